This is an optimization exercise on Yosys and OpenROAD, whose aim is small area, not a production implementation.
In this exercise RTL edits were held to simulation tests only and were not proved equivalent to the original.
The runs stand in the order in which they began. Some may have run side by side, so a run need not build on the results above it, and the first need not be the original design.
Not every run is shown, and edits may drop behaviour that the tests do not exercise.

==> flow/design.v <==
module tf_deb_step (
    input  wire [15:0] cnt,
    input  wire [15:0] clr,
    input  wire        latched,
    input  wire        cond,
    input  wire [15:0] confirm_t,
    input  wire [15:0] clear_t,
    output reg  [15:0] cnt_n,
    output reg  [15:0] clr_n,
    output reg         latched_n,
    output reg         set_ev,
    output reg         clr_ev
);
    always @* begin
        cnt_n     = cnt;
        clr_n     = clr;
        latched_n = latched;
        set_ev    = 1'b0;
        clr_ev    = 1'b0;
        if (!latched) begin
            if (cond) begin
                cnt_n = (cnt == 16'hFFFF) ? cnt : cnt + 16'd1;
                if (cnt_n >= confirm_t) begin
                    latched_n = 1'b1;
                    set_ev    = 1'b1;
                end
            end else begin
                cnt_n = 16'd0;
            end
        end else begin
            if (cond) begin
                clr_n = 16'd0;
            end else begin
                clr_n = (clr == 16'hFFFF) ? clr : clr + 16'd1;
                if (clr_n >= clear_t) begin
                    latched_n = 1'b0;
                    cnt_n     = 16'd0;
                    clr_n     = 16'd0;
                    clr_ev    = 1'b1;
                end
            end
        end
    end
endmodule
module tf_cwd_step (
    input  wire [15:0] prev,
    input  wire [15:0] tcnt,
    input  wire [15:0] rcnt,
    input  wire        timed_out,
    input  wire [15:0] value,
    input  wire [15:0] timeout_c,
    input  wire [15:0] rec_c,
    output reg  [15:0] prev_n,
    output reg  [15:0] tcnt_n,
    output reg  [15:0] rcnt_n,
    output reg         timed_out_n,
    output reg         to_ev,
    output reg         rec_ev
);
    always @* begin
        tcnt_n      = tcnt;
        rcnt_n      = rcnt;
        timed_out_n = timed_out;
        to_ev       = 1'b0;
        rec_ev      = 1'b0;
        if (value == prev) begin
            tcnt_n = (tcnt == 16'hFFFF) ? tcnt : tcnt + 16'd1;
            if (tcnt_n >= timeout_c && !timed_out) begin
                timed_out_n = 1'b1;
                to_ev       = 1'b1;
            end
        end else begin
            tcnt_n = 16'd0;
            if (timed_out) begin
                rcnt_n = (rcnt == 16'hFFFF) ? rcnt : rcnt + 16'd1;
                if (rcnt_n >= rec_c) begin
                    timed_out_n = 1'b0;
                    rcnt_n      = 16'd0;
                    tcnt_n      = 16'd0;
                    rec_ev      = 1'b1;
                end
            end
        end
        prev_n = value;
    end
endmodule
module tf_crc8 #(
    parameter [7:0] POLY = 8'h1D
) (
    input  wire [7:0]  init,
    input  wire [63:0] buf_bytes,    
    input  wire [3:0]  len,
    output reg  [7:0]  crc
);
    integer k, b;
    always @* begin
        crc = init;
        for (k = 1; k < 8; k = k + 1) begin
            if (k < len) begin
                crc = crc ^ buf_bytes[8*k +: 8];
                for (b = 0; b < 8; b = b + 1)
                    crc = crc[7] ? ({crc[6:0], 1'b0} ^ POLY) : {crc[6:0], 1'b0};
            end
        end
    end
endmodule
module tf_steer_step #(
    parameter signed [15:0] ANG_MIN     = -16'sd900,
    parameter signed [15:0] ANG_MAX     = 16'sd900,
    parameter        [15:0] PLAUS_THR   = 16'd50,
    parameter        [15:0] PLAUS_DEB   = 16'd5,
    parameter        [15:0] TO_CYCLES   = 16'd10,
    parameter        [15:0] REC_COUNT   = 16'd3,
    parameter        [15:0] RETURN_RATE = 16'd20,
    parameter        [15:0] MAX_STEP    = 16'd100,
    parameter        [15:0] CLEAR_CYC   = 16'd50,
    parameter        [15:0] OUT_CENTER  = 16'd1500,
    parameter signed [4:0]  OUT_NUM     = 5'sd5,
    parameter        [3:0]  OUT_DEN     = 4'd9,
    parameter        [15:0] OUT_MIN     = 16'd1000,
    parameter        [15:0] OUT_MAX     = 16'd2000
) (
    input  wire signed [15:0] last_out,
    input  wire        [15:0] plaus_cnt,
    input  wire        [15:0] clr_cnt,
    input  wire               latched,
    input  wire        [7:0]  latch_code,
    input  wire               prev_det,
    input  wire        [1:0]  level,
    input  wire        [15:0] wd_prev,
    input  wire        [15:0] wd_tcnt,
    input  wire        [15:0] wd_rcnt,
    input  wire               wd_to,
    input  wire               cmd_ok,
    input  wire               fb_ok,
    input  wire signed [15:0] cmd,
    input  wire signed [15:0] fb,
    output reg  signed [15:0] last_out_n,
    output reg         [15:0] plaus_cnt_n,
    output reg         [15:0] clr_cnt_n,
    output reg                latched_n,
    output reg         [7:0]  latch_code_n,
    output reg                prev_det_n,
    output reg         [1:0]  level_n,
    output wire        [15:0] wd_prev_n,
    output wire        [15:0] wd_tcnt_n,
    output wire        [15:0] wd_rcnt_n,
    output wire               wd_to_n,
    output wire        [31:0] res0,
    output wire        [31:0] res1
);
    localparam [7:0] FC_NONE = 8'd0, FC_FB_READ = 8'd1, FC_CMD_READ = 8'd2,
                     FC_RANGE = 8'd3, FC_PLAUS = 8'd4, FC_TIMEOUT = 8'd5;
    wire [15:0] cw_prev, cw_tcnt, cw_rcnt;
    wire        cw_to, cw_to_ev, cw_rec_ev;
    tf_cwd_step u_wd (
        .prev(wd_prev), .tcnt(wd_tcnt), .rcnt(wd_rcnt), .timed_out(wd_to),
        .value(cmd), .timeout_c(TO_CYCLES), .rec_c(REC_COUNT),
        .prev_n(cw_prev), .tcnt_n(cw_tcnt), .rcnt_n(cw_rcnt), .timed_out_n(cw_to),
        .to_ev(cw_to_ev), .rec_ev(cw_rec_ev)
    );
    assign wd_prev_n = cmd_ok ? cw_prev : wd_prev;
    assign wd_tcnt_n = cmd_ok ? cw_tcnt : wd_tcnt;
    assign wd_rcnt_n = cmd_ok ? cw_rcnt : wd_rcnt;
    assign wd_to_n   = cmd_ok ? cw_to   : wd_to;
    reg               fb_fail, cmd_fail, range_fail, plaus_mis, plaus_fail, det;
    reg        [7:0]  code;
    reg  signed [16:0] diff;
    reg        [16:0] diff_abs;
    reg               set_ev, clr_ev;
    reg  signed [17:0] last, tgt, delta, out_w;
    reg  signed [15:0] out;
    reg  signed [19:0] scaled;
    reg  signed [20:0] phys_w;
    reg        [15:0] phys;
    reg        [7:0]  fault_code;
    always @* begin
        fb_fail    = !fb_ok;
        cmd_fail   = !cmd_ok;
        range_fail = cmd_ok && (cmd < ANG_MIN || cmd > ANG_MAX);
        diff       = last_out - fb;
        diff_abs   = diff[16] ? -diff : diff;
        plaus_mis  = fb_ok && (diff_abs >= {1'b0, PLAUS_THR});
        if (plaus_mis)
            plaus_cnt_n = (plaus_cnt == 16'hFFFF) ? plaus_cnt : plaus_cnt + 16'd1;
        else
            plaus_cnt_n = 16'd0;
        plaus_fail = plaus_mis && (plaus_cnt_n >= PLAUS_DEB);
        det        = fb_fail || cmd_fail || range_fail || plaus_fail;
        if (fb_fail)         code = FC_FB_READ;
        else if (cmd_fail)   code = FC_CMD_READ;
        else if (range_fail) code = FC_RANGE;
        else if (plaus_fail) code = FC_PLAUS;
        else                 code = FC_NONE;
        set_ev       = 1'b0;
        clr_ev       = 1'b0;
        latched_n    = latched;
        latch_code_n = latch_code;
        clr_cnt_n    = clr_cnt;
        level_n      = level;
        if (!latched) begin
            if (det) begin
                latched_n    = 1'b1;
                latch_code_n = code;
                clr_cnt_n    = 16'd0;
                level_n      = 2'd1;
                set_ev       = 1'b1;
            end
        end else begin
            if (det) begin
                clr_cnt_n = 16'd0;
                if (!prev_det && level != 2'd3)
                    level_n = level + 2'd1;
            end else begin
                clr_cnt_n = (clr_cnt == 16'hFFFF) ? clr_cnt : clr_cnt + 16'd1;
                if (clr_cnt_n >= CLEAR_CYC) begin
                    latched_n    = 1'b0;
                    clr_cnt_n    = 16'd0;
                    plaus_cnt_n  = 16'd0;
                    latch_code_n = FC_NONE;
                    level_n      = 2'd0;
                    clr_ev       = 1'b1;
                end
            end
        end
        prev_det_n = det;
        last  = last_out;
        delta = 18'sd0;
        if (wd_to_n) begin
            if (last > $signed({2'b00, RETURN_RATE}))
                tgt = last - $signed({2'b00, RETURN_RATE});
            else if (last < -$signed({2'b00, RETURN_RATE}))
                tgt = last + $signed({2'b00, RETURN_RATE});
            else
                tgt = 18'sd0;
        end else if (cmd_ok && !range_fail) begin
            tgt = cmd;
        end else begin
            tgt = last;
        end
        if (tgt == last) begin
            out_w = tgt;
        end else if ((last >= 0 && tgt >= 0 && tgt < last) ||
                     (last <= 0 && tgt > last && tgt <= 0)) begin
            out_w = tgt;
        end else if ((last > 0 && tgt < 0) || (last < 0 && tgt > 0)) begin
            if (tgt > $signed({2'b00, MAX_STEP}))       out_w = $signed({2'b00, MAX_STEP});
            else if (tgt < -$signed({2'b00, MAX_STEP})) out_w = -$signed({2'b00, MAX_STEP});
            else                                        out_w = tgt;
        end else begin
            delta = tgt - last;
            if (delta > $signed({2'b00, MAX_STEP}))       delta = $signed({2'b00, MAX_STEP});
            else if (delta < -$signed({2'b00, MAX_STEP})) delta = -$signed({2'b00, MAX_STEP});
            out_w = last + delta;
        end
        if (latched_n) out_w = 18'sd0;
        out        = out_w[15:0];
        last_out_n = out;
        scaled = out * OUT_NUM;
        scaled = scaled / $signed({1'b0, OUT_DEN});
        phys_w = $signed({5'd0, OUT_CENTER}) + scaled;
        if (phys_w < $signed({5'd0, OUT_MIN}))      phys = OUT_MIN;
        else if (phys_w > $signed({5'd0, OUT_MAX})) phys = OUT_MAX;
        else                                         phys = phys_w[15:0];
        if (latched_n)    fault_code = latch_code_n;
        else if (wd_to_n) fault_code = FC_TIMEOUT;
        else              fault_code = FC_NONE;
    end
    assign res0 = {phys, out};
    assign res1 = {17'd0, (fault_code != FC_NONE), clr_ev, set_ev, level_n,
                   wd_to_n, latched_n, fault_code};
endmodule
module tf_motor_step #(
    parameter [15:0] TORQUE_FULL = 16'd100,
    parameter [7:0]  AUTH_STARTUP = 8'd0,
    parameter [7:0]  AUTH_RUN     = 8'd100,
    parameter [7:0]  AUTH_DEGR    = 8'd75,
    parameter [7:0]  AUTH_SSTOP   = 8'd0,
    parameter [7:0]  AUTH_SHUT    = 8'd0,
    parameter [7:0]  DUTY_MAX_PCT = 8'd95,
    parameter [15:0] PWM_FULL     = 16'd1000,
    parameter [15:0] TO_CYCLES    = 16'd10,
    parameter [15:0] REC_COUNT    = 16'd5,
    parameter [15:0] CONFIRM      = 16'd3,
    parameter [15:0] CLEAR        = 16'd10
) (
    input  wire [2:0]  mode,
    input  wire        bus_loss,
    input  wire [1:0]  dir,
    input  wire        dead_time,
    input  wire        terminal,
    input  wire [15:0] rd_cnt,
    input  wire [15:0] rd_clr,
    input  wire        rd_latched,
    input  wire [15:0] wd_prev,
    input  wire [15:0] wd_tcnt,
    input  wire [15:0] wd_rcnt,
    input  wire        wd_to,
    input  wire        cmd_ok,
    input  wire        estop,
    input  wire signed [15:0] torque,
    input  wire [7:0]  derate,
    output reg  [1:0]  dir_n,
    output reg         dead_time_n,
    output reg         terminal_n,
    output reg  [15:0] rd_cnt_n,
    output reg  [15:0] rd_clr_n,
    output reg         rd_latched_n,
    output reg  [15:0] wd_prev_n,
    output reg  [15:0] wd_tcnt_n,
    output reg  [15:0] wd_rcnt_n,
    output reg         wd_to_n,
    output wire [31:0] res0,
    output wire [31:0] res1
);
    localparam [2:0] M_STARTUP = 3'd0, M_RUN = 3'd1, M_DEGR = 3'd2,
                     M_SSTOP = 3'd3, M_SHUT = 3'd4;
    localparam [1:0] D_STOP = 2'd0, D_FWD = 2'd1, D_REV = 2'd2;
    localparam [7:0] FC_NONE = 8'd0, FC_CMD_READ = 8'd2, FC_TIMEOUT = 8'd5,
                     FC_SHOOT = 8'd6;
    wire [15:0] db_cnt, db_clr;
    wire        db_latched, db_set, db_clr_ev;
    tf_deb_step u_rd (
        .cnt(rd_cnt), .clr(rd_clr), .latched(rd_latched), .cond(!cmd_ok),
        .confirm_t(CONFIRM), .clear_t(CLEAR),
        .cnt_n(db_cnt), .clr_n(db_clr), .latched_n(db_latched),
        .set_ev(db_set), .clr_ev(db_clr_ev)
    );
    wire [15:0] cw_prev, cw_tcnt, cw_rcnt;
    wire        cw_to, cw_to_ev, cw_rec_ev;
    tf_cwd_step u_wd (
        .prev(wd_prev), .tcnt(wd_tcnt), .rcnt(wd_rcnt), .timed_out(wd_to),
        .value(torque), .timeout_c(TO_CYCLES), .rec_c(REC_COUNT),
        .prev_n(cw_prev), .tcnt_n(cw_tcnt), .rcnt_n(cw_rcnt), .timed_out_n(cw_to),
        .to_ev(cw_to_ev), .rec_ev(cw_rec_ev)
    );
    reg         was_latched, latched, now_latched, safe_state, en, drive_a, drive_b;
    localparam integer TW = $clog2(TORQUE_FULL + 1) + 1;     
    localparam integer PW = $clog2(PWM_FULL + 1);            
    localparam signed [TW-1:0] LIM_STARTUP = (TORQUE_FULL * AUTH_STARTUP) / 100;
    localparam signed [TW-1:0] LIM_RUN     = (TORQUE_FULL * AUTH_RUN) / 100;
    localparam signed [TW-1:0] LIM_DEGR    = (TORQUE_FULL * AUTH_DEGR) / 100;
    localparam signed [TW-1:0] LIM_SSTOP   = (TORQUE_FULL * AUTH_SSTOP) / 100;
    localparam signed [TW-1:0] LIM_SHUT    = (TORQUE_FULL * AUTH_SHUT) / 100;
    reg  signed [TW-1:0]  lim;
    reg  signed [16:0]    t_in;
    reg  signed [TW-1:0]  t;
    reg  signed [TW+8:0]  t_der;
    reg  [TW-1:0]         t_abs;
    reg  [TW+7:0]         pct_w;
    reg  [7:0]            duty_pct;
    reg  [PW+7:0]         duty_w;
    reg  [15:0]           duty;
    reg  [1:0]  new_dir, app_dir;
    reg  [7:0]  fault_code;
    always @* begin
        was_latched  = rd_latched || terminal;
        dir_n        = dir;
        dead_time_n  = dead_time;
        terminal_n   = terminal;
        rd_cnt_n     = rd_cnt;
        rd_clr_n     = rd_clr;
        rd_latched_n = rd_latched;
        wd_prev_n    = wd_prev;
        wd_tcnt_n    = wd_tcnt;
        wd_rcnt_n    = wd_rcnt;
        wd_to_n      = wd_to;
        duty         = 16'd0;
        app_dir      = D_STOP;
        en           = 1'b0;
        latched      = was_latched;
        new_dir      = D_STOP;
        t_in         = 17'sd0;
        t            = {TW{1'b0}};
        t_der        = {(TW+9){1'b0}};
        t_abs        = {TW{1'b0}};
        pct_w        = {(TW+8){1'b0}};
        duty_pct     = 8'd0;
        duty_w       = {(PW+8){1'b0}};
        drive_a      = 1'b0;
        drive_b      = 1'b0;
        case (mode)
            M_STARTUP: lim = LIM_STARTUP;
            M_RUN:     lim = LIM_RUN;
            M_DEGR:    lim = LIM_DEGR;
            M_SSTOP:   lim = LIM_SSTOP;
            default:   lim = LIM_SHUT;
        endcase
        if (estop || mode == M_STARTUP || mode == M_SHUT) begin
            safe_state  = 1'b1;
            dir_n       = D_STOP;
            dead_time_n = 1'b0;
        end else begin
            safe_state   = 1'b0;
            rd_cnt_n     = db_cnt;
            rd_clr_n     = db_clr;
            rd_latched_n = db_latched;
            if (cmd_ok) begin
                wd_prev_n = cw_prev;
                wd_tcnt_n = cw_tcnt;
                wd_rcnt_n = cw_rcnt;
                wd_to_n   = cw_to;
            end
            t_in = cmd_ok ? torque : 17'sd0;
            if (mode == M_SSTOP) t_in = 17'sd0;
            if (t_in < -lim)     t = -lim;
            else if (t_in > lim) t = lim;
            else                 t = t_in[TW-1:0];
            t_der = t * $signed({1'b0, derate});
            t_der = t_der / $signed(10'sd100);
            t     = t_der[TW-1:0];
            if (wd_to_n) t = {TW{1'b0}};
            latched = rd_latched_n || terminal;
            if (latched) t = {TW{1'b0}};
            if (t > 0)      new_dir = D_FWD;
            else if (t < 0) new_dir = D_REV;
            else            new_dir = D_STOP;
            if (dir != D_STOP && new_dir != D_STOP && new_dir != dir) begin
                dead_time_n = 1'b1;
                app_dir     = D_STOP;
                duty        = 16'd0;
            end else begin
                dead_time_n = 1'b0;
                app_dir     = new_dir;
                t_abs       = (t < 0) ? -t : t;
                pct_w       = (t_abs * 8'd100) / TORQUE_FULL;
                duty_pct    = (pct_w > DUTY_MAX_PCT) ? DUTY_MAX_PCT : pct_w[7:0];
                duty_w      = (duty_pct * PWM_FULL) / 7'd100;
                duty        = duty_w[15:0];
            end
            drive_a = (app_dir == D_FWD) && (duty != 16'd0);
            drive_b = (app_dir == D_REV) && (duty != 16'd0);
            if (drive_a && drive_b) begin
                terminal_n = 1'b1;
                latched    = 1'b1;
                duty       = 16'd0;
                app_dir    = D_STOP;
            end
            dir_n = app_dir;
            en    = (app_dir != D_STOP) && (duty != 16'd0) && !latched && !bus_loss;
        end
        now_latched = rd_latched_n || terminal_n;
        if (terminal_n)        fault_code = FC_SHOOT;
        else if (rd_latched_n) fault_code = FC_CMD_READ;
        else if (wd_to_n)      fault_code = FC_TIMEOUT;
        else                   fault_code = FC_NONE;
    end
    assign res0 = {10'd0, safe_state, dead_time_n, en, en, app_dir, duty};
    assign res1 = {17'd0, (fault_code != FC_NONE), (was_latched && !now_latched),
                   (!was_latched && now_latched), 1'b0, terminal_n, wd_to_n,
                   now_latched, fault_code};
endmodule
module tf_supervisor_step #(
    parameter [15:0] SILENCE_LIMIT = 16'd20,
    parameter [15:0] WARN_LIMIT    = 16'd10,
    parameter [15:0] CRIT_MASK     = 16'h000F,
    parameter [15:0] FAULT_MASK    = 16'h000F
) (
    input  wire [2:0]  mode,
    input  wire        bus_loss,
    input  wire [15:0] silence,
    input  wire [15:0] warn,
    input  wire        wdg_pin,
    input  wire [1:0]  transport,
    input  wire        rx_activity,
    input  wire        estop,
    input  wire [1:0]  self_test,
    input  wire [15:0] flags,
    output reg         bus_loss_n,
    output reg  [15:0] silence_n,
    output reg  [15:0] warn_n,
    output reg         wdg_pin_n,
    output wire [31:0] res0,
    output wire [31:0] res1
);
    localparam [1:0] TR_ACTIVE = 2'd0, TR_WARNING = 2'd1, TR_BUS_OFF = 2'd2;
    localparam [1:0] ST_FAIL = 2'd2;
    localparam [1:0] S_OK = 2'd0, S_DEGRADED = 2'd1, S_FAULT = 2'd2;
    localparam [2:0] M_SHUT = 3'd4;
    reg [15:0] mask;
    reg [1:0]  status;
    reg        fed;
    always @* begin
        bus_loss_n = bus_loss;
        if (transport == TR_BUS_OFF) bus_loss_n = 1'b1;
        if (rx_activity) silence_n = 16'd0;
        else             silence_n = (silence == 16'hFFFF) ? silence : silence + 16'd1;
        if (silence_n > SILENCE_LIMIT) bus_loss_n = 1'b1;
        if (transport == TR_WARNING) warn_n = (warn == 16'hFFFF) ? warn : warn + 16'd1;
        else                         warn_n = 16'd0;
        if (warn_n > WARN_LIMIT) bus_loss_n = 1'b1;
        mask = flags | {12'd0, bus_loss_n, 3'd0};
        if ((mask & FAULT_MASK) != 16'd0) status = S_FAULT;
        else if (estop)                   status = S_FAULT;
        else if (mask != 16'd0)           status = S_DEGRADED;
        else                              status = S_OK;
        fed = ((mask & CRIT_MASK) == 16'd0) && (mode != M_SHUT) &&
              (self_test != ST_FAIL) && (transport != TR_BUS_OFF);
        wdg_pin_n = fed ? !wdg_pin : wdg_pin;
    end
    assign res0 = {9'd0, !fed, bus_loss_n, bus_loss_n, wdg_pin_n, fed, status, mask};
    assign res1 = {warn_n, silence_n};
endmodule
module tf_safety_core (
    input  wire        clk,
    input  wire        rst_n,
    input  wire        wr_en,
    input  wire [2:0]  wr_addr,
    input  wire [31:0] wr_data,
    input  wire [2:0]  rd_addr,
    output reg  [31:0] rd_data,
    output wire        wdg_pin
);
    localparam integer NUM_TX  = 4;
    localparam integer NUM_RX  = 4;
    localparam integer NUM_DEB = 4;
    localparam integer NUM_CWD = 4;
    localparam [31:0]  DATA_ID_TX = 32'h030201A5;    
    localparam [31:0]  DATA_ID_RX = 32'h030201A5;
    localparam [2:0] A_CMD = 3'd0, A_ARG0 = 3'd1, A_BUF0 = 3'd2, A_BUF1 = 3'd3,
                     A_RES0 = 3'd4, A_RES1 = 3'd5, A_ERR = 3'd6, A_MODE = 3'd7;
    localparam [7:0] OP_NOP = 8'h00, OP_DEB = 8'h10, OP_CWD = 8'h20,
                     OP_STEER = 8'h30, OP_MOTOR = 8'h40, OP_SUP = 8'h50,
                     OP_MODE = 8'h60, OP_PROTECT = 8'h70, OP_CHECK = 8'h71,
                     OP_INIT = 8'hF0;
    localparam [2:0] E_OK = 3'd0, E_ILLEGAL = 3'd1, E_INSTANCE = 3'd2,
                     E_OPERAND = 3'd3, E_LENGTH = 3'd4;
    localparam [2:0] M_STARTUP = 3'd0, M_RUN = 3'd1, M_SHUT = 3'd4;
    reg [31:0] arg0;
    reg [63:0] msg;             
    reg [31:0] res0, res1;
    reg [2:0]  err;
    reg [2:0]  mode;
    reg [3:0]  tx_cnt  [0:NUM_TX-1];
    reg [3:0]  rx_last [0:NUM_RX-1];
    reg [7:0]  rx_fail [0:NUM_RX-1];
    reg [15:0] deb_cnt [0:NUM_DEB-1];
    reg [15:0] deb_clr [0:NUM_DEB-1];
    reg        deb_lat [0:NUM_DEB-1];
    reg [15:0] cwd_prev [0:NUM_CWD-1];
    reg [15:0] cwd_tcnt [0:NUM_CWD-1];
    reg [15:0] cwd_rcnt [0:NUM_CWD-1];
    reg        cwd_to   [0:NUM_CWD-1];
    reg [15:0] st_last;
    reg [15:0] st_plaus;
    reg [15:0] st_clr;
    reg        st_lat;
    reg [7:0]  st_code;
    reg        st_prev_det;
    reg [1:0]  st_level;
    reg [15:0] st_wd_prev, st_wd_tcnt, st_wd_rcnt;
    reg        st_wd_to;
    reg [1:0]  mo_dir;
    reg        mo_dead;
    reg        mo_term;
    reg [15:0] mo_rd_cnt, mo_rd_clr;
    reg        mo_rd_lat;
    reg [15:0] mo_wd_prev, mo_wd_tcnt, mo_wd_rcnt;
    reg        mo_wd_to;
    reg        su_bus_loss;
    reg [15:0] su_silence, su_warn;
    reg        su_wdg;
    assign wdg_pin = su_wdg;
    always @* begin
        case (rd_addr)
            A_ARG0:  rd_data = arg0;
            A_BUF0:  rd_data = msg[31:0];
            A_BUF1:  rd_data = msg[63:32];
            A_RES0:  rd_data = res0;
            A_RES1:  rd_data = res1;
            A_ERR:   rd_data = {29'd0, err};
            A_MODE:  rd_data = {29'd0, mode};
            default: rd_data = 32'd0;
        endcase
    end
    wire        cmd_wr = wr_en && (wr_addr == A_CMD);
    wire [7:0]  opc    = wr_data[31:24];
    wire [7:0]  inst   = wr_data[23:16];
    wire [15:0] imm    = wr_data[15:0];
    reg  [2:0]  verr;
    always @* begin
        verr = E_OK;
        case (opc)
            OP_NOP, OP_INIT: begin
                if (inst != 8'd0)            verr = E_INSTANCE;
                else if (imm != 16'd0)       verr = E_OPERAND;
            end
            OP_DEB: begin
                if (inst >= NUM_DEB)         verr = E_INSTANCE;
                else if (imm[15:1] != 0)     verr = E_OPERAND;
            end
            OP_CWD: begin
                if (inst >= NUM_CWD)         verr = E_INSTANCE;
            end
            OP_STEER: begin
                if (inst >= 1)               verr = E_INSTANCE;
                else if (imm[15:2] != 0)     verr = E_OPERAND;
            end
            OP_MOTOR: begin
                if (inst >= 1)               verr = E_INSTANCE;
                else if (imm[15:2] != 0 || arg0[31:24] != 0) verr = E_OPERAND;
                else if (arg0[23:16] > 8'd100)              verr = E_OPERAND;
            end
            OP_SUP: begin
                if (inst != 8'd0)            verr = E_INSTANCE;
                else if (imm[15:6] != 0 || arg0[31:16] != 0) verr = E_OPERAND;
                else if (imm[1:0] == 2'd3 || imm[5:4] == 2'd3) verr = E_OPERAND;
            end
            OP_MODE: begin
                if (inst != 8'd0)            verr = E_INSTANCE;
                else if (imm[15:3] != 0)     verr = E_OPERAND;
                else if (imm[2:0] > 3'd4)    verr = E_OPERAND;
            end
            OP_PROTECT: begin
                if (inst >= NUM_TX)          verr = E_INSTANCE;
                else if (imm[15:4] != 0)     verr = E_OPERAND;
                else if (imm[3:0] < 4'd2 || imm[3:0] > 4'd8) verr = E_LENGTH;
            end
            OP_CHECK: begin
                if (inst >= NUM_RX)          verr = E_INSTANCE;
                else if (imm[15:4] != 0)     verr = E_OPERAND;
                else if (imm[3:0] < 4'd2 || imm[3:0] > 4'd8) verr = E_LENGTH;
            end
            default: verr = E_ILLEGAL;
        endcase
    end
    wire       do_op = cmd_wr && (verr == E_OK);
    wire [1:0] sel   = inst[1:0];
    wire [15:0] db_cnt_n, db_clr_n;
    wire        db_lat_n, db_set, db_clrev;
    tf_deb_step u_deb (
        .cnt(deb_cnt[sel]), .clr(deb_clr[sel]), .latched(deb_lat[sel]),
        .cond(imm[0]), .confirm_t(arg0[15:0]), .clear_t(arg0[31:16]),
        .cnt_n(db_cnt_n), .clr_n(db_clr_n), .latched_n(db_lat_n),
        .set_ev(db_set), .clr_ev(db_clrev)
    );
    wire [15:0] cw_prev_n, cw_tcnt_n, cw_rcnt_n;
    wire        cw_to_n, cw_to_ev, cw_rec_ev;
    tf_cwd_step u_cwd (
        .prev(cwd_prev[sel]), .tcnt(cwd_tcnt[sel]), .rcnt(cwd_rcnt[sel]),
        .timed_out(cwd_to[sel]), .value(imm),
        .timeout_c(arg0[15:0]), .rec_c(arg0[31:16]),
        .prev_n(cw_prev_n), .tcnt_n(cw_tcnt_n), .rcnt_n(cw_rcnt_n),
        .timed_out_n(cw_to_n), .to_ev(cw_to_ev), .rec_ev(cw_rec_ev)
    );
    wire [15:0] sn_last, sn_plaus, sn_clr, sn_wd_prev, sn_wd_tcnt, sn_wd_rcnt;
    wire        sn_lat, sn_prev_det, sn_wd_to;
    wire [7:0]  sn_code;
    wire [1:0]  sn_level;
    wire [31:0] st_res0, st_res1;
    tf_steer_step u_steer (
        .last_out(st_last), .plaus_cnt(st_plaus), .clr_cnt(st_clr),
        .latched(st_lat), .latch_code(st_code), .prev_det(st_prev_det),
        .level(st_level), .wd_prev(st_wd_prev), .wd_tcnt(st_wd_tcnt),
        .wd_rcnt(st_wd_rcnt), .wd_to(st_wd_to),
        .cmd_ok(imm[0]), .fb_ok(imm[1]), .cmd(arg0[15:0]), .fb(arg0[31:16]),
        .last_out_n(sn_last), .plaus_cnt_n(sn_plaus), .clr_cnt_n(sn_clr),
        .latched_n(sn_lat), .latch_code_n(sn_code), .prev_det_n(sn_prev_det),
        .level_n(sn_level), .wd_prev_n(sn_wd_prev), .wd_tcnt_n(sn_wd_tcnt),
        .wd_rcnt_n(sn_wd_rcnt), .wd_to_n(sn_wd_to),
        .res0(st_res0), .res1(st_res1)
    );
    wire [1:0]  mn_dir;
    wire        mn_dead, mn_term, mn_rd_lat, mn_wd_to;
    wire [15:0] mn_rd_cnt, mn_rd_clr, mn_wd_prev, mn_wd_tcnt, mn_wd_rcnt;
    wire [31:0] mo_res0, mo_res1;
    tf_motor_step u_motor (
        .mode(mode), .bus_loss(su_bus_loss),
        .dir(mo_dir), .dead_time(mo_dead), .terminal(mo_term),
        .rd_cnt(mo_rd_cnt), .rd_clr(mo_rd_clr), .rd_latched(mo_rd_lat),
        .wd_prev(mo_wd_prev), .wd_tcnt(mo_wd_tcnt), .wd_rcnt(mo_wd_rcnt),
        .wd_to(mo_wd_to),
        .cmd_ok(imm[0]), .estop(imm[1]), .torque(arg0[15:0]), .derate(arg0[23:16]),
        .dir_n(mn_dir), .dead_time_n(mn_dead), .terminal_n(mn_term),
        .rd_cnt_n(mn_rd_cnt), .rd_clr_n(mn_rd_clr), .rd_latched_n(mn_rd_lat),
        .wd_prev_n(mn_wd_prev), .wd_tcnt_n(mn_wd_tcnt), .wd_rcnt_n(mn_wd_rcnt),
        .wd_to_n(mn_wd_to),
        .res0(mo_res0), .res1(mo_res1)
    );
    wire        sp_bus_loss, sp_wdg;
    wire [15:0] sp_silence, sp_warn;
    wire [31:0] su_res0, su_res1;
    tf_supervisor_step u_sup (
        .mode(mode), .bus_loss(su_bus_loss), .silence(su_silence), .warn(su_warn),
        .wdg_pin(su_wdg), .transport(imm[1:0]), .rx_activity(imm[2]),
        .estop(imm[3]), .self_test(imm[5:4]), .flags(arg0[15:0]),
        .bus_loss_n(sp_bus_loss), .silence_n(sp_silence), .warn_n(sp_warn),
        .wdg_pin_n(sp_wdg), .res0(su_res0), .res1(su_res1)
    );
    wire [2:0] mreq = imm[2:0];
    wire       mode_ok = (mreq == mode) ||
                         (mode != M_SHUT && mreq > mode &&
                          (mode != M_STARTUP || mreq == M_RUN));
    wire [2:0] mode_n = mode_ok ? mreq : mode;
    wire [3:0]  clen     = imm[3:0];
    wire [3:0]  tx_c     = tx_cnt[sel];
    wire [63:0] prot_msg = {msg[63:16], msg[15:12], tx_c, msg[7:0]};
    wire [7:0]  prot_crc, chk_crc;
    tf_crc8 u_crc_tx (.init(DATA_ID_TX[8*sel +: 8]), .buf_bytes(prot_msg),
                      .len(clen), .crc(prot_crc));
    tf_crc8 u_crc_rx (.init(DATA_ID_RX[8*sel +: 8]), .buf_bytes(msg),
                      .len(clen), .crc(chk_crc));
    wire [3:0]  rc       = msg[11:8];
    wire [3:0]  r_last   = rx_last[sel];
    wire [7:0]  r_fail   = rx_fail[sel];
    wire [7:0]  r_fail_i = (r_fail == 8'hFF) ? r_fail : r_fail + 8'd1;
    reg  [3:0]  chk_last_n;
    reg  [7:0]  chk_fail_n;
    reg         chk_ok;
    reg  [1:0]  chk_reason;
    always @* begin
        if (chk_crc != msg[7:0]) begin
            chk_fail_n = r_fail_i; chk_last_n = r_last; chk_ok = 1'b0; chk_reason = 2'd1;
        end else if (rc != r_last + 4'd1) begin
            chk_fail_n = r_fail_i; chk_last_n = rc;     chk_ok = 1'b0; chk_reason = 2'd2;
        end else begin
            chk_fail_n = 8'd0;     chk_last_n = rc;     chk_ok = 1'b1; chk_reason = 2'd0;
        end
    end
    reg [31:0] op_res0, op_res1;
    always @* begin
        op_res0 = 32'd0;
        op_res1 = 32'd0;
        case (opc)
            OP_DEB: begin
                op_res0 = {28'd0, db_clrev, db_set, db_lat_n, db_lat_n & imm[0]};
                op_res1 = {db_clr_n, db_cnt_n};
            end
            OP_CWD: begin
                op_res0 = {29'd0, cw_rec_ev, cw_to_ev, cw_to_n};
                op_res1 = {cw_rcnt_n, cw_tcnt_n};
            end
            OP_STEER: begin
                op_res0 = st_res0;
                op_res1 = st_res1;
            end
            OP_MOTOR: begin
                op_res0 = mo_res0;
                op_res1 = mo_res1;
            end
            OP_SUP: begin
                op_res0 = su_res0;
                op_res1 = su_res1;
            end
            OP_MODE: begin
                op_res0 = {21'd0, mode_n, 7'd0, mode_ok};
            end
            OP_PROTECT: begin
                op_res0 = {16'd0, prot_crc, 4'd0, tx_c};
            end
            OP_CHECK: begin
                op_res0 = {4'd0, chk_last_n, chk_crc, chk_fail_n, rc, 1'b0,
                           chk_reason, chk_ok};
            end
            default: ;
        endcase
    end
    integer i;
    always @(posedge clk) begin
        if (!rst_n || (do_op && opc == OP_INIT)) begin
            arg0 <= 32'd0;
            msg  <= 64'd0;
            res0 <= 32'd0;
            res1 <= 32'd0;
            err  <= E_OK;
            mode <= M_STARTUP;
            for (i = 0; i < NUM_TX; i = i + 1) tx_cnt[i] <= 4'd0;
            for (i = 0; i < NUM_RX; i = i + 1) begin
                rx_last[i] <= 4'd0;
                rx_fail[i] <= 8'd0;
            end
            for (i = 0; i < NUM_DEB; i = i + 1) begin
                deb_cnt[i] <= 16'd0;
                deb_clr[i] <= 16'd0;
                deb_lat[i] <= 1'b0;
            end
            for (i = 0; i < NUM_CWD; i = i + 1) begin
                cwd_prev[i] <= 16'd0;
                cwd_tcnt[i] <= 16'd0;
                cwd_rcnt[i] <= 16'd0;
                cwd_to[i]   <= 1'b0;
            end
            st_last <= 16'd0; st_plaus <= 16'd0; st_clr <= 16'd0; st_lat <= 1'b0;
            st_code <= 8'd0; st_prev_det <= 1'b0; st_level <= 2'd0;
            st_wd_prev <= 16'd0; st_wd_tcnt <= 16'd0; st_wd_rcnt <= 16'd0;
            st_wd_to <= 1'b0;
            mo_dir <= 2'd0; mo_dead <= 1'b0;
            mo_rd_cnt <= 16'd0; mo_rd_clr <= 16'd0; mo_rd_lat <= 1'b0;
            mo_wd_prev <= 16'd0; mo_wd_tcnt <= 16'd0; mo_wd_rcnt <= 16'd0;
            mo_wd_to <= 1'b0;
            su_bus_loss <= 1'b0; su_silence <= 16'd0; su_warn <= 16'd0;
            su_wdg <= 1'b0;
            if (!rst_n) mo_term <= 1'b0;
        end else if (cmd_wr) begin
            err <= verr;
            if (verr != E_OK) begin
                res0 <= 32'd0;
                res1 <= 32'd0;
            end else begin
                res0 <= op_res0;
                res1 <= op_res1;
                case (opc)
                    OP_DEB: begin
                        deb_cnt[sel] <= db_cnt_n;
                        deb_clr[sel] <= db_clr_n;
                        deb_lat[sel] <= db_lat_n;
                    end
                    OP_CWD: begin
                        cwd_prev[sel] <= cw_prev_n;
                        cwd_tcnt[sel] <= cw_tcnt_n;
                        cwd_rcnt[sel] <= cw_rcnt_n;
                        cwd_to[sel]   <= cw_to_n;
                    end
                    OP_STEER: begin
                        st_last <= sn_last; st_plaus <= sn_plaus; st_clr <= sn_clr;
                        st_lat <= sn_lat; st_code <= sn_code;
                        st_prev_det <= sn_prev_det; st_level <= sn_level;
                        st_wd_prev <= sn_wd_prev; st_wd_tcnt <= sn_wd_tcnt;
                        st_wd_rcnt <= sn_wd_rcnt; st_wd_to <= sn_wd_to;
                    end
                    OP_MOTOR: begin
                        mo_dir <= mn_dir; mo_dead <= mn_dead; mo_term <= mn_term;
                        mo_rd_cnt <= mn_rd_cnt; mo_rd_clr <= mn_rd_clr;
                        mo_rd_lat <= mn_rd_lat;
                        mo_wd_prev <= mn_wd_prev; mo_wd_tcnt <= mn_wd_tcnt;
                        mo_wd_rcnt <= mn_wd_rcnt; mo_wd_to <= mn_wd_to;
                    end
                    OP_SUP: begin
                        su_bus_loss <= sp_bus_loss; su_silence <= sp_silence;
                        su_warn <= sp_warn; su_wdg <= sp_wdg;
                    end
                    OP_MODE: mode <= mode_n;
                    OP_PROTECT: begin
                        msg[15:0]   <= {prot_msg[15:8], prot_crc};
                        tx_cnt[sel] <= tx_c + 4'd1;
                    end
                    OP_CHECK: begin
                        rx_last[sel] <= chk_last_n;
                        rx_fail[sel] <= chk_fail_n;
                    end
                    default: ;
                endcase
            end
        end else if (wr_en) begin
            case (wr_addr)
                A_ARG0: arg0       <= wr_data;
                A_BUF0: msg[31:0]  <= wr_data;
                A_BUF1: msg[63:32] <= wr_data;
                default: ;
            endcase
        end
    end
endmodule
==> flow/run.sh <==
#!/bin/bash
# synth_recipe.tcl (not shown) runs the flow's synth.tcl, then flattens the netlist and writes it again
# the make line also repeats each setting of config.mk as NAME=value (left out here)
make -C /OpenROAD-flow-scripts/flow DESIGN_CONFIG=/design/flow/config.mk WORK_HOME=/design/flow/orfs CLKGATE_MAP_FILE= SYNTH_SCRIPT=/design/flow/synth_recipe.tcl finish
==> flow/config.mk <==
export PLATFORM = sky130hd
export DESIGN_NAME = tf_safety_core
export DESIGN_NICKNAME = tf_safety_core
export VERILOG_FILES = /design/flow/design.v
export SDC_FILE = /design/flow/constraint.sdc
export NUM_CORES = 4
export LEC_CHECK = 0
export CAP_MARGIN = 20
export CORE_MARGIN = 2
export CORE_UTILIZATION = 40
export SLEW_MARGIN = 20
==> flow/constraint.sdc <==
create_clock -name core_clock -period 70.0 [get_ports {clk}]
set_input_delay 14.0000 -clock core_clock [delete_from_list [all_inputs] [get_ports {clk}]]
set_output_delay 14.0000 -clock core_clock [all_outputs]
set_load 0.01 [all_outputs]
==> results of run 1 <==
==> per-stage QoR <==
step	setup WS [ps]	util, %	hold WS, ps	cells
2_1_floorplan	16740	-	433	8264
3_3_place_gp	11360	42.2	445	10300
3_5_place_dp	10030	42.2	451	10300
4_1_cts	10590	44.0	459	10400
5_1_grt	6040	44.0	477	10400
6_report	10190	44.0	469	10400
==> layout by cell type, fill, tap and decap left out, types with 62 or more instances in the layout <==
| master | instances |
|---|---|
| a21oi_1 | 641 |
| ha_1 | 319 |
| nand3_1 | 223 |
| o22ai_1 | 73 |
| clkdlybuf4s50_1 | 69 |
| inv_1 | 393 |
| mux2i_1 | 121 |
| fa_1 | 66 |
| and3_1 | 122 |
| dfxtp_1 | 393 |
| mux4_2 | 97 |
| edfxtp_1 | 393 |
| clkbuf_16 | 89 |
| and2_1 | 106 |
| xnor2_1 | 576 |
| nand4_1 | 90 |
| nand2b_1 | 111 |
| a211oi_1 | 62 |
| o21ai_0 | 332 |
| xor2_1 | 232 |
| nor3_1 | 182 |
| nor2b_1 | 83 |
| nand2_1 | 923 |
| buf_4 | 144 |
| nor2_1 | 1011 |
| a31oi_1 | 98 |
| a22oi_1 | 117 |
==> registers in the layout, indices dropped and copies added, names as in the netlist, 32 cells and up <==
register	count
res0	32
deb_cnt	64
rx_fail	32
res1	32
arg0	32
deb_clr	64
cwd_tcnt	64
cwd_rcnt	64
cwd_prev	64
msg	64
==> kinds of logic after synthesis <==
logic type	synth area share (%)
compound gates	19.6
other cells	0.0111
xor+xnor	10.7
simple gates	21.8
flops	29.2
buf+inv	4.67
fa+ha+maj	7.99
mux	6.14
==> layout make-up <==
type                       count  area (um^2)
timing repair buffer         219         1850
sequential                   786        19700
tap                         2204         2760
inverter                     397         1490
antenna                        1         2.50
fill                       16700        93800
multi-input combinational   6656        44900
clock buffer                 117         2390
clock inverter                48          553
==> critical path, delay by kind of cell <==
kind / cells / cell delay (ps)
adder cells (fa/ha/maj): 22 / 8620
multiplexers: 5 / 2240
buffers and inverters: 13 / 1540
AND/OR/NAND/NOR: 36 / 10070
XOR/XNOR: 11 / 3640
AO/OA/AOI/OAI: 75 / 20260
==> how the worst max path moves through the flow <==
stage,startpoint,end,slack [ps],cells after the start
6_report,wr_data[0],res0[0]$_SDFFE_PP0P_,10190,162
5_1_grt,wr_data[0],res0[0]$_SDFFE_PP0P_,6040,162
4_1_cts,wr_data[0],res0[0]$_SDFFE_PP0P_,10590,162
3_5_place_dp,wr_data[0],res0[0]$_SDFFE_PP0P_,10030,162
3_3_place_gp,wr_data[0],res0[0]$_SDFFE_PP0P_,11360,161
2_1_floorplan,wr_data[0],res0[0]$_SDFFE_PP0P_,16740,171
==> layer usage <==
| layer | wire length (um) | up-vias |
|---|---|---|
| met5 | 0 | - |
| met4 | 12300 | 0 |
| met3 | 19600 | 542 |
| met2 | 105000 | 2707 |
| met1 | 100000 | 30200 |
| li1 | - | 29400 |
==> metrics.csv, run 1 <==
stage,metric,value,unit
cells_and_area,share of cells above drive strength 1,7.84,%
worst_setup_path,Critical Path Sink Type,flip-flop,
die,Initial Util,40.3,%
clock_network,clk buf depth,3,
synthesis,synth unique cells,139,
sta,setup TNS,0,ps
worst_setup_path,worst reg2reg path depth,161,
synthesis,cells after synthesis,8260,
worst_setup_path,Critical Path Max Stage Delay,860,ps
worst_setup_path,CP max stage cell,o311ai_1,
worst_setup_path,RR Endpoint,res0[0]$_SDFFE_PP0P_,
sta,maximum clock frequency,16.7,MHz
worst_setup_path,"Arr. time, crit path",60470,ps
synthesis,Synth area leaders,"edfxtp_1 17%, dfxtp_1 12%, xnor2_1 7.5%, ha_1 5.9%, nor2_1 5.7%",
clock_network,CTS tree,done,
sta,final hold viol count,0,
worst_setup_path,Critical Path Most Common Cell,a21oi_1,
die,row count,150,
worst_setup_path,Crit Reg-Reg Startpoint,mode[1]$_SDFFE_PP0P_,
global_routing,GR Overflow Total,0,
clock_network,clock root cell,clkbuf_16,
clock_network,clk sinks,786,
global_routing,vias in the first global route,58700,
route,Vias/cell,6.03,
synthesis,register bit total from synthesis,786,
synthesis,Yosys warning count,7,
flow_run,Max Cap Violations,0,
min_path,hold path depth,2,
clock_network,Num CTS Buffers,88,
synthesis,Post-synth EDFFs,393,
synthesis,cell taking the most area after synthesis,edfxtp_1,
global_routing,initial antenna violation count,8,
worst_setup_path,Worst setup SP type,input port,
placement,Port Buffers,73,
cells_and_area,area added between synthesis and finish,9.10,%
global_routing,All-Layer GR Usage,26.6,%
synthesis,Synth top area share,17.5,%
min_path,worst min path class,reg -> reg,
worst_setup_path,Crit Path Max Fanout,22,
synthesis,asr flop ratio synth,0,%
clock_network,H-tree levels,3,
sta,Clock Skews,79.3,ps
placement,Post-DP Area,0.0707,mm^2
worst_setup_path,CP Class,in -> reg,
synthesis,Synth Flop Type,edfxtp_1,
sta,Tcrit/Tclk final,85.4,%
route,post-DR wirelength/cell,22.8,um
clock_network,post-CTS setup buffers,0,
route,Routed WL,238000,um
synthesis,post-synthesis sequential area ratio,29.2,%
clock_network,clk slew on worst S/H paths,80,ps
synthesis,synthesized area,0.0675,mm^2
die,I/O Pins,74,
route,initial DRC count,6725,
die,Die Span Y,415,um
die,Die ar.,0.172,mm^2
global_routing,met2 Track Usage GR,41.9,%
min_path,Hold Startpoint,mo_dir[1]$_SDFFE_PP0P_,
die,core area,0.167,mm^2
worst_setup_path,"setup slack, reg-to-reg",22660,ps
placement,RD Place Congestion,0.978,
clock_network,cts repair resizes,0,
sta,Slew Limit Fails,0,
cells_and_area,Final Instance Area,0.0736,mm^2
sta,post-layout min period,59810,ps
status,status,finished clean,
sta,RSZ-0062 raised after global routing,false,
synthesis,most frequent cell after synthesis,nor2_1,
min_path,Hold Path End,mo_dir[1]$_SDFFE_PP0P_,
global_routing,first-pass GRT wire length,359000,um
synthesis,syn_area_per_cell,8.17,um^2
cells_and_area,Nets,8574,
clock_network,CTS Hold Bufs,0,
sta,Worst-Margin Slew,1250,ps
clock_network,clock latency (worst-skew pair),760,ps
synthesis,Synth top cells by count,"1016 x nor2_1, 926 x nand2_1, 642 x a21oi_1",
sta,Slew headroom,16.2,%
sta,endpoints failing setup,0,
die,Die X,415,um
route,routed via count,62900,
route,TritonRoute pass-1 iters,6,
global_routing,grt met1 use,35.5,%
placement,half-perimeter wire length after placement,175000,um
global_routing,largest net degree at the start of global routing,148,
worst_setup_path,required time of the critical path,70660,ps
global_routing,met3 Track Usage GR,4.28,%
global_routing,"Most Used Layer, Global Route",met2,
route,# DRC,0,
route,Post-DRT Antenna Nets,0,
Power of run 1 is left out: the tool's default activity adds up to more than one toggle a clock period on the data nets, which glitch-free logic cannot reach.
==> run 2: changes to the inputs <==
==> flow/design.v (replaced) <==
module tf_safety_core (
    input  wire        clk,
    input  wire        rst_n,
    input  wire        wr_en,
    input  wire [2:0]  wr_addr,
    input  wire [31:0] wr_data,
    input  wire [2:0]  rd_addr,
    output reg  [31:0] rd_data,
    output wire        wdg_pin
);
    reg [31:0] arg0;
    reg [63:0] msg;
    reg [31:0] res0, res1;
    reg [2:0]  err;
    reg [2:0]  mode;
    reg [15:0] tx_cnt;           
    reg [15:0] rx_last;          
    reg [31:0] rx_fail;          
    reg [63:0] deb_cnt, deb_clr;    
    reg [3:0]  deb_lat;
    reg [63:0] cwd_prev, cwd_tcnt, cwd_rcnt;
    reg [3:0]  cwd_to;
    reg [10:0] st_last;          
    reg [2:0]  st_plaus;         
    reg [5:0]  st_clr;           
    reg        st_lat;
    reg [2:0]  st_code;
    reg        st_pdet;
    reg [1:0]  st_lvl;
    reg [15:0] st_wprev;
    reg [3:0]  st_wt;            
    reg [1:0]  st_wr;            
    reg        st_wto;
    reg [1:0]  mo_dir;
    reg        mo_dead;
    reg [1:0]  mo_rc;            
    reg [3:0]  mo_rclr;          
    reg        mo_rlat;
    reg [15:0] mo_wprev;
    reg [3:0]  mo_wt;            
    reg [2:0]  mo_wr;            
    reg        mo_wto;
    reg        su_bl;
    reg [15:0] su_sil, su_warn;
    reg        su_wdg;
    assign wdg_pin = su_wdg;
    always @* begin
        case (rd_addr)
            3'd1:    rd_data = arg0;
            3'd2:    rd_data = msg[31:0];
            3'd3:    rd_data = msg[63:32];
            3'd4:    rd_data = res0;
            3'd5:    rd_data = res1;
            3'd6:    rd_data = {29'd0, err};
            3'd7:    rd_data = {29'd0, mode};
            default: rd_data = 32'd0;
        endcase
    end
    wire        cmd_wr = wr_en && (wr_addr == 3'd0);
    wire [7:0]  opc    = wr_data[31:24];
    wire [7:0]  inst   = wr_data[23:16];
    wire [15:0] imm    = wr_data[15:0];
    reg  [2:0]  verr;
    always @* begin
        verr = 3'd0;
        case (opc)
            8'h00, 8'hF0: begin
                if (inst != 8'd0)            verr = 3'd2;
                else if (imm != 16'd0)       verr = 3'd3;
            end
            8'h10: begin
                if (inst >= 8'd4)            verr = 3'd2;
                else if (imm[15:1] != 0)     verr = 3'd3;
            end
            8'h20: begin
                if (inst >= 8'd4)            verr = 3'd2;
            end
            8'h30: begin
                if (inst != 8'd0)            verr = 3'd2;
                else if (imm[15:2] != 0)     verr = 3'd3;
            end
            8'h40: begin
                if (inst != 8'd0)            verr = 3'd2;
                else if (imm[15:2] != 0 || arg0[31:24] != 0) verr = 3'd3;
                else if (arg0[23:16] > 8'd100)              verr = 3'd3;
            end
            8'h50: begin
                if (inst != 8'd0)            verr = 3'd2;
                else if (imm[15:6] != 0 || arg0[31:16] != 0) verr = 3'd3;
                else if (imm[1:0] == 2'd3 || imm[5:4] == 2'd3) verr = 3'd3;
            end
            8'h60: begin
                if (inst != 8'd0)            verr = 3'd2;
                else if (imm[15:3] != 0)     verr = 3'd3;
                else if (imm[2:0] > 3'd4)    verr = 3'd3;
            end
            8'h70, 8'h71: begin
                if (inst >= 8'd4)            verr = 3'd2;
                else if (imm[15:4] != 0)     verr = 3'd3;
                else if (imm[3:0] < 4'd2 || imm[3:0] > 4'd8) verr = 3'd4;
            end
            default: verr = 3'd1;
        endcase
    end
    wire do_op = cmd_wr && (verr == 3'd0);
    wire op_init  = do_op &&  opc[7];
    wire op_deb   = do_op && !opc[7] && opc[6:4] == 3'd1;
    wire op_cwd   = do_op && !opc[7] && opc[6:4] == 3'd2;
    wire op_steer = do_op && !opc[7] && opc[6:4] == 3'd3;
    wire op_motor = do_op && !opc[7] && opc[6:4] == 3'd4;
    wire op_sup   = do_op && !opc[7] && opc[6:4] == 3'd5;
    wire op_mode  = do_op && !opc[7] && opc[6:4] == 3'd6;
    wire op_codec = do_op && !opc[7] && opc[6:4] == 3'd7;
    wire op_prot  = op_codec && !opc[0];
    wire op_check = op_codec &&  opc[0];
    wire init     = !rst_n || op_init;
    wire [1:0] sel = inst[1:0];
    wire [15:0] d_c = deb_cnt[16*sel +: 16];
    wire [15:0] d_l = deb_clr[16*sel +: 16];
    wire        d_L = deb_lat[sel];
    wire        cond = imm[0];
    wire [15:0] w_p = cwd_prev[16*sel +: 16];
    wire [15:0] w_t = cwd_tcnt[16*sel +: 16];
    wire [15:0] w_r = cwd_rcnt[16*sel +: 16];
    wire        w_o = cwd_to[sel];
    wire        w_eq = (imm == w_p);
    wire        is_cwd = opc[5];
    wire [15:0] cx  = is_cwd ? (w_eq ? w_t : w_r) : (d_L ? d_l : d_c);
    wire        chi = is_cwd ? !w_eq : d_L;
    wire [15:0] cth = chi ? arg0[31:16] : arg0[15:0];
    wire [15:0] cxi = (&cx) ? cx : cx + 16'd1;
    wire        cge = (cxi >= cth);
    wire        db_set  = !d_L &&  cond && cge;
    wire        db_clev =  d_L && !cond && cge;
    wire        db_L    = d_L ? !db_clev : db_set;
    wire [15:0] db_c    = (!d_L && cond) ? cxi : ((d_L && !db_clev) ? d_c : 16'd0);
    wire [15:0] db_l    = (d_L && !cond && !cge) ? cxi : 16'd0;
    wire        cw_toev  =  w_eq && cge && !w_o;
    wire        cw_recev = !w_eq && w_o && cge;
    wire        cw_o     = w_o ? !cw_recev : cw_toev;
    wire [15:0] cw_t     = w_eq ? cxi : 16'd0;
    wire [15:0] cw_r     = w_eq ? w_r : ((w_o && !cge) ? cxi : 16'd0);
    wire signed [15:0] s_cmd = arg0[15:0];
    wire signed [15:0] s_fb  = arg0[31:16];
    wire        s_cok = imm[0];
    wire        s_fok = imm[1];
    wire        s_rng = s_cok && (s_cmd < -16'sd900 || s_cmd > 16'sd900);
    wire signed [16:0] s_diff = {{6{st_last[10]}}, st_last} - {s_fb[15], s_fb};
    wire        s_mis = s_fok && (s_diff >= 17'sd50 || s_diff <= -17'sd50);
    wire [2:0]  s_pi  = (st_plaus >= 3'd5) ? 3'd5 : st_plaus + 3'd1;
    wire        s_pf  = s_mis && (st_plaus >= 3'd4);
    wire        s_det = !s_fok || !s_cok || s_rng || s_pf;
    wire [2:0]  s_code = !s_fok ? 3'd1 : !s_cok ? 3'd2 : s_rng ? 3'd3 : s_pf ? 3'd4 : 3'd0;
    wire        s_set  = !st_lat && s_det;
    wire        s_clev =  st_lat && !s_det && (st_clr == 6'd49);
    wire        s_lat  = st_lat ? !s_clev : s_det;
    wire [2:0]  s_lcode = s_set ? s_code : (s_clev ? 3'd0 : st_code);
    wire [5:0]  s_clr  = (st_lat && !s_det && !s_clev) ? st_clr + 6'd1 : 6'd0;
    wire [1:0]  s_lvl  = s_set ? 2'd1 : s_clev ? 2'd0 :
                         (st_lat && s_det && !st_pdet && st_lvl != 2'd3) ? st_lvl + 2'd1 : st_lvl;
    wire [2:0]  s_plaus = (s_mis && !s_clev) ? s_pi : 3'd0;
    wire        s_weq  = (s_cmd == st_wprev);
    wire        s_wrec = !s_weq && st_wto && (st_wr == 2'd2);
    wire        s_wto  = !s_cok ? st_wto :
                         s_weq ? (st_wto || st_wt >= 4'd9) : (st_wto && !s_wrec);
    wire [3:0]  s_wt   = !s_cok ? st_wt : s_weq ? ((st_wt >= 4'd10) ? 4'd10 : st_wt + 4'd1) : 4'd0;
    wire [1:0]  s_wr   = !s_cok ? st_wr : (s_weq || !st_wto || s_wrec) ? (s_weq ? st_wr : 2'd0) : st_wr + 2'd1;
    wire signed [10:0] s_last = st_last;
    wire signed [10:0] s_teff = s_wto ? 11'sd0 : (s_cok && !s_rng) ? s_cmd[10:0] : s_last;
    wire        s_up   = s_teff > s_last;
    wire signed [10:0] s_base = s_wto ? s_last :
                                s_up ? (s_last[10] ? 11'sd0 : s_last) : (s_last[10] ? s_last : 11'sd0);
    wire signed [10:0] s_k    = s_up ? (s_wto ? 11'sd20 : 11'sd100) : (s_wto ? -11'sd20 : -11'sd100);
    wire signed [10:0] s_bnd  = s_base + s_k;
    wire signed [10:0] s_o    = s_up ? ((s_teff < s_bnd) ? s_teff : s_bnd)
                                     : ((s_teff > s_bnd) ? s_teff : s_bnd);
    wire signed [10:0] s_out  = s_lat ? 11'sd0 : s_o;
    wire signed [23:0] s_pw   = $signed(s_out) * 24'sd569 + 24'sd1536000 +
                                (s_out[10] ? 24'sd1023 : 24'sd0);
    wire [10:0] s_phys = s_pw[20:10];
    wire [2:0]  s_fc   = s_lat ? s_lcode : s_wto ? 3'd5 : 3'd0;
    wire [31:0] st_r0  = {5'd0, s_phys, {5{s_out[10]}}, s_out};
    wire [31:0] st_r1  = {17'd0, (s_lat || s_wto), s_clev, s_set, s_lvl, s_wto, s_lat, 5'd0, s_fc};
    wire        m_cok  = imm[0];
    wire        m_safe = imm[1] || mode == 3'd0 || mode == 3'd4;
    wire signed [15:0] m_tq = arg0[15:0];
    wire [6:0]  m_der  = arg0[22:16];
    wire        m_rset = !mo_rlat && !m_cok && (mo_rc == 2'd2);
    wire        m_rclr =  mo_rlat &&  m_cok && (mo_rclr == 4'd9);
    wire        m_rlat = m_safe ? mo_rlat : (mo_rlat ? !m_rclr : m_rset);
    wire [1:0]  m_rc   = m_safe ? mo_rc :
                         !mo_rlat ? (m_cok ? 2'd0 : mo_rc + 2'd1) : (m_rclr ? 2'd0 : mo_rc);
    wire [3:0]  m_rcl  = (m_safe || !mo_rlat) ? mo_rclr :
                         (m_cok && !m_rclr) ? mo_rclr + 4'd1 : 4'd0;
    wire        m_wstep = !m_safe && m_cok;
    wire        m_weq  = (m_tq == mo_wprev);
    wire        m_wrec = !m_weq && mo_wto && (mo_wr == 3'd4);
    wire        m_wto  = !m_wstep ? mo_wto :
                         m_weq ? (mo_wto || mo_wt >= 4'd9) : (mo_wto && !m_wrec);
    wire [3:0]  m_wt   = !m_wstep ? mo_wt : m_weq ? ((mo_wt >= 4'd10) ? 4'd10 : mo_wt + 4'd1) : 4'd0;
    wire [2:0]  m_wr   = !m_wstep ? mo_wr : (m_weq || !mo_wto || m_wrec) ? (m_weq ? mo_wr : 3'd0) : mo_wr + 3'd1;
    wire [6:0]  m_lim  = (mode == 3'd2) ? 7'd75 : 7'd100;
    wire        m_neg  = m_tq[15];
    wire [7:0]  m_tabs = m_neg ? -m_tq[7:0] : m_tq[7:0];
    wire        m_big  = m_neg ? (m_tq < -$signed({9'd0, m_lim})) : (m_tq > $signed({9'd0, m_lim}));
    wire        m_tok  = m_cok && mode != 3'd3;
    wire [6:0]  m_a    = !m_tok ? 7'd0 : m_big ? m_lim : m_tabs[6:0];
    wire [13:0] m_p    = m_a * m_der;
    wire [22:0] m_pq   = m_p[13:2] * 11'd1311;
    wire [6:0]  m_q    = (m_wto || m_rlat) ? 7'd0 : m_pq[21:15];
    wire        m_nz   = (m_q != 7'd0);
    wire [1:0]  m_ndir = !m_nz ? 2'd0 : m_neg ? 2'd2 : 2'd1;
    wire        m_dead = !m_safe && mo_dir != 2'd0 && m_nz && m_ndir != mo_dir;
    wire [1:0]  m_app  = (m_safe || m_dead) ? 2'd0 : m_ndir;
    wire [6:0]  m_dpct = (m_safe || m_dead) ? 7'd0 : (m_q > 7'd95) ? 7'd95 : m_q;
    wire [9:0]  m_duty = {m_dpct, 3'd0} + {2'd0, m_dpct, 1'd0};
    wire        m_en   = (m_app != 2'd0) && !su_bl;
    wire [2:0]  m_fc   = m_rlat ? 3'd2 : m_wto ? 3'd5 : 3'd0;
    wire [31:0] mo_r0  = {10'd0, m_safe, m_dead, m_en, m_en, m_app, 6'd0, m_duty};
    wire [31:0] mo_r1  = {17'd0, (m_rlat || m_wto), (mo_rlat && !m_rlat), (!mo_rlat && m_rlat),
                          2'd0, m_wto, m_rlat, 5'd0, m_fc};
    wire [1:0]  u_tr  = imm[1:0];
    wire [15:0] u_sil = imm[2] ? 16'd0 : ((&su_sil) ? su_sil : su_sil + 16'd1);
    wire [15:0] u_wrn = (u_tr == 2'd1) ? ((&su_warn) ? su_warn : su_warn + 16'd1) : 16'd0;
    wire        u_bl  = su_bl || u_tr == 2'd2 || u_sil > 16'd20 || u_wrn > 16'd10;
    wire [15:0] u_mask = arg0[15:0] | {12'd0, u_bl, 3'd0};
    wire        u_crit = (u_mask[3:0] != 4'd0);
    wire [1:0]  u_stat = (u_crit || imm[3]) ? 2'd2 : (u_mask != 16'd0) ? 2'd1 : 2'd0;
    wire        u_fed  = !u_crit && mode != 3'd4 && imm[5:4] != 2'd2 && u_tr != 2'd2;
    wire        u_wdg  = su_wdg ^ u_fed;
    wire [31:0] su_r0  = {9'd0, !u_fed, u_bl, u_bl, u_wdg, u_fed, u_stat, u_mask};
    wire [2:0]  mreq    = imm[2:0];
    wire        mode_ok = (mreq == mode) ||
                          (mode != 3'd4 && mreq > mode && (mode != 3'd0 || mreq == 3'd1));
    wire [2:0]  mode_n  = mode_ok ? mreq : mode;
    localparam [31:0] DATA_ID = 32'h030201A5;
    wire [3:0]  tx_c   = tx_cnt[4*sel +: 4];
    wire [3:0]  b1lo   = opc[0] ? msg[11:8] : tx_c;
    wire [63:0] cbuf   = {msg[63:12], b1lo, msg[7:0]};
    reg  [7:0]  crc_s [1:7];
    reg  [7:0]  cs;
    integer k, b;
    always @* begin
        cs = DATA_ID[8*sel +: 8];
        for (k = 1; k < 8; k = k + 1) begin
            cs = cs ^ cbuf[8*k +: 8];
            for (b = 0; b < 8; b = b + 1)
                cs = cs[7] ? ({cs[6:0], 1'b0} ^ 8'h1D) : {cs[6:0], 1'b0};
            crc_s[k] = cs;
        end
    end
    reg [7:0] crc;
    always @* begin
        case (imm[2:0])
            3'd2:    crc = crc_s[1];
            3'd3:    crc = crc_s[2];
            3'd4:    crc = crc_s[3];
            3'd5:    crc = crc_s[4];
            3'd6:    crc = crc_s[5];
            3'd7:    crc = crc_s[6];
            default: crc = crc_s[7];
        endcase
    end
    wire [3:0]  rc      = msg[11:8];
    wire [3:0]  r_last  = rx_last[4*sel +: 4];
    wire [7:0]  r_fail  = rx_fail[8*sel +: 8];
    wire [7:0]  r_fi    = (&r_fail) ? r_fail : r_fail + 8'd1;
    wire        k_bad   = (crc != msg[7:0]);
    wire        k_seq   = (rc != r_last + 4'd1);
    wire [3:0]  k_last  = k_bad ? r_last : rc;
    wire [7:0]  k_fail  = (k_bad || k_seq) ? r_fi : 8'd0;
    wire [1:0]  k_rsn   = k_bad ? 2'd1 : k_seq ? 2'd2 : 2'd0;
    wire        k_ok    = !k_bad && !k_seq;
    reg [31:0] op_res0, op_res1;
    always @* begin
        op_res0 = 32'd0;
        op_res1 = 32'd0;
        case (opc)
            8'h10: begin
                op_res0 = {28'd0, db_clev, db_set, db_L, db_L & cond};
                op_res1 = {db_l, db_c};
            end
            8'h20: begin
                op_res0 = {29'd0, cw_recev, cw_toev, cw_o};
                op_res1 = {cw_r, cw_t};
            end
            8'h30: begin op_res0 = st_r0; op_res1 = st_r1; end
            8'h40: begin op_res0 = mo_r0; op_res1 = mo_r1; end
            8'h50: begin op_res0 = su_r0; op_res1 = {u_wrn, u_sil}; end
            8'h60: op_res0 = {21'd0, mode_n, 7'd0, mode_ok};
            8'h70: op_res0 = {16'd0, crc, 4'd0, tx_c};
            8'h71: op_res0 = {4'd0, k_last, crc, k_fail, rc, 1'b0, k_rsn, k_ok};
            default: ;
        endcase
    end
    wire [31:0] wdm = init ? 32'd0 : wr_data;
    always @(posedge clk) begin
        if (init || (wr_en && wr_addr == 3'd1)) arg0 <= wdm;
        if (init || (wr_en && wr_addr == 3'd2)) msg[31:12] <= wdm[31:12];
        if (init || (wr_en && wr_addr == 3'd3)) msg[63:32] <= wdm;
        if (init || (wr_en && wr_addr == 3'd2) || op_prot)
            msg[11:0] <= (op_prot && !init) ? {tx_c, crc} : wdm[11:0];
        if (init || cmd_wr) begin
            err  <= init ? 3'd0 : verr;
            res0 <= (init || !do_op) ? 32'd0 : op_res0;
            res1 <= (init || !do_op) ? 32'd0 : op_res1;
        end
        if (init || op_mode) mode <= init ? 3'd0 : mode_n;
    end
    genvar gi;
    generate
        for (gi = 0; gi < 4; gi = gi + 1) begin : g_inst
            wire hit = (sel == gi);
            always @(posedge clk) begin
                if (init || (op_deb && hit)) begin
                    deb_cnt[16*gi +: 16] <= init ? 16'd0 : db_c;
                    deb_clr[16*gi +: 16] <= init ? 16'd0 : db_l;
                    deb_lat[gi]          <= init ? 1'b0  : db_L;
                end
                if (init || (op_cwd && hit)) begin
                    cwd_prev[16*gi +: 16] <= init ? 16'd0 : imm;
                    cwd_tcnt[16*gi +: 16] <= init ? 16'd0 : cw_t;
                    cwd_rcnt[16*gi +: 16] <= init ? 16'd0 : cw_r;
                    cwd_to[gi]            <= init ? 1'b0  : cw_o;
                end
                if (init || (op_prot && hit))
                    tx_cnt[4*gi +: 4] <= init ? 4'd0 : tx_c + 4'd1;
                if (init || (op_check && hit)) begin
                    rx_last[4*gi +: 4] <= init ? 4'd0 : k_last;
                    rx_fail[8*gi +: 8] <= init ? 8'd0 : k_fail;
                end
            end
        end
    endgenerate
    always @(posedge clk) begin
        if (init || op_steer) begin
            st_last  <= init ? 11'd0 : s_out;
            st_plaus <= init ? 3'd0  : s_plaus;
            st_clr   <= init ? 6'd0  : s_clr;
            st_lat   <= init ? 1'b0  : s_lat;
            st_code  <= init ? 3'd0  : s_lcode;
            st_pdet  <= init ? 1'b0  : s_det;
            st_lvl   <= init ? 2'd0  : s_lvl;
            st_wprev <= init ? 16'd0 : (s_cok ? s_cmd : st_wprev);
            st_wt    <= init ? 4'd0  : s_wt;
            st_wr    <= init ? 2'd0  : s_wr;
            st_wto   <= init ? 1'b0  : s_wto;
        end
        if (init || op_motor) begin
            mo_dir   <= init ? 2'd0  : m_app;
            mo_dead  <= init ? 1'b0  : m_dead;
            mo_rc    <= init ? 2'd0  : m_rc;
            mo_rclr  <= init ? 4'd0  : m_rcl;
            mo_rlat  <= init ? 1'b0  : m_rlat;
            mo_wprev <= init ? 16'd0 : (m_wstep ? m_tq : mo_wprev);
            mo_wt    <= init ? 4'd0  : m_wt;
            mo_wr    <= init ? 3'd0  : m_wr;
            mo_wto   <= init ? 1'b0  : m_wto;
        end
        if (init || op_sup) begin
            su_bl   <= init ? 1'b0  : u_bl;
            su_sil  <= init ? 16'd0 : u_sil;
            su_warn <= init ? 16'd0 : u_wrn;
            su_wdg  <= init ? 1'b0  : u_wdg;
        end
    end
endmodule
==> run 2 against run 1 <==
  * Non-clock buffer count shrank 59
  * Fmax grew 96%
  * Synthesized cell count shrank 54%
  * Die area shrank 34%
  * Clock skew shrank 20 ps
  * Largest cell class unchanged
  * Global-route usage shrank 1.8 points
  * Register-to-register slack gained 32000 ps
  * Worst setup slack gained 29000 ps
  * Flip-flop and latch count shrank 115
  * Highest routed layer is now met5
  * Still clean
==> metrics.csv, run 2 <==
stage,metric,value,unit,change
die,Initial Util,40.2,%,-0.10 points
synthesis,register bit total from synthesis,671,,-15%
flow_run,Max Cap Violations,0,,unchanged
synthesis,multiplexer area fraction after synthesis,8.12,%,+2.0 points
synthesis,Adder-Cell Fraction of Synth Area,12.8,%,+4.8 points
sta,maximum clock frequency,32.7,MHz,+96%
cells_and_area,Reg area,0.0201,mm^2,+2.4%
worst_setup_path,Critical Path Max Stage Delay,630,ps,-230 ps
worst_setup_path,"CP delay by family, top",buffers and inverters,,
sta,Tcrit/Tclk final,43.7,%,-42 points
worst_setup_path,Critical Path Sink Type,output pin,,
sta,Slew headroom,26.7,%,+11 points
worst_setup_path,worst path cell trace,"clkdlybuf4s50_1, buf_4, nand2b_1, buf_4, o21ai_0, clkdlybuf4s50_1",,
synthesis,cells after synthesis,3794,,-54%
clock_network,CTS tree,done,,
sta,post-layout min period,30590,ps,-29220 ps
cells_and_area,"commonest non-fill, non-tap cell in the layout",edfxtp_1,,
route,post-DR wirelength/cell,26.1,um,+14%
global_routing,GR Overflow Total,0,,unchanged
die,Die Span Y,337,um,-19%
cells_and_area,final design utilization,44.9,%,+0.90 points
worst_setup_path,Crit Path Max Fanout,37,,+68%
die,core area,0.110,mm^2,-34%
sta,endpoints failing setup,0,,unchanged
worst_setup_path,number of buffers and inverters on the critical path,4,,-9
die,row count,122,,-19%
cells_and_area,area added between synthesis and finish,11.6,%,
cells_and_area,share of cells above drive strength 1,10.1,%,+2.3 points
global_routing,initial antenna violation count,9,,+1
synthesis,synthesized area,0.0443,mm^2,-34%
cells_and_area,Nets,4287,,-50%
synthesis,combinational family with the most area after synthesis,adder cells,,
route,Vias/cell,5.84,,-3.2%
placement,half-perimeter wire length after placement,104000,um,-41%
die,I/O Pins,74,,unchanged
synthesis,complex-gate fraction of the synthesized area,9.32,%,-10 points
synthesis,Synth area leaders,"edfxtp_1 45%, ha_1 8.2%, mux4_2 5.0%, fa_1 4.6%, xnor2_1 4.5%",,
global_routing,largest net degree at the start of global routing,64,,-57%
cells_and_area,most frequent cells in the layout,"671 x edfxtp_1, 308 x inv_1, 302 x nor2_1, 291 x ha_1, 230 x xnor2_1",,
synthesis,Synth Flop Type,edfxtp_1,,
sta,final hold viol count,0,,unchanged
clock_network,clock root cell,clkbuf_16,,
synthesis,simple-gate area share of the yosys netlist,10.3,%,-12 points
clock_network,clk sinks,671,,-15%
cells_and_area,area occupied by multi-input gates,0.0225,mm^2,-50%
synthesis,cell taking the most area after synthesis,edfxtp_1,,
placement,Port Buffers,73,,unchanged
synthesis,Yosys warning count,2,,-5
placement,RD Place Congestion,1.00,,+2.7%
global_routing,first-pass GRT wire length,206000,um,-43%
route,initial DRC count,3808,,-43%
synthesis,Synth top area share,45.5,%,+28 points
die,Die ar.,0.113,mm^2,-34%
worst_setup_path,Worst setup SP type,input port,,
synthesis,post-synthesis sequential area ratio,45.5,%,+16 points
worst_setup_path,"Arr. time, crit path",16590,ps,-43880 ps
clock_network,clock latency (worst-skew pair),670,ps,-90 ps
die,Die X,337,um,-19%
route,Routed WL,141000,um,-41%
clock_network,H-tree levels,3,,unchanged
status,status,finished clean,,
synthesis,synth unique cells,82,,-41%
synthesis,XOR/XNOR share of the synthesized area,9.78,%,-0.88 points
worst_setup_path,CP Class,in -> out,,
route,TritonRoute pass-1 iters,6,,unchanged
clock_network,clk buf depth,3,,unchanged
worst_setup_path,CP max stage cell,clkdlybuf4s50_1,,
worst_setup_path,required time of the critical path,56000,ps,-14660 ps
clock_network,cts repair resizes,0,,unchanged
global_routing,vias in the first global route,30600,,-48%
sta,Slew Limit Fails,0,,unchanged
route,routed via count,31500,,-50%
global_routing,All-Layer GR Usage,24.7,%,-1.8 points
synthesis,most frequent cell after synthesis,edfxtp_1,,
synthesis,asr flop ratio synth,0,%,unchanged
sta,RSZ-0062 raised after global routing,false,,
placement,Post-DP Area,0.0470,mm^2,-33%
clock_network,CTS Hold Bufs,0,,unchanged
cells_and_area,number of fill cells in the layout,10200,,-39%
synthesis,Post-synth EDFFs,671,,+71%
synthesis,syn_area_per_cell,11.7,um^2,+43%
route,# DRC,0,,unchanged
min_path,worst min path class,reg -> reg,,
cells_and_area,Final Instance Area,0.0495,mm^2,-33%
sta,Worst-Margin Slew,1090,ps,-155 ps
synthesis,Synth top cells by count,"671 x edfxtp_1, 308 x inv_1, 305 x nor2_1",,
clock_network,post-CTS setup buffers,0,,unchanged
sta,setup TNS,0,ps,unchanged
clock_network,clk slew on worst S/H paths,60,ps,-20 ps
clock_network,Num CTS Buffers,74,,-16%
route,Post-DRT Antenna Nets,0,,unchanged
sta,Clock Skews,58.9,ps,-20.4 ps
sta,hold slack,552,ps,+83.6 ps
==> run 2: cell type report <==
type	count	share of cell area, %
multi-input cells	2637	45.5
flip-flops and latches	671	40.7
clock buffers	88	3.89
well taps	1488	3.76
repair buffers	160	2.76
inverters	310	2.35
clock inverters	45	0.969
diodes	1	0.00506
==> run 2: per-stage QoR <==
stage          worst slack (ps)  std cells
2_1_floorplan             40460       3794
3_3_place_gp              39470       5265
3_5_place_dp              39500       5265
4_1_cts                   39500       5398
5_1_grt                   39300       5399
6_report                  39410       5400
==> run 2: logic make-up after synthesis <==
| logic type | count (synthesis) |
|---|---|
| flops | 671 |
| mux | 230 |
| xor+xnor | 417 |
| compound gates | 643 |
| simple gates | 953 |
| fa+ha+maj | 394 |
| buf+inv | 486 |
==> run 2: final timing paths <==
check | from | end | slack, ps | cells past startpoint
worst min register to register | st_wr[0]$_SDFFCE_PP0P_ | st_wr[0]$_SDFFCE_PP0P_ | 550 | 1
worst max-delay path | rd_addr[1] | rd_data[0] | 39410 | 6
worst max register to register | arg0[1]$_DFFE_PP_ | res0[26]$_SDFFCE_PP0P_ | 54600 | 58
worst min-delay path | st_wr[0]$_SDFFCE_PP0P_ | st_wr[0]$_SDFFCE_PP0P_ | 550 | 1
==> run 2: worst reg2reg max path: cells and delay by family (launching register included) <==
family | cells | cell delay [ps]
adder cells (fa/ha/maj) | 9 | 3600
multiplexers | 2 | 290
AO/OA/AOI/OAI | 25 | 4960
buffers and inverters | 9 | 2150
XOR/XNOR | 3 | 1200
flip-flops | 1 | 620
AND/OR/NAND/NOR | 10 | 2320
==> run 2: metal layers <==
metal,GRT usage (%),share of wire (%),vias to the layer above
li1,-,-,14000
met1,34.9,42,15700
met2,36.3,43,1531
met3,5.27,10,314
met4,11.7,5.2,8
met5,0,0.034,-
Power of run 2 is left out for the same reason.
==> run 3: changes to the inputs <==
--- a/flow/config.mk
+++ b/flow/config.mk
@@ -5,6 +5,7 @@
 export SDC_FILE = /design/flow/constraint.sdc
 export NUM_CORES = 4
 export LEC_CHECK = 0
+export ABC_AREA = 1
 export CAP_MARGIN = 20
 export CORE_MARGIN = 2
 export CORE_UTILIZATION = 40
==> run 3 against run 2 <==
  * Still clean
  * Non-clock buffer count fell by 18
  * Register-to-register slack got worse by 890 ps
  * Worst setup slack worse by 510 ps
  * Critical path depth grew 3
  * Worst hold slack better by 0.89 ps
  * Clock-buffer cell count up 10
  * Critical endpoint is now rd_data[1]
  * Largest cell class unchanged
==> metrics.csv, run 3 <==
stage,metric,value,unit,change
route,routed via count,38300,,+22%
sta,setup TNS,0,ps,unchanged
sta,post-layout min period,31100,ps,+513 ps
sta,endpoints failing setup,0,,unchanged
global_routing,All-Layer GR Usage,28.3,%,+3.5 points
route,topmost layer with routed signal wires,met5,,
placement,Post-DP Area,0.0481,mm^2,+2.3%
worst_setup_path,Crit Path Max Fanout,20,,-46%
status,status,finished clean,,
synthesis,synth unique cells,68,,-17%
route,M1 WL,67600,um,+15%
global_routing,first-pass GRT wire length,242000,um,+17%
die,Die Span Y,341,um,+1.2%
cells_and_area,"commonest non-fill, non-tap cell in the layout",nand2_1,,
sta,Tcrit/Tclk final,44.4,%,+0.73 points
worst_setup_path,Crit Reg-Reg Startpoint,mode[2]$_SDFFCE_PP0P_,,
placement,Port Buffers,73,,unchanged
cells_and_area,Nets,5602,,+31%
synthesis,register bit total from synthesis,671,,unchanged
clock_network,CTS Hold Bufs,0,,unchanged
synthesis,most frequent cell after synthesis,nand2_1,,
cells_and_area,Reg area,0.0201,mm^2,unchanged
flow_run,Max Cap Violations,0,,unchanged
global_routing,largest net degree at the start of global routing,120,,+88%
synthesis,post-synthesis sequential area ratio,44.4,%,-1.1 points
cells_and_area,Final Instance Area,0.0507,mm^2,+2.5%
route,Post-DRT Antenna Nets,0,,unchanged
worst_setup_path,CP Class,in -> out,,
clock_network,clock latency (worst-skew pair),660,ps,about the same
synthesis,Yosys warning count,2,,unchanged
synthesis,synthesized area,0.0454,mm^2,+2.4%
synthesis,Synth area leaders,"edfxtp_1 44%, nand2_1 8.4%, ha_1 8.0%, inv_1 5.7%, fa_1 4.5%",,
synthesis,Synth Flop Type,edfxtp_1,,
clock_network,clk slew on worst S/H paths,60,ps,about the same
sta,Slew headroom,24.9,%,-1.8 points
min_path,worst min path class,reg -> reg,,
route,TritonRoute pass-1 iters,6,,unchanged
clock_network,Num CTS Buffers,78,,+5.4%
synthesis,Synth top area share,44.4,%,-1.1 points
route,Routed WL,167000,um,+18%
worst_setup_path,Worst setup SP type,input port,,
route,met3 wire len,16200,um,+15%
route,initial DRC count,4674,,+23%
cells_and_area,area added between synthesis and finish,11.7,%,about the same
die,I/O Pins,74,,unchanged
synthesis,asr flop ratio synth,0,%,unchanged
clock_network,post-CTS setup buffers,0,,unchanged
cells_and_area,area occupied by multi-input gates,0.0221,mm^2,-1.9%
synthesis,cell taking the most area after synthesis,edfxtp_1,,
clock_network,clk sinks,671,,unchanged
synthesis,syn_area_per_cell,8.91,um^2,-24%
sta,Clock Skews,32.7,ps,-26.2 ps
cells_and_area,share of cells above drive strength 1,7.59,%,-2.5 points
synthesis,Synth top cells by count,"1016 x nand2_1, 684 x inv_1, 671 x edfxtp_1",,
global_routing,initial antenna violation count,13,,+4
worst_setup_path,Critical Path Sink Type,output pin,,
global_routing,GR Overflow Total,0,,unchanged
route,post-DR wirelength/cell,24.7,um,-5.1%
synthesis,Post-synth EDFFs,671,,unchanged
worst_setup_path,"Arr. time, crit path",17100,ps,+510 ps
die,core area,0.112,mm^2,+2.1%
cells_and_area,number of fill cells in the layout,10900,,+7.0%
route,Vias/cell,5.69,,-2.6%
placement,RD Place Congestion,1.03,,+2.8%
sta,Slew Limit Fails,0,,unchanged
clock_network,clock root cell,clkbuf_16,,
die,Die ar.,0.116,mm^2,+2.4%
global_routing,vias in the first global route,36000,,+18%
placement,half-perimeter wire length after placement,128000,um,+23%
route,met2 WL post-DR,73900,um,+22%
worst_setup_path,required time of the critical path,56000,ps,about the same
sta,Worst-Margin Slew,1120,ps,+34.1 ps
die,Die X,341,um,+1.2%
die,Initial Util,40.3,%,+0.13 points
min_path,Hold Startpoint,mo_rc[0]$_SDFFCE_PP0P_,,
route,# DRC,0,,unchanged
clock_network,H-tree levels,3,,unchanged
sta,maximum clock frequency,32.2,MHz,-1.7%
clock_network,clk buf depth,3,,unchanged
worst_setup_path,crit path from,rd_addr[0],,
clock_network,CTS tree,done,,
sta,RSZ-0062 raised after global routing,false,,
clock_network,cts repair resizes,0,,unchanged
die,row count,123,,+0.82%
sta,final hold viol count,0,,unchanged
cells_and_area,most frequent cells in the layout,"1016 x nand2_1, 683 x inv_1, 671 x edfxtp_1, 455 x nor2_1, 400 x nand3_1",,
synthesis,cells after synthesis,5090,,+34%
[run 3: kinds of logic after synthesis]
logic type	after synthesis	synth area share (%)
fa+ha+maj	392	12.5
compound gates	779	11.0
flops	671	44.4
buf+inv	871	7.32
mux	1	0.0248
simple gates	2245	22.1
xor+xnor	131	2.57
[run 3: per-stage QoR]
step | setup WS, ps | util [%] | hold WS (ps) | std cells
after CTS | 39110 | 45.0 | 554 | 6732
after floorplan | 40560 | - | 529 | 5090
after global routing | 38850 | 45.0 | 561 | 6732
after detailed placement | 39120 | 42.8 | 545 | 6589
after global placement | 39050 | 42.8 | 541 | 6589
final | 38900 | 45.0 | 553 | 6738
[run 3: worst paths after layout]
kind	cells past startpoint	endpoint	slack, ps
max reg2reg	82	res0[9]$_SDFFCE_PP0P_	53710
max	9	rd_data[1]	38900
min	1	mo_rc[0]$_SDFFCE_PP0P_	550
min reg2reg	1	mo_rc[0]$_SDFFCE_PP0P_	550
[run 3: final cells by class]
| type | count | share of cell area, % |
|---|---|---|
| timing repair buffer | 142 | 2.49 |
| multi-input combinational | 3548 | 43.6 |
| inverter | 728 | 5.41 |
| clock inverter | 45 | 0.931 |
| antenna | 6 | 0.0296 |
| sequential | 671 | 39.8 |
| tap | 1500 | 3.70 |
| clock buffer | 98 | 4.08 |
[run 3: worst max-delay path, stage by stage]
cell and delay, ps:
clkdlybuf4s50_1 490, inv_1 170, nor3_1 60, buf_4 200, inv_1 570, o22ai_1 170, a21oi_1 200, nand4_1 550
clkdlybuf4s50_1 680
[run 3: per-layer routing]
| layer | global-route usage (%) | vias to the layer above |
|---|---|---|
| met1 | 37.6 | 18400 |
| met3 | 6.25 | 348 |
| li1 | - | 17700 |
| met2 | 43.8 | 1803 |
| met5 | 0 | - |
| met4 | 13.5 | 4 |
Power of run 3 is left out for the same reason.
==> run 4: changes to the inputs <==
--- a/flow/design.v
+++ b/flow/design.v
@@ -8,6 +8,44 @@
     output reg  [31:0] rd_data,
     output wire        wdg_pin
 );
+    function [24:0] add24;               
+        input [23:0] a, b;
+        input        ci;
+        integer i;
+        reg c;
+        begin
+            c = ci;
+            for (i = 0; i < 24; i = i + 1) begin
+                add24[i] = a[i] ^ b[i] ^ c;
+                c = (a[i] & b[i]) | (c & (a[i] ^ b[i]));
+            end
+            add24[24] = c;
+        end
+    endfunction
+    function geu24;                      
+        input [23:0] a, b;
+        integer i;
+        reg c;
+        begin
+            c = 1'b1;
+            for (i = 0; i < 24; i = i + 1)
+                c = (a[i] & ~b[i]) | ((a[i] | ~b[i]) & c);
+            geu24 = c;
+        end
+    endfunction
+    function [15:0] sinc16;              
+        input [15:0] x;
+        integer i;
+        reg c;
+        begin
+            c = 1'b1;
+            for (i = 0; i < 16; i = i + 1) begin
+                sinc16[i] = x[i] ^ c;
+                c = c & x[i];
+            end
+            if (c) sinc16 = x;
+        end
+    endfunction
     reg [31:0] arg0;
     reg [63:0] msg;
     reg [31:0] res0, res1;
@@ -128,8 +166,8 @@
     wire [15:0] cx  = is_cwd ? (w_eq ? w_t : w_r) : (d_L ? d_l : d_c);
     wire        chi = is_cwd ? !w_eq : d_L;
     wire [15:0] cth = chi ? arg0[31:16] : arg0[15:0];
-    wire [15:0] cxi = (&cx) ? cx : cx + 16'd1;
-    wire        cge = (cxi >= cth);
+    wire [15:0] cxi = sinc16(cx);
+    wire        cge = geu24({8'd0, cxi}, {8'd0, cth});
     wire        db_set  = !d_L &&  cond && cge;
     wire        db_clev =  d_L && !cond && cge;
     wire        db_L    = d_L ? !db_clev : db_set;
@@ -145,7 +183,8 @@
     wire        s_cok = imm[0];
     wire        s_fok = imm[1];
     wire        s_rng = s_cok && (s_cmd < -16'sd900 || s_cmd > 16'sd900);
-    wire signed [16:0] s_diff = {{6{st_last[10]}}, st_last} - {s_fb[15], s_fb};
+    wire [24:0] s_dsum = add24({{13{st_last[10]}}, st_last}, ~{{8{s_fb[15]}}, s_fb}, 1'b1);
+    wire signed [16:0] s_diff = s_dsum[16:0];
     wire        s_mis = s_fok && (s_diff >= 17'sd50 || s_diff <= -17'sd50);
     wire [2:0]  s_pi  = (st_plaus >= 3'd5) ? 3'd5 : st_plaus + 3'd1;
     wire        s_pf  = s_mis && (st_plaus >= 3'd4);
@@ -167,16 +206,26 @@
     wire [1:0]  s_wr   = !s_cok ? st_wr : (s_weq || !st_wto || s_wrec) ? (s_weq ? st_wr : 2'd0) : st_wr + 2'd1;
     wire signed [10:0] s_last = st_last;
     wire signed [10:0] s_teff = s_wto ? 11'sd0 : (s_cok && !s_rng) ? s_cmd[10:0] : s_last;
-    wire        s_up   = s_teff > s_last;
+    wire        s_up   = !geu24({13'd0, ~s_last[10], s_last[9:0]}, {13'd0, ~s_teff[10], s_teff[9:0]});
     wire signed [10:0] s_base = s_wto ? s_last :
                                 s_up ? (s_last[10] ? 11'sd0 : s_last) : (s_last[10] ? s_last : 11'sd0);
     wire signed [10:0] s_k    = s_up ? (s_wto ? 11'sd20 : 11'sd100) : (s_wto ? -11'sd20 : -11'sd100);
-    wire signed [10:0] s_bnd  = s_base + s_k;
-    wire signed [10:0] s_o    = s_up ? ((s_teff < s_bnd) ? s_teff : s_bnd)
-                                     : ((s_teff > s_bnd) ? s_teff : s_bnd);
+    wire [24:0] s_bsum = add24({13'd0, s_base}, {13'd0, s_k}, 1'b0);
+    wire signed [10:0] s_bnd  = s_bsum[10:0];
+    wire        s_tgeb = geu24({13'd0, ~s_teff[10], s_teff[9:0]}, {13'd0, ~s_bnd[10], s_bnd[9:0]});
+    wire signed [10:0] s_o    = (s_up ^ s_tgeb) ? s_teff : s_bnd;
     wire signed [10:0] s_out  = s_lat ? 11'sd0 : s_o;
-    wire signed [23:0] s_pw   = $signed(s_out) * 24'sd569 + 24'sd1536000 +
-                                (s_out[10] ? 24'sd1023 : 24'sd0);
+    wire [23:0] s_x    = {{13{s_out[10]}}, s_out};
+    wire [23:0] s_pa   = s_x << 9, s_pb = s_x << 6, s_pc = ~(s_x << 3), s_pd = s_x;
+    wire [23:0] s_pe   = 24'd1536001 + (s_out[10] ? 24'd1023 : 24'd0);
+    wire [23:0] s_c1s  = s_pa ^ s_pb ^ s_pc;
+    wire [23:0] s_c1c  = ((s_pa & s_pb) | (s_pa & s_pc) | (s_pb & s_pc)) << 1;
+    wire [23:0] s_c2s  = s_c1s ^ s_c1c ^ s_pd;
+    wire [23:0] s_c2c  = ((s_c1s & s_c1c) | (s_c1s & s_pd) | (s_c1c & s_pd)) << 1;
+    wire [23:0] s_c3s  = s_c2s ^ s_c2c ^ s_pe;
+    wire [23:0] s_c3c  = ((s_c2s & s_c2c) | (s_c2s & s_pe) | (s_c2c & s_pe)) << 1;
+    wire [24:0] s_pws  = add24(s_c3s, s_c3c, 1'b0);
+    wire [23:0] s_pw   = s_pws[23:0];
     wire [10:0] s_phys = s_pw[20:10];
     wire [2:0]  s_fc   = s_lat ? s_lcode : s_wto ? 3'd5 : 3'd0;
     wire [31:0] st_r0  = {5'd0, s_phys, {5{s_out[10]}}, s_out};
@@ -205,24 +254,36 @@
     wire        m_big  = m_neg ? (m_tq < -$signed({9'd0, m_lim})) : (m_tq > $signed({9'd0, m_lim}));
     wire        m_tok  = m_cok && mode != 3'd3;
     wire [6:0]  m_a    = !m_tok ? 7'd0 : m_big ? m_lim : m_tabs[6:0];
-    wire [13:0] m_p    = m_a * m_der;
-    wire [22:0] m_pq   = m_p[13:2] * 11'd1311;
+    reg  [24:0] m_acc;
+    integer mj;
+    always @* begin
+        m_acc = {18'd0, m_der[0] ? m_a : 7'd0};
+        for (mj = 1; mj < 7; mj = mj + 1)
+            m_acc = add24(m_acc[23:0], {17'd0, m_der[mj] ? m_a : 7'd0} << mj, 1'b0);
+    end
+    wire [13:0] m_p    = m_acc[13:0];
+    wire [11:0] m_n    = m_p[13:2];
+    wire [24:0] m_u    = add24({7'd0, m_n, 5'd0}, ~{12'd0, m_n}, 1'b1);      
+    wire [24:0] m_v    = add24(m_u[23:0], {4'd0, m_n, 8'd0}, 1'b0);           
+    wire [24:0] m_w    = add24(m_v[23:0], {2'd0, m_n, 10'd0}, 1'b0);          
+    wire [22:0] m_pq   = m_w[22:0];
     wire [6:0]  m_q    = (m_wto || m_rlat) ? 7'd0 : m_pq[21:15];
     wire        m_nz   = (m_q != 7'd0);
     wire [1:0]  m_ndir = !m_nz ? 2'd0 : m_neg ? 2'd2 : 2'd1;
     wire        m_dead = !m_safe && mo_dir != 2'd0 && m_nz && m_ndir != mo_dir;
     wire [1:0]  m_app  = (m_safe || m_dead) ? 2'd0 : m_ndir;
     wire [6:0]  m_dpct = (m_safe || m_dead) ? 7'd0 : (m_q > 7'd95) ? 7'd95 : m_q;
-    wire [9:0]  m_duty = {m_dpct, 3'd0} + {2'd0, m_dpct, 1'd0};
+    wire [24:0] m_dsum = add24({14'd0, m_dpct, 3'd0}, {16'd0, m_dpct, 1'd0}, 1'b0);
+    wire [9:0]  m_duty = m_dsum[9:0];
     wire        m_en   = (m_app != 2'd0) && !su_bl;
     wire [2:0]  m_fc   = m_rlat ? 3'd2 : m_wto ? 3'd5 : 3'd0;
     wire [31:0] mo_r0  = {10'd0, m_safe, m_dead, m_en, m_en, m_app, 6'd0, m_duty};
     wire [31:0] mo_r1  = {17'd0, (m_rlat || m_wto), (mo_rlat && !m_rlat), (!mo_rlat && m_rlat),
                           2'd0, m_wto, m_rlat, 5'd0, m_fc};
     wire [1:0]  u_tr  = imm[1:0];
-    wire [15:0] u_sil = imm[2] ? 16'd0 : ((&su_sil) ? su_sil : su_sil + 16'd1);
-    wire [15:0] u_wrn = (u_tr == 2'd1) ? ((&su_warn) ? su_warn : su_warn + 16'd1) : 16'd0;
-    wire        u_bl  = su_bl || u_tr == 2'd2 || u_sil > 16'd20 || u_wrn > 16'd10;
+    wire [15:0] u_sil = imm[2] ? 16'd0 : sinc16(su_sil);
+    wire [15:0] u_wrn = (u_tr == 2'd1) ? sinc16(su_warn) : 16'd0;
+    wire        u_bl  = su_bl || u_tr == 2'd2 || (|u_sil[15:5]) || (u_sil[4] && (u_sil[3] || (u_sil[2] && (u_sil[1] || u_sil[0])))) || (|u_wrn[15:4]) || (u_wrn[3] && (u_wrn[2] || (u_wrn[1] && u_wrn[0])));
     wire [15:0] u_mask = arg0[15:0] | {12'd0, u_bl, 3'd0};
     wire        u_crit = (u_mask[3:0] != 4'd0);
     wire [1:0]  u_stat = (u_crit || imm[3]) ? 2'd2 : (u_mask != 16'd0) ? 2'd1 : 2'd0;
--- a/flow/config.mk
+++ b/flow/config.mk
@@ -5,7 +5,6 @@
 export SDC_FILE = /design/flow/constraint.sdc
 export NUM_CORES = 4
 export LEC_CHECK = 0
-export ABC_AREA = 1
 export CAP_MARGIN = 20
 export CORE_MARGIN = 2
 export CORE_UTILIZATION = 40
==> run 4 against run 3 <==
  * Die area shrank 8.4%
  * Wire length fell by 20%
  * Cell count down 29%
  * First-iteration DRC count fell by 21%
  * Clock skew grew 9.7 ps
  * Synthesized cell count down 34%
  * Global-route usage down 3.5 points
  * Flip-flop and latch count unchanged
  * Non-clock buffer count rose by 14
  * Core utilization down 0.14 points
  * Cell area fell by 8.5%
  * Worst setup slack got worse by 220 ps
==> metrics.csv, run 4 <==
stage,metric,value,unit,change
die,Die X,326,um,-4.3%
synthesis,register bit total from synthesis,671,,unchanged
sta,Worst-Margin Slew,1130,ps,+10.0 ps
global_routing,initial antenna violation count,2,,-11
clock_network,Num CTS Buffers,71,,-9.0%
global_routing,vias in the first global route,27600,,-23%
synthesis,cell taking the most area after synthesis,edfxtp_1,,
worst_setup_path,CP Class,in -> reg,,
clock_network,clk slew on worst S/H paths,70,ps,about the same
synthesis,cells after synthesis,3338,,-34%
clock_network,H-tree levels,3,,unchanged
cells_and_area,area added between synthesis and finish,11.7,%,about the same
worst_setup_path,worst reg2reg path depth,71,,-13%
clock_network,clock root cell,clkbuf_16,,
global_routing,largest net degree at the start of global routing,64,,-47%
worst_setup_path,Critical Path Sink Type,flip-flop,,
route,M1 WL,56600,um,-16%
status,status,finished clean,,
sta,hold slack,558,ps,+4.99 ps
clock_network,cts repair resizes,0,,unchanged
synthesis,syn_area_per_cell,12.4,um^2,+39%
synthesis,synthesized area,0.0415,mm^2,-8.5%
synthesis,synth unique cells,93,,+37%
route,Vias/cell,5.97,,+4.9%
min_path,worst min path class,reg -> reg,,
route,post-DR wirelength/cell,27.8,um,+12%
placement,RD Place Congestion,0.997,,-3.4%
route,met2 WL post-DR,58700,um,-21%
die,Initial Util,40.2,%,-0.11 points
route,Routed WL,134000,um,-20%
sta,endpoints failing setup,0,,unchanged
die,core area,0.103,mm^2,-8.3%
synthesis,Synth Flop Type,edfxtp_1,,
die,I/O Pins,74,,unchanged
placement,half-perimeter wire length after placement,96800,um,-24%
die,Die Span Y,326,um,-4.3%
worst_setup_path,required time of the critical path,70360,ps,+14360 ps
route,# DRC,0,,unchanged
sta,Slew Limit Fails,0,,unchanged
sta,maximum clock frequency,31.9,MHz,-0.70%
worst_setup_path,"setup slack, reg-to-reg",49870,ps,-3840 ps
synthesis,asr flop ratio synth,0,%,unchanged
die,Die ar.,0.106,mm^2,-8.4%
cells_and_area,share of cells above drive strength 1,11.8,%,+4.2 points
synthesis,Yosys warning count,2,,unchanged
clock_network,post-CTS setup buffers,0,,unchanged
worst_setup_path,crit path from,wr_data[0],,
global_routing,first-pass GRT wire length,194000,um,-20%
sta,final hold viol count,0,,unchanged
sta,RSZ-0062 raised after global routing,false,,
sta,Tcrit/Tclk final,44.7,%,+0.32 points
route,Post-DRT Antenna Nets,0,,unchanged
cells_and_area,"commonest non-fill, non-tap cell in the layout",edfxtp_1,,
sta,Clock Skews,42.4,ps,+9.70 ps
route,topmost layer with routed signal wires,met5,,
worst_setup_path,"CP delay by family, top",adder cells,,
clock_network,clk buf depth,3,,unchanged
clock_network,CTS tree,done,,
clock_network,clock latency (worst-skew pair),650,ps,about the same
cells_and_area,Nets,3662,,-35%
clock_network,CTS Hold Bufs,0,,unchanged
worst_setup_path,"Arr. time, crit path",31680,ps,+14580 ps
worst_setup_path,Worst setup SP type,input port,,
synthesis,post-synthesis sequential area ratio,48.6,%,+4.1 points
route,initial DRC count,3678,,-21%
cells_and_area,most frequent cells in the layout,"671 x edfxtp_1, 296 x nor2_1, 199 x nand2_1, 180 x xnor2_1, 165 x inv_1",,
global_routing,GR Overflow Total,0,,unchanged
route,met3 wire len,12700,um,-22%
synthesis,Synth area leaders,"edfxtp_1 49%, mux4_2 5.3%, fa_1 4.9%, ha_1 4.3%, xnor2_1 3.8%",,
synthesis,Post-synth EDFFs,671,,unchanged
flow_run,Max Cap Violations,0,,unchanged
worst_setup_path,Crit Reg-Reg Startpoint,mode[1]$_SDFFCE_PP0P_,,
worst_setup_path,CP max stage cell,fa_1,,
route,routed via count,28700,,-25%
placement,Port Buffers,73,,unchanged
synthesis,Synth top area share,48.6,%,+4.1 points
worst_setup_path,Critical Path Max Stage Delay,620,ps,-60 ps
worst_setup_path,number of buffers and inverters on the critical path,10,,+5
worst_setup_path,Levels on crit path,63,,+54
worst_setup_path,Worst Setup EP,res0[9]$_SDFFCE_PP0P_,,
sta,setup TNS,0,ps,unchanged
synthesis,most frequent cell after synthesis,edfxtp_1,,
die,row count,118,,-4.1%
sta,Slew headroom,24.1,%,-0.87 points
worst_setup_path,Crit Path Max Fanout,16,,-20%
clock_network,clk sinks,671,,unchanged
worst_setup_path,RR Endpoint,res0[9]$_SDFFCE_PP0P_,,
sta,post-layout min period,31320,ps,+221 ps
worst_setup_path,Critical Path Most Common Cell,fa_1,,
synthesis,Synth top cells by count,"671 x edfxtp_1, 297 x nor2_1, 202 x nand2_1",,
route,TritonRoute pass-1 iters,9,,+3
global_routing,All-Layer GR Usage,24.8,%,-3.5 points
-- run 4: changes by cell type after synthesis, moves of 86 or more --
cell	previous run	this run
nand2_2	86	0
nand2_1	1016	202
ha_1	291	142
xnor2_1	29	180
nor2_1	461	297
mux2i_1	0	123
nand3_1	400	43
mux4_2	0	97
inv_1	684	165
-- run 4: kinds of logic after synthesis --
logic type	count (synthesis)	synth area share, %
AO/OA/AOI/OAI	515	8.31
XOR/XNOR	367	10.4
adder cells (fa/ha/maj)	252	9.40
buffers and inverters	360	3.32
flip-flops	671	48.6
multiplexers	268	9.57
AND/OR/NAND/NOR	905	10.5
-- run 4: metal layers --
| metal | up-vias | track usage [%] |
|---|---|---|
| li1 | 12500 | - |
| met1 | 14500 | 36.0 |
| met2 | 1482 | 37.0 |
| met3 | 292 | 4.31 |
| met4 | 2 | 10.0 |
| met5 | - | 0 |
-- run 4: metrics by stage --
| step | utilization [%] | area, um^2 | cells | worst slack [ps] |
|---|---|---|---|---|
| global route | 44.9 | 46300 | 4812 | 37870 |
| CTS | 44.9 | 46300 | 4812 | 38700 |
| global placement | 42.6 | 44000 | 4683 | 38380 |
| finish | 44.9 | 46300 | 4813 | 38680 |
| detailed placement | 42.6 | 44000 | 4684 | 37980 |
| floorplan | - | 41500 | 3338 | 38580 |
-- run 4: how the worst min path moves through the flow --
stage                            from                     end  cells past startpoint
2_1_floorplan  st_wr[0]$_SDFFCE_PP0P_  st_wr[0]$_SDFFCE_PP0P_                      1
3_3_place_gp   st_wr[0]$_SDFFCE_PP0P_  st_wr[0]$_SDFFCE_PP0P_                      1
3_5_place_dp   st_wr[0]$_SDFFCE_PP0P_  st_wr[0]$_SDFFCE_PP0P_                      1
4_1_cts        st_wr[0]$_SDFFCE_PP0P_  st_wr[0]$_SDFFCE_PP0P_                      1
5_1_grt        st_wr[0]$_SDFFCE_PP0P_  st_wr[0]$_SDFFCE_PP0P_                      1
6_report       st_wr[0]$_SDFFCE_PP0P_  st_wr[0]$_SDFFCE_PP0P_                      1
-- run 4: final cells by class --
| type | instances | area, um^2 |
|---|---|---|
| multi-input cells | 2307 | 20100 |
| inverters | 170 | 638 |
| clock buffers | 88 | 1860 |
| well taps | 1380 | 1730 |
| repair buffers | 156 | 1340 |
| flip-flops and latches | 671 | 20100 |
| fillers | 9374 | 56900 |
| clock inverters | 40 | 477 |
| diodes | 1 | 2.50 |
Power of run 4 is left out for the same reason.
==> run 5: changes to the inputs <==
--- a/flow/config.mk
+++ b/flow/config.mk
@@ -7,5 +7,5 @@
 export LEC_CHECK = 0
 export CAP_MARGIN = 20
 export CORE_MARGIN = 2
-export CORE_UTILIZATION = 40
+export CORE_UTILIZATION = 65
 export SLEW_MARGIN = 20
==> run 5 against run 4 <==
  * Global-route usage is 16 points higher
  * Clock-buffer cell count shrank 12
  * Worst setup slack got worse by 52 ps
  * Fmax is 0.17% lower
  * Wire length decreased by 0.78%
  * Flip-flop and latch count did not move
  * Sequential share of layout area is 0.57 points higher
  * Via count up 4.5%
  * Core utilization grew 28 points
  * Still clean
==> metrics.csv, run 5 <==
stage,metric,value,unit,change
status,status,finished clean,,
global_routing,All-Layer GR Usage,40.6,%,+16 points
placement,RD Place Congestion,1.03,,+3.3%
clock_network,post-CTS setup buffers,0,,unchanged
die,Die ar.,0.0659,mm^2,-38%
synthesis,Synth Flop Type,edfxtp_1,,
synthesis,asr flop ratio synth,0,%,unchanged
die,row count,92,,-22%
synthesis,Post-synth EDFFs,671,,unchanged
sta,Clock Skews,45.8,ps,+3.40 ps
global_routing,GR Overflow Total,0,,unchanged
min_path,worst min path class,reg -> reg,,
sta,Slew headroom,25.2,%,+1.2 points
route,# DRC,0,,unchanged
synthesis,Synth top area share,48.6,%,unchanged
synthesis,synthesized area,0.0415,mm^2,unchanged
die,Die X,257,um,-21%
cells_and_area,Nets,3655,,-0.19%
clock_network,clock latency (worst-skew pair),660,ps,about the same
die,I/O Pins,74,,unchanged
worst_setup_path,"CP delay by family, top",adder cells,,
sta,Worst-Margin Slew,1090,ps,-44.8 ps
synthesis,post-synthesis sequential area ratio,48.6,%,unchanged
clock_network,clk slew on worst S/H paths,60,ps,about the same
global_routing,vias in the first global route,29600,,+7.3%
synthesis,Yosys warning count,2,,unchanged
global_routing,first-pass GRT wire length,196000,um,+1.2%
route,Vias/cell,7.01,,+18%
route,Post-DRT Antenna Nets,0,,unchanged
cells_and_area,share of cells above drive strength 1,12.0,%,+0.27 points
die,core area,0.0631,mm^2,-39%
clock_network,Num CTS Buffers,72,,+1.4%
cells_and_area,"commonest non-fill, non-tap cell in the layout",edfxtp_1,,
clock_network,cts repair resizes,0,,unchanged
clock_network,H-tree levels,3,,unchanged
flow_run,Max Cap Violations,0,,unchanged
synthesis,syn_area_per_cell,12.4,um^2,unchanged
sta,endpoints failing setup,0,,unchanged
synthesis,Synth top cells by count,"671 x edfxtp_1, 297 x nor2_1, 202 x nand2_1",,
cells_and_area,number of fill cells in the layout,4186,,-55%
clock_network,CTS Hold Bufs,0,,unchanged
synthesis,register bit total from synthesis,671,,unchanged
sta,post-layout min period,31370,ps,+52.1 ps
worst_setup_path,Crit Path Max Fanout,16,,unchanged
clock_network,clock root cell,clkbuf_16,,
sta,final hold viol count,0,,unchanged
synthesis,synth unique cells,93,,unchanged
die,Die Span Y,257,um,-21%
worst_setup_path,number of buffers and inverters on the critical path,11,,+1
sta,setup TNS,0,ps,unchanged
route,initial DRC count,4745,,+29%
die,Initial Util,65.8,%,+26 points
synthesis,Synth area leaders,"edfxtp_1 49%, mux4_2 5.3%, fa_1 4.9%, ha_1 4.3%, xnor2_1 3.8%",,
worst_setup_path,Worst setup SP type,input port,,
clock_network,CTS tree,done,,
placement,half-perimeter wire length after placement,93500,um,-3.5%
route,TritonRoute pass-1 iters,12,,+3
worst_setup_path,CP max stage cell,fa_1,,
worst_setup_path,CP Class,in -> reg,,
cells_and_area,Reg area,0.0201,mm^2,unchanged
sta,Tcrit/Tclk final,44.8,%,+0.074 points
worst_setup_path,required time of the critical path,70360,ps,about the same
placement,dpl cells,4141,,-12%
worst_setup_path,"setup slack, reg-to-reg",49790,ps,-80 ps
worst_setup_path,Critical Path Sink Type,flip-flop,,
synthesis,cells after synthesis,3338,,unchanged
route,routed via count,30000,,+4.5%
cells_and_area,area occupied by multi-input gates,0.0201,mm^2,about the same
cells_and_area,fin cells,4281,,-11%
clock_network,clk sinks,671,,unchanged
synthesis,most frequent cell after synthesis,edfxtp_1,,
sta,RSZ-0062 raised after global routing,false,,
route,Routed WL,133000,um,-0.78%
clock_network,clk buf depth,3,,unchanged
placement,Port Buffers,73,,unchanged
cells_and_area,most frequent cells in the layout,"671 x edfxtp_1, 295 x nor2_1, 200 x nand2_1, 180 x xnor2_1, 165 x inv_1",,
route,post-DR wirelength/cell,31.0,um,+12%
global_routing,initial antenna violation count,6,,+4
synthesis,cell taking the most area after synthesis,edfxtp_1,,
worst_setup_path,"Arr. time, crit path",31740,ps,+60 ps
cells_and_area,area added between synthesis and finish,10.2,%,
global_routing,largest net degree at the start of global routing,54,,-16%
sta,Slew Limit Fails,0,,unchanged
sta,maximum clock frequency,31.9,MHz,-0.17%
worst_setup_path,Critical Path Most Common Cell,fa_1,,
worst_setup_path,Critical Path Max Stage Delay,540,ps,-80 ps
==> run 5: routing by layer <==
layer	GRT usage (%)	share of wire, %
met4	22.3	7.0
met3	9.70	13
met1	54.9	36
met5	0	0.026
met2	61.1	44
==> run 5: path summary, 6_finish.rpt <==
kind	from	endpoint	cells after the start
worst min register to register	st_wr[0]$_SDFFCE_PP0P_	st_wr[0]$_SDFFCE_PP0P_	1
worst min-delay path	st_wr[0]$_SDFFCE_PP0P_	st_wr[0]$_SDFFCE_PP0P_	1
worst max-delay path	wr_data[0]	res0[9]$_SDFFCE_PP0P_	67
worst max register to register	mode[1]$_SDFFCE_PP0P_	res0[9]$_SDFFCE_PP0P_	74
==> run 5: area by class of cell <==
| type | instances | share of cell area [%] |
|---|---|---|
| antenna | 6 | 0.0328 |
| clock inverter | 57 | 1.38 |
| clock buffer | 76 | 3.97 |
| tap | 846 | 2.31 |
| multi-input combinational | 2307 | 44.0 |
| inverter | 170 | 1.40 |
| timing repair buffer | 148 | 2.83 |
| sequential | 671 | 44.1 |
==> run 5: cells by family after synthesis <==
group / Yosys count / share of synthesized area [%]
adders and majority gates: 252 / 9.40
DFF: 671 / 48.6
muxes: 268 / 9.57
and+or+nand+nor: 905 / 10.5
AOI/OAI and AO/OA: 515 / 8.31
xor gates and xnor gates: 367 / 10.4
buffers and inverters: 360 / 3.32
==> run 5: worst reg2reg max path, delay by kind of cell, from the launching register on <==
kind	cells	cell delay, ps
buffers and inverters	11	810
xor gates and xnor gates	3	500
DFF	1	550
AOI/OAI and AO/OA	14	2500
and+or+nand+nor	10	1910
adders and majority gates	36	13670
==> run 5: stage by stage <==
step / area (um^2) / worst slack, ps / util, % / hold WS [ps]
global placement: 43200 / 38490 / 68.5 / 542
detailed placement: 43200 / 38000 / 68.6 / 555
floorplan: 41500 / 38580 / - / 530
CTS: 45700 / 38720 / 72.4 / 564
finish: 45700 / 38630 / 72.5 / 557
global route: 45700 / 37770 / 72.5 / 584
Power of run 5 is left out for the same reason.
==> run 6: changes to the inputs <==
--- a/flow/design.v
+++ b/flow/design.v
@@ -120,7 +120,7 @@
             8'h40: begin
                 if (inst != 8'd0)            verr = 3'd2;
                 else if (imm[15:2] != 0 || arg0[31:24] != 0) verr = 3'd3;
-                else if (arg0[23:16] > 8'd100)              verr = 3'd3;
+                else if (geu24({16'd0, arg0[23:16]}, 24'd101))              verr = 3'd3;
             end
             8'h50: begin
                 if (inst != 8'd0)            verr = 3'd2;
@@ -182,10 +182,12 @@
     wire signed [15:0] s_fb  = arg0[31:16];
     wire        s_cok = imm[0];
     wire        s_fok = imm[1];
-    wire        s_rng = s_cok && (s_cmd < -16'sd900 || s_cmd > 16'sd900);
+    wire        s_rng = s_cok && (s_cmd[15] ? !geu24({9'd0, s_cmd[14:0]}, 24'd31868)
+                                         :  geu24({9'd0, s_cmd[14:0]}, 24'd901));
     wire [24:0] s_dsum = add24({{13{st_last[10]}}, st_last}, ~{{8{s_fb[15]}}, s_fb}, 1'b1);
     wire signed [16:0] s_diff = s_dsum[16:0];
-    wire        s_mis = s_fok && (s_diff >= 17'sd50 || s_diff <= -17'sd50);
+    wire        s_mis = s_fok && (s_diff[16] ? !geu24({8'd0, s_diff[15:0]}, 24'd65487)
+                                          :  geu24({8'd0, s_diff[15:0]}, 24'd50));
     wire [2:0]  s_pi  = (st_plaus >= 3'd5) ? 3'd5 : st_plaus + 3'd1;
     wire        s_pf  = s_mis && (st_plaus >= 3'd4);
     wire        s_det = !s_fok || !s_cok || s_rng || s_pf;
@@ -250,8 +252,10 @@
     wire [2:0]  m_wr   = !m_wstep ? mo_wr : (m_weq || !mo_wto || m_wrec) ? (m_weq ? mo_wr : 3'd0) : mo_wr + 3'd1;
     wire [6:0]  m_lim  = (mode == 3'd2) ? 7'd75 : 7'd100;
     wire        m_neg  = m_tq[15];
-    wire [7:0]  m_tabs = m_neg ? -m_tq[7:0] : m_tq[7:0];
-    wire        m_big  = m_neg ? (m_tq < -$signed({9'd0, m_lim})) : (m_tq > $signed({9'd0, m_lim}));
+    wire [24:0] m_nsum = add24({16'd0, ~m_tq[7:0]}, 24'd0, 1'b1);
+    wire [7:0]  m_tabs = m_neg ? m_nsum[7:0] : m_tq[7:0];
+    wire        m_big  = m_neg ? ((mode == 3'd2) ? !geu24({9'd0, m_tq[14:0]}, 24'd32693) : !geu24({9'd0, m_tq[14:0]}, 24'd32668))
+                               : ((mode == 3'd2) ?  geu24({9'd0, m_tq[14:0]}, 24'd76)    :  geu24({9'd0, m_tq[14:0]}, 24'd101));
     wire        m_tok  = m_cok && mode != 3'd3;
     wire [6:0]  m_a    = !m_tok ? 7'd0 : m_big ? m_lim : m_tabs[6:0];
     reg  [24:0] m_acc;
@@ -272,7 +276,7 @@
     wire [1:0]  m_ndir = !m_nz ? 2'd0 : m_neg ? 2'd2 : 2'd1;
     wire        m_dead = !m_safe && mo_dir != 2'd0 && m_nz && m_ndir != mo_dir;
     wire [1:0]  m_app  = (m_safe || m_dead) ? 2'd0 : m_ndir;
-    wire [6:0]  m_dpct = (m_safe || m_dead) ? 7'd0 : (m_q > 7'd95) ? 7'd95 : m_q;
+    wire [6:0]  m_dpct = (m_safe || m_dead) ? 7'd0 : geu24({17'd0, m_q}, 24'd96) ? 7'd95 : m_q;
     wire [24:0] m_dsum = add24({14'd0, m_dpct, 3'd0}, {16'd0, m_dpct, 1'd0}, 1'b0);
     wire [9:0]  m_duty = m_dsum[9:0];
     wire        m_en   = (m_app != 2'd0) && !su_bl;
@@ -336,24 +340,29 @@
     always @* begin
         op_res0 = 32'd0;
         op_res1 = 32'd0;
-        case (opc)
-            8'h10: begin
+        case (opc[6:4])
+            3'd1: begin
                 op_res0 = {28'd0, db_clev, db_set, db_L, db_L & cond};
                 op_res1 = {db_l, db_c};
             end
-            8'h20: begin
+            3'd2: begin
                 op_res0 = {29'd0, cw_recev, cw_toev, cw_o};
                 op_res1 = {cw_r, cw_t};
             end
-            8'h30: begin op_res0 = st_r0; op_res1 = st_r1; end
-            8'h40: begin op_res0 = mo_r0; op_res1 = mo_r1; end
-            8'h50: begin op_res0 = su_r0; op_res1 = {u_wrn, u_sil}; end
-            8'h60: op_res0 = {21'd0, mode_n, 7'd0, mode_ok};
-            8'h70: op_res0 = {16'd0, crc, 4'd0, tx_c};
-            8'h71: op_res0 = {4'd0, k_last, crc, k_fail, rc, 1'b0, k_rsn, k_ok};
+            3'd3: begin op_res0 = st_r0; op_res1 = st_r1; end
+            3'd4: begin op_res0 = mo_r0; op_res1 = mo_r1; end
+            3'd5: begin op_res0 = su_r0; op_res1 = {u_wrn, u_sil}; end
+            3'd6: op_res0 = {21'd0, mode_n, 7'd0, mode_ok};
+            3'd7: op_res0 = opc[0] ? {4'd0, k_last, crc, k_fail, rc, 1'b0, k_rsn, k_ok}
+                                   : {16'd0, crc, 4'd0, tx_c};
             default: ;
         endcase
     end
+    wire [15:0] db_cw = (!init && !d_L && cond) ? cxi : 16'd0;
+    wire [15:0] db_lw = init ? 16'd0 : db_l;
+    wire [15:0] cw_tw = init ? 16'd0 : cw_t;
+    wire [15:0] cw_rw = (!init && w_o && !cge) ? cxi : 16'd0;
+    wire [15:0] a0m   = init ? 16'd0 : arg0[15:0];
     wire [31:0] wdm = init ? 32'd0 : wr_data;
     always @(posedge clk) begin
         if (init || (wr_en && wr_addr == 3'd1)) arg0 <= wdm;
@@ -373,17 +382,19 @@
         for (gi = 0; gi < 4; gi = gi + 1) begin : g_inst
             wire hit = (sel == gi);
             always @(posedge clk) begin
+                if (init || (op_deb && hit && (!d_L || db_clev)))
+                    deb_cnt[16*gi +: 16] <= db_cw;
                 if (init || (op_deb && hit)) begin
-                    deb_cnt[16*gi +: 16] <= init ? 16'd0 : db_c;
-                    deb_clr[16*gi +: 16] <= init ? 16'd0 : db_l;
+                    deb_clr[16*gi +: 16] <= db_lw;
                     deb_lat[gi]          <= init ? 1'b0  : db_L;
                 end
                 if (init || (op_cwd && hit)) begin
-                    cwd_prev[16*gi +: 16] <= init ? 16'd0 : imm;
-                    cwd_tcnt[16*gi +: 16] <= init ? 16'd0 : cw_t;
-                    cwd_rcnt[16*gi +: 16] <= init ? 16'd0 : cw_r;
+                    cwd_prev[16*gi +: 16] <= wdm[15:0];
+                    cwd_tcnt[16*gi +: 16] <= cw_tw;
                     cwd_to[gi]            <= init ? 1'b0  : cw_o;
                 end
+                if (init || (op_cwd && hit && !w_eq))
+                    cwd_rcnt[16*gi +: 16] <= cw_rw;
                 if (init || (op_prot && hit))
                     tx_cnt[4*gi +: 4] <= init ? 4'd0 : tx_c + 4'd1;
                 if (init || (op_check && hit)) begin
@@ -402,7 +413,9 @@
             st_code  <= init ? 3'd0  : s_lcode;
             st_pdet  <= init ? 1'b0  : s_det;
             st_lvl   <= init ? 2'd0  : s_lvl;
-            st_wprev <= init ? 16'd0 : (s_cok ? s_cmd : st_wprev);
+        end
+        if (init || (op_steer && s_cok)) begin
+            st_wprev <= a0m;
             st_wt    <= init ? 4'd0  : s_wt;
             st_wr    <= init ? 2'd0  : s_wr;
             st_wto   <= init ? 1'b0  : s_wto;
@@ -410,10 +423,14 @@
         if (init || op_motor) begin
             mo_dir   <= init ? 2'd0  : m_app;
             mo_dead  <= init ? 1'b0  : m_dead;
+        end
+        if (init || (op_motor && !m_safe)) begin
             mo_rc    <= init ? 2'd0  : m_rc;
             mo_rclr  <= init ? 4'd0  : m_rcl;
             mo_rlat  <= init ? 1'b0  : m_rlat;
-            mo_wprev <= init ? 16'd0 : (m_wstep ? m_tq : mo_wprev);
+        end
+        if (init || (op_motor && m_wstep)) begin
+            mo_wprev <= a0m;
             mo_wt    <= init ? 4'd0  : m_wt;
             mo_wr    <= init ? 3'd0  : m_wr;
             mo_wto   <= init ? 1'b0  : m_wto;
--- a/flow/config.mk
+++ b/flow/config.mk
@@ -7,5 +7,6 @@
 export LEC_CHECK = 0
 export CAP_MARGIN = 20
 export CORE_MARGIN = 2
-export CORE_UTILIZATION = 65
+export CORE_UTILIZATION = 40
+export CTS_BUF_LIST = sky130_fd_sc_hd__clkbuf_8
 export SLEW_MARGIN = 20
==> run 6 against run 5 <==
  * Still clean
  * Sequential share of layout area is 0.74 points higher
  * Cell area down 1.6%
  * Worst setup slack lost 620 ps
  * Clock-buffer cell count up 36
  * Synthesized area down 2.7%
  * Critical path type unchanged
  * Highest routed layer unchanged
==> metrics.csv, run 6 <==
stage,metric,value,unit,change
sta,maximum clock frequency,31.3,MHz,-1.9%
synthesis,asr flop ratio synth,0,%,unchanged
die,row count,116,,+26%
worst_setup_path,"CP delay by family, top",adder cells,,
synthesis,cells after synthesis,3233,,-3.1%
route,TritonRoute pass-1 iters,6,,-6
clock_network,cts repair resizes,0,,unchanged
synthesis,cell taking the most area after synthesis,edfxtp_1,,
synthesis,Yosys warning count,2,,unchanged
clock_network,Num CTS Buffers,112,,+56%
clock_network,clk slew on worst S/H paths,60,ps,about the same
die,Die Span Y,322,um,+25%
cells_and_area,share of cells above drive strength 1,14.1,%,+2.0 points
synthesis,syn_area_per_cell,12.5,um^2,+0.42%
global_routing,GR Overflow Total,0,,unchanged
global_routing,vias in the first global route,27300,,-7.8%
cells_and_area,Nets,3618,,-1.0%
synthesis,synth unique cells,84,,-9.7%
sta,final hold viol count,0,,unchanged
synthesis,synthesized area,0.0404,mm^2,-2.7%
synthesis,Synth Flop Type,edfxtp_1,,
worst_setup_path,required time of the critical path,70470,ps,+110 ps
placement,Port Buffers,73,,unchanged
synthesis,Synth top area share,49.9,%,+1.4 points
sta,Slew Limit Fails,0,,unchanged
flow_run,Max Cap Violations,0,,unchanged
route,post-DR wirelength/cell,28.0,um,-9.9%
global_routing,initial antenna violation count,8,,+2
sta,Clock Skews,69.2,ps,+23.3 ps
clock_network,CTS Hold Bufs,0,,unchanged
worst_setup_path,CP max stage cell,fa_1,,
sta,Tcrit/Tclk final,45.7,%,+0.89 points
status,status,finished clean,,
route,Post-DRT Antenna Nets,0,,unchanged
global_routing,All-Layer GR Usage,25.3,%,-15 points
route,# DRC,0,,unchanged
sta,post-layout min period,31990,ps,+620 ps
worst_setup_path,"setup slack, reg-to-reg",49280,ps,-510 ps
clock_network,clock root cell,clkbuf_8,,
clock_network,clk buf depth,3,,unchanged
min_path,worst min path class,reg -> reg,,
cells_and_area,most frequent cells in the layout,"671 x edfxtp_1, 350 x nor2_1, 184 x inv_1, 178 x nand2_1, 177 x xnor2_1",,
die,core area,0.100,mm^2,+59%
synthesis,Post-synth EDFFs,671,,unchanged
sta,RSZ-0062 raised after global routing,false,,
clock_network,H-tree levels,3,,unchanged
worst_setup_path,Critical Path Sink Type,flip-flop,,
placement,RD Place Congestion,0.974,,-5.4%
clock_network,clk sinks,671,,unchanged
synthesis,Synth area leaders,"edfxtp_1 50%, mux4_2 5.6%, fa_1 5.1%, ha_1 4.3%, xnor2_1 3.8%",,
die,Die ar.,0.103,mm^2,+57%
global_routing,first-pass GRT wire length,190000,um,-3.2%
worst_setup_path,CP Class,in -> reg,,
worst_setup_path,Worst setup SP type,input port,,
synthesis,register bit total from synthesis,671,,unchanged
synthesis,most frequent cell after synthesis,edfxtp_1,,
route,Vias/cell,5.91,,-16%
worst_setup_path,Critical Path Most Common Cell,fa_1,,
clock_network,CTS tree,done,,
die,Initial Util,40.4,%,-25 points
placement,half-perimeter wire length after placement,96600,um,+3.3%
worst_setup_path,Critical Path Max Stage Delay,680,ps,+140 ps
cells_and_area,"commonest non-fill, non-tap cell in the layout",edfxtp_1,,
sta,endpoints failing setup,0,,unchanged
worst_setup_path,Crit Path Max Fanout,41,,+25
worst_setup_path,number of buffers and inverters on the critical path,10,,-1
worst_setup_path,"Arr. time, crit path",32460,ps,+720 ps
cells_and_area,area added between synthesis and finish,11.5,%,
die,Die X,322,um,+25%
route,initial DRC count,3241,,-32%
sta,Slew headroom,18.7,%,-6.5 points
synthesis,post-synthesis sequential area ratio,49.9,%,+1.4 points
route,Routed WL,132000,um,-0.62%
route,routed via count,27900,,-7.1%
clock_network,post-CTS setup buffers,0,,unchanged
sta,Worst-Margin Slew,1210,ps,+116 ps
clock_network,clock latency (worst-skew pair),800,ps,+140 ps
die,I/O Pins,74,,unchanged
synthesis,Synth top cells by count,"671 x edfxtp_1, 352 x nor2_1, 180 x nand2_1",,
global_routing,largest net degree at the start of global routing,64,,+19%
sta,setup TNS,0,ps,unchanged
-- run 6: cell types whose count changed after synthesis, moves of 12 or more --
cell	before	now
nor2_1	297	352
nor3_1	78	49
and2_1	83	56
xnor3_1	48	24
nand2_1	202	180
a222oi_1	21	3
a211oi_1	33	17
inv_1	165	150
o22ai_1	63	51
-- run 6: path summary, 6_finish.rpt --
path | startpoint | end | cells past startpoint
worst max-delay path | wr_data[0] | res0[9]$_SDFFCE_PP0P_ | 61
worst min-delay path | st_wr[0]$_SDFFCE_PP0P_ | st_wr[0]$_SDFFCE_PP0P_ | 1
worst max register to register | arg0[0]$_DFFE_PP_ | res0[9]$_SDFFCE_PP0P_ | 69
worst min register to register | st_wr[0]$_SDFFCE_PP0P_ | st_wr[0]$_SDFFCE_PP0P_ | 1
-- run 6: routing by layer --
layer | up-vias | routed length, um | GRT usage [%]
met5 | - | 37 | 0
li1 | 12100 | - | -
met1 | 14100 | 54200 | 34.9
met3 | 257 | 13800 | 6.77
met2 | 1392 | 58500 | 38.1
met4 | 6 | 5600 | 9.88
-- run 6: metrics by stage --
| step | util [%] | hold slack, ps | worst slack (ps) | area (um^2) | std cells |
|---|---|---|---|---|---|
| after floorplan | - | 530 | 38120 | 40400 | 3233 |
| after global placement | 42.8 | 544 | 37680 | 42800 | 4516 |
| after detailed placement | 42.9 | 558 | 37270 | 42900 | 4517 |
| after CTS | 44.9 | 567 | 38100 | 44900 | 4719 |
| after global routing | 45.0 | 577 | 37310 | 45000 | 4721 |
| final | 45.0 | 562 | 38010 | 45000 | 4722 |
-- run 6: cells by family (layout without fill, tap and decap cells) --
kind of cell	after synthesis	in the layout	synth area share, %
other	0	2	0
buffers and inverters	331	520	3.11
AO/OA/AOI/OAI	484	484	7.78
AND/OR/NAND/NOR	881	881	10.1
multiplexers	272	272	10.1
XOR/XNOR	343	343	9.30
adder cells (fa/ha/maj)	251	251	9.65
flip-flops	671	671	49.9
-- run 6: cell type report --
| cell class | count | area, um^2 |
|---|---|---|
| antenna | 2 | 5.00 |
| tap | 1298 | 1620 |
| clock inverter | 90 | 542 |
| timing repair buffer | 164 | 1420 |
| sequential | 671 | 20100 |
| inverter | 154 | 578 |
| clock buffer | 112 | 1540 |
| multi-input combinational | 2231 | 19100 |
| fill | 9090 | 55000 |
Power of run 6 is left out for the same reason.
==> run 7: changes to the inputs <==
--- a/flow/design.v
+++ b/flow/design.v
@@ -54,7 +54,7 @@
     reg [15:0] tx_cnt;           
     reg [15:0] rx_last;          
     reg [31:0] rx_fail;          
-    reg [63:0] deb_cnt, deb_clr;    
+    reg [63:0] deb_a, deb_b;        
     reg [3:0]  deb_lat;
     reg [63:0] cwd_prev, cwd_tcnt, cwd_rcnt;
     reg [3:0]  cwd_to;
@@ -153,8 +153,8 @@
     wire op_check = op_codec &&  opc[0];
     wire init     = !rst_n || op_init;
     wire [1:0] sel = inst[1:0];
-    wire [15:0] d_c = deb_cnt[16*sel +: 16];
-    wire [15:0] d_l = deb_clr[16*sel +: 16];
+    wire [15:0] d_a = deb_a[16*sel +: 16];
+    wire [15:0] d_b = deb_b[16*sel +: 16];
     wire        d_L = deb_lat[sel];
     wire        cond = imm[0];
     wire [15:0] w_p = cwd_prev[16*sel +: 16];
@@ -163,7 +163,8 @@
     wire        w_o = cwd_to[sel];
     wire        w_eq = (imm == w_p);
     wire        is_cwd = opc[5];
-    wire [15:0] cx  = is_cwd ? (w_eq ? w_t : w_r) : (d_L ? d_l : d_c);
+    wire [15:0] cx  = opc[6] ? (opc[5] ? {8'hFF, rx_fail[8*sel +: 8]} : su_sil)
+                             : (is_cwd ? (w_eq ? w_t : w_r) : d_a);
     wire        chi = is_cwd ? !w_eq : d_L;
     wire [15:0] cth = chi ? arg0[31:16] : arg0[15:0];
     wire [15:0] cxi = sinc16(cx);
@@ -171,7 +172,7 @@
     wire        db_set  = !d_L &&  cond && cge;
     wire        db_clev =  d_L && !cond && cge;
     wire        db_L    = d_L ? !db_clev : db_set;
-    wire [15:0] db_c    = (!d_L && cond) ? cxi : ((d_L && !db_clev) ? d_c : 16'd0);
+    wire [15:0] db_c    = (!d_L && cond) ? cxi : ((d_L && !db_clev) ? d_b : 16'd0);
     wire [15:0] db_l    = (d_L && !cond && !cge) ? cxi : 16'd0;
     wire        cw_toev  =  w_eq && cge && !w_o;
     wire        cw_recev = !w_eq && w_o && cge;
@@ -285,7 +286,7 @@
     wire [31:0] mo_r1  = {17'd0, (m_rlat || m_wto), (mo_rlat && !m_rlat), (!mo_rlat && m_rlat),
                           2'd0, m_wto, m_rlat, 5'd0, m_fc};
     wire [1:0]  u_tr  = imm[1:0];
-    wire [15:0] u_sil = imm[2] ? 16'd0 : sinc16(su_sil);
+    wire [15:0] u_sil = imm[2] ? 16'd0 : cxi;
     wire [15:0] u_wrn = (u_tr == 2'd1) ? sinc16(su_warn) : 16'd0;
     wire        u_bl  = su_bl || u_tr == 2'd2 || (|u_sil[15:5]) || (u_sil[4] && (u_sil[3] || (u_sil[2] && (u_sil[1] || u_sil[0])))) || (|u_wrn[15:4]) || (u_wrn[3] && (u_wrn[2] || (u_wrn[1] && u_wrn[0])));
     wire [15:0] u_mask = arg0[15:0] | {12'd0, u_bl, 3'd0};
@@ -329,7 +330,7 @@
     wire [3:0]  rc      = msg[11:8];
     wire [3:0]  r_last  = rx_last[4*sel +: 4];
     wire [7:0]  r_fail  = rx_fail[8*sel +: 8];
-    wire [7:0]  r_fi    = (&r_fail) ? r_fail : r_fail + 8'd1;
+    wire [7:0]  r_fi    = cxi[7:0];
     wire        k_bad   = (crc != msg[7:0]);
     wire        k_seq   = (rc != r_last + 4'd1);
     wire [3:0]  k_last  = k_bad ? r_last : rc;
@@ -358,8 +359,8 @@
             default: ;
         endcase
     end
-    wire [15:0] db_cw = (!init && !d_L && cond) ? cxi : 16'd0;
-    wire [15:0] db_lw = init ? 16'd0 : db_l;
+    wire [15:0] db_aw = (!init && (cond ^ d_L) && !cge) ? cxi : 16'd0;
+    wire [15:0] db_bw = (!init && db_set) ? cxi : 16'd0;
     wire [15:0] cw_tw = init ? 16'd0 : cw_t;
     wire [15:0] cw_rw = (!init && w_o && !cge) ? cxi : 16'd0;
     wire [15:0] a0m   = init ? 16'd0 : arg0[15:0];
@@ -382,10 +383,10 @@
         for (gi = 0; gi < 4; gi = gi + 1) begin : g_inst
             wire hit = (sel == gi);
             always @(posedge clk) begin
-                if (init || (op_deb && hit && (!d_L || db_clev)))
-                    deb_cnt[16*gi +: 16] <= db_cw;
+                if (init || (op_deb && hit && (db_set || db_clev)))
+                    deb_b[16*gi +: 16] <= db_bw;
                 if (init || (op_deb && hit)) begin
-                    deb_clr[16*gi +: 16] <= db_lw;
+                    deb_a[16*gi +: 16] <= db_aw;
                     deb_lat[gi]          <= init ? 1'b0  : db_L;
                 end
                 if (init || (op_cwd && hit)) begin
==> flow/flow/run.sh (new file) <==
#!/bin/bash
set -euo pipefail
export CTS_ARGS="-sink_clustering_enable -repair_clock_nets -dont_use_dummy_load -sink_clustering_size 24 -sink_clustering_max_diameter 80 -buf_list sky130_fd_sc_hd__clkbuf_16"
export BUFFER_PORTS_ARGS="-buffer_cell sky130_fd_sc_hd__buf_1"
bash standard.sh > flow.log 2>&1
==> flow/standard.sh (new file) <==
#!/bin/bash
# synth_recipe.tcl (not shown) runs the flow's synth.tcl, then flattens the netlist and writes it again
# the make line also repeats each setting of config.mk as NAME=value (left out here)
make -C /OpenROAD-flow-scripts/flow DESIGN_CONFIG=/design/flow/config.mk WORK_HOME=/design/flow/orfs CLKGATE_MAP_FILE= SYNTH_SCRIPT=/design/flow/synth_recipe.tcl "${@:-finish}"
--- a/flow/config.mk
+++ b/flow/config.mk
@@ -8,5 +8,4 @@
 export CAP_MARGIN = 20
 export CORE_MARGIN = 2
 export CORE_UTILIZATION = 40
-export CTS_BUF_LIST = sky130_fd_sc_hd__clkbuf_8
 export SLEW_MARGIN = 20
removed: flow/run.sh
==> run 7 against run 6 <==
  * Still clean
  * Worst setup slack gained 82 ps
  * Critical endpoint is now res0[8]$_SDFFCE_PP0P_
  * Largest cell class unchanged
  * Wire length shrank 5.8%
  * Highest routed layer unchanged
  * Die area shrank 0.96%
==> metrics.csv, run 7 <==
stage,metric,value,unit,change
status,status,finished clean,,
flow_run,Max Cap Violations,0,,unchanged
worst_setup_path,Worst setup SP type,input port,,
clock_network,clock latency (worst-skew pair),620,ps,-180 ps
placement,worst slack at placement,37460,ps,+186 ps
die,Initial Util,40.5,%,+0.13 points
clock_network,cts repair resizes,0,,unchanged
placement,Post-DP Area,0.0419,mm^2,-2.2%
synthesis,Post-synth EDFFs,671,,unchanged
global_routing,largest net degree at the start of global routing,56,,-13%
synthesis,post-synthesis sequential area ratio,50.4,%,+0.49 points
worst_setup_path,Critical Path Sink Type,flip-flop,,
clock_network,post-CTS setup buffers,0,,unchanged
route,Routed WL,124000,um,-5.8%
synthesis,Adder-Cell Fraction of Synth Area,9.51,%,-0.14 points
global_routing,GR Overflow Total,0,,unchanged
clock_network,H-tree levels,2,,-1
synthesis,combinational family with the most area after synthesis,multiplexers,,
synthesis,asr flop ratio synth,0,%,unchanged
synthesis,complex-gate fraction of the synthesized area,7.74,%,-0.030 points
synthesis,Yosys warning count,2,,unchanged
worst_setup_path,required time of the critical path,70280,ps,-190 ps
die,Die ar.,0.102,mm^2,-0.96%
sta,Clock Skews,76.2,ps,+7.02 ps
clock_network,Num CTS Buffers,40,,-64%
worst_setup_path,Levels on crit path,62,,+1.6%
sta,Slew Limit Fails,0,,unchanged
global_routing,All-Layer GR Usage,24.0,%,-1.3 points
min_path,hold path depth,1,,unchanged
synthesis,XOR/XNOR share of the synthesized area,9.37,%,+0.072 points
worst_setup_path,Crit Path Max Fanout,17,,-59%
die,row count,115,,-0.86%
worst_setup_path,CP max stage cell,fa_1,,
sta,endpoints failing setup,0,,unchanged
global_routing,vias in the first global route,26000,,-4.8%
synthesis,simple-gate area share of the yosys netlist,9.67,%,-0.48 points
synthesis,synth unique cells,89,,+6.0%
clock_network,clock root cell,clkbuf_16,,
worst_setup_path,crit path from,wr_data[0],,
global_routing,initial antenna violation count,2,,-6
route,Vias/cell,6.02,,+1.9%
synthesis,Synth area leaders,"edfxtp_1 50%, mux4_2 6.0%, fa_1 5.1%, xnor2_1 4.1%, ha_1 4.1%",,
worst_setup_path,CP Class,in -> reg,,
clock_network,CTS tree,done,,
die,core area,0.0987,mm^2,-1.3%
worst_setup_path,Critical Path Max Stage Delay,570,ps,-110 ps
synthesis,synthesized area,0.0400,mm^2,-0.97%
sta,setup TNS,0,ps,unchanged
sta,post-layout min period,31910,ps,-81.5 ps
route,TritonRoute pass-1 iters,6,,unchanged
synthesis,Synth Flop Type,edfxtp_1,,
cells_and_area,final design utilization,43.5,%,-1.5 points
sta,maximum clock frequency,31.3,MHz,+0.26%
placement,RD Place Congestion,0.997,,+2.3%
placement,half-perimeter wire length after placement,91100,um,-5.7%
die,Die X,320,um,-0.48%
sta,Slew headroom,21.0,%,+2.3 points
clock_network,CTS Hold Bufs,0,,unchanged
sta,setup ws final,38090,ps,+81.5 ps
sta,Worst-Margin Slew,1180,ps,-26.2 ps
cells_and_area,most frequent cells in the layout,"671 x edfxtp_1, 332 x nor2_1, 188 x xnor2_1, 180 x inv_1, 180 x nand2_1",,
die,Die Span Y,320,um,-0.48%
worst_setup_path,worst reg2reg path depth,67,,-2.9%
synthesis,cell taking the most area after synthesis,edfxtp_1,,
synthesis,Synth top area share,50.4,%,+0.49 points
route,post-DR wirelength/cell,27.9,um,-0.32%
cells_and_area,"commonest non-fill, non-tap cell in the layout",edfxtp_1,,
min_path,worst min path class,reg -> reg,,
synthesis,register bit total from synthesis,671,,unchanged
global_routing,first-pass GRT wire length,180000,um,-5.0%
min_path,Hold Startpoint,st_wr[0]$_SDFFCE_PP0P_,,
cells_and_area,area added between synthesis and finish,7.43,%,
worst_setup_path,Critical Path Most Common Cell,fa_1,,
sta,Tcrit/Tclk final,45.6,%,-0.12 points
clock_network,clk sinks,671,,unchanged
sta,RSZ-0062 raised after global routing,false,,
route,initial DRC count,3544,,+9.3%
synthesis,syn_area_per_cell,12.6,um^2,+1.2%
die,I/O Pins,74,,unchanged
cells_and_area,n_diodes,0,,-2
worst_setup_path,"CP delay by family, top",adder cells,,
cells_and_area,share of cells above drive strength 1,11.4,%,-2.7 points
placement,Port Buffers,73,,unchanged
cells_and_area,Final Instance Area,0.0429,mm^2,-4.6%
route,Post-DRT Antenna Nets,0,,unchanged
synthesis,Synth top cells by count,"671 x edfxtp_1, 332 x nor2_1, 188 x xnor2_1",,
route,# DRC,0,,unchanged
synthesis,cells after synthesis,3164,,-2.1%
worst_setup_path,number of buffers and inverters on the critical path,11,,+1
sta,final hold viol count,0,,unchanged
synthesis,multiplexer area fraction after synthesis,9.79,%,-0.31 points
cells_and_area,number of fill cells in the layout,8999,,-1.0%
clock_network,clk buf depth,3,,unchanged
cells_and_area,Nets,3451,,-4.6%
worst_setup_path,Crit Reg-Reg Startpoint,arg0[1]$_DFFE_PP_,,
route,routed via count,26900,,-3.6%
clock_network,clk slew on worst S/H paths,80,ps,+20 ps
worst_setup_path,"Arr. time, crit path",32190,ps,-270 ps
synthesis,most frequent cell after synthesis,edfxtp_1,,
run 7: cell count changes after synthesis, sizes merged, moves of 11 or more:
cell	change
nand3	-24
and3	-11
nor2	-20
xnor2	+14
mux2i	-20
a21oi	-11
inv	+30
xor2	-32
run 7: cells by family (layout without fill, tap and decap cells):
| kind of cell | count (synthesis) | in the layout |
|---|---|---|
| fa+ha+maj | 246 | 246 |
| simple gates | 832 | 832 |
| compound gates | 467 | 467 |
| mux | 249 | 249 |
| xor+xnor | 333 | 333 |
| flops | 671 | 671 |
| buf+inv | 366 | 378 |
run 7: routing by layer:
layer | up-vias | part of all wire (%) | GRT usage [%]
met5 | - | 0.020 | 0
met4 | 4 | 4.0 | 8.20
met3 | 252 | 9.7 | 3.93
met2 | 1405 | 45 | 36.9
met1 | 13600 | 42 | 34.4
li1 | 11600 | - | -
run 7: cell type report:
| class | instances | area, um^2 | area share, % |
|---|---|---|---|
| Clock buffer | 40 | 1000 | 2.33 |
| Timing Repair Buffer | 155 | 908 | 2.12 |
| Multi-Input combinational cell | 2127 | 18600 | 43.3 |
| Tap cell | 1287 | 1610 | 3.75 |
| Inverter | 183 | 687 | 1.60 |
| Sequential cell | 671 | 20100 | 46.9 |
run 7: metrics by stage:
step | instances | hold WS, ps
2_1_floorplan | 3164 | 528
3_3_place_gp | 4423 | 545
3_5_place_dp | 4423 | 553
4_1_cts | 4463 | 561
5_1_grt | 4463 | 568
6_report | 4463 | 560
run 7: worst reg2reg max path, delay by kind of cell, from the launching register on:
| family | cells | cell delay (ps) |
|---|---|---|
| fa+ha+maj | 37 | 14300 |
| buf+inv | 11 | 1090 |
| mux | 1 | 260 |
| flops | 1 | 620 |
| xor+xnor | 2 | 330 |
| simple gates | 7 | 770 |
| compound gates | 9 | 2130 |
run 7: path summary, 6_finish.rpt:
| path | end | slack [ps] |
|---|---|---|
| max | res0[8]$_SDFFCE_PP0P_ | 38090 |
| max reg2reg | res0[8]$_SDFFCE_PP0P_ | 50160 |
| min | st_wr[0]$_SDFFCE_PP0P_ | 560 |
| min reg2reg | st_wr[0]$_SDFFCE_PP0P_ | 560 |
Power of run 7 is left out for the same reason.
==> run 8: changes to the inputs <==
==> flow/flow/run.sh (replaced) <==
#!/bin/bash
set -euo pipefail
export CTS_ARGS="-sink_clustering_enable -repair_clock_nets -dont_use_dummy_load -sink_clustering_size 16 -sink_clustering_max_diameter 60 -buf_list sky130_fd_sc_hd__clkbuf_8"
export BUFFER_PORTS_ARGS="-buffer_cell sky130_fd_sc_hd__buf_1"
bash standard.sh > flow.log 2>&1
==> run 8 against run 7 <==
  * Still clean
  * Synthesized area stayed put
  * Fmax is 0.46% higher
  * Flip-flop and latch count stayed put
  * Cell count is 0.52% higher
  * Critical path type unchanged
==> metrics.csv, run 8 <==
stage,metric,value,unit,change
cells_and_area,"commonest non-fill, non-tap cell in the layout",edfxtp_1,,
synthesis,syn_area_per_cell,12.6,um^2,unchanged
worst_setup_path,Critical Path Max Stage Delay,570,ps,about the same
worst_setup_path,Crit Reg-Reg Startpoint,arg0[1]$_DFFE_PP_,,
route,initial DRC count,3559,,+0.42%
clock_network,clk sinks,671,,unchanged
synthesis,Synth Flop Type,edfxtp_1,,
sta,setup TNS,0,ps,unchanged
synthesis,synth unique cells,89,,unchanged
cells_and_area,share of cells above drive strength 1,11.9,%,+0.47 points
synthesis,Synth top area share,50.4,%,unchanged
min_path,worst min path class,reg -> reg,,
clock_network,clk buf depth,3,,unchanged
clock_network,clock latency (worst-skew pair),750,ps,+130 ps
synthesis,Yosys warning count,2,,unchanged
clock_network,clock root cell,clkbuf_8,,
sta,Slew headroom,18.3,%,-2.7 points
clock_network,Num CTS Buffers,57,,+43%
route,Routed WL,125000,um,+0.39%
cells_and_area,area added between synthesis and finish,6.91,%,
clock_network,cts repair resizes,0,,unchanged
die,I/O Pins,74,,unchanged
worst_setup_path,CP max stage cell,fa_1,,
die,Die Span Y,320,um,unchanged
cells_and_area,Final Instance Area,0.0427,mm^2,-0.48%
synthesis,asr flop ratio synth,0,%,unchanged
worst_setup_path,Critical Path Most Common Cell,fa_1,,
worst_setup_path,Worst setup SP type,input port,,
synthesis,Synth area leaders,"edfxtp_1 50%, mux4_2 6.0%, fa_1 5.1%, xnor2_1 4.1%, ha_1 4.1%",,
min_path,Hold Startpoint,st_wr[0]$_SDFFCE_PP0P_,,
route,post-DR wirelength/cell,27.8,um,-0.13%
worst_setup_path,"Arr. time, crit path",32170,ps,-20 ps
worst_setup_path,"setup slack, reg-to-reg",50210,ps,+50 ps
placement,dpl cells,4423,,unchanged
status,status,finished clean,,
sta,Worst-Margin Slew,1220,ps,+40.4 ps
global_routing,first-pass GRT wire length,181000,um,+0.35%
synthesis,register bit total from synthesis,671,,unchanged
sta,final hold viol count,0,,unchanged
worst_setup_path,crit path from,wr_data[0],,
synthesis,synthesized area,0.0400,mm^2,unchanged
cells_and_area,fin cells,4486,,+0.52%
die,Initial Util,40.5,%,unchanged
route,Vias/cell,6.00,,-0.34%
sta,Clock Skews,103,ps,+26.4 ps
flow_run,Max Cap Violations,0,,unchanged
sta,Tcrit/Tclk final,45.4,%,-0.21 points
die,Die ar.,0.102,mm^2,unchanged
cells_and_area,most frequent cells in the layout,"671 x edfxtp_1, 332 x nor2_1, 188 x xnor2_1, 180 x inv_1, 180 x nand2_1",,
synthesis,Synth top cells by count,"671 x edfxtp_1, 332 x nor2_1, 188 x xnor2_1",,
synthesis,most frequent cell after synthesis,edfxtp_1,,
clock_network,CTS tree,done,,
placement,Post-DP Area,0.0419,mm^2,unchanged
sta,endpoints failing setup,0,,unchanged
route,TritonRoute pass-1 iters,7,,+1
clock_network,H-tree levels,2,,unchanged
cells_and_area,final design utilization,43.3,%,-0.21 points
global_routing,All-Layer GR Usage,24.0,%,+0.060 points
sta,maximum clock frequency,31.5,MHz,+0.46%
sta,Slew Limit Fails,0,,unchanged
worst_setup_path,Crit Path Max Fanout,17,,unchanged
global_routing,initial antenna violation count,3,,+1
synthesis,post-synthesis sequential area ratio,50.4,%,unchanged
placement,Port Buffers,73,,unchanged
sta,post-layout min period,31760,ps,-147 ps
placement,half-perimeter wire length after placement,91100,um,unchanged
worst_setup_path,CP Class,in -> reg,,
die,Die X,320,um,unchanged
sta,RSZ-0062 raised after global routing,false,,
synthesis,cell taking the most area after synthesis,edfxtp_1,,
die,core area,0.0987,mm^2,unchanged
clock_network,CTS Hold Bufs,0,,unchanged
clock_network,clk slew on worst S/H paths,110,ps,+30 ps
synthesis,Post-synth EDFFs,671,,unchanged
global_routing,largest net degree at the start of global routing,56,,unchanged
route,# DRC,0,,unchanged
worst_setup_path,Critical Path Sink Type,flip-flop,,
die,row count,115,,unchanged
global_routing,GR Overflow Total,0,,unchanged
min_path,Hold Path End,st_wr[0]$_SDFFCE_PP0P_,,
cells_and_area,Nets,3468,,+0.49%
worst_setup_path,worst reg2reg path depth,67,,unchanged
min_path,hold path depth,1,,unchanged
clock_network,post-CTS setup buffers,0,,unchanged
route,routed via count,26900,,+0.17%
worst_setup_path,required time of the critical path,70410,ps,+130 ps
route,Post-DRT Antenna Nets,0,,unchanged
global_routing,vias in the first global route,26100,,+0.36%
synthesis,cells after synthesis,3164,,unchanged
worst_setup_path,RR Endpoint,res0[8]$_SDFFCE_PP0P_,,
placement,RD Place Congestion,0.997,,unchanged
[run 8: worst max path at each step]
stage	slack, ps	endpoint
floorplan	38220	res0[8]$_SDFFCE_PP0P_
global placement	37900	res0[8]$_SDFFCE_PP0P_
detailed placement	37460	res0[8]$_SDFFCE_PP0P_
CTS	38280	res0[8]$_SDFFCE_PP0P_
global route	37260	res0[8]$_SDFFCE_PP0P_
finish	38240	res0[8]$_SDFFCE_PP0P_
[run 8: logic make-up (layout without fill, tap and decap cells)]
group	Yosys count	after routing	share of synthesized area [%]
other	0	6	0
adders and majority gates	246	246	9.51
xor gates and xnor gates	333	333	9.37
DFF	671	671	50.4
muxes	249	249	9.79
buffers and inverters	366	395	3.51
and+or+nand+nor	832	832	9.67
AOI/OAI and AO/OA	467	467	7.74
[run 8: worst max-delay path, delay by kind of cell]
| kind | cells | cell delay (ps) |
|---|---|---|
| AOI/OAI and AO/OA | 8 | 1830 |
| muxes | 1 | 260 |
| buffers and inverters | 11 | 1030 |
| adders and majority gates | 35 | 13700 |
| xor gates and xnor gates | 2 | 330 |
| and+or+nand+nor | 5 | 960 |
[run 8: per-stage QoR]
step	hold slack [ps]	worst slack [ps]
2_1_floorplan	528	38220
3_3_place_gp	545	37900
3_5_place_dp	553	37460
4_1_cts	565	38280
5_1_grt	572	37260
6_report	564	38240
[run 8: final cells by class]
class / instances / area, um^2
multi-input cells: 2127 / 18600
well taps: 1287 / 1610
repair buffers: 155 / 908
clock buffers: 57 / 785
flip-flops and latches: 671 / 20100
diodes: 6 / 15.0
fillers: 9047 / 56000
inverters: 183 / 687
[run 8: per-layer routing]
metal	track usage [%]	vias to the layer above	share of wire, %
li1	-	11600	-
met1	34.2	13600	42
met2	36.7	1394	45
met3	4.58	259	9.6
met4	8.61	2	4.0
met5	0	-	0.014
Power of run 8 is left out for the same reason.
==> run 9: changes to the inputs <==
==> flow/flow/run.sh (replaced) <==
#!/bin/bash
set -euo pipefail
export CTS_ARGS="-sink_clustering_enable -repair_clock_nets -dont_use_dummy_load -sink_clustering_size 10 -sink_clustering_max_diameter 50 -buf_list sky130_fd_sc_hd__clkbuf_4"
export BUFFER_PORTS_ARGS="-buffer_cell sky130_fd_sc_hd__buf_1"
bash standard.sh > flow.log 2>&1
==> run 9 against run 8 <==
  * Still clean on timing, DRC and antenna
  * Worst setup slack improved by 97 ps
  * Wire length increased by 0.15%
  * Clock skew increased by 8.4 ps
  * First-iteration DRC count decreased by 0.96%
  * Critical path type unchanged
  * Largest cell class unchanged
==> metrics.csv, run 9 <==
stage,metric,value,unit,change
worst_setup_path,number of buffers and inverters on the critical path,11,,unchanged
sta,setup TNS,0,ps,unchanged
synthesis,XOR/XNOR share of the synthesized area,9.37,%,unchanged
synthesis,syn_area_per_cell,12.6,um^2,unchanged
synthesis,Synth top cells by count,"671 x edfxtp_1, 332 x nor2_1, 188 x xnor2_1",,
cells_and_area,area added between synthesis and finish,6.58,%,
synthesis,asr flop ratio synth,0,%,unchanged
synthesis,Adder-Cell Fraction of Synth Area,9.51,%,unchanged
worst_setup_path,"CP delay by family, top",adder cells,,
sta,Slew headroom,24.5,%,+6.2 points
clock_network,post-CTS setup buffers,0,,unchanged
die,row count,115,,unchanged
route,# DRC,0,,unchanged
placement,RD Place Congestion,0.997,,unchanged
cells_and_area,most frequent cells in the layout,"671 x edfxtp_1, 332 x nor2_1, 188 x xnor2_1, 180 x inv_1, 180 x nand2_1",,
synthesis,Yosys warning count,2,,unchanged
global_routing,initial antenna violation count,4,,+1
synthesis,combinational family with the most area after synthesis,multiplexers,,
synthesis,complex-gate fraction of the synthesized area,7.74,%,unchanged
global_routing,largest net degree at the start of global routing,56,,unchanged
placement,Post-DP Area,0.0419,mm^2,unchanged
route,Vias/cell,5.99,,-0.20%
synthesis,synth unique cells,89,,unchanged
cells_and_area,"commonest non-fill, non-tap cell in the layout",edfxtp_1,,
clock_network,Num CTS Buffers,88,,+54%
synthesis,Synth area leaders,"edfxtp_1 50%, mux4_2 6.0%, fa_1 5.1%, xnor2_1 4.1%, ha_1 4.1%",,
clock_network,H-tree levels,3,,+1
synthesis,post-synthesis sequential area ratio,50.4,%,unchanged
clock_network,clock latency (worst-skew pair),910,ps,+160 ps
global_routing,All-Layer GR Usage,24.2,%,+0.21 points
synthesis,Post-synth EDFFs,671,,unchanged
route,Routed WL,125000,um,+0.15%
sta,Clock Skews,111,ps,+8.36 ps
worst_setup_path,required time of the critical path,70560,ps,+150 ps
global_routing,vias in the first global route,26400,,+1.1%
synthesis,Synth Flop Type,edfxtp_1,,
worst_setup_path,Critical Path Most Common Cell,fa_1,,
synthesis,cell taking the most area after synthesis,edfxtp_1,,
worst_setup_path,Crit Reg-Reg Startpoint,arg0[1]$_DFFE_PP_,,
clock_network,CTS tree,done,,
global_routing,GR Overflow Total,0,,unchanged
route,initial DRC count,3525,,-0.96%
cells_and_area,share of cells above drive strength 1,12.7,%,+0.85 points
status,status,finished clean,,
worst_setup_path,CP max stage cell,fa_1,,
clock_network,CTS Hold Bufs,0,,unchanged
cells_and_area,fin cells,4512,,+0.58%
route,Post-DRT Antenna Nets,0,,unchanged
sta,RSZ-0062 raised after global routing,false,,
sta,Worst-Margin Slew,1130,ps,-92.1 ps
sta,Tcrit/Tclk final,45.2,%,-0.14 points
synthesis,cells after synthesis,3164,,unchanged
worst_setup_path,"Arr. time, crit path",32230,ps,+60 ps
sta,endpoints failing setup,0,,unchanged
worst_setup_path,crit path from,wr_data[0],,
synthesis,register bit total from synthesis,671,,unchanged
cells_and_area,Reg area,0.0201,mm^2,unchanged
sta,final hold viol count,0,,unchanged
global_routing,first-pass GRT wire length,182000,um,+0.56%
cells_and_area,area occupied by multi-input gates,0.0186,mm^2,about the same
die,Initial Util,40.5,%,unchanged
route,post-DR wirelength/cell,27.7,um,-0.43%
clock_network,clk sinks,671,,unchanged
sta,post-layout min period,31670,ps,-97.4 ps
die,Die X,320,um,unchanged
sta,Slew Limit Fails,0,,unchanged
synthesis,most frequent cell after synthesis,edfxtp_1,,
cells_and_area,Nets,3499,,+0.89%
worst_setup_path,Worst setup SP type,input port,,
die,Die ar.,0.102,mm^2,unchanged
flow_run,Max Cap Violations,0,,unchanged
min_path,worst min path class,reg -> reg,,
placement,half-perimeter wire length after placement,91100,um,unchanged
die,core area,0.0987,mm^2,unchanged
sta,maximum clock frequency,31.6,MHz,+0.31%
synthesis,synthesized area,0.0400,mm^2,unchanged
worst_setup_path,Critical Path Max Stage Delay,570,ps,about the same
synthesis,multiplexer area fraction after synthesis,9.79,%,unchanged
min_path,Hold Startpoint,st_wr[0]$_SDFFCE_PP0P_,,
clock_network,clk buf depth,3,,unchanged
synthesis,Synth top area share,50.4,%,unchanged
worst_setup_path,Critical Path Sink Type,flip-flop,,
cells_and_area,Final Instance Area,0.0426,mm^2,-0.31%
route,TritonRoute pass-1 iters,7,,unchanged
clock_network,clk slew on worst S/H paths,90,ps,-20 ps
clock_network,cts repair resizes,0,,unchanged
placement,dpl cells,4423,,unchanged
die,Die Span Y,320,um,unchanged
cells_and_area,number of fill cells in the layout,9084,,+0.41%
placement,Port Buffers,73,,unchanged
die,I/O Pins,74,,unchanged
route,routed via count,27000,,+0.38%
worst_setup_path,Crit Path Max Fanout,17,,unchanged
worst_setup_path,CP Class,in -> reg,,
synthesis,simple-gate area share of the yosys netlist,9.67,%,unchanged
clock_network,clock root cell,clkbuf_4,,
run 9: metrics by stage:
stage | util [%] | hold WS (ps) | setup WS (ps)
after floorplan | - | 528 | 38220
after CTS | 43.2 | 565 | 38480
final | 43.2 | 564 | 38330
after detailed placement | 42.5 | 553 | 37460
after global routing | 43.2 | 573 | 37480
after global placement | 42.5 | 545 | 37900
run 9: path summary, 6_finish.rpt:
| kind | to | slack, ps | cells after the start |
|---|---|---|---|
| worst max register to register | res0[8]$_SDFFCE_PP0P_ | 50130 | 67 |
| worst min register to register | st_wr[0]$_SDFFCE_PP0P_ | 560 | 1 |
| worst min-delay path | st_wr[0]$_SDFFCE_PP0P_ | 560 | 1 |
| worst max-delay path | res0[8]$_SDFFCE_PP0P_ | 38330 | 62 |
run 9: kinds of logic (layout without fill, tap and decap cells):
kind of cell	after synthesis	after routing
multiplexers	249	249
other	0	1
XOR/XNOR	333	333
AND/OR/NAND/NOR	832	832
adder cells (fa/ha/maj)	246	246
AO/OA/AOI/OAI	467	467
buffers and inverters	366	426
flip-flops	671	671
run 9: area by class of cell:
type | instances | share of cell area (%)
flip-flops and latches | 671 | 47.3
multi-input cells | 2127 | 43.6
well taps | 1287 | 3.78
repair buffers | 155 | 2.13
inverters | 183 | 1.61
clock buffers | 88 | 1.55
diodes | 1 | 0.00587
run 9: metal layers:
metal,track usage [%],wire length (um)
met1,34.5,51600
met3,4.69,12500
met5,0,46
met2,37.0,56000
met4,8.82,5010
Power of run 9 is left out for the same reason.
==> run 10: changes to the inputs <==
--- a/flow/design.v
+++ b/flow/design.v
@@ -107,11 +107,11 @@
                 else if (imm != 16'd0)       verr = 3'd3;
             end
             8'h10: begin
-                if (inst >= 8'd4)            verr = 3'd2;
+                if (|inst[7:2])            verr = 3'd2;
                 else if (imm[15:1] != 0)     verr = 3'd3;
             end
             8'h20: begin
-                if (inst >= 8'd4)            verr = 3'd2;
+                if (|inst[7:2])            verr = 3'd2;
             end
             8'h30: begin
                 if (inst != 8'd0)            verr = 3'd2;
@@ -130,12 +130,12 @@
             8'h60: begin
                 if (inst != 8'd0)            verr = 3'd2;
                 else if (imm[15:3] != 0)     verr = 3'd3;
-                else if (imm[2:0] > 3'd4)    verr = 3'd3;
+                else if (imm[2] && imm[1:0] != 2'd0)    verr = 3'd3;
             end
             8'h70, 8'h71: begin
-                if (inst >= 8'd4)            verr = 3'd2;
+                if (|inst[7:2])            verr = 3'd2;
                 else if (imm[15:4] != 0)     verr = 3'd3;
-                else if (imm[3:0] < 4'd2 || imm[3:0] > 4'd8) verr = 3'd4;
+                else if (imm[3:1] == 3'd0 || (imm[3] && imm[2:0] != 3'd0)) verr = 3'd4;
             end
             default: verr = 3'd1;
         endcase
==> flow/flow/run.sh (replaced) <==
#!/bin/bash
set -euo pipefail
here=$(pwd)
sd="$here/orfs_scripts"
rm -rf "$sd"
cp -r "$FLOW_HOME/scripts" "$sd"
cp "$here/flow/abc_area.script" "$sd/abc_speed.script"
export SCRIPTS_DIR="$sd"
export ADDER_MAP_FILE=
export CTS_ARGS="-sink_clustering_enable -repair_clock_nets -dont_use_dummy_load -sink_clustering_size 16 -sink_clustering_max_diameter 60 -buf_list sky130_fd_sc_hd__clkbuf_8"
export BUFFER_PORTS_ARGS="-buffer_cell sky130_fd_sc_hd__buf_1"
bash standard.sh > flow.log 2>&1
==> flow/flow/abc_area.script (new file) <==
strash
&get -n
&fraig -x
&put
dc2
dch -f
amap -F 5 -A 8
topo
==> run 10 against run 9 <==
  * Still clean on timing, DRC and antenna
  * Flip-flop and latch count unchanged
  * Cell count increased by 10%
  * Clock skew increased by 43 ps
  * Global-route usage increased by 4.5 points
  * Worst setup slack improved by 1300 ps
  * Non-clock buffer count increased by 16
  * Register-to-register slack improved by 2900 ps
  * Clock-buffer cell count decreased by 27
  * Die area decreased by 12%
  * Core utilization increased by 1.3 points
  * Wire length increased by 6.2%
  * Critical path type is now in -> out
==> metrics.csv, run 10 <==
stage,metric,value,unit,change
global_routing,met2 Track Usage GR,43.4,%,+6.4 points
clock_network,post-CTS setup buffers,0,,unchanged
synthesis,synth unique cells,55,,-38%
global_routing,initial antenna violation count,11,,+7
sta,post-layout min period,30350,ps,-1320 ps
clock_network,H-tree levels,2,,-1
worst_setup_path,Worst setup SP type,input port,,
route,Post-DRT Antenna Nets,0,,unchanged
clock_network,CTS Hold Bufs,0,,unchanged
route,TritonRoute pass-1 iters,9,,+2
global_routing,vias in the first global route,27900,,+5.6%
global_routing,"Most Used Layer, Global Route",met2,,
min_path,worst min path class,reg -> reg,,
global_routing,All-Layer GR Usage,28.7,%,+4.5 points
worst_setup_path,required time of the critical path,56000,ps,-14560 ps
placement,dpl cells,4907,,+11%
synthesis,syn_area_per_cell,9.82,um^2,-22%
synthesis,Synth area leaders,"edfxtp_1 57%, nor2_1 7.7%, o21ai_0 4.4%, a21oi_1 4.3%, nand2_1 3.9%",,
sta,Worst-Margin Slew,1170,ps,+45.1 ps
cells_and_area,share of cells above drive strength 1,4.93,%,-7.8 points
synthesis,Synth top area share,57.3,%,+6.9 points
global_routing,met3 Track Usage GR,5.63,%,+0.94 points
route,Vias/cell,6.25,,+4.4%
route,# DRC,0,,unchanged
worst_setup_path,Critical Path Max Stage Delay,740,ps,+170 ps
worst_setup_path,"Arr. time, crit path",16350,ps,-15880 ps
worst_setup_path,CP Class,in -> out,,
cells_and_area,most frequent cells in the layout,"718 x nor2_1, 671 x edfxtp_1, 370 x nand2_1, 302 x a21oi_1, 299 x clkinv_1",,
synthesis,cell taking the most area after synthesis,edfxtp_1,,
cells_and_area,fin cells,4977,,+10%
synthesis,asr flop ratio synth,0,%,unchanged
die,Die ar.,0.0903,mm^2,-12%
clock_network,clk buf depth,3,,unchanged
worst_setup_path,worst path cell trace,"buf_1, clkinv_1, nor3_2, buf_4, clkinv_1, o211ai_1, buf_1",,
die,Die X,301,um,-6.1%
cells_and_area,"commonest non-fill, non-tap cell in the layout",nor2_1,,
flow_run,Max Cap Violations,0,,unchanged
cells_and_area,area added between synthesis and finish,10.1,%,
sta,setup TNS,0,ps,unchanged
status,status,finished clean,,
synthesis,post-synthesis sequential area ratio,57.3,%,+6.9 points
placement,Port Buffers,73,,unchanged
synthesis,register bit total from synthesis,671,,unchanged
synthesis,most frequent cell after synthesis,nor2_1,,
route,post-DR wirelength/cell,26.7,um,-3.7%
synthesis,synthesized area,0.0352,mm^2,-12%
clock_network,Num CTS Buffers,61,,-31%
global_routing,largest net degree at the start of global routing,102,,+82%
die,Die Span Y,301,um,-6.1%
sta,endpoints failing setup,0,,unchanged
die,I/O Pins,74,,unchanged
route,initial DRC count,4239,,+20%
sta,Slew Limit Fails,0,,unchanged
sta,Slew headroom,21.5,%,-3.0 points
cells_and_area,Nets,3856,,+10%
global_routing,grt met1 use,40.3,%,+5.8 points
worst_setup_path,Critical Path Sink Type,output pin,,
worst_setup_path,Crit Path Max Fanout,24,,+7
die,core area,0.0870,mm^2,-12%
clock_network,clk sinks,671,,unchanged
clock_network,clock root cell,clkbuf_8,,
route,routed via count,31100,,+15%
clock_network,cts repair resizes,0,,unchanged
sta,Tcrit/Tclk final,43.4,%,-1.9 points
global_routing,GR Overflow Total,0,,unchanged
synthesis,cells after synthesis,3583,,+13%
synthesis,Synth top cells by count,"722 x nor2_1, 671 x edfxtp_1, 370 x nand2_1",,
placement,half-perimeter wire length after placement,95700,um,+5.1%
worst_setup_path,CP max stage cell,o211ai_1,,
clock_network,CTS tree,done,,
die,row count,108,,-6.1%
synthesis,Synth Flop Type,edfxtp_1,,
synthesis,Yosys warning count,2,,unchanged
clock_network,clock latency (worst-skew pair),810,ps,-100 ps
sta,Clock Skews,154,ps,+43.5 ps
placement,RD Place Congestion,1.07,,+7.0%
clock_network,clk slew on worst S/H paths,90,ps,about the same
cells_and_area,final design utilization,44.5,%,+1.3 points
sta,maximum clock frequency,32.9,MHz,+4.3%
route,Routed WL,133000,um,+6.2%
synthesis,Post-synth EDFFs,671,,unchanged
global_routing,first-pass GRT wire length,192000,um,+5.2%
die,Initial Util,40.4,%,-0.067 points
sta,RSZ-0062 raised after global routing,false,,
sta,final hold viol count,0,,unchanged
-- run 10: changes by cell type after synthesis, moves of 101 or more --
cell | previous run | this run
ha_1 | 131 | 0
clkbuf_1 | 144 | 0
nor2_1 | 332 | 722
o22ai_1 | 51 | 178
xnor2_1 | 188 | 1
clkinv_1 | 2 | 300
a222oi_1 | 9 | 119
mux4_2 | 107 | 0
a21oi_1 | 109 | 303
fa_1 | 101 | 0
o21ai_0 | 94 | 306
inv_1 | 180 | 0
nand2_1 | 182 | 370
-- run 10: worst paths after layout --
kind,startpoint,to,slack (ps),cells past startpoint
worst max-delay path,rd_addr[0],rd_data[12],39650,7
worst min register to register,st_clr[0]$_SDFFCE_PP0P_,st_clr[0]$_SDFFCE_PP0P_,570,1
worst min-delay path,st_clr[0]$_SDFFCE_PP0P_,st_clr[0]$_SDFFCE_PP0P_,570,1
worst max register to register,arg0[3]$_DFFE_PP_,res0[26]$_SDFFCE_PP0P_,53040,89
-- run 10: metrics by stage --
| stage | setup WS (ps) | hold slack [ps] | cell area, um^2 |
|---|---|---|---|
| 2_1_floorplan | 37740 | 529 | 35200 |
| 3_3_place_gp | 39870 | 545 | 37900 |
| 3_5_place_dp | 39850 | 553 | 37900 |
| 4_1_cts | 39830 | 567 | 38700 |
| 5_1_grt | 38860 | 580 | 38700 |
| 6_report | 39650 | 569 | 38700 |
-- run 10: logic make-up (layout without fill, tap and decap cells) --
group	after synthesis	in the layout	synth area share [%]
simple gates	1316	1316	15.4
compound gates	1287	1287	24.0
flops	671	671	57.3
buf+inv	302	532	3.22
xor+xnor	7	7	0.174
other cells	0	9	0
-- run 10: critical path, delay by kind of cell --
family / cells / cell delay (ps)
AND/OR/NAND/NOR: 1 / 190
buffers and inverters: 5 / 1410
AO/OA/AOI/OAI: 1 / 740
-- run 10: per-layer routing --
metal | up-vias | routed length [um]
li1 | 14200 | -
met4 | 8 | 6700
met5 | - | 59
met2 | 1815 | 57100
met1 | 14700 | 54500
met3 | 327 | 14500
-- run 10: area by class of cell --
type / instances / area [um^2]
antenna: 9 / 22.5
clock buffer: 61 / 840
multi-input combinational: 2610 / 14100
tap: 1155 / 1450
sequential: 671 / 20100
inverter: 300 / 1130
fill: 8505 / 48300
timing repair buffer: 171 / 1030
Power of run 10 is not shown: the default activity estimate is doubtful for this run.
==> run 11: changes to the inputs <==
--- a/flow/config.mk
+++ b/flow/config.mk
@@ -5,7 +5,7 @@
 export SDC_FILE = /design/flow/constraint.sdc
 export NUM_CORES = 4
 export LEC_CHECK = 0
-export CAP_MARGIN = 20
+export CAP_MARGIN = 5
 export CORE_MARGIN = 2
 export CORE_UTILIZATION = 40
-export SLEW_MARGIN = 20
+export SLEW_MARGIN = 5
==> run 11 against run 10 <==
  * Via count unchanged
  * Worst hold slack is the same
  * First-iteration DRC count stayed put
  * Global-route usage unchanged
==> metrics.csv, run 11 <==
stage,metric,value,unit,change
clock_network,CTS tree,done,,
route,Vias/cell,6.25,,unchanged
clock_network,CTS Hold Bufs,0,,unchanged
route,routed via count,31100,,unchanged
global_routing,All-Layer GR Usage,28.7,%,unchanged
global_routing,GR Overflow Total,0,,unchanged
sta,final hold viol count,0,,unchanged
sta,Tcrit/Tclk final,43.4,%,unchanged
global_routing,first-pass GRT wire length,192000,um,unchanged
worst_setup_path,Critical Path Sink Type,output pin,,
synthesis,Synth Flop Type,edfxtp_1,,
clock_network,clk slew on worst S/H paths,90,ps,about the same
sta,post-layout min period,30350,ps,unchanged
worst_setup_path,number of buffers and inverters on the critical path,5,,unchanged
synthesis,Post-synth EDFFs,671,,unchanged
min_path,worst min path class,reg -> reg,,
sta,setup TNS,0,ps,unchanged
synthesis,asr flop ratio synth,0,%,unchanged
die,Die ar.,0.0903,mm^2,unchanged
clock_network,H-tree levels,2,,unchanged
synthesis,post-synthesis sequential area ratio,57.3,%,unchanged
clock_network,post-CTS setup buffers,0,,unchanged
synthesis,register bit total from synthesis,671,,unchanged
clock_network,clock root cell,clkbuf_8,,
global_routing,initial antenna violation count,11,,unchanged
worst_setup_path,CP Class,in -> out,,
route,TritonRoute pass-1 iters,9,,unchanged
clock_network,clock latency (worst-skew pair),810,ps,about the same
die,Die X,301,um,unchanged
clock_network,cts repair resizes,0,,unchanged
worst_setup_path,Critical Path Max Stage Delay,740,ps,about the same
sta,endpoints failing setup,0,,unchanged
cells_and_area,Nets,3856,,unchanged
synthesis,syn_area_per_cell,9.82,um^2,unchanged
worst_setup_path,Crit Path Max Fanout,24,,unchanged
route,post-DR wirelength/cell,26.7,um,unchanged
sta,Slew Limit Fails,0,,unchanged
clock_network,clk buf depth,3,,unchanged
die,Initial Util,40.4,%,unchanged
global_routing,largest net degree at the start of global routing,102,,unchanged
synthesis,Synth area leaders,"edfxtp_1 57%, nor2_1 7.7%, o21ai_0 4.4%, a21oi_1 4.3%, nand2_1 3.9%",,
cells_and_area,share of cells above drive strength 1,4.93,%,unchanged
worst_setup_path,"setup slack, reg-to-reg",53040,ps,about the same
flow_run,Max Cap Violations,0,,unchanged
sta,maximum clock frequency,32.9,MHz,unchanged
cells_and_area,area added between synthesis and finish,10.1,%,unchanged
clock_network,clk sinks,671,,unchanged
synthesis,Synth top area share,57.3,%,unchanged
sta,Clock Skews,154,ps,unchanged
synthesis,cells after synthesis,3583,,unchanged
synthesis,cell taking the most area after synthesis,edfxtp_1,,
synthesis,Yosys warning count,2,,unchanged
die,row count,108,,unchanged
clock_network,Num CTS Buffers,61,,unchanged
sta,Worst-Margin Slew,1170,ps,unchanged
status,status,finished clean,,
die,I/O Pins,74,,unchanged
placement,RD Place Congestion,1.07,,unchanged
sta,Slew headroom,21.5,%,unchanged
placement,half-perimeter wire length after placement,95700,um,unchanged
worst_setup_path,worst path cell trace,"buf_1, clkinv_1, nor3_2, buf_4, clkinv_1, o211ai_1, buf_1",,
cells_and_area,number of fill cells in the layout,8505,,unchanged
synthesis,Synth top cells by count,"722 x nor2_1, 671 x edfxtp_1, 370 x nand2_1",,
worst_setup_path,"Arr. time, crit path",16350,ps,about the same
route,initial DRC count,4239,,unchanged
global_routing,vias in the first global route,27900,,unchanged
cells_and_area,"commonest non-fill, non-tap cell in the layout",nor2_1,,
die,Die Span Y,301,um,unchanged
route,Post-DRT Antenna Nets,0,,unchanged
synthesis,synth unique cells,55,,unchanged
sta,RSZ-0062 raised after global routing,false,,
die,core area,0.0870,mm^2,unchanged
worst_setup_path,"CP delay by family, top",buffers and inverters,,
synthesis,synthesized area,0.0352,mm^2,unchanged
worst_setup_path,CP max stage cell,o211ai_1,,
route,# DRC,0,,unchanged
route,Routed WL,133000,um,unchanged
worst_setup_path,required time of the critical path,56000,ps,about the same
cells_and_area,area occupied by multi-input gates,0.0141,mm^2,unchanged
cells_and_area,Reg area,0.0201,mm^2,unchanged
worst_setup_path,Worst setup SP type,input port,,
synthesis,most frequent cell after synthesis,nor2_1,,
placement,Port Buffers,73,,unchanged
cells_and_area,most frequent cells in the layout,"718 x nor2_1, 671 x edfxtp_1, 370 x nand2_1, 302 x a21oi_1, 299 x clkinv_1",,
run 11: cell counts after synthesis:
No cell type changed its count.
run 11: final timing paths:
check / from / end / cells after the start
max: rd_addr[0] / rd_data[12] / 7
min: st_clr[0]$_SDFFCE_PP0P_ / st_clr[0]$_SDFFCE_PP0P_ / 1
max reg2reg: arg0[3]$_DFFE_PP_ / res0[26]$_SDFFCE_PP0P_ / 89
min reg2reg: st_clr[0]$_SDFFCE_PP0P_ / st_clr[0]$_SDFFCE_PP0P_ / 1
run 11: kinds of logic (layout without fill, tap and decap cells):
kind of cell / count (synthesis) / in the layout / synth area share, %
other cells: 0 / 9 / 0
xor+xnor: 7 / 7 / 0.174
compound gates: 1287 / 1287 / 24.0
buf+inv: 302 / 532 / 3.22
simple gates: 1316 / 1316 / 15.4
flops: 671 / 671 / 57.3
run 11: worst register-to-register path: cells and delay by family (launching register included):
kind            cells  cell delay (ps)
flops               1              320
buf+inv            10             2890
compound gates     45             8930
simple gates       34             4490
run 11: area by class of cell:
class / instances / share of cell area, %
Antenna cell: 9 / 0.0582
Clock buffer: 61 / 2.17
Sequential cell: 671 / 52.0
Multi-Input combinational cell: 2610 / 36.4
Tap cell: 1155 / 3.73
Inverter: 300 / 2.91
Timing Repair Buffer: 171 / 2.67
run 11: routing by layer:
layer / wire [um] / track usage [%] / up-vias
met4: 6700 / 12.6 / 8
li1: - / - / 14200
met2: 57100 / 43.4 / 1815
met1: 54500 / 40.3 / 14700
met5: 59 / 0 / -
met3: 14500 / 5.63 / 327
run 11: stage by stage:
step           utilization [%]  std cells  setup slack [ps]  hold slack [ps]  cell area [um^2]
5_1_grt                   44.5       4972             38860              580             38700
4_1_cts                   44.5       4968             39830              567             38700
2_1_floorplan                -       3583             37740              529             35200
3_5_place_dp              43.5       4907             39850              553             37900
3_3_place_gp              43.5       4907             39870              545             37900
6_report                  44.5       4977             39650              569             38700
Power of run 11 is not shown: the default activity estimate is doubtful for this run.
==> run 12: changes to the inputs <==
--- a/flow/config.mk
+++ b/flow/config.mk
@@ -5,7 +5,8 @@
 export SDC_FILE = /design/flow/constraint.sdc
 export NUM_CORES = 4
 export LEC_CHECK = 0
-export CAP_MARGIN = 5
+export CAP_MARGIN = 10
 export CORE_MARGIN = 2
 export CORE_UTILIZATION = 40
-export SLEW_MARGIN = 5
+export GPL_TIMING_DRIVEN = 0
+export SLEW_MARGIN = 10
==> run 12 against run 11 <==
  * Global-route usage shrank 1.1 points
  * Critical path type is now in -> reg
  * Die area is the same
  * Cell area grew 1.4%
  * Register-to-register slack lost 260 ps
  * Clock-buffer cell count shrank 1
  * Non-clock buffer count shrank 24
  * Highest routed layer unchanged
  * Wire length shrank 3.4%
  * Worst hold slack lost 9.4 ps
==> metrics.csv, run 12 <==
stage,metric,value,unit,change
status,status,finished clean,,
worst_setup_path,Crit Path Max Fanout,28,,+17%
min_path,hold path depth,1,,unchanged
worst_setup_path,Crit Reg-Reg Startpoint,tx_cnt[7]$_DFFE_PP_,,
global_routing,largest net degree at the start of global routing,49,,-52%
die,core area,0.0870,mm^2,unchanged
route,TritonRoute pass-1 iters,9,,unchanged
cells_and_area,area added between synthesis and finish,11.6,%,
sta,setup TNS,0,ps,unchanged
sta,endpoints failing setup,0,,unchanged
sta,Tcrit/Tclk final,44.4,%,+1.0 points
cells_and_area,Nets,3831,,-0.65%
cells_and_area,most frequent cells in the layout,"713 x nor2_1, 671 x edfxtp_1, 370 x nand2_1, 298 x clkinv_1, 291 x a21oi_1",,
synthesis,asr flop ratio synth,0,%,unchanged
synthesis,Synth top cells by count,"722 x nor2_1, 671 x edfxtp_1, 370 x nand2_1",,
cells_and_area,Reg area,0.0201,mm^2,unchanged
synthesis,cells after synthesis,3583,,unchanged
die,Initial Util,40.4,%,unchanged
placement,Port Buffers,73,,unchanged
route,Vias/cell,6.22,,-0.44%
worst_setup_path,"Arr. time, crit path",31460,ps,+15110 ps
clock_network,H-tree levels,2,,unchanged
cells_and_area,number of fill cells in the layout,8267,,-2.8%
die,I/O Pins,74,,unchanged
worst_setup_path,crit path from,wr_data[17],,
cells_and_area,area occupied by multi-input gates,0.0142,mm^2,+0.85%
cells_and_area,final design utilization,45.1,%,+0.62 points
clock_network,clock root cell,clkbuf_8,,
worst_setup_path,"CP delay by family, top",compound AO/OA/AOI/OAI gates,,
global_routing,first-pass GRT wire length,185000,um,-3.5%
worst_setup_path,Worst setup SP type,input port,,
synthesis,Post-synth EDFFs,671,,unchanged
global_routing,GR Overflow Total,0,,unchanged
die,Die X,301,um,unchanged
worst_setup_path,Critical Path Max Stage Delay,900,ps,+160 ps
worst_setup_path,RR Endpoint,res0[1]$_SDFFCE_PP0P_,,
global_routing,All-Layer GR Usage,27.6,%,-1.1 points
sta,Slew Limit Fails,0,,unchanged
clock_network,clk sinks,671,,unchanged
synthesis,register bit total from synthesis,671,,unchanged
route,M1 WL,51700,um,-5.2%
route,post-DR wirelength/cell,25.9,um,-2.9%
placement,worst slack at placement,38900,ps,-950 ps
clock_network,CTS tree,done,,
die,Die Span Y,301,um,unchanged
synthesis,Synth top area share,57.3,%,unchanged
die,Die ar.,0.0903,mm^2,unchanged
synthesis,post-synthesis sequential area ratio,57.3,%,unchanged
clock_network,CTS Hold Bufs,0,,unchanged
route,# DRC,0,,unchanged
worst_setup_path,"setup slack, reg-to-reg",52780,ps,-260 ps
clock_network,clk slew on worst S/H paths,70,ps,-20 ps
worst_setup_path,Critical Path Most Common Cell,a21oi_1,,
synthesis,most frequent cell after synthesis,nor2_1,,
flow_run,Max Cap Violations,0,,unchanged
sta,post-layout min period,31080,ps,+726 ps
clock_network,post-CTS setup buffers,0,,unchanged
route,Post-DRT Antenna Nets,0,,unchanged
synthesis,Synth Flop Type,edfxtp_1,,
sta,Clock Skews,151,ps,-3.25 ps
worst_setup_path,worst reg2reg path depth,75,,-16%
sta,RSZ-0062 raised after global routing,false,,
route,met2 WL post-DR,54600,um,-4.5%
clock_network,Num CTS Buffers,60,,-1.6%
route,topmost layer with routed signal wires,met5,,
synthesis,syn_area_per_cell,9.82,um^2,unchanged
cells_and_area,share of cells above drive strength 1,5.15,%,+0.22 points
sta,maximum clock frequency,32.2,MHz,-2.3%
worst_setup_path,CP Class,in -> reg,,
clock_network,cts repair resizes,0,,unchanged
worst_setup_path,Levels on crit path,78,,+71
synthesis,Yosys warning count,2,,unchanged
worst_setup_path,Critical Path Sink Type,flip-flop,,
sta,Worst-Margin Slew,1270,ps,+95.3 ps
route,met3 wire len,15400,um,+5.8%
worst_setup_path,Worst Setup EP,res0[1]$_SDFFCE_PP0P_,,
synthesis,synthesized area,0.0352,mm^2,unchanged
sta,final hold viol count,0,,unchanged
placement,half-perimeter wire length after placement,94600,um,-1.2%
global_routing,initial antenna violation count,6,,-5
placement,RD Place Congestion,1.04,,-2.1%
sta,hold slack,559,ps,-9.42 ps
synthesis,cell taking the most area after synthesis,edfxtp_1,,
worst_setup_path,CP max stage cell,o21ai_0,,
synthesis,synth unique cells,55,,unchanged
min_path,worst min path class,reg -> reg,,
cells_and_area,"commonest non-fill, non-tap cell in the layout",nor2_1,,
synthesis,Synth area leaders,"edfxtp_1 57%, nor2_1 7.7%, o21ai_0 4.4%, a21oi_1 4.3%, nand2_1 3.9%",,
clock_network,clock latency (worst-skew pair),780,ps,-30 ps
sta,Slew headroom,14.5,%,-7.0 points
route,routed via count,30800,,-1.0%
route,initial DRC count,4732,,+12%
sta,setup ws final,38920,ps,-726 ps
worst_setup_path,number of buffers and inverters on the critical path,9,,+4
route,Routed WL,128000,um,-3.4%
worst_setup_path,required time of the critical path,70380,ps,+14380 ps
die,row count,108,,unchanged
global_routing,vias in the first global route,27700,,-0.56%
clock_network,clk buf depth,3,,unchanged
-- run 12: cell types whose count changed in the layout (fill, tap and decap cells not counted), moves of 4 or more --
cell and delta:
buf_8 +14, buf_6 +12, nor2b_1 -9, nor2_1 -5
diode_2 -4, nor2_2 +5, buf_16 +13, nor2b_2 +9
a21oi_1 -11, a21oi_2 +11, buf_12 +17, buf_4 -83
-- run 12: worst min path at each step --
stage / end / slack, ps / from
2_1_floorplan: st_wr[1]$_SDFFCE_PP0P_ / 530 / st_wr[1]$_SDFFCE_PP0P_
3_3_place_gp: st_wr[1]$_SDFFCE_PP0P_ / 540 / st_wr[1]$_SDFFCE_PP0P_
3_5_place_dp: st_clr[0]$_SDFFCE_PP0P_ / 550 / st_clr[0]$_SDFFCE_PP0P_
4_1_cts: st_clr[0]$_SDFFCE_PP0P_ / 560 / st_clr[0]$_SDFFCE_PP0P_
5_1_grt: st_wr[1]$_SDFFCE_PP0P_ / 590 / st_wr[1]$_SDFFCE_PP0P_
6_report: st_clr[0]$_SDFFCE_PP0P_ / 560 / st_clr[0]$_SDFFCE_PP0P_
-- run 12: metal layers --
metal,GRT usage [%],up-vias
li1,-,14200
met1,37.8,14500
met2,41.6,1791
met3,6.88,325
met4,12.3,4
met5,0,-
-- run 12: logic make-up after synthesis --
| group | count (synthesis) | share of synthesized area [%] |
|---|---|---|
| AND/OR/NAND/NOR | 1316 | 15.4 |
| XOR/XNOR | 7 | 0.174 |
| buffers and inverters | 302 | 3.22 |
| flip-flops | 671 | 57.3 |
| AO/OA/AOI/OAI | 1287 | 24.0 |
-- run 12: metrics by stage --
| step | std cells | cell area, um^2 |
|---|---|---|
| 5_1_grt | 4944 | 39300 |
| 6_report | 4948 | 39300 |
| 3_3_place_gp | 4811 | 36900 |
| 3_5_place_dp | 4883 | 38400 |
| 4_1_cts | 4943 | 39200 |
| 2_1_floorplan | 3583 | 35200 |
-- run 12: final cells by class --
class	instances	area share (%)
Multi-Input combinational cell	2610	36.2
Timing Repair Buffer	145	3.73
Antenna cell	5	0.0319
Sequential cell	671	51.3
Tap cell	1155	3.68
Inverter	300	2.87
Clock buffer	60	2.10
Buffer	2	0.0191
-- run 12: worst register-to-register path: cells and delay by family (launching register included) --
kind,cells,cell delay [ps]
AOI/OAI and AO/OA,41,11950
xor gates and xnor gates,2,730
buffers and inverters,6,1240
DFF,1,390
and+or+nand+nor,26,2510
Power of run 12 is not shown: the default activity estimate is doubtful for this run.
==> run 13: changes to the inputs <==
==> flow/flow/abc_area.script (replaced) <==
strash
&get -n
&fraig -x
&put
dc2
&get -n
&deepsyn -T 240
&put
dch -f
amap -F 5 -A 8
topo
--- a/flow/config.mk
+++ b/flow/config.mk
@@ -5,8 +5,7 @@
 export SDC_FILE = /design/flow/constraint.sdc
 export NUM_CORES = 4
 export LEC_CHECK = 0
-export CAP_MARGIN = 10
+export CAP_MARGIN = 20
 export CORE_MARGIN = 2
 export CORE_UTILIZATION = 40
-export GPL_TIMING_DRIVEN = 0
-export SLEW_MARGIN = 10
+export SLEW_MARGIN = 20
==> run 13 against run 12 <==
  * Still clean on timing, DRC and antenna
  * First-iteration DRC count grew 11%
  * Synthesized area shrank 4.0%
  * Critical path depth shrank 71
  * Clock-buffer cell count shrank 1
  * Global-route usage grew 2.1 points
  * Worst setup slack gained 350 ps
  * Clock skew grew 22 ps
  * Largest cell class unchanged
==> metrics.csv, run 13 <==
stage,metric,value,unit,change
status,status,finished clean,,
worst_setup_path,"Arr. time, crit path",16720,ps,-14740 ps
sta,Worst-Margin Slew,1280,ps,+10.8 ps
sta,final hold viol count,0,,unchanged
clock_network,clock latency (worst-skew pair),790,ps,about the same
placement,Port Buffers,73,,unchanged
die,Die ar.,0.0868,mm^2,-4.0%
synthesis,cell taking the most area after synthesis,edfxtp_1,,
sta,endpoints failing setup,0,,unchanged
die,Initial Util,40.4,%,about the same
sta,Tcrit/Tclk final,43.9,%,-0.51 points
global_routing,initial antenna violation count,9,,+3
synthesis,Post-synth EDFFs,671,,unchanged
clock_network,H-tree levels,2,,unchanged
sta,maximum clock frequency,32.6,MHz,+1.2%
die,Die Span Y,295,um,-2.0%
worst_setup_path,Worst setup SP type,input port,,
synthesis,simple-gate area share of the yosys netlist,13.7,%,-1.7 points
synthesis,most frequent cell after synthesis,edfxtp_1,,
route,Routed WL,131000,um,+2.1%
synthesis,Yosys warning count,2,,unchanged
worst_setup_path,CP Class,in -> out,,
die,core area,0.0836,mm^2,-4.0%
synthesis,Synth top area share,59.7,%,+2.4 points
route,TritonRoute pass-1 iters,9,,unchanged
sta,post-layout min period,30720,ps,-355 ps
placement,half-perimeter wire length after placement,95400,um,+0.90%
synthesis,multiplexer area fraction after synthesis,0,%,unchanged
clock_network,clk buf depth,3,,unchanged
clock_network,Num CTS Buffers,59,,-1.7%
clock_network,clock root cell,clkbuf_8,,
worst_setup_path,Crit Path Max Fanout,19,,-32%
worst_setup_path,"setup slack, reg-to-reg",51660,ps,-1120 ps
sta,Slew headroom,14.4,%,-0.14 points
global_routing,largest net degree at the start of global routing,106,,+120%
cells_and_area,area added between synthesis and finish,9.83,%,
synthesis,combinational family with the most area after synthesis,compound AO/OA/AOI/OAI gates,,
sta,Clock Skews,173,ps,+22.1 ps
clock_network,clk slew on worst S/H paths,60,ps,about the same
cells_and_area,Nets,3548,,-7.4%
cells_and_area,share of cells above drive strength 1,4.99,%,-0.15 points
route,post-DR wirelength/cell,28.6,um,+10%
route,Vias/cell,6.49,,+4.2%
synthesis,register bit total from synthesis,671,,unchanged
sta,RSZ-0062 raised after global routing,false,,
global_routing,All-Layer GR Usage,29.7,%,+2.1 points
die,row count,106,,-1.9%
global_routing,GR Overflow Total,0,,unchanged
route,Post-DRT Antenna Nets,0,,unchanged
synthesis,Synth Flop Type,edfxtp_1,,
route,routed via count,29800,,-3.3%
synthesis,synth unique cells,57,,+3.6%
synthesis,cells after synthesis,3286,,-8.3%
synthesis,asr flop ratio synth,0,%,unchanged
clock_network,cts repair resizes,0,,unchanged
synthesis,complex-gate fraction of the synthesized area,22.4,%,-1.6 points
synthesis,Synth area leaders,"edfxtp_1 60%, nor2_1 6.7%, o22ai_1 4.9%, o21ai_0 4.1%, clkinv_1 4.0%",,
global_routing,vias in the first global route,26400,,-4.8%
placement,RD Place Congestion,1.04,,-0.11%
flow_run,Max Cap Violations,0,,unchanged
synthesis,Synth top cells by count,"671 x edfxtp_1, 604 x nor2_1, 364 x clkinv_1",,
worst_setup_path,number of buffers and inverters on the critical path,5,,-4
worst_setup_path,"CP delay by family, top",buffers and inverters,,
worst_setup_path,worst path cell trace,"buf_1, clkinv_1, nor3_2, buf_4, clkinv_1, o221ai_1, buf_1",,
clock_network,clk sinks,671,,unchanged
worst_setup_path,Critical Path Sink Type,output pin,,
die,Die X,295,um,-2.0%
synthesis,XOR/XNOR share of the synthesized area,0.259,%,+0.085 points
synthesis,synthesized area,0.0338,mm^2,-4.0%
worst_setup_path,CP max stage cell,o221ai_1,,
worst_setup_path,Critical Path Max Stage Delay,820,ps,-80 ps
synthesis,syn_area_per_cell,10.3,um^2,+4.7%
route,# DRC,0,,unchanged
synthesis,post-synthesis sequential area ratio,59.7,%,+2.4 points
clock_network,CTS Hold Bufs,0,,unchanged
min_path,worst min path class,reg -> reg,,
die,I/O Pins,74,,unchanged
clock_network,CTS tree,done,,
cells_and_area,"commonest non-fill, non-tap cell in the layout",edfxtp_1,,
sta,Slew Limit Fails,0,,unchanged
global_routing,first-pass GRT wire length,186000,um,+0.60%
route,initial DRC count,5246,,+11%
cells_and_area,most frequent cells in the layout,"671 x edfxtp_1, 596 x nor2_1, 364 x clkinv_1, 268 x o21ai_0, 265 x o22ai_1",,
sta,setup TNS,0,ps,unchanged
synthesis,Adder-Cell Fraction of Synth Area,0,%,unchanged
clock_network,post-CTS setup buffers,0,,unchanged
worst_setup_path,required time of the critical path,56000,ps,-14380 ps
run 13: cell types whose count changed in the layout (fill, tap and decap cells not counted), sizes merged, moves of 31 or more:
| cell | delta |
|---|---|
| a21oi | -92 |
| a22oi | -31 |
| clkinv | +64 |
| nand2 | -134 |
| nor2 | -118 |
| o21ai | -31 |
| o22a | -32 |
| o22ai | +87 |
run 13: layout make-up:
type | instances | area (um^2)
fill | 7922 | 46500
sequential | 671 | 20100
clock buffer | 59 | 812
inverter | 364 | 1370
timing repair buffer | 162 | 962
antenna | 4 | 10.0
tap | 1080 | 1350
multi-input combinational | 2249 | 12400
run 13: final timing paths:
path	start	endpoint	cells past startpoint
worst max register to register	arg0[2]$_DFFE_PP_	res0[8]$_SDFFCE_PP0P_	78
worst min-delay path	mo_rc[0]$_SDFFCE_PP0P_	mo_rc[0]$_SDFFCE_PP0P_	1
worst min register to register	mo_rc[0]$_SDFFCE_PP0P_	mo_rc[0]$_SDFFCE_PP0P_	1
worst max-delay path	rd_addr[1]	rd_data[11]	7
run 13: through the flow:
stage	hold WS, ps	util [%]	std cells	instance area (um^2)	setup slack (ps)
after floorplan	537	-	3286	33800	39840
after global placement	548	43.4	4524	36200	39510
after detailed placement	567	43.4	4525	36200	39470
after CTS	575	44.3	4584	37100	39470
after global routing	604	44.4	4586	37100	37890
final	572	44.4	4589	37100	39280
run 13: metal layers:
metal  GRT usage [%]  vias up  routed length (um)
met5               0        -                  34
met4            13.2        6                6730
met3            6.16      346               17300
met2            41.6     2082               53000
met1            43.9    14200               53900
li1                -    13100                   -
run 13: cells by family (layout without fill, tap and decap cells):
family | after synthesis | after routing
compound gates | 1150 | 1150
simple gates | 1089 | 1089
flops | 671 | 671
buf+inv | 366 | 585
xor+xnor | 10 | 10
other cells | 0 | 4
Power of run 13 is not shown: the default activity estimate is doubtful for this run.
==> run 14: changes to the inputs <==
--- a/flow/config.mk
+++ b/flow/config.mk
@@ -7,5 +7,5 @@
 export LEC_CHECK = 0
 export CAP_MARGIN = 20
 export CORE_MARGIN = 2
-export CORE_UTILIZATION = 40
+export CORE_UTILIZATION = 55
 export SLEW_MARGIN = 20
==> run 14 against run 13 <==
  * Sequential share of layout area grew 0.56 points
  * Register-to-register slack lost 220 ps
  * Global-route usage grew 12 points
  * Non-clock buffer count is the same
  * Critical endpoint unchanged
  * Still clean
  * Fmax grew 0.53%
==> metrics.csv, run 14 <==
stage,metric,value,unit,change
worst_setup_path,number of buffers and inverters on the critical path,5,,unchanged
synthesis,most frequent cell after synthesis,edfxtp_1,,
sta,Tcrit/Tclk final,43.7,%,-0.23 points
clock_network,clock latency (worst-skew pair),740,ps,-50 ps
cells_and_area,final design utilization,60.6,%,+16 points
sta,final hold viol count,0,,unchanged
route,post-DR wirelength/cell,31.2,um,+9.2%
die,Die Span Y,252,um,-15%
route,routed via count,30600,,+2.8%
sta,Slew headroom,18.3,%,+3.9 points
synthesis,Synth top cells by count,"671 x edfxtp_1, 604 x nor2_1, 364 x clkinv_1",,
clock_network,CTS Hold Bufs,0,,unchanged
synthesis,synth unique cells,57,,unchanged
sta,setup TNS,0,ps,unchanged
clock_network,CTS tree,done,,
sta,post-layout min period,30560,ps,-163 ps
clock_network,post-CTS setup buffers,0,,unchanged
die,Die X,252,um,-15%
synthesis,Synth top area share,59.7,%,unchanged
worst_setup_path,required time of the critical path,56000,ps,about the same
worst_setup_path,worst path cell trace,"buf_1, clkinv_1, nor3_2, buf_4, clkinv_1, o221ai_1, buf_1",,
worst_setup_path,"Arr. time, crit path",16560,ps,-160 ps
route,Routed WL,134000,um,+2.1%
worst_setup_path,worst reg2reg path depth,81,,+3.8%
route,Post-DRT Antenna Nets,0,,unchanged
worst_setup_path,Crit Path Max Fanout,19,,unchanged
route,TritonRoute pass-1 iters,8,,-1
min_path,hold path depth,1,,unchanged
worst_setup_path,Crit Reg-Reg Startpoint,arg0[3]$_DFFE_PP_,,
route,# DRC,0,,unchanged
placement,RD Place Congestion,1.06,,+1.6%
status,status,finished clean,,
cells_and_area,most frequent cells in the layout,"671 x edfxtp_1, 595 x nor2_1, 364 x clkinv_1, 268 x o21ai_0, 264 x o22ai_1",,
cells_and_area,"commonest non-fill, non-tap cell in the layout",edfxtp_1,,
worst_setup_path,crit path from,rd_addr[1],,
clock_network,clock root cell,clkbuf_8,,
global_routing,initial antenna violation count,14,,+5
die,Die ar.,0.0634,mm^2,-27%
global_routing,largest net degree at the start of global routing,66,,-38%
placement,half-perimeter wire length after placement,98200,um,+3.0%
sta,endpoints failing setup,0,,unchanged
synthesis,cells after synthesis,3286,,unchanged
sta,Worst-Margin Slew,1230,ps,-54.4 ps
placement,Port Buffers,73,,unchanged
synthesis,Yosys warning count,2,,unchanged
die,Initial Util,55.7,%,+15 points
clock_network,Num CTS Buffers,56,,-5.1%
cells_and_area,area added between synthesis and finish,8.71,%,
worst_setup_path,Levels on crit path,7,,unchanged
global_routing,first-pass GRT wire length,189000,um,+1.7%
worst_setup_path,CP max stage cell,o221ai_1,,
cells_and_area,Nets,3545,,-0.085%
clock_network,cts repair resizes,0,,unchanged
synthesis,Synth area leaders,"edfxtp_1 60%, nor2_1 6.7%, o22ai_1 4.9%, o21ai_0 4.1%, clkinv_1 4.0%",,
global_routing,All-Layer GR Usage,41.4,%,+12 points
min_path,worst min path class,reg -> reg,,
die,I/O Pins,74,,unchanged
worst_setup_path,Critical Path Sink Type,output pin,,
die,core area,0.0606,mm^2,-27%
synthesis,register bit total from synthesis,671,,unchanged
flow_run,Max Cap Violations,0,,unchanged
worst_setup_path,Worst setup SP type,input port,,
synthesis,synthesized area,0.0338,mm^2,unchanged
clock_network,clk slew on worst S/H paths,90,ps,+30 ps
sta,Clock Skews,122,ps,-51.0 ps
sta,maximum clock frequency,32.7,MHz,+0.53%
synthesis,Post-synth EDFFs,671,,unchanged
sta,Slew Limit Fails,0,,unchanged
route,Vias/cell,7.13,,+9.9%
global_routing,GR Overflow Total,0,,unchanged
synthesis,Synth Flop Type,edfxtp_1,,
min_path,Hold Startpoint,st_wr[0]$_SDFFCE_PP0P_,,
die,row count,90,,-15%
worst_setup_path,"CP delay by family, top",buffers and inverters,,
clock_network,clk sinks,671,,unchanged
synthesis,syn_area_per_cell,10.3,um^2,unchanged
clock_network,clk buf depth,3,,unchanged
synthesis,asr flop ratio synth,0,%,unchanged
synthesis,post-synthesis sequential area ratio,59.7,%,unchanged
clock_network,H-tree levels,2,,unchanged
global_routing,vias in the first global route,27700,,+5.1%
cells_and_area,share of cells above drive strength 1,5.00,%,about the same
route,initial DRC count,5948,,+13%
worst_setup_path,Critical Path Max Stage Delay,640,ps,-180 ps
synthesis,cell taking the most area after synthesis,edfxtp_1,,
worst_setup_path,CP Class,in -> out,,
sta,RSZ-0062 raised after global routing,false,,
run 14: worst register-to-register path, delay by kind of cell, from the launching register on:
family          cells  cell delay [ps]
buf+inv             4             1360
flops               1              680
simple gates       27             4580
compound gates     50            11670
run 14: worst paths after layout:
check	to	slack (ps)
worst max-delay path	rd_data[11]	39440
worst max register to register	res0[8]$_SDFFCE_PP0P_	51440
worst min register to register	st_wr[0]$_SDFFCE_PP0P_	570
worst min-delay path	st_wr[0]$_SDFFCE_PP0P_	570
run 14: kinds of logic after synthesis:
| group | Yosys count | synth area share, % |
|---|---|---|
| xor gates and xnor gates | 10 | 0.259 |
| and+or+nand+nor | 1089 | 13.7 |
| buffers and inverters | 366 | 4.07 |
| DFF | 671 | 59.7 |
| AOI/OAI and AO/OA | 1150 | 22.4 |
run 14: layout make-up:
class | count | area [um^2]
timing repair buffer | 162 | 986
tap | 782 | 978
antenna | 8 | 20.0
clock buffer | 56 | 771
inverter | 364 | 1370
multi-input combinational | 2249 | 12400
fill | 5000 | 23900
sequential | 671 | 20100
run 14: metal layers:
metal	vias to the layer above	part of all wire, %	GRT usage, %
met5	-	0.069	0
met4	12	6.6	22.9
met3	491	13	11.0
met2	2516	43	62.2
met1	14400	37	55.0
li1	13200	-	-
run 14: per-stage QoR:
step / std cells / worst slack, ps / hold WS [ps] / cell area (um^2)
floorplan: 3286 / 39840 / 537 / 33800
global placement: 4225 / 39690 / 549 / 35800
detailed placement: 4226 / 39540 / 557 / 35900
CTS: 4282 / 39640 / 572 / 36600
global route: 4286 / 38100 / 595 / 36700
finish: 4292 / 39440 / 569 / 36700
Power of run 14 is not shown: the default activity estimate is doubtful for this run.
==> run 15: changes to the inputs <==
==> flow/flow/abc_area.script (replaced) <==
strash
&get -n
&fraig -x
&put
dc2
&get -n
&deepsyn -T 240 -S 1
&deepsyn -T 240 -S 7
&put
dch -f
amap -F 5 -A 8
strash
dch -f
amap -F 5 -A 8
topo
--- a/flow/config.mk
+++ b/flow/config.mk
@@ -7,5 +7,5 @@
 export LEC_CHECK = 0
 export CAP_MARGIN = 20
 export CORE_MARGIN = 2
-export CORE_UTILIZATION = 55
+export CORE_UTILIZATION = 40
 export SLEW_MARGIN = 20
==> run 15 against run 14 <==
  * Worst setup slack lost 130 ps
  * Clock skew grew 37 ps
  * First-iteration DRC count is 23% lower
  * Core utilization shrank 16 points
  * Register-to-register slack improved by 2100 ps
  * Via count decreased by 4.4%
  * Cell area grew 0.88%
==> metrics.csv, run 15 <==
stage,metric,value,unit,change
cells_and_area,Nets,3544,,-0.028%
synthesis,register bit total from synthesis,671,,unchanged
clock_network,clock root cell,clkbuf_8,,
clock_network,H-tree levels,2,,unchanged
synthesis,synthesized area,0.0337,mm^2,-0.29%
synthesis,Synth Flop Type,edfxtp_1,,
global_routing,All-Layer GR Usage,30.9,%,-10 points
route,# DRC,0,,unchanged
global_routing,initial antenna violation count,4,,-10
route,Vias/cell,6.38,,-11%
clock_network,clk sinks,671,,unchanged
flow_run,Max Cap Violations,0,,unchanged
synthesis,Synth area leaders,"edfxtp_1 60%, nor2_1 6.9%, o22ai_1 4.4%, o21ai_0 4.1%, a21oi_1 3.8%",,
worst_setup_path,required time of the critical path,56000,ps,about the same
sta,RSZ-0062 raised after global routing,false,,
sta,Slew headroom,23.8,%,+5.5 points
sta,Tcrit/Tclk final,43.8,%,+0.18 points
route,Routed WL,137000,um,+2.3%
worst_setup_path,RR Endpoint,res0[17]$_SDFFCE_PP0P_,,
clock_network,CTS tree,done,,
min_path,worst min path class,reg -> reg,,
clock_network,clk slew on worst S/H paths,80,ps,about the same
synthesis,post-synthesis sequential area ratio,59.8,%,+0.18 points
worst_setup_path,Worst setup SP type,input port,,
die,Die ar.,0.0865,mm^2,+36%
worst_setup_path,"Arr. time, crit path",16690,ps,+130 ps
clock_network,Num CTS Buffers,60,,+7.1%
synthesis,syn_area_per_cell,10.3,um^2,+0.10%
clock_network,clk buf depth,3,,unchanged
sta,setup ws final,39310,ps,-128 ps
clock_network,cts repair resizes,0,,unchanged
route,Post-DRT Antenna Nets,0,,unchanged
placement,Post-DP Area,0.0362,mm^2,+0.88%
die,core area,0.0836,mm^2,+38%
placement,half-perimeter wire length after placement,100000,um,+1.9%
global_routing,GR Overflow Total,0,,unchanged
synthesis,Post-synth EDFFs,671,,unchanged
worst_setup_path,worst reg2reg path depth,84,,+3.7%
sta,post-layout min period,30690,ps,+128 ps
clock_network,CTS Hold Bufs,0,,unchanged
cells_and_area,most frequent cells in the layout,"671 x edfxtp_1, 613 x nor2_1, 309 x clkinv_1, 259 x o21ai_0, 257 x a21oi_1",,
cells_and_area,Final Instance Area,0.0370,mm^2,+0.88%
sta,setup TNS,0,ps,unchanged
cells_and_area,share of cells above drive strength 1,5.34,%,+0.34 points
synthesis,Yosys warning count,2,,unchanged
global_routing,vias in the first global route,26400,,-4.7%
global_routing,largest net degree at the start of global routing,64,,-3.0%
sta,Slew Limit Fails,0,,unchanged
cells_and_area,final design utilization,44.3,%,-16 points
cells_and_area,"commonest non-fill, non-tap cell in the layout",edfxtp_1,,
worst_setup_path,Crit Reg-Reg Startpoint,arg0[5]$_DFFE_PP_,,
placement,worst slack at placement,39560,ps,+11.7 ps
placement,Port Buffers,73,,unchanged
min_path,Hold Startpoint,mo_wr[0]$_SDFFCE_PP0P_,,
die,I/O Pins,74,,unchanged
min_path,hold path depth,1,,unchanged
sta,final hold viol count,0,,unchanged
cells_and_area,area added between synthesis and finish,10.0,%,
die,row count,106,,+18%
die,Die X,294,um,+17%
die,Initial Util,40.3,%,-15 points
worst_setup_path,Crit Path Max Fanout,18,,-1
synthesis,synth unique cells,55,,-3.5%
sta,endpoints failing setup,0,,unchanged
synthesis,most frequent cell after synthesis,edfxtp_1,,
placement,RD Place Congestion,1.10,,+3.5%
clock_network,post-CTS setup buffers,0,,unchanged
synthesis,cells after synthesis,3273,,-0.40%
worst_setup_path,"setup slack, reg-to-reg",53550,ps,+2110 ps
route,TritonRoute pass-1 iters,9,,+1
route,routed via count,29300,,-4.4%
status,status,finished clean,,
synthesis,cell taking the most area after synthesis,edfxtp_1,,
die,Die Span Y,294,um,+17%
global_routing,first-pass GRT wire length,192000,um,+1.4%
min_path,Hold Path End,mo_wr[0]$_SDFFCE_PP0P_,,
synthesis,Synth top area share,59.8,%,+0.18 points
synthesis,Synth top cells by count,"671 x edfxtp_1, 620 x nor2_1, 314 x clkinv_1",,
route,post-DR wirelength/cell,29.8,um,-4.2%
worst_setup_path,CP Class,in -> out,,
sta,Clock Skews,159,ps,+37.1 ps
worst_setup_path,Critical Path Sink Type,output pin,,
clock_network,clock latency (worst-skew pair),780,ps,+40 ps
sta,Worst-Margin Slew,1140,ps,-87.3 ps
sta,maximum clock frequency,32.6,MHz,-0.42%
synthesis,asr flop ratio synth,0,%,unchanged
route,initial DRC count,4589,,-23%
-- run 15: layout make-up --
cell class	count	area, um^2
inverter	314	1180
antenna	6	15.0
sequential	671	20100
clock buffer	60	826
timing repair buffer	170	1000
fill	7886	46500
multi-input combinational	2286	12500
tap	1080	1350
-- run 15: how the worst max path moves through the flow --
stage / slack (ps) / from / to / depth (start not counted)
finish: 39310 / rd_addr[1] / rd_data[9] / 7
global route: 39290 / rd_addr[1] / rd_data[9] / 7
CTS: 39550 / rd_addr[1] / rd_data[9] / 7
detailed placement: 39560 / rd_addr[1] / rd_data[9] / 7
global placement: 39570 / rd_addr[1] / rd_data[9] / 7
floorplan: 39590 / rd_addr[0] / rd_data[30] / 4
-- run 15: kinds of logic after synthesis --
group                  synth area share, %
XOR/XNOR                             0.156
AO/OA/AOI/OAI                         22.9
AND/OR/NAND/NOR                       13.6
buffers and inverters                 3.52
flip-flops                            59.8
-- run 15: per-layer routing --
layer	track usage (%)	part of all wire, %
met3	5.66	11
met2	46.2	43
met4	15.2	5.7
met1	43.2	41
met5	0	0.0080
-- run 15: per-stage QoR --
stage                     cells  hold slack, ps
after floorplan            3273             537
after global placement     4520             551
after global routing       4582             591
after detailed placement   4520             555
final                      4587             565
after CTS                  4580             568
-- run 15: worst max-delay path, stage by stage --
cell	delay [ps]
buf_1	440
nand2_1	140
nor2_1	510
buf_4	400
clkinv_1	440
o211ai_1	530
buf_1	210
Power of run 15 is not shown: the default activity estimate is doubtful for this run.

[separate check: timing with driven ports]
In the flow no input, the clock included, has a driving cell. The finished layouts below were timed again as built, in two steps. Step 1 sets driving cells, clkbuf_16 on the clock port and buf_2 on the other inputs (assumed; they add their load-dependent delay and slew). Step 2 moves the port delays by t, midway between the first and last clock arrival at a register: inputs arrive t later, outputs are due t later. That takes back most of the time a late clock gives input paths. Slacks: ideal ports / drivers / drivers and shift; pairs: ideal ports / drivers.
| run | t, ns | setup slack, ns | worst setup path after step 2 | clock arrival spread, ns | pins driven straight from the clock port |
|---|---|---|---|---|---|
| run 1 | 0.795 | 10.190 / 10.245 / 9.450 | input to register | 0.083 / 0.082 | 1 |
| run 2 | 0.710 | 39.414 / 39.389 / 39.389 | input to output | 0.061 / 0.061 | 1 |
| run 3 | 0.706 | 38.901 / 38.879 / 38.879 | input to output | 0.033 / 0.033 | 1 |
| run 4 | 0.700 | 38.680 / 38.723 / 38.023 | input to register | 0.046 / 0.045 | 1 |
| run 5 | 0.701 | 38.628 / 38.669 / 37.968 | input to register | 0.046 / 0.046 | 1 |
| run 6 | 0.831 | 38.008 / 38.047 / 37.216 | input to register | 0.070 / 0.070 | 1 |
| run 7 | 0.653 | 38.089 / 38.096 / 37.442 | input to register | 0.077 / 0.077 | 1 |
| run 8 | 0.757 | 38.236 / 38.238 / 37.481 | input to register | 0.103 / 0.102 | 1 |
| run 9 | 0.908 | 38.333 / 38.331 / 37.422 | input to register | 0.124 / 0.123 | 1 |
| run 10 | 0.797 | 39.651 / 39.622 / 39.622 | input to output | 0.155 / 0.154 | 1 |
| run 11 | 0.797 | 39.651 / 39.622 / 39.622 | input to output | 0.155 / 0.154 | 1 |
| run 12 | 0.766 | 38.925 / 38.964 / 38.197 | input to register | 0.159 / 0.159 | 1 |
| run 13 | 0.768 | 39.280 / 39.132 / 39.132 | input to output | 0.175 / 0.175 | 1 |
| run 14 | 0.748 | 39.443 / 39.413 / 38.896 | input to register | 0.122 / 0.123 | 1 |
| run 15 | 0.766 | 39.314 / 39.279 / 39.279 | input to output | 0.159 / 0.159 | 1 |
After both steps every run listed still meets setup and hold. The setup slack of run 9, which loses most, moves by -0.002 ns with the drivers and by -0.911 ns with both steps.
